Background: an optimization exercise with open tools, aiming at small area, a short achievable clock period and few clock cycles per item. Do not read the settings as production practice.
At most, simulation tests tie the RTL to the original design; equivalence was not proved.
Runs are listed by start time; runs that overlapped did not see each other's results, and the first one shown may already differ from the original design.
Some runs may be left out. An edit can pass the tests and still lose a function that they never use.
No functional check of the RTL was part of runs 2 to 4, 7, 8 and 10.
Power figures rest on the tool's default switching activity, not on a simulated workload.

==> flow/constraint.sdc <==
create_clock -name core_clock -period 12.0 [get_ports {clk}]
set_input_delay 2.4000 -clock core_clock [delete_from_list [all_inputs] [get_ports {clk}]]
set_output_delay 2.4000 -clock core_clock [all_outputs]
set_load 0.01 [all_outputs]
==> flow/run.sh <==
#!/bin/bash
# synth_recipe.tcl (not shown) runs the flow's synth.tcl, then flattens the netlist and writes it again
# the make line also repeats each setting of config.mk as NAME=value (left out here)
make -C /OpenROAD-flow-scripts/flow DESIGN_CONFIG=/design/flow/config.mk WORK_HOME=/design/flow/orfs CLKGATE_MAP_FILE= SYNTH_SCRIPT=/design/flow/synth_recipe.tcl finish
==> flow/design.v <==
module re_dist (
    input  wire        clk,
    input  wire        rst,
    input  wire        start,
    input  wire        mode,
    input  wire [39:0] a,
    input  wire [39:0] b,
    input  wire [39:0] c,
    input  wire [39:0] d,
    input  wire [39:0] rx_time,
    output wire        ready,
    output reg         done,
    output reg         ok,
    output reg  [63:0] tof,
    output reg  [63:0] dist_mm
);
    localparam [28:0] SPEED_OF_LIGHT = 29'd299792458;
    localparam [41:0] DIV_MM         = 42'd64000000;
    localparam [2:0] S_IDLE = 3'd0,
                     S_MUL1 = 3'd1,
                     S_MUL2 = 3'd2,
                     S_CHK  = 3'd3,
                     S_DIV1 = 3'd4,
                     S_MULC = 3'd5,
                     S_DIV2 = 3'd6;
    reg [2:0]  state;
    reg [39:0] prt, rrt, prep, rrep;
    reg [63:0] p1, p2;
    reg        ovf;
    reg [63:0] num;       
    reg [41:0] den;       
    reg [41:0] rem;       
    reg [5:0]  cnt;
    assign ready = (state == S_IDLE);
    wire [39:0] mul_x = (state == S_MUL1) ? prt : prep;
    wire [39:0] mul_y = (state == S_MUL1) ? rrt : rrep;
    wire [79:0] prod  = mul_x * mul_y;
    wire [41:0] sum = {2'b00, prt} + {2'b00, rrt} + {2'b00, prep} + {2'b00, rrep};
    wire [42:0] trial   = {rem, num[63]} - {1'b0, den};
    wire        q_bit   = ~trial[42];
    wire [41:0] rem_nxt = q_bit ? trial[41:0] : {rem[40:0], num[63]};
    wire [63:0] num_nxt = {num[62:0], q_bit};
    wire [92:0] mc = num * SPEED_OF_LIGHT;
    always @(posedge clk) begin
        if (rst) begin
            state <= S_IDLE;
            done  <= 1'b0;
            ok    <= 1'b0;
        end else begin
            done <= 1'b0;
            case (state)
                S_IDLE: begin
                    if (start) begin
                        if (mode) begin
                            prep <= a;
                            prt  <= b;
                            rrt  <= rx_time - c;
                            rrep <= d;
                        end else begin
                            prt  <= a;
                            rrt  <= b;
                            prep <= c;
                            rrep <= d;
                        end
                        state <= S_MUL1;
                    end
                end
                S_MUL1: begin
                    p1    <= prod[63:0];
                    ovf   <= |prod[79:64];
                    state <= S_MUL2;
                end
                S_MUL2: begin
                    p2    <= prod[63:0];
                    ovf   <= ovf | (|prod[79:64]);
                    state <= S_CHK;
                end
                S_CHK: begin
                    if (ovf || sum == 42'd0 || p1 < p2) begin
                        ok    <= 1'b0;
                        done  <= 1'b1;
                        state <= S_IDLE;
                    end else begin
                        num   <= p1 - p2;
                        den   <= sum;
                        rem   <= 42'd0;
                        cnt   <= 6'd63;
                        state <= S_DIV1;
                    end
                end
                S_DIV1: begin
                    rem <= rem_nxt;
                    num <= num_nxt;
                    cnt <= cnt - 6'd1;
                    if (cnt == 6'd0) begin
                        tof   <= num_nxt;
                        num   <= num_nxt;
                        state <= S_MULC;
                    end
                end
                S_MULC: begin
                    if (|mc[92:64]) begin
                        ok    <= 1'b0;
                        done  <= 1'b1;
                        state <= S_IDLE;
                    end else begin
                        num   <= mc[63:0];
                        den   <= DIV_MM;
                        rem   <= 42'd0;
                        cnt   <= 6'd63;
                        state <= S_DIV2;
                    end
                end
                S_DIV2: begin
                    rem <= rem_nxt;
                    num <= num_nxt;
                    cnt <= cnt - 6'd1;
                    if (cnt == 6'd0) begin
                        dist_mm  <= num_nxt;
                        ok    <= 1'b1;
                        done  <= 1'b1;
                        state <= S_IDLE;
                    end
                end
                default: state <= S_IDLE;
            endcase
        end
    end
endmodule
==> flow/config.mk <==
export PLATFORM = sky130hd
export DESIGN_NAME = re_dist
export DESIGN_NICKNAME = re_dist
export VERILOG_FILES = /design/flow/design.v
export SDC_FILE = /design/flow/constraint.sdc
export NUM_CORES = 4
export LEC_CHECK = 0
export CAP_MARGIN = 20
export CORE_MARGIN = 2
export CORE_UTILIZATION = 40
export PLACE_DENSITY = 0.6
export SLEW_MARGIN = 20
==> impl_metrics.csv, run 1 <==
group,metric,value,unit
cells_and_area,syn_to_final_growth,9.74,%
die,core-area,0.279,sq mm
placement,portBuffers,334,
detailed_routing,drc,0,
cts,post_cts_buffers,0,
cts,clk_path_buf_depth,3,
cts,cts_tree,"done",
global_routing,grt_antenna_before_repair,17,
yosys,syn_avg_cell_area,9.66,sq um
worst_setup_path,cp_slowest_cell,"mux2_2",
cells_and_area,nFillCells,27058,
cells_and_area,fin_nets,15206,
global_routing,grt.overflow.total,0,
worst_setup_path,cp-endpoint,"ovf",
cts,ctsResizeCount,0,
die,die_height,533,um
die,chipWidth,533,um
cells_and_area,layout_commonest_cell,"inv_1",
cts,clk_pin_slew_worst_paths,0.06,ns
detailed_routing,viasPerCell,5.27,
worst_setup_path,r2r.worst_path.cells,36,
detailed_routing,drt_iter0_markers,6386,
die,pin_count,335,
sta,setup_tns,0,ns
yosys,synth-main-ff-cell,"edfxtp_1",
worst_setup_path,r2r_slack,0.68,ns
detailed_routing,drt-total-wl,379000,um
sta,finalHoldViolations,0,
sta,slew_headroom,0.173,
sta,maxSlewViolCount,0,
worst_setup_path,cp_common_cell,"fa_1",
yosys,ys_ff_latch,576,
yosys,yosysSeqAreaShare,0.154,
yosys,async_flop_share,0,
sta,tightest_slew,1.22,ns
flow_run,max_cap_violations,0,
cts,holdBufCountCts,0,
yosys,synth_warnings,1,
die,die_area,0.284,sq mm
run_status,status,"timing/DRC/antenna clean",
worst_setup_path,required,12.43,ns
worst_setup_path,cp.arrival,11.75,ns
cells_and_area,utilization,0.440,
placement,hpwl,321000,um
cts,clkLatencyLatePin,0.71,ns
cts,clock_tree.htree_level_count,3,
yosys,netlist_instances,11589,
sta,rsz0062_at_grt,"false",
die,rows,194,
detailed_routing,num_vias,82135,
worst_setup_path,end_kind,"flip-flop",
worst_setup_path,cpPeakStageDelay,0.76,ns
sta,max_freq,88.4,MHz
yosys,ys_types,107,
sta,fin_hold_ws,0.528,ns
detailed_routing,wl_per_cell,24.3,um
yosys,synth_edf_count,571,
sta,fin_crit_sh,0.943,
cts,root_buffer,"clkbuf_16",
cells_and_area,final_layout_size_suffix_gt1_frac,0.0522,
sta,setup_violations,0,
detailed_routing,dr.pass1.iters,6,
global_routing,track_usage,0.269,
placement,routabilityCongestion,1.02,
cts,cts.sinks,576,
detailed_routing,antenna_left,0,
placement,place_inst,15447,
cells_and_area,stdcell_count,15585,
worst_setup_path,r2r_start,"state[1]",
die,start_util,0.401,
sta,finClkSkew,0.0321,ns
worst_setup_path,startpoint,"state[1]",
cts,numCtsBuffers,71,
worst_setup_path,critPathKind,"reg2reg",
worst_setup_path,crit_fanout,40,
sta,period_minus_slack,11.32,ns
global_routing,grt_pass1_wl,566000,um
global_routing,grt_max_degree,132,
global_routing,grt_pass1_vias,86552,
worst_setup_path,worst_r2r_endpoint,"ovf",
cells_and_area,final_cell_mix,"inv_1 (2,735), fa_1 (2,248), nand2_1 (1,222)",
yosys,syn_area,0.112,sq mm
worst_setup_path,worstSetupStartpointType,"flip-flop",
min_path,hold_class,"reg2reg",
registers in the layout (all words and copies together) (netlist names):
signal and cells:
p1 64, cnt 6, rrt 40, state 3
done 1, prt 40, ok 1, den 42
rem 42, dist_mm 64, prep 40, rrep 40
num 64, ovf 1, p2 64, tof 64
how the worst min path moves through the flow:
| stage | from | endpoint | slack [ns] | cells after the start |
|---|---|---|---|---|
| 6_report | ok | ok | 0.53 | 2 |
| 5_1_grt | ok | ok | 0.57 | 2 |
| 4_1_cts | ok | ok | 0.52 | 2 |
| 3_5_place_dp | ok | ok | 0.49 | 2 |
| 3_3_place_gp | ok | ok | 0.49 | 2 |
| 2_1_floorplan | ok | ok | 0.53 | 2 |
worst max-delay path, delay by kind of cell, from the launching register on:
| family | cells | cell delay [ns] |
|---|---|---|
| flip-flops | 1 | 0.29 |
| AND/OR/NAND/NOR | 5 | 0.78 |
| adder cells (fa/ha/maj) | 9 | 4.48 |
| AO/OA/AOI/OAI | 11 | 2.90 |
| buffers and inverters | 10 | 1.72 |
| multiplexers | 1 | 0.76 |
synth_stat cells, types with 17 or more instances:
library cell	number	area [sq um]
nor2b_1	45	282
buf_2	17	85.1
and3_1	36	225
a31oi_1	43	269
o21bai_1	37	278
o21a_1	53	398
o21ai_0	300	1500
nand2b_1	55	344
a21oi_1	388	1940
xor2_1	128	1120
a22oi_1	50	375
inv_1	2735	10300
o31ai_1	25	188
mux2_2	150	1690
ha_1	957	12000
mux2i_1	116	1160
nand2_1	1223	4590
nand4_1	75	469
o211ai_1	22	165
xnor2_1	167	1460
nor4_1	26	163
and2_1	46	288
nor3_1	65	325
edfxtp_1	571	17100
fa_1	2248	45000
clkbuf_1	359	1350
a211oi_1	40	300
or3_1	17	106
nand3_1	98	490
buf_1	29	109
a21o_1	177	1330
or2_2	25	156
nor2_1	975	3660
area by class of cell:
| cell class | count | area, sq um | area share |
|---|---|---|---|
| diodes | 9 | 22.5 | 0.000183 |
| clock buffers | 79 | 1830 | 0.0149 |
| clock inverters | 49 | 554 | 0.00451 |
| inverters | 2736 | 10300 | 0.0836 |
| multi-input cells | 7852 | 83100 | 0.676 |
| flip-flops and latches | 576 | 17200 | 0.140 |
| well taps | 3724 | 4660 | 0.0379 |
| repair buffers | 560 | 5150 | 0.0420 |
cell families after synthesis:
kind of cell,Yosys count,synth area share
fa+ha+maj,3205,0.509
buf+inv,3161,0.107
simple gates,2748,0.104
compound gates,1335,0.0763
flops,576,0.154
xor+xnor,296,0.0232
mux,268,0.0257
per-stage QoR:
stage               instance area [sq um]  setup slack [ns]
floorplan                          112000              1.69
global placement                   120000             0.900
detailed placement                 120000             0.907
CTS                                123000             0.841
global route                       123000             0.279
finish                             123000             0.683
routing by layer:
layer	share of wire	vias to the layer above	global-route usage
met2	0.47	3166	0.437
li1	-	36384	-
met4	0.054	8	0.123
met3	0.073	690	0.0471
met1	0.41	41887	0.350
met5	0.00016	-	0
Testbench counts, summed over its fixed seeds: cycles 42,560, items 320.
Power of run 1 is left out: the tool's default activity adds up to more than one toggle a clock period on the data nets, which glitch-free logic cannot reach.
==> inputs of run 2 (changes only) <==
==> flow/design.v (replaced) <==
module re_dist_add #(parameter W = 8) (
    input  wire [W-1:0] a,
    input  wire [W-1:0] b,
    input  wire         cin,
    output wire [W-1:0] s,
    output wire         cout
);
    localparam N = W + 1;
    localparam TOP = (N > 64) ? 64 : (N > 32) ? 32 : (N > 16) ? 16 : (N > 8) ? 8 : (N > 4) ? 4 : (N > 2) ? 2 : 1;
    reg [N-1:0] g, p;
    reg [W-1:0] hp;
    integer i, l;
    always @* begin
        g[0] = cin;
        p[0] = 1'b0;
        for (i = 0; i < W; i = i + 1) begin
            g[i+1] = a[i] & b[i];
            p[i+1] = a[i] ^ b[i];
            hp[i]  = a[i] ^ b[i];
        end
        for (l = 1; l < N; l = l * 2)
            for (i = 2 * l - 1; i < N; i = i + 2 * l) begin
                g[i] = g[i] | (p[i] & g[i-l]);
                p[i] = p[i] & p[i-l];
            end
        for (l = TOP; l >= 1; l = l / 2)
            for (i = 3 * l - 1; i < N; i = i + 2 * l) begin
                g[i] = g[i] | (p[i] & g[i-l]);
                p[i] = p[i] & p[i-l];
            end
    end
    assign s    = hp ^ g[W-1:0];
    assign cout = g[W];
endmodule
module re_dist (
    input  wire        clk,
    input  wire        rst,
    input  wire        start,
    input  wire        mode,
    input  wire [39:0] a,
    input  wire [39:0] b,
    input  wire [39:0] c,
    input  wire [39:0] d,
    input  wire [39:0] rx_time,
    output wire        ready,
    output reg         done,
    output wire        ok,
    output wire [63:0] tof,
    output wire [63:0] dist_mm
);
    localparam integer K = 4;
    localparam integer W = 65 + K;
    localparam [24:0] DIVC = 25'd32000000;
    localparam [24:0] CLO  = 25'd21896229;       
    localparam [2:0] S_IDLE = 3'd0,
                     S_M0   = 3'd1,
                     S_M1   = 3'd2,
                     S_M2   = 3'd3,
                     S_DIV  = 3'd4;
    reg [2:0]  state;
    reg [63:0] X;         
    reg        xo;        
    reg [39:0] Y;         
    reg [39:0] Cc;        
    reg [39:0] Dd;        
    reg [63:0] P;         
    reg [41:0] s;
    reg [1:0]  sc;        
    reg        bad;
    reg        okr;
    reg        started;
    reg [4:0]  pos;
    assign ready   = (state == S_IDLE);
    assign ok      = okr;
    assign tof     = {33'd0, P[30:0]};
    assign dist_mm = {30'd0, Cc[33:0]};
    wire [K-1:0] chunk = Y[K-1:0];
    wire         msub  = (state == S_M2);
    wire [W-1:0] pin   = msub ? ~{{(W-64){1'b0}}, P} : {{(W-64){1'b0}}, P};
    wire [W-1:0] row [0:K-1];
    genvar gi;
    generate
        for (gi = 0; gi < K; gi = gi + 1) begin : g_row
            assign row[gi] = {{(W-64){1'b0}}, X & {64{chunk[gi]}}} << gi;
        end
    endgenerate
    wire [W-1:0] s1 = row[0] ^ row[1] ^ row[2];
    wire [W-1:0] c1 = ((row[0] & row[1]) | (row[0] & row[2]) | (row[1] & row[2])) << 1;
    wire [W-1:0] s2 = pin ^ row[3] ^ s1;
    wire [W-1:0] c2 = ((pin & row[3]) | (pin & s1) | (row[3] & s1)) << 1;
    wire [W-1:0] s3 = c1 ^ s2 ^ c2;
    wire [W-1:0] c3 = ((c1 & s2) | (c1 & c2) | (s2 & c2)) << 1;
    wire [W-1:0] msum;
    wire         mco;
    re_dist_add #(.W(W)) u_madd (.a(s3), .b(c3), .cin(1'b0), .s(msum), .cout(mco));
    wire [W-1:0] acc   = msub ? ~msum : msum;
    wire         mbad  = (|acc[W-1:64]) | (xo & (|chunk));
    wire         ylast = ~(|Y[39:K]);
    reg  [41:0] sa_x, sa_y;
    reg         sa_c;
    always @* begin
        sa_x = {2'b00, X[39:0]};
        sa_y = {2'b00, Y};
        sa_c = 1'b0;
        if (state == S_M0) begin
            sa_x = {2'b00, Y};
            sa_y = {2'b11, ~P[39:0]};
            sa_c = 1'b1;
        end else if (sc == 2'd1) begin
            sa_x = s;
            sa_y = {2'b00, Cc};
        end else if (sc == 2'd2) begin
            sa_x = s;
            sa_y = {2'b00, Dd};
        end
    end
    wire [41:0] sa;
    wire        sa_co;
    re_dist_add #(.W(42)) u_sadd (.a(sa_x), .b(sa_y), .cin(sa_c), .s(sa), .cout(sa_co));
    wire [41:0] R = X[41:0];
    wire [42:0] trial;
    wire        q;           
    re_dist_add #(.W(43)) u_dsub (.a({R, P[63]}), .b(~{1'b0, s}), .cin(1'b1), .s(trial), .cout(q));
    wire [41:0] r_nxt = q ? trial[41:0] : {R[40:0], P[63]};
    wire [49:0] sk_diff;
    wire        sk_ge;
    re_dist_add #(.W(50)) u_skip (.a({R, P[63:56]}), .b(~{8'd0, s}), .cin(1'b1), .s(sk_diff), .cout(sk_ge));
    wire        skip8 = ~started & (pos >= 5'd8) & ~sk_ge;
    wire [33:0] Q  = Cc[33:0];
    wire [24:0] R2 = Dd[24:0];
    wire [25:0] r2a;
    wire        c0;        
    re_dist_add #(.W(26)) u_r2a (.a({R2, 1'b0}), .b(~{1'b0, DIVC}), .cin(1'b1), .s(r2a), .cout(c0));
    wire [24:0] r2n0 = c0 ? r2a[24:0] : {R2[23:0], 1'b0};
    wire [33:0] qn0  = {Q[32:0], c0};
    wire        c1a = (R2 >= 25'd5051886);       
    wire        c1b = (R2 >= 25'd21051886);      
    wire [25:0] k1  = c1b ? (26'd42103771 ^ 26'h3ffffff) + 26'd1
                    : c1a ? (26'd10103771 ^ 26'h3ffffff) + 26'd1
                    : {1'b0, CLO};
    wire [25:0] t1;
    wire        t1co;
    re_dist_add #(.W(26)) u_t1 (.a({R2, 1'b0}), .b(k1), .cin(1'b0), .s(t1), .cout(t1co));
    wire [24:0] r2n1 = t1[24:0];
    wire [32:0] h1, h2;      
    wire        h1co, h2co;
    re_dist_add #(.W(33)) u_q2 (.a(Q[33:1]), .b(33'd0), .cin(1'b1), .s(h1), .cout(h1co));
    re_dist_add #(.W(33)) u_q3 (.a(Q[33:1]), .b({32'd0, Q[0]}), .cin(1'b1), .s(h2), .cout(h2co));
    wire [33:0] qp2 = {h1, Q[0]};                
    wire [33:0] qp3 = {h2, ~Q[0]};               
    wire [33:0] qn1 = c1b ? {qp3[32:0], 1'b0} : {qp2[32:0], c1a};
    wire        sready = (sc == 2'd3);
    always @(posedge clk) begin
        if (rst) begin
            state <= S_IDLE;
            done  <= 1'b0;
            okr   <= 1'b0;
        end else begin
            done <= 1'b0;
            if (state == S_M1 || state == S_M2 || state == S_DIV) begin
                if (!sready) begin
                    s  <= sa;
                    sc <= sc + 2'd1;
                end
            end
            case (state)
                S_IDLE: begin
                    if (start) begin
                        xo  <= 1'b0;
                        bad <= 1'b0;
                        okr <= 1'b0;
                        sc  <= 2'd0;
                        Dd  <= d;
                        if (mode) begin
                            X     <= {24'd0, b};
                            Y     <= rx_time;
                            Cc    <= a;
                            P     <= {24'd0, c};
                            state <= S_M0;
                        end else begin
                            X     <= {24'd0, a};
                            Y     <= b;
                            Cc    <= c;
                            P     <= 64'd0;
                            state <= S_M1;
                        end
                    end
                end
                S_M0: begin
                    Y     <= sa[39:0];
                    P     <= 64'd0;
                    state <= S_M1;
                end
                S_M1, S_M2: begin
                    P   <= acc[63:0];
                    bad <= bad | mbad;
                    X   <= X << K;
                    xo  <= xo | (|X[63:64-K]);
                    Y   <= Y >> K;
                    if (ylast) begin
                        if (state == S_M1) begin
                            X     <= {24'd0, Cc};
                            xo    <= 1'b0;
                            Y     <= Dd;
                            state <= S_M2;
                        end else if (bad | mbad) begin
                            done  <= 1'b1;
                            state <= S_IDLE;
                        end else begin
                            X       <= {33'd0, acc[63:31]};
                            P       <= {acc[30:0], 33'd0};
                            pos     <= 5'd30;
                            started <= 1'b0;
                            state   <= S_DIV;
                        end
                    end
                end
                S_DIV: begin
                    if (sready) begin
                        if (skip8) begin
                            X[41:0] <= {R[33:0], P[63:56]};
                            P       <= {P[55:0], 8'd0};
                            pos     <= pos - 5'd8;
                        end else begin
                            X[41:0] <= r_nxt;
                            P       <= {P[62:0], q};
                            pos     <= pos - 5'd1;
                            started <= started | q;
                            if (started) begin
                                Cc[33:0] <= q ? qn1 : qn0;
                                Dd[24:0] <= q ? r2n1 : r2n0;
                            end else begin
                                Cc[33:0] <= q ? 34'd4 : 34'd0;
                                Dd[24:0] <= q ? CLO : 25'd0;
                            end
                            if (pos == 5'd0) begin
                                okr   <= |s;
                                done  <= 1'b1;
                                state <= S_IDLE;
                            end
                        end
                    end
                end
                default: state <= S_IDLE;
            endcase
        end
    end
endmodule
==> run 2 against run 1 <==
Effect of this change:
- final cell count decreased by 66%
- register-to-register slack improved by 0.99 ns
- routed wire length decreased by 55%
- first-iteration DRC count decreased by 23%
- global-route usage increased by 8.8 points
- via count decreased by 60%
- fmax increased by 9.6%
- clock skew increased by 0.040 ns
- sequential share of layout area increased by 8.4 points
==> impl_metrics.csv, run 2 <==
group,metric,value,unit
run_status,status,"timing/DRC/antenna clean",
global_routing,grt_pass1_vias,31474,
power_and_ir_drop,p_per_area,220,mW/mm^2
die,die_area,0.0929,sq mm
yosys,async_flop_share,0,
placement,hpwl,132000,um
die,core-area,0.0899,sq mm
yosys,synth_edf_count,300,
sta,period_minus_slack,10.33,ns
cts,clk_path_buf_depth,3,
global_routing,track_usage,0.357,
yosys,netlist_instances,4009,
yosys,synthTopCellsByArea,"edfxtp_1 (25%), fa_1 (15%), ha_1 (8.4%)",
yosys,ys_types,80,
power_and_ir_drop,power_switching,4.62,mW
die,start_util,0.403,
cts,post_cts_buffers,0,
cells_and_area,utilization,0.452,
worst_setup_path,worstSetupStartpointType,"flip-flop",
yosys,synth_warnings,7,
cells_and_area,layout_commonest_cell,"nand2_1",
power_and_ir_drop,power.leakage,16.8,nW
sta,tightest_slew,1.25,ns
sta,layout_setup_ws,1.67,ns
yosys,synthTopCellsByCount,"nand2_1 (429), inv_1 (409), edfxtp_1 (300), fa_1 (268), ha_1 (242)",
cts,cts.sinks,305,
cts,cts_tree,"done",
detailed_routing,drt_iter0_markers,4931,
detailed_routing,wl_per_cell,32.2,um
cts,ctsResizeCount,0,
global_routing,grt_pass1_wl,237000,um
cts,holdBufCountCts,0,
power_and_ir_drop,swShare,0.515,
detailed_routing,num_vias,33198,
worst_setup_path,end_kind,"flip-flop",
power_and_ir_drop,p_clk_frac,0.150,
sta,max_freq,96.8,MHz
detailed_routing,antenna_left,0,
worst_setup_path,cpPeakStageDelay,0.76,ns
cts,root_buffer,"clkbuf_16",
yosys,yosys.area.top_type_share,0.249,
sta,finClkSkew,0.0718,ns
min_path,hold_class,"reg2reg",
cts,clock_tree.htree_level_count,2,
worst_setup_path,critPathKind,"reg2reg",
power_and_ir_drop,p_seq_frac,0.195,
yosys,yosysMostFrequentCell,"nand2_1",
detailed_routing,viasPerCell,6.28,
detailed_routing,dr.pass1.iters,7,
cells_and_area,nFillCells,8904,
die,chipWidth,305,um
cts,numCtsBuffers,41,
yosys,syn_area,0.0362,sq mm
sta,maxSlewViolCount,0,
global_routing,grt_antenna_before_repair,19,
worst_setup_path,cp_slowest_cell,"nand2_1",
yosys,ys_ff_latch,305,
die,pin_count,335,
cells_and_area,top_regs,"P: 64 flops, X: 64 flops, s: 42 flops",
yosys,synth-main-ff-cell,"edfxtp_1",
yosys,yosysSeqAreaShare,0.252,
yosys,syn_avg_cell_area,9.03,sq um
sta,setup_violations,0,
sta,fin_crit_sh,0.861,
cells_and_area,syn_to_final_growth,12.3,%
sta,setup_tns,0,ns
flow_run,max_cap_violations,0,
power_and_ir_drop,ir_drop,163,uV
cts,clkLatencyLatePin,0.63,ns
cts,clk_pin_slew_worst_paths,0.06,ns
worst_setup_path,required,12.31,ns
placement,place_ws,1.93,ns
power_and_ir_drop,power.internal,4.34,mW
yosys,yosysTopAreaCell,"edfxtp_1",
worst_setup_path,cp.arrival,10.64,ns
sta,finalHoldViolations,0,
placement,portBuffers,271,
global_routing,grt_max_degree,71,
die,rows,110,
cells_and_area,fin_nets,4783,
worst_setup_path,cp_common_cell,"buf_4",
power_and_ir_drop,total_power,8.96,mW
cells_and_area,final_layout_size_suffix_gt1_frac,0.0485,
detailed_routing,drt-total-wl,170000,um
global_routing,grt.overflow.total,0,
detailed_routing,drc,0,
worst_setup_path,crit_fanout,60,
placement,routabilityCongestion,1.02,
cells_and_area,final_cell_mix,"nand2_1 (425), inv_1 (409), edfxtp_1 (300)",
sta,rsz0062_at_grt,"false",
die,die_height,305,um
sta,slew_headroom,0.163,
power_and_ir_drop,combPwrFrac,0.654,
[run 2: layer usage]
layer / vias up / global-route usage / share of wire
li1: 13913 / - / -
met1: 16260 / 0.465 / 0.38
met2: 2486 / 0.498 / 0.40
met3: 513 / 0.130 / 0.14
met4: 26 / 0.225 / 0.071
met5: - / 0.00672 / 0.0017
[run 2: power groups by stage]
| stage | Sequential, mW | Combinational [mW] | Clock, mW |
|---|---|---|---|
| CTS | 1.72 | 5.67 | 1.34 |
| floorplan | 1.51 | 3.63 | 0 |
| global route | 1.73 | 6.23 | 1.38 |
| finish | 1.75 | 5.87 | 1.35 |
| detailed placement | 1.74 | 5.62 | 0 |
| global placement | 1.74 | 5.59 | 0 |
[run 2: final timing paths]
kind	startpoint	to	slack, ns	depth (start not counted)
setup / recovery	state[1]	P[4]	1.67	31
hold reg to reg	Dd[26]	Y[26]	0.59	1
hold / removal	Dd[26]	Y[26]	0.59	1
setup reg to reg	state[1]	P[4]	1.67	31
[run 2: layout make-up]
cell class              count  area, sq um  area share
multi-input cells        2980        24000       0.589
clock buffers              49         1060      0.0260
diodes                      8         20.0    0.000492
repair buffers            328         3140      0.0773
flip-flops and latches    305         9110       0.224
clock inverters            25          348     0.00855
well taps                1176         1470      0.0362
inverters                 413         1550      0.0382
[run 2: cell families after synthesis]
kind of cell    Yosys count  synth area share
flops                   305             0.252
compound gates          951             0.172
xor+xnor                236            0.0571
simple gates            989             0.127
other cells               2          0.000207
mux                     226            0.0635
fa+ha+maj               510             0.232
buf+inv                 790            0.0970
[run 2: critical path, delay by kind of cell, from the launching register on]
family	cells	cell delay (ns)
AOI/OAI and AO/OA	10	2.27
xor gates and xnor gates	2	0.34
adders and majority gates	4	1.73
buffers and inverters	6	2.29
DFF	1	0.67
and+or+nand+nor	9	2.61
[run 2: through the flow]
stage / hold slack (ns) / instance area (sq um) / instances
after floorplan: 0.490 / 36500 / 4075
after global placement: 0.559 / 39200 / 5202
after detailed placement: 0.564 / 39200 / 5202
after CTS: 0.582 / 40600 / 5276
after global routing: 0.620 / 40600 / 5277
final: 0.586 / 40700 / 5284
==> inputs of run 3 (changes only) <==
--- a/flow/design.v
+++ b/flow/design.v
@@ -77,4 +77,3 @@
     wire [K-1:0] chunk = Y[K-1:0];
-    wire         msub  = (state == S_M2);
-    wire [W-1:0] pin   = msub ? ~{{(W-64){1'b0}}, P} : {{(W-64){1'b0}}, P};
+    wire [W-1:0] pin   = {{(W-64){1'b0}}, P};
     wire [W-1:0] row [0:K-1];
@@ -95,3 +94,4 @@
     re_dist_add #(.W(W)) u_madd (.a(s3), .b(c3), .cin(1'b0), .s(msum), .cout(mco));
-    wire [W-1:0] acc   = msub ? ~msum : msum;
+    wire [W-1:0] acc   = msum;
+    wire [63:0]  dval  = ~msum[63:0];        
     wire         mbad  = (|acc[W-1:64]) | (xo & (|chunk));
@@ -201,2 +201,3 @@
                         if (state == S_M1) begin
+                            P     <= ~acc[63:0];
                             X     <= {24'd0, Cc};
@@ -205,11 +206,13 @@
                             state <= S_M2;
-                        end else if (bad | mbad) begin
-                            done  <= 1'b1;
-                            state <= S_IDLE;
                         end else begin
-                            X       <= {33'd0, acc[63:31]};
-                            P       <= {acc[30:0], 33'd0};
+                            X       <= {33'd0, dval[63:31]};
+                            P       <= {dval[30:0], 33'd0};
                             pos     <= 5'd30;
                             started <= 1'b0;
-                            state   <= S_DIV;
+                            if (bad | mbad) begin
+                                done  <= 1'b1;
+                                state <= S_IDLE;
+                            end else begin
+                                state <= S_DIV;
+                            end
                         end
--- a/flow/config.mk
+++ b/flow/config.mk
@@ -11,2 +11,3 @@
 export PLACE_DENSITY = 0.6
+export SETUP_SLACK_MARGIN = 5
 export SLEW_MARGIN = 20
==> run 3 against run 2 <==
Effect of this change:
- still clean on timing, DRC and antenna
- sequential power fell by 3%
- fmax rose by 52%
- synthesized area fell by 2.1%
- sequential share of layout area rose by 0.26 points
- first-iteration DRC count fell by 3.8%
- power fell by 14%
- critical path depth fell by 8
- final area fell by 1.1%
- count of clock-buffer cells in the layout rose by 6
- critical path type unchanged
==> impl_metrics.csv, run 3 <==
group,metric,value,unit
sta,slew_headroom,0.266,
run_status,status,"timing/DRC/antenna clean",
power_and_ir_drop,power.internal,3.95,mW
yosys,synth_edf_count,300,
sta,tightest_slew,1.09,ns
worst_setup_path,r2r_slack,5.20,ns
yosys,netlist_instances,3998,
placement,hpwl,130000,um
detailed_routing,viasPerCell,6.25,
worst_setup_path,worstSetupStartpointType,"flip-flop",
power_and_ir_drop,p_seq_frac,0.221,
worst_setup_path,critical_path.top_delay_family,"adder cells",
detailed_routing,antenna_left,0,
detailed_routing,wl_per_cell,32.4,um
cells_and_area,final_layout_size_suffix_gt1_frac,0.0536,
sta,maxSlewViolCount,0,
min_path,holdPathEnd,"okr",
yosys,yosysMostFrequentCell,"nand2_1",
yosys,yosysTopAreaCell,"edfxtp_1",
worst_setup_path,required,12.35,ns
worst_setup_path,r2r.worst_path.cells,23,
worst_setup_path,critPathKind,"reg2reg",
detailed_routing,dr.pass1.iters,7,
worst_setup_path,r2r_start,"Y[2]",
worst_setup_path,end_kind,"flip-flop",
power_and_ir_drop,swShare,0.487,
cells_and_area,top_regs,"P: 64 flops, X: 64 flops, s: 42 flops",
cells_and_area,syn_to_final_growth,13.4,%
power_and_ir_drop,p_per_area,192,mW/mm^2
sta,finalHoldViolations,0,
power_and_ir_drop,p_clk_frac,0.171,
worst_setup_path,path_buf_inv,4,
worst_setup_path,cp_slowest_cell,"fa_1",
worst_setup_path,cpPeakStageDelay,0.56,ns
min_path,hold_depth,2,
yosys,syn_area,0.0355,sq mm
power_and_ir_drop,ir_drop,112,uV
cts,holdBufCountCts,0,
yosys,synthTopCellsByArea,"edfxtp_1 (25%), fa_1 (15%), ha_1 (8.6%)",
cts,cts.sinks,305,
cts,numCtsBuffers,42,
global_routing,grt_pass1_wl,238000,um
worst_setup_path,cp_cell_sequence,"buf_12, nand2_1, fa_1, inv_1, fa_1, inv_1, fa_1, inv_1, ha_1, a21oi_1, o21ai_0, a221oi_2, nor2_1, a2111oi_2, o21bai_1, o41ai_4, nor3_1, nor4_2, nor3_1, fa_1, nor4_1, nand4_1, and2_1",
sta,fin_crit_sh,0.566,
yosys,synth_warnings,7,
yosys,synth-main-ff-cell,"edfxtp_1",
sta,period_minus_slack,6.80,ns
cts,cts_tree,"done",
power_and_ir_drop,power_switching,3.75,mW
global_routing,track_usage,0.370,
global_routing,grt_max_degree,130,
placement,routabilityCongestion,1.04,
power_and_ir_drop,combPwrFrac,0.609,
worst_setup_path,worst_r2r_endpoint,"bad",
die,chipWidth,302,um
cts,root_buffer,"clkbuf_16",
flow_run,max_cap_violations,0,
sta,layout_setup_ws,5.20,ns
worst_setup_path,cp.arrival,7.15,ns
sta,rsz0062_at_grt,"false",
global_routing,grt_antenna_before_repair,17,
yosys,yosys.area.top_type_share,0.254,
min_path,hold_class,"reg2reg",
global_routing,grt_pass1_vias,31155,
cts,clock_tree.htree_level_count,2,
cts,clk_pin_slew_worst_paths,0.06,ns
die,core-area,0.0881,sq mm
yosys,async_flop_share,0,
global_routing,grt.overflow.total,0,
yosys,yosysSeqAreaShare,0.257,
cells_and_area,nFillCells,8731,
cts,clk_path_buf_depth,3,
placement,place_ws,4.48,ns
yosys,ys_types,72,
worst_setup_path,cp_common_cell,"fa_1",
placement,portBuffers,271,
yosys,ys_ff_latch,305,
yosys,synthTopCellsByCount,"nand2_1 (448), inv_1 (405), edfxtp_1 (300), fa_1 (265), nor2_1 (260)",
die,pin_count,335,
cells_and_area,fin_nets,4803,
worst_setup_path,crit_fanout,65,
sta,setup_tns,0,ns
detailed_routing,drt-total-wl,171000,um
detailed_routing,drt_iter0_markers,4746,
min_path,hold_path_startpoint,"okr",
detailed_routing,drc,0,
cells_and_area,final_cell_mix,"nand2_1 (445), inv_1 (404), edfxtp_1 (300)",
die,die_area,0.0910,sq mm
sta,setup_violations,0,
sta,max_freq,147,MHz
die,die_height,302,um
die,start_util,0.402,
sta,finClkSkew,0.0360,ns
cts,clkLatencyLatePin,0.63,ns
detailed_routing,num_vias,33129,
yosys,syn_avg_cell_area,8.87,sq um
die,rows,109,
cells_and_area,layout_commonest_cell,"nand2_1",
power_and_ir_drop,power.leakage,17.8,nW
-- run 3: what timing repair did --
action,CTS,global route
endpoints found under the hold margin,0,0
endpoints found under the setup margin,42,36
cloned,0,1
setup buffers,1,10
resized for setup,7,17
-- run 3: layout make-up --
cell class | count | area [sq um] | share of cell area
flip-flops and latches | 305 | 9110 | 0.227
inverters | 405 | 1520 | 0.0378
clock buffers | 55 | 1100 | 0.0274
repair buffers | 360 | 3460 | 0.0860
clock inverters | 21 | 243 | 0.00604
multi-input cells | 2977 | 23300 | 0.579
well taps | 1165 | 1460 | 0.0363
diodes | 9 | 22.5 | 0.000560
-- run 3: how the worst max path moves through the flow --
stage / start / to / cells past startpoint
2_1_floorplan: start / P[0] / 3
3_3_place_gp: Y[1] / X[23] / 24
3_5_place_dp: Y[1] / X[23] / 24
4_1_cts: X[2] / X[19] / 25
5_1_grt: Y[2] / bad / 23
6_report: Y[2] / bad / 23
-- run 3: metrics by stage --
| stage | util | power [mW] | cell area, sq um | instances | hold slack, ns |
|---|---|---|---|---|---|
| finish | 0.456 | 7.71 | 40200 | 5297 | 0.528 |
| global placement | 0.438 | 6.15 | 38600 | 5199 | 0.501 |
| CTS | 0.454 | 7.54 | 40000 | 5277 | 0.531 |
| global route | 0.456 | 8.17 | 40200 | 5288 | 0.559 |
| detailed placement | 0.439 | 6.21 | 38600 | 5200 | 0.514 |
| floorplan | - | 4.66 | 35700 | 4064 | 0.498 |
-- run 3: power groups by stage --
stage	sequential (mW)	combinational, mW	clock [mW]
CTS	1.68	4.54	1.32
floorplan	1.51	3.15	0
finish	1.70	4.69	1.32
global route	1.69	5.13	1.35
global placement	1.70	4.44	0
detailed placement	1.70	4.50	0
-- run 3: logic make-up after synthesis --
logic type	Yosys count	share of synthesized area
mux	220	0.0630
simple gates	1090	0.141
fa+ha+maj	508	0.235
xor+xnor	104	0.0257
flops	305	0.257
other cells	2	0.000212
buf+inv	782	0.0984
compound gates	987	0.179
-- run 3: routing by layer --
metal  up-vias  routed length [um]  GRT usage
met3       466               24600      0.128
li1      13969                   -          -
met5         -                  36          0
met4         6               12500      0.212
met1     16267               64500      0.485
met2      2421               69900      0.528
-- run 3: worst reg2reg max path, delay by kind of cell, from the launching register on --
family / cells / cell delay (ns)
adder cells (fa/ha/maj): 5 / 2.32
AO/OA/AOI/OAI: 6 / 1.71
AND/OR/NAND/NOR: 8 / 1.57
buffers and inverters: 4 / 0.50
flip-flops: 1 / 0.43
==> inputs of run 4 (changes only) <==
--- a/flow/design.v
+++ b/flow/design.v
@@ -91,5 +91,3 @@
     wire [W-1:0] c3 = ((c1 & s2) | (c1 & c2) | (s2 & c2)) << 1;
-    wire [W-1:0] msum;
-    wire         mco;
-    re_dist_add #(.W(W)) u_madd (.a(s3), .b(c3), .cin(1'b0), .s(msum), .cout(mco));
+    wire [W-1:0] msum = s3 + c3;
     wire [W-1:0] acc   = msum;
@@ -116,14 +114,8 @@
     end
-    wire [41:0] sa;
-    wire        sa_co;
-    re_dist_add #(.W(42)) u_sadd (.a(sa_x), .b(sa_y), .cin(sa_c), .s(sa), .cout(sa_co));
+    wire [41:0] sa = sa_x + sa_y + {41'd0, sa_c};
     wire [41:0] R = X[41:0];
-    wire [42:0] trial;
-    wire        q;           
-    re_dist_add #(.W(43)) u_dsub (.a({R, P[63]}), .b(~{1'b0, s}), .cin(1'b1), .s(trial), .cout(q));
+    wire [43:0] trial = {1'b0, R, P[63]} - {2'b00, s};
+    wire        q     = ~trial[43];      
     wire [41:0] r_nxt = q ? trial[41:0] : {R[40:0], P[63]};
-    wire [49:0] sk_diff;
-    wire        sk_ge;
-    re_dist_add #(.W(50)) u_skip (.a({R, P[63:56]}), .b(~{8'd0, s}), .cin(1'b1), .s(sk_diff), .cout(sk_ge));
-    wire        skip8 = ~started & (pos >= 5'd8) & ~sk_ge;
+    wire        skip8 = ~started & (pos >= 5'd8) & ({R, P[63:56]} < {8'd0, s});
     wire [33:0] Q  = Cc[33:0];
==> run 4 against run 3 <==
Effect of this change:
- clock skew rose by 0.0048 ns
- synthesized cell count increased by 7.7%
- critical path type unchanged
- via count up 9.1%
- clock power grew 8%
- register-to-register slack lost 0.16 ns
- fmax down 2.4%
- sequential share of layout area down 0.85 points
- critical endpoint is now P[59]
- still clean on timing, DRC and antenna
==> impl_metrics.csv, run 4 <==
group,metric,value,unit
die,die_area,0.0954,sq mm
sta,rsz0062_at_grt,"false",
cts,clock_tree.htree_level_count,2,
cells_and_area,stdcell_count,5633,
cells_and_area,top_regs,"P: 64 flops, X: 64 flops, s: 42 flops",
cells_and_area,multi_input_area,0.0252,sq mm
cts,numCtsBuffers,43,
yosys,netlist_instances,4306,
cells_and_area,fin_nets,4984,
sta,slew_headroom,0.248,
worst_setup_path,crit_fanout,67,
global_routing,grt.overflow.total,0,
yosys,yosysSeqAreaShare,0.245,
yosys,synth_edf_count,300,
yosys,synth_warnings,3,
yosys,yosysTopAreaCell,"edfxtp_1",
die,rows,111,
die,chipWidth,309,um
cells_and_area,syn_to_final_growth,12.4,%
cts,clk_pin_slew_worst_paths,0.07,ns
cts,cts_tree,"done",
sta,setup_violations,0,
cells_and_area,layout_commonest_cell,"nand2_1",
yosys,ys_ff_latch,305,
sta,finClkSkew,0.0409,ns
sta,tightest_slew,1.13,ns
yosys,synthTopCellsByCount,"nand2_1 (478), inv_1 (320), edfxtp_1 (300), a21oi_1 (290), o21ai_0 (269)",
placement,place_inst,5540,
sta,finalHoldViolations,0,
cells_and_area,final_cell_mix,"nand2_1 (474), inv_1 (319), edfxtp_1 (300)",
yosys,yosys.area.top_type_share,0.242,
global_routing,grt_pass1_vias,33618,
yosys,syn_avg_cell_area,8.63,sq um
sta,setup_tns,0,ns
detailed_routing,antenna_left,0,
die,core-area,0.0919,sq mm
global_routing,grt_max_degree,86,
die,die_height,309,um
cts,clkLatencyLatePin,0.63,ns
placement,routabilityCongestion,1.01,
detailed_routing,viasPerCell,6.42,
cts,holdBufCountCts,0,
sta,period_minus_slack,6.96,ns
detailed_routing,num_vias,36145,
placement,portBuffers,271,
yosys,async_flop_share,0,
cts,cts.sinks,305,
global_routing,track_usage,0.360,
worst_setup_path,worstSetupStartpointType,"flip-flop",
sta,max_freq,144,MHz
die,pin_count,335,
yosys,synthTopCellsByArea,"edfxtp_1 (24%), fa_1 (11%), ha_1 (8.1%)",
worst_setup_path,end_kind,"flip-flop",
cts,clk_path_buf_depth,3,
yosys,yosysMostFrequentCell,"nand2_1",
worst_setup_path,critPathKind,"reg2reg",
yosys,synth-main-ff-cell,"edfxtp_1",
global_routing,grt_antenna_before_repair,15,
placement,hpwl,137000,um
die,start_util,0.404,
run_status,status,"timing/DRC/antenna clean",
flow_run,max_cap_violations,0,
worst_setup_path,required,12.37,ns
sta,fin_crit_sh,0.580,
sta,maxSlewViolCount,0,
min_path,hold_class,"reg2reg",
yosys,syn_area,0.0372,sq mm
cells_and_area,regArea,0.00911,sq mm
detailed_routing,drc,0,
detailed_routing,wl_per_cell,31.3,um
detailed_routing,drt_iter0_markers,5121,
detailed_routing,dr.pass1.iters,11,
cells_and_area,nFillCells,9241,
global_routing,grt_pass1_wl,248000,um
detailed_routing,drt-total-wl,176000,um
yosys,ys_types,85,
power_and_ir_drop,ir_drop,158,uV
worst_setup_path,cp.arrival,7.33,ns
power_and_ir_drop,power.leakage,17.0,nW
power_and_ir_drop,p_per_area,257,mW/mm^2
cts,root_buffer,"clkbuf_16",
cells_and_area,final_layout_size_suffix_gt1_frac,0.0489,
[run 4: layout make-up]
| class | instances | share of cell area |
|---|---|---|
| Inverter | 320 | 0.0288 |
| Clock inverter | 33 | 0.00911 |
| Clock buffer | 47 | 0.0266 |
| Antenna cell | 13 | 0.000779 |
| Multi-Input combinational cell | 3340 | 0.603 |
| Sequential cell | 305 | 0.218 |
| Timing Repair Buffer | 332 | 0.0760 |
| Tap cell | 1243 | 0.0372 |
[run 4: what timing repair did]
action | in CTS | in global routing
gates resized for setup | 0 | 1
hold endpoints to repair | 0 | 0
endpoints found under the setup margin | 0 | 3
setup buffers | 0 | 0
[run 4: report_power, final]
group / switching, mW / internal, mW
clock network: 0.587 / 0.842
registers: 0.407 / 1.44
logic: 4.99 / 2.46
[run 4: through the flow]
stage | worst slack (ns) | utilization | power (mW) | area (sq um) | hold slack, ns
after floorplan | 5.38 | - | 6.37 | 37400 | 0.493
after global placement | 5.26 | 0.438 | 8.96 | 40200 | 0.519
after detailed placement | 5.25 | 0.438 | 8.93 | 40200 | 0.532
after CTS | 5.18 | 0.454 | 10.4 | 41700 | 0.539
after global routing | 5.05 | 0.454 | 11.2 | 41700 | 0.558
final | 5.04 | 0.454 | 10.7 | 41800 | 0.536
[run 4: cells by family after synthesis]
kind of cell | count (synthesis) | synth area share
muxes | 267 | 0.0728
adders and majority gates | 438 | 0.187
xor gates and xnor gates | 166 | 0.0393
buffers and inverters | 727 | 0.0878
DFF | 305 | 0.245
and+or+nand+nor | 1199 | 0.152
other | 2 | 0.000202
AOI/OAI and AO/OA | 1202 | 0.215
[run 4: worst paths after layout]
| path | slack (ns) | end | from | cells past startpoint |
|---|---|---|---|---|
| worst max-delay path | 5.04 | P[59] | Y[2] | 18 |
| worst min-delay path | 0.54 | okr | okr | 2 |
| worst max register to register | 5.04 | P[59] | Y[2] | 18 |
| worst min register to register | 0.54 | okr | okr | 2 |
[run 4: per-layer routing]
| layer | vias up | wire length [um] | GRT usage | part of all wire |
|---|---|---|---|---|
| li1 | 15447 | - | - | - |
| met1 | 17455 | 67400 | 0.461 | 0.38 |
| met2 | 2653 | 73100 | 0.533 | 0.42 |
| met3 | 576 | 21500 | 0.102 | 0.12 |
| met4 | 14 | 14000 | 0.229 | 0.080 |
| met5 | - | 93 | 0 | 0.00053 |
[run 4: worst max-delay path: stages (launching register included)]
cell,delay (ns)
edfxtp_1,0.32
buf_4,0.65
nand2_1,0.18
fa_1,0.52
inv_1,0.05
fa_1,0.48
inv_1,0.06
fa_1,0.51
inv_1,0.05
ha_1,0.43
nand2_1,0.23
or3_1,0.44
or3_1,0.37
o22a_1,0.26
a221oi_2,0.62
a21boi_0,0.36
xnor2_1,0.65
nand2b_1,0.13
a221o_1,0.32
==> inputs of run 5 (changes only) <==
--- a/flow/design.v
+++ b/flow/design.v
@@ -102,5 +102,5 @@
         sa_c = 1'b0;
-        if (state == S_M0) begin
-            sa_x = {2'b00, Y};
-            sa_y = {2'b11, ~P[39:0]};
+        if (state == S_IDLE) begin
+            sa_x = {2'b00, rx_time};
+            sa_y = {2'b11, ~c};
             sa_c = 1'b1;
@@ -165,21 +165,14 @@
                         Dd  <= d;
+                        P     <= 64'd0;
+                        state <= S_M1;
                         if (mode) begin
-                            X     <= {24'd0, b};
-                            Y     <= rx_time;
-                            Cc    <= a;
-                            P     <= {24'd0, c};
-                            state <= S_M0;
+                            X  <= {24'd0, b};
+                            Y  <= sa[39:0];
+                            Cc <= a;
                         end else begin
-                            X     <= {24'd0, a};
-                            Y     <= b;
-                            Cc    <= c;
-                            P     <= 64'd0;
-                            state <= S_M1;
+                            X  <= {24'd0, a};
+                            Y  <= b;
+                            Cc <= c;
                         end
                     end
-                end
-                S_M0: begin
-                    Y     <= sa[39:0];
-                    P     <= 64'd0;
-                    state <= S_M1;
                 end
==> run 5 against run 4 <==
Effect of this change:
- die area is 2.3% lower
- sequential cell count unchanged
- sequential share of layout area rose by 0.56 points
- core utilization down 0.19 points
- count of clock-buffer cells in the layout increased by 4
- synthesized area is 2.4% lower
- critical path type unchanged
==> impl_metrics.csv, run 5 <==
group,metric,value,unit
min_path,holdPathEnd,"Y[36]",
cts,cts_tree,"done",
placement,routabilityCongestion,0.999,
yosys,async_flop_share,0,
yosys,yosysSeqAreaShare,0.251,
cells_and_area,syn_to_final_growth,12.2,%
cells_and_area,final_layout_size_suffix_gt1_frac,0.0479,
placement,portBuffers,271,
die,die_area,0.0931,sq mm
sta,layout_setup_ws,5.37,ns
run_status,status,"timing/DRC/antenna clean",
placement,place_ws,5.06,ns
cts,clock_tree.htree_level_count,2,
die,core-area,0.0900,sq mm
yosys,synth_warnings,3,
worst_setup_path,r2r_slack,5.37,ns
cells_and_area,nFillCells,8910,
cells_and_area,top_regs,"P: 64 flops, X: 64 flops, s: 42 flops",
yosys,yosysTopAreaCell,"edfxtp_1",
min_path,hold_class,"reg2reg",
min_path,hold_depth,2,
worst_setup_path,worst_r2r_endpoint,"s[41]",
detailed_routing,antenna_left,0,
global_routing,grt_max_degree,78,
yosys,yosys.area.top_type_share,0.248,
cts,cts.sinks,305,
worst_setup_path,critPathKind,"reg2reg",
worst_setup_path,cp_cell_sequence,"or3_2, buf_4, inv_2, buf_4, nand2_1, o21ai_0, ha_1, o21a_1, o31a_1, o311ai_0, a2111oi_2, o31ai_1, a21oi_1, o221a_2, o21ai_1, a21boi_1, o21bai_1, xor2_1",
detailed_routing,drc,0,
die,rows,110,
yosys,yosysMostFrequentCell,"nand2_1",
sta,setup_violations,0,
cts,root_buffer,"clkbuf_16",
worst_setup_path,end_kind,"flip-flop",
sta,max_freq,151,MHz
yosys,synth_edf_count,300,
cts,clk_path_buf_depth,3,
yosys,ys_ff_latch,305,
yosys,netlist_instances,4197,
global_routing,grt.overflow.total,0,
detailed_routing,drt_iter0_markers,3940,
flow_run,max_cap_violations,0,
worst_setup_path,cp_slowest_cell,"o311ai_0",
detailed_routing,viasPerCell,6.14,
placement,hpwl,112000,um
sta,tightest_slew,1.14,ns
detailed_routing,drt-total-wl,145000,um
worst_setup_path,worstSetupStartpointType,"flip-flop",
die,pin_count,335,
global_routing,grt_antenna_before_repair,5,
yosys,synth-main-ff-cell,"edfxtp_1",
cts,clkLatencyLatePin,0.61,ns
cts,holdBufCountCts,0,
cts,clk_pin_slew_worst_paths,0.06,ns
detailed_routing,wl_per_cell,26.6,um
yosys,syn_avg_cell_area,8.65,sq um
cells_and_area,final_cell_mix,"nand2_1 (467), a21oi_1 (341), inv_1 (307)",
sta,slew_headroom,0.238,
sta,fin_hold_ws,0.620,ns
sta,period_minus_slack,6.63,ns
min_path,hold_path_startpoint,"Dd[36]",
cells_and_area,fin_nets,4884,
global_routing,grt_pass1_wl,214000,um
die,start_util,0.403,
die,chipWidth,305,um
yosys,synthTopCellsByArea,"edfxtp_1 (25%), fa_1 (11%), ha_1 (8.3%)",
sta,fin_crit_sh,0.552,
worst_setup_path,cpPeakStageDelay,0.90,ns
yosys,ys_types,84,
yosys,syn_area,0.0363,sq mm
sta,finalHoldViolations,0,
cts,ctsResizeCount,0,
worst_setup_path,r2r_start,"state[0]",
sta,maxSlewViolCount,0,
cells_and_area,layout_commonest_cell,"nand2_1",
global_routing,track_usage,0.303,
worst_setup_path,cp.arrival,6.94,ns
detailed_routing,dr.pass1.iters,6,
global_routing,grt_pass1_vias,32727,
cts,numCtsBuffers,41,
sta,setup_tns,0,ns
worst_setup_path,r2r.worst_path.cells,18,
detailed_routing,num_vias,33506,
yosys,synthTopCellsByCount,"nand2_1 (469), a21oi_1 (341), inv_1 (308), edfxtp_1 (300), o21ai_0 (247)",
worst_setup_path,required,12.31,ns
worst_setup_path,cp_common_cell,"buf_4",
cts,post_cts_buffers,0,
sta,finClkSkew,0.0591,ns
worst_setup_path,crit_fanout,56,
sta,rsz0062_at_grt,"false",
die,die_height,305,um
[run 5: final cells by class]
type / instances / area (sq um) / area share
repair buffers: 338 / 3240 / 0.0795
inverters: 309 / 1160 / 0.0285
clock inverters: 24 / 297 / 0.00728
diodes: 2 / 5.00 / 0.000123
flip-flops and latches: 305 / 9110 / 0.224
multi-input cells: 3249 / 24400 / 0.598
clock buffers: 51 / 1070 / 0.0264
well taps: 1176 / 1470 / 0.0361
[run 5: worst max-delay path, delay by kind of cell (launching register included)]
family          cells  cell delay, ns
compound gates     11            3.18
fa+ha+maj           1            0.32
simple gates        2            0.84
xor+xnor            1            0.08
flops               1            0.47
buf+inv             3            1.37
[run 5: worst max-delay path by stage]
stage                from  endpoint  slack [ns]  cells after the start
6_report         state[0]     s[41]        5.37                     18
5_1_grt          state[0]     s[41]        5.03                     18
4_1_cts          state[0]     s[41]        5.39                     18
3_5_place_dp   rx_time[2]     s[41]        5.06                     15
3_3_place_gp   rx_time[0]     s[41]        4.89                     14
2_1_floorplan       start      P[0]        6.13                      4
[run 5: per-layer routing]
metal	vias to the layer above	wire length, um	GRT usage
li1	15007	-	-
met1	16474	59700	0.404
met2	1716	65400	0.485
met3	307	12600	0.0514
met4	2	7130	0.134
met5	-	18	0
[run 5: cell families after synthesis]
kind of cell               after synthesis  share of synthesized area
and+or+nand+nor                       1133                      0.149
buffers and inverters                  709                     0.0875
xor gates and xnor gates               169                     0.0408
AOI/OAI and AO/OA                     1202                      0.214
DFF                                    305                      0.251
other                                    2                   0.000207
muxes                                  241                     0.0672
adders and majority gates              436                      0.191
[run 5: metrics by stage]
stage,utilization,instance area [sq um],instances
after floorplan,-,36500,4263
after global placement,0.437,39300,5375
after detailed placement,0.437,39300,5375
after CTS,0.452,40700,5450
after global routing,0.452,40700,5452
final,0.452,40700,5454
Testbench counts for the RTL of run 5, summed over its fixed seeds: cycles 8,135, items 320.
Power of run 5 is not shown: default switching activity piles up to over one toggle a cycle in this logic, so the estimate is an artifact.
==> inputs of run 6 (changes only) <==
--- a/flow/design.v
+++ b/flow/design.v
@@ -50,3 +50,3 @@
 );
-    localparam integer K = 4;
+    localparam integer K = 6;
     localparam integer W = 65 + K;
@@ -85,8 +85,12 @@
     endgenerate
-    wire [W-1:0] s1 = row[0] ^ row[1] ^ row[2];
-    wire [W-1:0] c1 = ((row[0] & row[1]) | (row[0] & row[2]) | (row[1] & row[2])) << 1;
-    wire [W-1:0] s2 = pin ^ row[3] ^ s1;
-    wire [W-1:0] c2 = ((pin & row[3]) | (pin & s1) | (row[3] & s1)) << 1;
-    wire [W-1:0] s3 = c1 ^ s2 ^ c2;
-    wire [W-1:0] c3 = ((c1 & s2) | (c1 & c2) | (s2 & c2)) << 1;
+    wire [W-1:0] sa1 = row[0] ^ row[1] ^ row[2];
+    wire [W-1:0] ca1 = ((row[0] & row[1]) | (row[0] & row[2]) | (row[1] & row[2])) << 1;
+    wire [W-1:0] sb1 = row[3] ^ row[4] ^ row[5];
+    wire [W-1:0] cb1 = ((row[3] & row[4]) | (row[3] & row[5]) | (row[4] & row[5])) << 1;
+    wire [W-1:0] sa2 = sa1 ^ ca1 ^ sb1;
+    wire [W-1:0] ca2 = ((sa1 & ca1) | (sa1 & sb1) | (ca1 & sb1)) << 1;
+    wire [W-1:0] sb2 = cb1 ^ pin ^ sa2;
+    wire [W-1:0] cb2 = ((cb1 & pin) | (cb1 & sa2) | (pin & sa2)) << 1;
+    wire [W-1:0] s3  = ca2 ^ sb2 ^ cb2;
+    wire [W-1:0] c3  = ((ca2 & sb2) | (ca2 & cb2) | (sb2 & cb2)) << 1;
     wire [W-1:0] msum = s3 + c3;
@@ -96,26 +100,32 @@
     wire         ylast = ~(|Y[39:K]);
-    reg  [41:0] sa_x, sa_y;
-    reg         sa_c;
+    wire        sready = (sc == 2'd3);
+    wire [41:0] R = X[41:0];
+    reg  [42:0] ad_a, ad_b;
+    reg         ad_c;
     always @* begin
-        sa_x = {2'b00, X[39:0]};
-        sa_y = {2'b00, Y};
-        sa_c = 1'b0;
         if (state == S_IDLE) begin
-            sa_x = {2'b00, rx_time};
-            sa_y = {2'b11, ~c};
-            sa_c = 1'b1;
-        end else if (sc == 2'd1) begin
-            sa_x = s;
-            sa_y = {2'b00, Cc};
-        end else if (sc == 2'd2) begin
-            sa_x = s;
-            sa_y = {2'b00, Dd};
+            ad_a = {3'b000, rx_time};
+            ad_b = {3'b111, ~c};
+            ad_c = 1'b1;
+        end else if (!sready) begin
+            ad_a = (sc == 2'd0) ? {3'b000, X[39:0]} : {1'b0, s};
+            ad_b = (sc == 2'd0) ? {3'b000, Y} : (sc == 2'd1) ? {3'b000, Cc} : {3'b000, Dd};
+            ad_c = 1'b0;
+        end else begin
+            ad_a = {R, P[63]};
+            ad_b = ~{1'b0, s};
+            ad_c = 1'b1;
         end
     end
-    wire [41:0] sa = sa_x + sa_y + {41'd0, sa_c};
-    wire [41:0] R = X[41:0];
-    wire [43:0] trial = {1'b0, R, P[63]} - {2'b00, s};
-    wire        q     = ~trial[43];      
+    wire [42:0] ad_s;
+    wire        ad_co;
+    re_dist_add #(.W(43)) u_add (.a(ad_a), .b(ad_b), .cin(ad_c), .s(ad_s), .cout(ad_co));
+    wire [41:0] sa    = ad_s[41:0];
+    wire [42:0] trial = ad_s;
+    wire        q     = ad_co;           
     wire [41:0] r_nxt = q ? trial[41:0] : {R[40:0], P[63]};
-    wire        skip8 = ~started & (pos >= 5'd8) & ({R, P[63:56]} < {8'd0, s});
+    wire [49:0] sk_diff;
+    wire        sk_ge;
+    re_dist_add #(.W(50)) u_skip (.a({R, P[63:56]}), .b(~{8'd0, s}), .cin(1'b1), .s(sk_diff), .cout(sk_ge));
+    wire        skip8 = ~started & (pos >= 5'd8) & ~sk_ge;
     wire [33:0] Q  = Cc[33:0];
@@ -143,3 +153,2 @@
     wire [33:0] qn1 = c1b ? {qp3[32:0], 1'b0} : {qp2[32:0], c1a};
-    wire        sready = (sc == 2'd3);
     always @(posedge clk) begin
==> run 6 against run 5 <==
Effect of this change:
- still clean on timing, DRC and antenna
- count of clock-buffer cells in the layout decreased by 1
- non-clock buffer count up 5
- routed wire length is 12% higher
- sequential cell count is the same
- global-route usage is 1.9 points higher
- critical path depth decreased by 4
- largest cell class unchanged
==> impl_metrics.csv, run 6 <==
group,metric,value,unit
run_status,status,"timing/DRC/antenna clean",
detailed_routing,antenna_left,0,
cts,clk_path_buf_depth,3,
sta,rsz0062_at_grt,"false",
placement,hpwl,124000,um
detailed_routing,drt-total-wl,163000,um
detailed_routing,wl_met1,64700,um
global_routing,grt_pass1_wl,238000,um
placement,place_inst,5692,
worst_setup_path,crit_fanout,85,
cts,root_buffer,"clkbuf_16",
worst_setup_path,critical_path.top_delay_family,"compound AO/OA/AOI/OAI gates",
worst_setup_path,path_buf_inv,2,
flow_run,max_cap_violations,0,
global_routing,grt_max_degree,94,
detailed_routing,wl_per_cell,28.2,um
sta,fin_hold_ws,0.513,ns
cts,clock_tree.htree_level_count,2,
die,chipWidth,317,um
sta,maxSlewViolCount,0,
sta,max_freq,145,MHz
sta,setup_tns,0,ns
yosys,async_flop_share,0,
cells_and_area,final_layout_size_suffix_gt1_frac,0.0659,
cts,cts_tree,"done",
yosys,synthTopCellsByArea,"edfxtp_1 (23%), fa_1 (17%), ha_1 (6.9%)",
worst_setup_path,cp_slowest_cell,"a21oi_1",
yosys,syn_avg_cell_area,8.83,sq um
global_routing,track_usage,0.322,
yosys,netlist_instances,4430,
detailed_routing,highest_layer,"met5",
die,pin_count,335,
cts,numCtsBuffers,42,
yosys,synth-main-ff-cell,"edfxtp_1",
detailed_routing,dr_wl_met3,20000,um
worst_setup_path,worstSetupStartpointType,"primary input",
sta,finalHoldViolations,0,
yosys,syn_area,0.0391,sq mm
worst_setup_path,cpPeakStageDelay,0.61,ns
yosys,synth_warnings,5,
die,core-area,0.0969,sq mm
worst_setup_path,critPathKind,"in2reg",
detailed_routing,dr.pass1.iters,9,
worst_setup_path,end_kind,"flip-flop",
worst_setup_path,cp.arrival,7.29,ns
yosys,yosysMostFrequentCell,"nand2_1",
cells_and_area,final_cell_mix,"nand2_1 (677), inv_1 (494), fa_1 (338)",
placement,routabilityCongestion,1.03,
cells_and_area,syn_to_final_growth,11.9,%
sta,slew_headroom,0.230,
yosys,ys_ff_latch,305,
sta,tightest_slew,1.15,ns
die,rows,114,
die,start_util,0.404,
sta,setup_violations,0,
yosys,synth_edf_count,300,
yosys,yosys.area.top_type_share,0.230,
detailed_routing,drt_iter0_markers,4839,
yosys,ys_types,94,
worst_setup_path,cp_cell_sequence,"clkdlybuf4s50_1, o21ai_0, ha_1, o21a_1, o211ai_1, a21oi_1, o311ai_2, a21oi_1, o221ai_4, o21ai_4, buf_12, mux2i_1, o21ai_0, a21o_1",
cts,clkLatencyLatePin,0.64,ns
detailed_routing,num_vias,35648,
detailed_routing,viasPerCell,6.17,
die,die_area,0.100,sq mm
cells_and_area,stdcell_count,5773,
sta,period_minus_slack,6.88,ns
cells_and_area,fin_nets,5220,
global_routing,grt.overflow.total,0,
detailed_routing,drc,0,
yosys,yosysTopAreaCell,"edfxtp_1",
placement,portBuffers,271,
yosys,yosysSeqAreaShare,0.233,
global_routing,grt_pass1_vias,34550,
cts,clk_pin_slew_worst_paths,0.06,ns
sta,finClkSkew,0.0617,ns
cells_and_area,top_regs,"P: 64 flops, X: 64 flops, s: 42 flops",
yosys,synthTopCellsByCount,"nand2_1 (678), inv_1 (495), fa_1 (338), edfxtp_1 (300), o21ai_0 (293)",
global_routing,grt_antenna_before_repair,4,
cts,cts.sinks,305,
sta,fin_crit_sh,0.573,
die,die_height,317,um
min_path,hold_class,"reg2reg",
worst_setup_path,required,12.40,ns
detailed_routing,routed-wl-met2,69700,um
cells_and_area,layout_commonest_cell,"nand2_1",
run 6: cell types whose count changed after synthesis, sizes merged, moves of 40 or more:
cell    change
nand2     +209
inv       +188
fa        +142
a21oi      -97
o21ai      +51
o211ai     +41
o22a       -41
mux2       +40
mux2i      -40
mux4       +40
run 6: cell families (layout without fill, tap and decap cells):
group                    count (synthesis)  in the layout  share of synthesized area
AO/OA/AOI/OAI                         1032           1032                      0.170
XOR/XNOR                               119            119                     0.0267
adder cells (fa/ha/maj)                553            553                      0.242
buffers and inverters                  916            915                      0.102
flip-flops                             305            305                      0.233
multiplexers                           281            281                     0.0867
other                                    2             70                   0.000192
AND/OR/NAND/NOR                       1222           1222                      0.140
run 6: per-stage QoR:
stage                util  setup slack, ns  area, sq um
global route        0.452             5.00        43700
finish              0.452             5.12        43700
detailed placement  0.435             4.37        42200
CTS                 0.450             5.01        43600
floorplan               -             5.61        39400
global placement    0.435             4.56        42200
run 6: path summary, 6_finish.rpt:
path / depth (start not counted) / startpoint / to / slack [ns]
max: 14 / c[11] / X[11] / 5.12
min: 2 / okr / okr / 0.51
max reg2reg: 21 / state[0] / Y[34] / 5.23
min reg2reg: 2 / okr / okr / 0.51
run 6: worst min-delay path: stages (launching register included):
cell	delay [ns]
dfxtp_1	0.30
o311ai_0	0.09
o41ai_1	0.07
run 6: cell type report:
class	instances	area, sq um
timing repair buffer	343	3330
tap	1276	1600
antenna	2	5.00
sequential	305	9110
inverter	496	1860
multi-input combinational	3275	26500
clock inverter	26	267
clock buffer	50	1080
fill	9473	53100
run 6: repair_timing:
item / in CTS / in global routing
setup endpoints to repair: 24 / 123
endpoints found under the hold margin: 0 / 0
pin swaps: 0 / 2
hold buffers: 0 / 0
gates resized for setup: 9 / 30
setup buffers: 0 / 2
run 6: layer usage:
| layer | up-vias | global-route usage |
|---|---|---|
| met4 | 2 | 0.134 |
| met3 | 358 | 0.0774 |
| met1 | 17692 | 0.446 |
| met5 | - | 0 |
| met2 | 2327 | 0.483 |
| li1 | 15269 | - |
Testbench counts for the RTL of run 6, summed over its fixed seeds: cycles 6,976, items 320.
Power of run 6 is not shown: the default activity estimate is doubtful for this run.
==> inputs of run 7 (changes only) <==
==> flow/design.v (replaced) <==
module re_dist_add #(parameter W = 8) (
    input  wire [W-1:0] a,
    input  wire [W-1:0] b,
    input  wire         cin,
    output wire [W-1:0] s,
    output wire         cout
);
    localparam N = W + 1;
    localparam TOP = (N > 64) ? 64 : (N > 32) ? 32 : (N > 16) ? 16 : (N > 8) ? 8 : (N > 4) ? 4 : (N > 2) ? 2 : 1;
    reg [N-1:0] g, p;
    reg [W-1:0] hp;
    integer i, l;
    always @* begin
        g[0] = cin;
        p[0] = 1'b0;
        for (i = 0; i < W; i = i + 1) begin
            g[i+1] = a[i] & b[i];
            p[i+1] = a[i] ^ b[i];
            hp[i]  = a[i] ^ b[i];
        end
        for (l = 1; l < N; l = l * 2)
            for (i = 2 * l - 1; i < N; i = i + 2 * l) begin
                g[i] = g[i] | (p[i] & g[i-l]);
                p[i] = p[i] & p[i-l];
            end
        for (l = TOP; l >= 1; l = l / 2)
            for (i = 3 * l - 1; i < N; i = i + 2 * l) begin
                g[i] = g[i] | (p[i] & g[i-l]);
                p[i] = p[i] & p[i-l];
            end
    end
    assign s    = hp ^ g[W-1:0];
    assign cout = g[W];
endmodule
module re_dist (
    input  wire        clk,
    input  wire        rst,
    input  wire        start,
    input  wire        mode,
    input  wire [39:0] a,
    input  wire [39:0] b,
    input  wire [39:0] c,
    input  wire [39:0] d,
    input  wire [39:0] rx_time,
    output wire        ready,
    output reg         done,
    output wire        ok,
    output wire [63:0] tof,
    output wire [63:0] dist_mm
);
    localparam integer K = 6;
    localparam integer W = 65 + K;
    localparam [24:0] DIVC = 25'd32000000;
    localparam [24:0] CLO  = 25'd21896229;       
    reg        st_idle, st_m1, st_m2, st_div;
    reg [3:0]  sc;        
    reg [63:0] X;         
    reg        xo;        
    reg [39:0] Y;         
    reg [39:0] Cc;        
    reg [39:0] Dd;        
    reg [63:0] P;         
    reg [41:0] s;
    reg        bad;
    reg        okr;
    reg        started;
    reg [4:0]  pos;
    assign ready   = st_idle;
    assign ok      = okr;
    assign tof     = {33'd0, P[30:0]};
    assign dist_mm = {30'd0, Cc[33:0]};
    wire [K-1:0] chunk = Y[K-1:0];
    wire [W-1:0] pin   = {{(W-64){1'b0}}, P};
    wire [W-1:0] row [0:K-1];
    genvar gi;
    generate
        for (gi = 0; gi < K; gi = gi + 1) begin : g_row
            assign row[gi] = {{(W-64){1'b0}}, X & {64{chunk[gi]}}} << gi;
        end
    endgenerate
    wire [W-1:0] cs_s0 = row[0] ^ row[1] ^ row[2];
    wire [W-1:0] cs_c0 = ((row[0] & row[1]) | (row[0] & row[2]) | (row[1] & row[2])) << 1;
    wire [W-1:0] cs_s1 = row[3] ^ row[4] ^ row[5];
    wire [W-1:0] cs_c1 = ((row[3] & row[4]) | (row[3] & row[5]) | (row[4] & row[5])) << 1;
    wire [W-1:0] cs_s2 = pin ^ cs_s0 ^ cs_c0;
    wire [W-1:0] cs_c2 = ((pin & cs_s0) | (pin & cs_c0) | (cs_s0 & cs_c0)) << 1;
    wire [W-1:0] cs_s3 = cs_s1 ^ cs_c1 ^ cs_s2;
    wire [W-1:0] cs_c3 = ((cs_s1 & cs_c1) | (cs_s1 & cs_s2) | (cs_c1 & cs_s2)) << 1;
    wire [W-1:0] cs_s4 = cs_c2 ^ cs_s3 ^ cs_c3;
    wire [W-1:0] cs_c4 = ((cs_c2 & cs_s3) | (cs_c2 & cs_c3) | (cs_s3 & cs_c3)) << 1;
    wire [W-1:0] s3 = cs_s4;
    wire [W-1:0] c3 = cs_c4;
    wire [W-1:0] msum = s3 + c3;
    wire [63:0]  dval = ~msum[63:0];         
    wire         mbad = (|msum[W-1:64]) | (xo & (|chunk));
    wire         ylast = ~(|Y[39:K]);
    wire         m1end = st_m1 & ylast;
    wire         m2end = st_m2 & ylast & (sc[2] | sc[3]);
    wire [41:0] R = X[41:0];
    wire [42:0] ad_a = ({43{st_idle}}       & {3'b000, rx_time})
                     | ({43{sc[0]}}         & {3'b000, X[39:0]})
                     | ({43{sc[1] | sc[2]}} & {1'b0, s})
                     | ({43{sc[3]}}         & {R, P[63]});
    wire [42:0] ad_b = ({43{st_idle}}       & {3'b111, ~c})
                     | ({43{sc[0]}}         & {3'b000, Y})
                     | ({43{sc[1]}}         & {3'b000, Cc})
                     | ({43{sc[2]}}         & {3'b000, Dd})
                     | ({43{sc[3]}}         & ~{1'b0, s});
    wire        ad_c = st_idle | sc[3];
    wire [42:0] ad_s;
    wire        ad_co;
    re_dist_add #(.W(43)) u_add (.a(ad_a), .b(ad_b), .cin(ad_c), .s(ad_s), .cout(ad_co));
    wire [41:0] sa    = ad_s[41:0];
    wire [42:0] trial = ad_s;
    wire        q     = ad_co;           
    wire [41:0] r_nxt = q ? trial[41:0] : {R[40:0], P[63]};
    wire [49:0] sk_diff;
    wire        sk_ge;
    re_dist_add #(.W(50)) u_skip (.a({R, P[63:56]}), .b(~{8'd0, s}), .cin(1'b1), .s(sk_diff), .cout(sk_ge));
    wire        skip8 = ~started & (pos[4] | pos[3]) & ~sk_ge;
    wire        dlast = st_div & ~skip8 & (pos == 5'd0);
    wire [33:0] Q  = Cc[33:0];
    wire [24:0] R2 = Dd[24:0];
    wire [25:0] r2a;
    wire        c0;        
    re_dist_add #(.W(26)) u_r2a (.a({R2, 1'b0}), .b(~{1'b0, DIVC}), .cin(1'b1), .s(r2a), .cout(c0));
    wire [24:0] r2n0 = c0 ? r2a[24:0] : {R2[23:0], 1'b0};
    wire [33:0] qn0  = {Q[32:0], c0};
    wire        c1a = (R2 >= 25'd5051886);       
    wire        c1b = (R2 >= 25'd21051886);      
    wire [25:0] k1  = c1b ? (26'd42103771 ^ 26'h3ffffff) + 26'd1
                    : c1a ? (26'd10103771 ^ 26'h3ffffff) + 26'd1
                    : {1'b0, CLO};
    wire [25:0] t1;
    wire        t1co;
    re_dist_add #(.W(26)) u_t1 (.a({R2, 1'b0}), .b(k1), .cin(1'b0), .s(t1), .cout(t1co));
    wire [24:0] r2n1 = t1[24:0];
    wire [32:0] h1, h2;      
    wire        h1co, h2co;
    re_dist_add #(.W(33)) u_q2 (.a(Q[33:1]), .b(33'd0), .cin(1'b1), .s(h1), .cout(h1co));
    re_dist_add #(.W(33)) u_q3 (.a(Q[33:1]), .b({32'd0, Q[0]}), .cin(1'b1), .s(h2), .cout(h2co));
    wire [33:0] qp2 = {h1, Q[0]};                
    wire [33:0] qp3 = {h2, ~Q[0]};               
    wire [33:0] qn1 = c1b ? {qp3[32:0], 1'b0} : {qp2[32:0], c1a};
    always @(posedge clk) begin
        if (rst) begin
            st_idle <= 1'b1;
            st_m1   <= 1'b0;
            st_m2   <= 1'b0;
            st_div  <= 1'b0;
            sc      <= 4'd0;
            done    <= 1'b0;
        end else begin
            st_idle <= st_idle ? ~start : (m2end & (bad | mbad)) | dlast;
            st_m1   <= st_idle ? start : st_m1 & ~ylast;
            st_m2   <= m1end | (st_m2 & ~m2end);
            st_div  <= (m2end & ~(bad | mbad)) | (st_div & ~dlast);
            sc      <= st_idle ? {3'd0, start}
                     : ((m2end & (bad | mbad)) | dlast) ? 4'd0
                     : {sc[3] | sc[2], sc[1], sc[0], 1'b0};
            done    <= (m2end & (bad | mbad)) | dlast;
        end
    end
    always @(posedge clk) begin
        okr <= dlast & (|s);                  
        if (~st_idle & ~sc[3])
            s <= sa;
        if (st_idle) begin
            xo      <= 1'b0;
            bad     <= 1'b0;
            P       <= 64'd0;
            X       <= {24'd0, mode ? b : a};
            Y       <= mode ? sa[39:0] : b;
            Cc      <= mode ? a : c;
            Dd      <= d;
            pos     <= 5'd30;
            started <= 1'b0;
        end else if (st_div) begin
            Y       <= Y >> K;
            X[63:42] <= 22'd0;
            pos     <= pos - (skip8 ? 5'd8 : 5'd1);
            if (skip8) begin
                X[41:0] <= {R[33:0], P[63:56]};
                P       <= {P[55:0], 8'd0};
                Cc[33:0] <= 34'd0;
                Dd[24:0] <= 25'd0;
            end else begin
                X[41:0] <= r_nxt;
                P       <= {P[62:0], q};
                started <= started | q;
                if (started) begin
                    Cc[33:0] <= q ? qn1 : qn0;
                    Dd[24:0] <= q ? r2n1 : r2n0;
                end else begin
                    Cc[33:0] <= q ? 34'd4 : 34'd0;
                    Dd[24:0] <= q ? CLO : 25'd0;
                end
            end
        end else begin
            bad     <= bad | mbad;
            pos     <= 5'd30;
            started <= 1'b0;
            Y       <= Y >> K;
            P       <= msum[63:0];
            X       <= X << K;
            xo      <= xo | (|X[63:64-K]);
            if (m1end) begin
                P  <= dval;
                X  <= {24'd0, Cc};
                xo <= 1'b0;
                Y  <= Dd;
            end
            if (m2end) begin
                X <= {33'd0, dval[63:31]};
                P <= {dval[30:0], 33'd0};
            end
        end
    end
endmodule
==> run 7 against run 6 <==
Effect of this change:
- still clean
- routed wire length down 7.6%
- setup slack better by 0.047 ns
- non-clock buffer count decreased by 4
- sequential cell count rose by 3
- via count is 3.6% lower
- fmax up 0.68%
- sequential share of layout area is 3.0 points lower
- clock skew shrank 0.045 ns
- die area is 5.1% lower
- count of clock-buffer cells in the layout is 4 higher
- critical path type is now reg2reg
==> impl_metrics.csv, run 7 <==
group,metric,value,unit
yosys,netlist_instances,4532,
flow_run,max_cap_violations,0,
worst_setup_path,end_kind,"flip-flop",
yosys,ys_types,94,
cts,numCtsBuffers,42,
cells_and_area,layout_commonest_cell,"nand2_1",
sta,rsz0062_at_grt,"true",
worst_setup_path,critical_path.top_delay_family,"adder cells",
sta,fin_crit_sh,0.570,
sta,maxSlewViolCount,0,
yosys,synth_edf_count,122,
yosys,syn_area,0.0371,sq mm
cts,cts_tree,"done",
yosys,yosys.area_share.simple,0.169,
worst_setup_path,cpPeakStageDelay,0.53,ns
yosys,yosysSeqAreaShare,0.199,
cts,clock_tree.htree_level_count,2,
worst_setup_path,cp.arrival,7.35,ns
cells_and_area,final_layout_size_suffix_gt1_frac,0.0557,
sta,fin_hold_ws,0.504,ns
detailed_routing,drc,0,
placement,portBuffers,271,
yosys,synth_warnings,5,
global_routing,grt_max_degree,146,
sta,setup_tns,0,ns
cts,clk_path_buf_depth,3,
sta,period_minus_slack,6.83,ns
cells_and_area,final_cell_mix,"nand2_1 (638), inv_1 (547), fa_1 (338)",
cells_and_area,syn_to_final_growth,12.0,%
detailed_routing,antenna_left,0,
worst_setup_path,critPathKind,"reg2reg",
cts,root_buffer,"clkbuf_16",
yosys,synthTopCellsByArea,"fa_1 (18%), dfxtp_1 (10%), edfxtp_1 (9.9%)",
die,pin_count,335,
die,die_height,308,um
sta,slew_headroom,0.241,
yosys,synthAdderAreaFrac,0.254,
global_routing,grt_pass1_vias,33908,
die,chipWidth,308,um
cts,clk_pin_slew_worst_paths,0.06,ns
detailed_routing,viasPerCell,5.90,
yosys,yosys-mux-area-fraction,0.0350,
cells_and_area,fin_area,0.0415,sq mm
placement,routabilityCongestion,1.00,
worst_setup_path,cp_slowest_cell,"fa_1",
yosys,yosysMostFrequentCell,"nand2_1",
die,rows,111,
global_routing,grt.overflow.total,0,
detailed_routing,dr.pass1.iters,9,
worst_setup_path,path_buf_inv,4,
worst_setup_path,worstSetupStartpointType,"flip-flop",
yosys,synth-main-ff-cell,"dfxtp_1",
global_routing,grt_antenna_before_repair,9,
sta,max_freq,146,MHz
yosys,ys_ff_latch,308,
detailed_routing,drt-total-wl,150000,um
yosys,synthTopCellsByCount,"nand2_1 (638), inv_1 (548), fa_1 (338), o21ai_0 (282), clkbuf_1 (271)",
sta,finalHoldViolations,0,
run_status,status,"timing/DRC/antenna clean",
placement,dpl_cell_area,0.0400,sq mm
yosys,synth-xor-area-share,0.0285,
cts,clkLatencyLatePin,0.61,ns
global_routing,grt_pass1_wl,222000,um
min_path,hold_class,"reg2reg",
yosys,synth_comb_area_leader,"adder cells",
placement,hpwl,117000,um
worst_setup_path,cp_common_cell,"fa_1",
cts,post_cts_buffers,0,
yosys,async_flop_share,0,
detailed_routing,num_vias,34367,
die,start_util,0.404,
detailed_routing,wl_per_cell,25.8,um
worst_setup_path,cp_cell_sequence,"buf_4, buf_6, and2_1, fa_1, inv_1, fa_1, fa_1, fa_1, inv_1, ha_1, nand4_1, nor4_4, nand4_1, o21ai_2, nor2_1, o41ai_2, xnor2_1, mux2i_1, a21oi_1, a211oi_1",
sta,setup_violations,0,
yosys,yosysTopAreaCell,"fa_1",
global_routing,track_usage,0.314,
cts,cts.sinks,308,
die,die_area,0.0951,sq mm
yosys,synth_compound_area_frac,0.198,
sta,finClkSkew,0.0170,ns
yosys,yosys.area.top_type_share,0.183,
worst_setup_path,crit_fanout,38,
cells_and_area,top_regs,"P: 64 flops, X: 64 flops, s: 42 flops",
sta,tightest_slew,1.14,ns
cells_and_area,fin_nets,5298,
worst_setup_path,required,12.51,ns
die,core-area,0.0918,sq mm
detailed_routing,drt_iter0_markers,4283,
yosys,syn_avg_cell_area,8.18,sq um
[run 7: final timing paths]
kind	from	to	slack, ns	cells after the start
setup / recovery	Y[0]	P[46]	5.17	20
hold / removal	pos[2]	pos[2]	0.50	2
setup reg to reg	Y[0]	P[46]	5.17	20
hold reg to reg	pos[2]	pos[2]	0.50	2
[run 7: metrics by stage]
step                       util  setup slack (ns)  cells
after global placement    0.436              4.38   5739
after global routing      0.452              4.96   5820
after CTS                 0.451              5.00   5819
after detailed placement  0.436              4.31   5739
after floorplan               -              5.79   4598
final                     0.452              5.17   5824
[run 7: layout make-up]
class / count / area, sq um
diodes: 4 / 10.0
well taps: 1243 / 1560
clock buffers: 54 / 1180
clock inverters: 24 / 205
repair buffers: 339 / 3270
fillers: 9205 / 50300
flip-flops and latches: 308 / 7410
inverters: 550 / 2070
multi-input cells: 3302 / 25800
[run 7: tightest hold or removal path: cells and delay by family (launching register included)]
family | cells | cell delay [ns]
flip-flops | 1 | 0.34
AND/OR/NAND/NOR | 2 | 0.13
[run 7: cells by family after synthesis]
group | after synthesis
adder cells (fa/ha/maj) | 551
multiplexers | 124
AND/OR/NAND/NOR | 1342
AO/OA/AOI/OAI | 1096
other | 2
buffers and inverters | 990
flip-flops | 308
XOR/XNOR | 119
[run 7: timing repair]
item / 4_1_cts / 5_1_grt
pin swaps: 1 / 0
hold endpoints to repair: 0 / 0
hold buffers: 0 / 0
gates resized for setup: 4 / 15
cloned: 2 / 0
setup endpoints to repair: 16 / 22
[run 7: routing by layer]
metal / track usage / wire (um) / up-vias
li1: - / - / 15324
met1: 0.412 / 60300 / 16897
met5: 0 / 31 / -
met3: 0.0691 / 15500 / 320
met2: 0.498 / 67200 / 1822
met4: 0.132 / 7240 / 4
Power of run 7 is not shown: default switching activity piles up to over one toggle a cycle in this logic, so the estimate is an artifact.
==> inputs of run 8 (changes only) <==
--- a/flow/config.mk
+++ b/flow/config.mk
@@ -9,4 +9,4 @@
 export CORE_MARGIN = 2
-export CORE_UTILIZATION = 40
-export PLACE_DENSITY = 0.6
+export CORE_UTILIZATION = 65
+export PLACE_DENSITY = 0.75
 export SETUP_SLACK_MARGIN = 5
==> run 8 against run 7 <==
Effect of this change:
- still clean on timing, DRC and antenna
- routed wire length is 4.0% lower
- global-route usage is 17 points higher
- synthesized area stayed put
- sequential cell count stayed put
- via count is 4.7% higher
- core utilization is 27 points higher
- hold slack worse by 0.0013 ns
- setup slack worse by 0.11 ns
- count of clock-buffer cells in the layout stayed put
- final area is 2.4% lower
- final cell count is 8.8% lower
- critical endpoint is now P[43]
- largest cell class unchanged
==> impl_metrics.csv, run 8 <==
group,metric,value,unit
die,core-area,0.0564,sq mm
detailed_routing,antenna_left,0,
worst_setup_path,cp-endpoint,"P[43]",
cells_and_area,top_regs,"P: 64 flops, X: 64 flops, s: 42 flops",
yosys,yosys.area.top_type_share,0.183,
sta,max_freq,144,MHz
sta,finClkSkew,0.0284,ns
cts,clkLatencyLatePin,0.61,ns
yosys,netlist_instances,4532,
detailed_routing,dr.pass1.iters,14,
die,rows,87,
yosys,synth_warnings,5,
sta,finalHoldViolations,0,
cells_and_area,final_layout_size_suffix_gt1_frac,0.0494,
global_routing,grtUsageMet3,0.143,
die,pin_count,335,
global_routing,grt_max_degree,203,
yosys,yosysSeqAreaShare,0.199,
cts,post_cts_buffers,0,
global_routing,grt_pass1_vias,35389,
placement,portBuffers,271,
sta,setup_tns,0,ns
sta,tightest_slew,1.21,ns
cts,clock_tree.htree_level_count,2,
cts,clk_path_buf_depth,3,
cells_and_area,layout_commonest_cell,"nand2_1",
cts,numCtsBuffers,38,
yosys,ys_types,94,
run_status,status,"timing/DRC/antenna clean",
global_routing,grt.overflow.total,0,
sta,rsz0062_at_grt,"false",
die,chipWidth,243,um
global_routing,top_usage_layer,"met2",
die,die_height,243,um
global_routing,track_usage,0.481,
detailed_routing,viasPerCell,6.77,
worst_setup_path,startpoint,"Y[1]",
worst_setup_path,cp.arrival,7.40,ns
yosys,syn_avg_cell_area,8.18,sq um
global_routing,grt_use_met1,0.589,
die,start_util,0.657,
detailed_routing,drt_iter0_markers,5951,
detailed_routing,num_vias,35968,
cts,root_buffer,"clkbuf_16",
yosys,async_flop_share,0,
yosys,synthTopCellsByArea,"fa_1 (18%), dfxtp_1 (10%), edfxtp_1 (9.9%)",
detailed_routing,drt-total-wl,144000,um
yosys,synthTopCellsByCount,"nand2_1 (638), inv_1 (548), fa_1 (338), o21ai_0 (282), clkbuf_1 (271)",
worst_setup_path,worst_r2r_endpoint,"P[43]",
worst_setup_path,end_kind,"flip-flop",
global_routing,grt_pass1_wl,215000,um
sta,slew_headroom,0.191,
die,die_area,0.0589,sq mm
yosys,ys_ff_latch,308,
global_routing,grt.met2_usage,0.734,
worst_setup_path,cpPeakStageDelay,0.78,ns
cts,cts_tree,"done",
worst_setup_path,cp_common_cell,"fa_1",
worst_setup_path,r2r_slack,5.05,ns
worst_setup_path,r2r.worst_path.cells,18,
worst_setup_path,worstSetupStartpointType,"flip-flop",
sta,fin_crit_sh,0.579,
worst_setup_path,cp_cell_sequence,"buf_6, and2_1, fa_1, inv_1, fa_1, fa_1, fa_1, inv_1, ha_1, nand2_1, o21ai_0, a22oi_1, a211oi_1, nor4b_2, xnor2_1, xnor2_1, a2111oi_0, a211oi_1",
detailed_routing,wl_per_cell,27.1,um
yosys,syn_area,0.0371,sq mm
detailed_routing,drc,0,
sta,maxSlewViolCount,0,
worst_setup_path,crit_fanout,64,
placement,routabilityCongestion,1.05,
yosys,yosysTopAreaCell,"fa_1",
cts,holdBufCountCts,0,
worst_setup_path,cp_slowest_cell,"xnor2_1",
worst_setup_path,r2r_start,"Y[1]",
min_path,hold_class,"reg2reg",
cts,cts.sinks,308,
worst_setup_path,critPathKind,"reg2reg",
global_routing,grt_antenna_before_repair,12,
yosys,yosysMostFrequentCell,"nand2_1",
flow_run,max_cap_violations,0,
yosys,synth-main-ff-cell,"dfxtp_1",
cells_and_area,final_cell_mix,"nand2_1 (637), inv_1 (547), fa_1 (338)",
sta,fin_hold_ws,0.502,ns
worst_setup_path,required,12.45,ns
cells_and_area,fin_nets,5276,
placement,hpwl,110000,um
cts,clk_pin_slew_worst_paths,0.06,ns
yosys,synth_edf_count,122,
cells_and_area,syn_to_final_growth,9.36,%
sta,setup_violations,0,
sta,period_minus_slack,6.95,ns
[run 8: cell types whose count changed in the layout (fill, tap and decap cells not counted), moves of 3 or more]
| cell | delta |
|---|---|
| clkbuf_16 | -5 |
| clkinv_2 | +3 |
| clkbuf_1 | +5 |
| buf_4 | -15 |
| clkinv_4 | -3 |
| clkinv_1 | -4 |
[run 8: area by class of cell]
cell class | instances | area, sq um
multi-input cells | 3301 | 25800
fillers | 4431 | 15900
flip-flops and latches | 308 | 7410
repair buffers | 322 | 3120
inverters | 550 | 2070
clock buffers | 54 | 1070
well taps | 756 | 946
clock inverters | 16 | 125
diodes | 6 | 15.0
[run 8: worst min-delay path by stage]
stage,from,end,depth (start not counted)
6_report,bad,bad,2
5_1_grt,bad,bad,2
4_1_cts,bad,bad,2
3_5_place_dp,pos[2],pos[2],2
3_3_place_gp,Dd[34],Y[34],1
2_1_floorplan,P[56],X[0],2
[run 8: critical path, delay by kind of cell (launching register included)]
family          cells  cell delay [ns]
flops               1             0.48
compound gates      5             1.88
buf+inv             3             0.52
fa+ha+maj           5             2.31
xor+xnor            2             0.91
simple gates        3             0.58
[run 8: through the flow]
stage / worst slack, ns / cells / utilization / instance area [sq um]
3_3_place_gp: 4.57 / 5236 / 0.696 / 39200
5_1_grt: 5.02 / 5307 / 0.719 / 40500
6_report: 5.05 / 5313 / 0.719 / 40500
4_1_cts: 5.04 / 5306 / 0.717 / 40400
3_5_place_dp: 4.43 / 5236 / 0.696 / 39200
2_1_floorplan: 5.79 / 4598 / - / 37300
[run 8: what timing repair did]
item | in CTS | in global routing
endpoints found under the setup margin | 4 | 34
gates cloned | 0 | 1
gates resized for setup | 2 | 12
pin swaps | 0 | 1
[run 8: logic make-up after synthesis]
family,synth area share
simple gates,0.169
compound gates,0.198
buf+inv,0.115
fa+ha+maj,0.254
flops,0.199
mux,0.0350
xor+xnor,0.0285
other cells,0.000203
[run 8: per-layer routing]
layer	up-vias	wire, um
met1	17005	49300
met4	8	11800
li1	15278	-
met5	-	79
met2	2927	62700
met3	750	20100
Power of run 8 is left out for the same reason.
==> inputs of run 9 (changes only) <==
--- a/flow/design.v
+++ b/flow/design.v
@@ -59,2 +59,3 @@
     reg [39:0] Y;         
+    reg [K-1:0] ycn;      
     reg [39:0] Cc;        
@@ -77,3 +78,3 @@
         for (gi = 0; gi < K; gi = gi + 1) begin : g_row
-            assign row[gi] = {{(W-64){1'b0}}, X & {64{chunk[gi]}}} << gi;
+            assign row[gi] = {{(W-64){1'b0}}, X[63:32] & {32{~ycn[gi]}}, X[31:0] & {32{chunk[gi]}}} << gi;
         end
@@ -173,2 +174,3 @@
             Y       <= mode ? sa[39:0] : b;
+            ycn     <= ~(mode ? sa[K-1:0] : b[K-1:0]);
             Cc      <= mode ? a : c;
@@ -179,2 +181,3 @@
             Y       <= Y >> K;
+            ycn     <= ~Y[2*K-1:K];
             X[63:42] <= 22'd0;
@@ -203,2 +206,3 @@
             Y       <= Y >> K;
+            ycn     <= ~Y[2*K-1:K];
             P       <= msum[63:0];
@@ -211,2 +215,3 @@
                 Y  <= Dd;
+                ycn <= ~Dd[K-1:0];
             end
==> run 9 against run 8 <==
Effect of this change:
- still clean
- first-iteration DRC count down 16%
- critical path depth down 2
- non-clock buffer count up 2
- die area down 0.85%
- via count down 4.0%
- routed wire length down 3.4%
- final area up 0.15%
- setup slack better by 0.062 ns
- sequential share of layout area up 0.25 points
- register-to-register slack better by 0.18 ns
- core utilization up 0.39 points
- critical path type is now in2reg
==> impl_metrics.csv, run 9 <==
group,metric,value,unit
sta,period_minus_slack,6.89,ns
run_status,status,"timing/DRC/antenna clean",
yosys,synth-xor-area-share,0.0304,
worst_setup_path,cp_cell_sequence,"clkdlybuf4s50_1, o221ai_1, a221oi_1, fa_1, nand2b_1, a21oi_1, a2bb2oi_2, a211o_1, a41oi_2, a21oi_2, a211o_4, a31o_4, clkbuf_8, nand2_1, xor2_1, o22ai_1",
yosys,synth-main-ff-cell,"dfxtp_1",
yosys,yosys.area.top_type_share,0.184,
cts,holdBufCountCts,0,
global_routing,grt_max_degree,174,
sta,max_freq,145,MHz
cts,root_buffer,"clkbuf_16",
yosys,synth_warnings,5,
yosys,synthTopCellsByCount,"inv_1 (525), nand2_1 (472), fa_1 (338), a21oi_1 (264), clkbuf_1 (257)",
cts,numCtsBuffers,40,
placement,hpwl,104000,um
sta,tightest_slew,1.26,ns
placement,dpl_cell_area,0.0390,sq mm
min_path,hold_class,"reg2reg",
yosys,syn_avg_cell_area,8.38,sq um
die,die_height,242,um
global_routing,grt_antenna_before_repair,10,
yosys,yosys-mux-area-fraction,0.0392,
sta,layout_setup_ws,5.11,ns
worst_setup_path,cp.arrival,7.19,ns
die,core-area,0.0562,sq mm
placement,routabilityCongestion,1.09,
die,pin_count,335,
sta,finalHoldViolations,0,
worst_setup_path,crit_fanout,74,
cells_and_area,syn_to_final_growth,10.5,%
worst_setup_path,end_kind,"flip-flop",
yosys,yosysMostFrequentCell,"inv_1",
die,chipWidth,242,um
yosys,syn_area,0.0367,sq mm
detailed_routing,dr.pass1.iters,14,
sta,maxSlewViolCount,0,
worst_setup_path,path_buf_inv,2,
yosys,synthAdderAreaFrac,0.257,
detailed_routing,drt_iter0_markers,5027,
cells_and_area,fin_nets,5151,
placement,place_ws,4.29,ns
cells_and_area,layout_commonest_cell,"inv_1",
yosys,async_flop_share,0,
yosys,ys_ff_latch,314,
sta,setup_violations,0,
global_routing,grt_pass1_wl,208000,um
worst_setup_path,required,12.30,ns
cts,clk_pin_slew_worst_paths,0.06,ns
die,start_util,0.654,
cts,clock_tree.htree_level_count,2,
yosys,ys_types,91,
die,rows,87,
yosys,yosys.area_share.simple,0.163,
cts,clk_path_buf_depth,3,
die,die_area,0.0584,sq mm
yosys,yosysSeqAreaShare,0.204,
detailed_routing,drt-total-wl,139000,um
detailed_routing,antenna_left,0,
yosys,synthTopCellsByArea,"fa_1 (18%), dfxtp_1 (10%), edfxtp_1 (10%)",
yosys,netlist_instances,4385,
cells_and_area,top_regs,"P: 64 flops, X: 64 flops, s: 42 flops",
cts,cts.sinks,314,
global_routing,grt_pass1_vias,33876,
sta,fin_crit_sh,0.574,
cells_and_area,final_layout_size_suffix_gt1_frac,0.0499,
detailed_routing,num_vias,34535,
yosys,synth_comb_area_leader,"adder cells",
worst_setup_path,critical_path.top_delay_family,"compound AO/OA/AOI/OAI gates",
sta,rsz0062_at_grt,"false",
sta,setup_tns,0,ns
cts,clkLatencyLatePin,0.61,ns
worst_setup_path,cp_slowest_cell,"clkbuf_8",
detailed_routing,drc,0,
yosys,yosysTopAreaCell,"fa_1",
worst_setup_path,worstSetupStartpointType,"primary input",
sta,finClkSkew,0.0266,ns
detailed_routing,viasPerCell,6.66,
detailed_routing,wl_per_cell,26.8,um
sta,slew_headroom,0.155,
yosys,synth_compound_area_frac,0.195,
global_routing,track_usage,0.469,
worst_setup_path,critPathKind,"in2reg",
cts,cts_tree,"done",
worst_setup_path,cpPeakStageDelay,0.57,ns
yosys,synth_edf_count,122,
cells_and_area,final_cell_mix,"inv_1 (524), nand2_1 (471), fa_1 (338)",
placement,portBuffers,271,
global_routing,grt.overflow.total,0,
cells_and_area,fin_area,0.0406,sq mm
sta,fin_hold_ws,0.485,ns
flow_run,max_cap_violations,0,
run 9: cell types whose count changed in the layout (fill, tap and decap cells not counted), sizes merged, moves of 26 or more:
| cell | before | now |
|---|---|---|
| nand2 | 639 | 472 |
| nor2b | 8 | 127 |
| and2 | 237 | 133 |
| nand2b | 13 | 89 |
| o22ai | 20 | 88 |
| o21ai | 288 | 221 |
| a22oi | 57 | 15 |
| a222oi | 85 | 48 |
| mux2i | 78 | 110 |
| a211o | 10 | 39 |
| inv | 550 | 524 |
run 9: layer usage:
layer	global-route usage	wire length, um	vias to the layer above
li1	-	-	14805
met5	0	31	-
met4	0.295	10900	6
met2	0.706	59400	2688
met3	0.126	19000	619
met1	0.601	49900	16417
run 9: final timing paths:
| check | startpoint | end | slack [ns] | depth (start not counted) |
|---|---|---|---|---|
| max reg2reg | Y[2] | X[19] | 5.23 | 20 |
| max | c[0] | Cc[6] | 5.11 | 16 |
| min reg2reg | Dd[35] | Y[35] | 0.49 | 2 |
| min | Dd[35] | Y[35] | 0.49 | 2 |
run 9: through the flow:
step                 util  std cells
floorplan               -       4451
detailed placement  0.694       5108
CTS                 0.720       5182
global route        0.723       5184
finish              0.723       5187
global placement    0.694       5108
run 9: what timing repair did:
item,4_1_cts,5_1_grt
resized for setup,6,26
pin swaps,0,2
setup endpoints to repair,16,103
setup buffers,0,2
run 9: kinds of logic after synthesis:
family	count (synthesis)
AO/OA/AOI/OAI	1070
XOR/XNOR	126
adder cells (fa/ha/maj)	551
buffers and inverters	948
flip-flops	314
multiplexers	140
other	2
AND/OR/NAND/NOR	1234
run 9: layout make-up:
| type | count | area, sq um |
|---|---|---|
| Multi-Input combinational cell | 3189 | 25600 |
| Fill cell | 4464 | 15600 |
| Sequential cell | 314 | 7530 |
| Timing Repair Buffer | 324 | 3160 |
| Inverter | 527 | 1980 |
| Clock buffer | 55 | 1140 |
| Tap cell | 756 | 946 |
| Clock inverter | 19 | 246 |
| Antenna cell | 3 | 7.51 |
run 9: worst register-to-register path: cells and delay by family (launching register included):
family          cells  cell delay (ns)
fa+ha+maj           5             2.49
compound gates      6             1.72
simple gates        5             1.27
xor+xnor            1             0.44
buf+inv             3             0.36
flops               1             0.35
Testbench counts for the RTL of run 9, summed over its fixed seeds: cycles 6,976, items 320.
Power of run 9 is left out for the same reason.
==> inputs of run 10 (changes only) <==
--- a/flow/design.v
+++ b/flow/design.v
@@ -33,2 +33,42 @@
     assign cout = g[W];
+endmodule
+module re_dist_dstep (
+    input  wire [24:0] r2,
+    input  wire        b,
+    output wire [24:0] r2n,
+    output wire [2:0]  j
+);
+    wire c0  = (r2 >= 25'd16000000);     
+    wire c1a = (r2 >= 25'd5051886);      
+    wire c1b = (r2 >= 25'd21051886);     
+    wire [1:0]  k  = b ? (c1b ? 2'd2 : c1a ? 2'd1 : 2'd0) : {1'b0, c0};
+    wire [25:0] kc = b ? (c1b ? 26'h3ffffff - 26'd42103771 + 26'd1
+                        : c1a ? 26'h3ffffff - 26'd10103771 + 26'd1
+                        : 26'd21896229)
+                       : (c0 ? 26'h3ffffff - 26'd32000000 + 26'd1 : 26'd0);
+    wire [25:0] t;
+    wire        tco;
+    re_dist_add #(.W(26)) u_t (.a({r2, 1'b0}), .b(kc), .cin(1'b0), .s(t), .cout(tco));
+    assign r2n = t[24:0];
+    assign j   = {b, k};
+endmodule
+module re_dist_dstep_f (
+    input  wire [24:0] r2,
+    input  wire        b,
+    output wire [24:0] r2n,
+    output wire [2:0]  j
+);
+    wire [25:0] k0 = b ? 26'd21896229 : 26'd0;
+    wire [25:0] k1 = b ? 26'h3ffffff - 26'd10103771 + 26'd1 : 26'h3ffffff - 26'd32000000 + 26'd1;
+    wire [25:0] k2 = b ? 26'h3ffffff - 26'd42103771 + 26'd1 : 26'h3ffffff - 26'd64000000 + 26'd1;
+    wire [25:0] t0, t1, t2;
+    wire        c0, c1, c2;      
+    re_dist_add #(.W(26)) u_t0 (.a({r2, 1'b0}), .b(k0), .cin(1'b0), .s(t0), .cout(c0));
+    re_dist_add #(.W(26)) u_t1 (.a({r2, 1'b0}), .b(k1), .cin(1'b0), .s(t1), .cout(c1));
+    re_dist_add #(.W(26)) u_t2 (.a({r2, 1'b0}), .b(k2), .cin(1'b0), .s(t2), .cout(c2));
+    assign r2n = c2 ? t2[24:0] : c1 ? t1[24:0] : t0[24:0];
+    wire e0  = (r2 >= 25'd16000000);     
+    wire e1a = (r2 >= 25'd5051886);      
+    wire e1b = (r2 >= 25'd21051886);     
+    assign j   = b ? {1'b1, e1b, e1a & ~e1b} : {2'b00, e0};
 endmodule
@@ -52,5 +92,3 @@
     localparam integer W = 65 + K;
-    localparam [24:0] DIVC = 25'd32000000;
-    localparam [24:0] CLO  = 25'd21896229;       
-    reg        st_idle, st_m1, st_m2, st_div;
+    reg        st_idle, st_m1, st_m2, st_div, st_fin;
     reg [3:0]  sc;        
@@ -68,5 +106,6 @@
     reg [4:0]  pos;
+    reg        bv, bq1, bq0;    
     assign ready   = st_idle;
     assign ok      = okr;
-    assign tof     = {33'd0, P[30:0]};
+    assign tof     = {33'd0, P[32:2]};        
     assign dist_mm = {30'd0, Cc[33:0]};
@@ -99,9 +138,8 @@
     wire         m2end = st_m2 & ylast & (sc[2] | sc[3]);
+    wire         mfail = m2end & (bad | mbad);
     wire [41:0] R = X[41:0];
-    wire [42:0] ad_a = ({43{st_idle}}       & {3'b000, rx_time})
-                     | ({43{sc[0]}}         & {3'b000, X[39:0]})
+    wire [42:0] ad_a = ({43{sc[0]}}         & {3'b000, X[39:0]})
                      | ({43{sc[1] | sc[2]}} & {1'b0, s})
                      | ({43{sc[3]}}         & {R, P[63]});
-    wire [42:0] ad_b = ({43{st_idle}}       & {3'b111, ~c})
-                     | ({43{sc[0]}}         & {3'b000, Y})
+    wire [42:0] ad_b = ({43{sc[0]}}         & {3'b000, Y})
                      | ({43{sc[1]}}         & {3'b000, Cc})
@@ -109,3 +147,3 @@
                      | ({43{sc[3]}}         & ~{1'b0, s});
-    wire        ad_c = st_idle | sc[3];
+    wire        ad_c = sc[3];
     wire [42:0] ad_s;
@@ -114,5 +152,10 @@
     wire [41:0] sa    = ad_s[41:0];
-    wire [42:0] trial = ad_s;
-    wire        q     = ad_co;           
-    wire [41:0] r_nxt = q ? trial[41:0] : {R[40:0], P[63]};
+    wire        q1    = ad_co;           
+    wire [41:0] r1    = q1 ? ad_s[41:0] : {R[40:0], P[63]};
+    wire [42:0] a2_s;
+    wire        q0;                      
+    wire [42:0] a2_a = st_idle ? {3'b000, rx_time} : {r1, P[62]};
+    wire [42:0] a2_b = st_idle ? {3'b111, ~c} : ~{1'b0, s};
+    re_dist_add #(.W(43)) u_add2 (.a(a2_a), .b(a2_b), .cin(1'b1), .s(a2_s), .cout(q0));
+    wire [41:0] r2q   = q0 ? a2_s[41:0] : {r1[40:0], P[62]};
     wire [49:0] sk_diff;
@@ -120,27 +163,26 @@
     re_dist_add #(.W(50)) u_skip (.a({R, P[63:56]}), .b(~{8'd0, s}), .cin(1'b1), .s(sk_diff), .cout(sk_ge));
-    wire        skip8 = ~started & (pos[4] | pos[3]) & ~sk_ge;
-    wire        dlast = st_div & ~skip8 & (pos == 5'd0);
+    wire        skip8 = st_div & ~started & (pos >= 5'd9) & ~sk_ge;
+    wire        dlast = st_div & ~skip8 & (pos == 5'd1);
     wire [33:0] Q  = Cc[33:0];
     wire [24:0] R2 = Dd[24:0];
-    wire [25:0] r2a;
-    wire        c0;        
-    re_dist_add #(.W(26)) u_r2a (.a({R2, 1'b0}), .b(~{1'b0, DIVC}), .cin(1'b1), .s(r2a), .cout(c0));
-    wire [24:0] r2n0 = c0 ? r2a[24:0] : {R2[23:0], 1'b0};
-    wire [33:0] qn0  = {Q[32:0], c0};
-    wire        c1a = (R2 >= 25'd5051886);       
-    wire        c1b = (R2 >= 25'd21051886);      
-    wire [25:0] k1  = c1b ? (26'd42103771 ^ 26'h3ffffff) + 26'd1
-                    : c1a ? (26'd10103771 ^ 26'h3ffffff) + 26'd1
-                    : {1'b0, CLO};
-    wire [25:0] t1;
-    wire        t1co;
-    re_dist_add #(.W(26)) u_t1 (.a({R2, 1'b0}), .b(k1), .cin(1'b0), .s(t1), .cout(t1co));
-    wire [24:0] r2n1 = t1[24:0];
-    wire [32:0] h1, h2;      
-    wire        h1co, h2co;
-    re_dist_add #(.W(33)) u_q2 (.a(Q[33:1]), .b(33'd0), .cin(1'b1), .s(h1), .cout(h1co));
-    re_dist_add #(.W(33)) u_q3 (.a(Q[33:1]), .b({32'd0, Q[0]}), .cin(1'b1), .s(h2), .cout(h2co));
-    wire [33:0] qp2 = {h1, Q[0]};                
-    wire [33:0] qp3 = {h2, ~Q[0]};               
-    wire [33:0] qn1 = c1b ? {qp3[32:0], 1'b0} : {qp2[32:0], c1a};
+    wire [24:0] r2a, r2b;
+    wire [2:0]  ja, jb;
+    re_dist_dstep u_da (.r2(R2),  .b(bq1), .r2n(r2a), .j(ja));
+    re_dist_dstep_f u_db (.r2(r2a), .b(bq0), .r2n(r2b), .j(jb));
+    wire [4:0]  t   = {1'b0, ja, 1'b0} + {2'b00, jb};
+    wire [33:0] qa1 = Q + 34'd1;
+    wire [33:0] qa2 = Q + 34'd2;
+    wire [33:0] qa3 = Q + 34'd3;
+    wire [33:0] qa4 = Q + 34'd4;
+    reg  [33:0] qu;
+    always @* begin
+        case (t[4:2])
+            3'd0:    qu = Q;
+            3'd1:    qu = qa1;
+            3'd2:    qu = qa2;
+            3'd3:    qu = qa3;
+            default: qu = qa4;
+        endcase
+    end
+    wire [33:0] qn = {qu[31:0], t[1:0]};
     always @(posedge clk) begin
@@ -151,2 +193,3 @@
             st_div  <= 1'b0;
+            st_fin  <= 1'b0;
             sc      <= 4'd0;
@@ -154,3 +197,3 @@
         end else begin
-            st_idle <= st_idle ? ~start : (m2end & (bad | mbad)) | dlast;
+            st_idle <= st_idle ? ~start : mfail | st_fin;
             st_m1   <= st_idle ? start : st_m1 & ~ylast;
@@ -158,6 +201,7 @@
             st_div  <= (m2end & ~(bad | mbad)) | (st_div & ~dlast);
+            st_fin  <= dlast;
             sc      <= st_idle ? {3'd0, start}
-                     : ((m2end & (bad | mbad)) | dlast) ? 4'd0
+                     : (mfail | st_fin) ? 4'd0
                      : {sc[3] | sc[2], sc[1], sc[0], 1'b0};
-            done    <= (m2end & (bad | mbad)) | dlast;
+            done    <= mfail | st_fin;
         end
@@ -165,5 +209,12 @@
     always @(posedge clk) begin
-        okr <= dlast & (|s);                  
+        okr <= st_fin & (|s);                 
         if (~st_idle & ~sc[3])
             s <= sa;
+        bv  <= st_div & ~skip8;
+        bq1 <= q1;
+        bq0 <= q0;
+        if (bv) begin
+            Cc[33:0] <= qn;
+            Dd[24:0] <= r2b;
+        end
         if (st_idle) begin
@@ -173,9 +224,9 @@
             X       <= {24'd0, mode ? b : a};
-            Y       <= mode ? sa[39:0] : b;
-            ycn     <= ~(mode ? sa[K-1:0] : b[K-1:0]);
+            Y       <= mode ? a2_s[39:0] : b;
+            ycn     <= ~(mode ? a2_s[K-1:0] : b[K-1:0]);
             Cc      <= mode ? a : c;
             Dd      <= d;
-            pos     <= 5'd30;
+            pos     <= 5'd31;
             started <= 1'b0;
-        end else if (st_div) begin
+        end else if (st_div | st_fin) begin
             Y       <= Y >> K;
@@ -183,3 +234,3 @@
             X[63:42] <= 22'd0;
-            pos     <= pos - (skip8 ? 5'd8 : 5'd1);
+            pos     <= pos - (skip8 ? 5'd8 : 5'd2);
             if (skip8) begin
@@ -187,15 +238,6 @@
                 P       <= {P[55:0], 8'd0};
-                Cc[33:0] <= 34'd0;
-                Dd[24:0] <= 25'd0;
             end else begin
-                X[41:0] <= r_nxt;
-                P       <= {P[62:0], q};
-                started <= started | q;
-                if (started) begin
-                    Cc[33:0] <= q ? qn1 : qn0;
-                    Dd[24:0] <= q ? r2n1 : r2n0;
-                end else begin
-                    Cc[33:0] <= q ? 34'd4 : 34'd0;
-                    Dd[24:0] <= q ? CLO : 25'd0;
-                end
+                X[41:0] <= r2q;
+                P       <= {P[61:0], q1, q0};
+                started <= started | q1 | q0;
             end
@@ -203,3 +245,3 @@
             bad     <= bad | mbad;
-            pos     <= 5'd30;
+            pos     <= 5'd31;
             started <= 1'b0;
@@ -211,6 +253,6 @@
             if (m1end) begin
-                P  <= dval;
-                X  <= {24'd0, Cc};
-                xo <= 1'b0;
-                Y  <= Dd;
+                P   <= dval;
+                X   <= {24'd0, Cc};
+                xo  <= 1'b0;
+                Y   <= Dd;
                 ycn <= ~Dd[K-1:0];
@@ -218,7 +260,9 @@
             if (m2end) begin
-                X <= {33'd0, dval[63:31]};
-                P <= {dval[30:0], 33'd0};
-            end
-        end
-    end
-endmodule
+                X  <= {32'd0, dval[63:32]};
+                P  <= {dval[31:0], 32'd0};
+                Cc <= 40'd0;
+                Dd <= 40'd0;
+            end
+        end
+    end
+endmodule
--- a/flow/config.mk
+++ b/flow/config.mk
@@ -9,4 +9,4 @@
 export CORE_MARGIN = 2
-export CORE_UTILIZATION = 65
-export PLACE_DENSITY = 0.75
+export CORE_UTILIZATION = 40
+export PLACE_DENSITY = 0.6
 export SETUP_SLACK_MARGIN = 5
==> run 10 against run 9 <==
Effect of this change:
- via count grew 23%
- sequential cell count grew 3
- final cell count grew 31%
- synthesized cell count grew 20%
- clock skew grew 0.00091 ns
- hold slack gained 0.0064 ns
- register-to-register slack lost 0.58 ns
- sequential share of layout area shrank 4.3 points
- setup slack lost 0.47 ns
- core utilization shrank 25 points
- final area grew 22%
- critical endpoint is now Cc[33]
==> impl_metrics.csv, run 10 <==
group,metric,value,unit
run_status,status,"timing/DRC/antenna clean",
worst_setup_path,end_kind,"flip-flop",
global_routing,grt.met2_usage,0.518,
sta,max_freq,136,MHz
worst_setup_path,cpPeakStageDelay,0.61,ns
yosys,synth_edf_count,63,
worst_setup_path,path_buf_inv,5,
worst_setup_path,cp_slowest_cell,"fa_2",
cells_and_area,layout_commonest_cell,"inv_1",
die,rows,119,
yosys,synthTopCellsByCount,"inv_1 (575), nand2_1 (423), fa_1 (373), a21oi_1 (362), o21ai_0 (330)",
sta,finalHoldViolations,0,
yosys,yosysSeqAreaShare,0.163,
worst_setup_path,worstSetupStartpointType,"flip-flop",
placement,hpwl,145000,um
detailed_routing,wl_per_cell,28.5,um
die,core-area,0.106,sq mm
cts,cts_tree,"done",
worst_setup_path,cp_common_cell,"a21oi_2",
die,pin_count,335,
global_routing,grt_pass1_wl,279000,um
cells_and_area,fin_nets,6216,
cells_and_area,final_layout_size_suffix_gt1_frac,0.0972,
yosys,syn_avg_cell_area,8.11,sq um
yosys,synthTopCellsByArea,"fa_1 (17%), dfxtp_1 (12%), ha_1 (7.9%)",
detailed_routing,num_vias,42504,
cts,numCtsBuffers,44,
die,die_height,331,um
detailed_routing,drt_iter0_markers,5763,
min_path,hold_class,"reg2reg",
sta,setup_violations,0,
global_routing,grt_antenna_before_repair,15,
global_routing,grtUsageMet3,0.0791,
cts,clk_path_buf_depth,3,
placement,routabilityCongestion,1.04,
cts,clock_tree.htree_level_count,2,
detailed_routing,drc,0,
yosys,syn_area,0.0427,sq mm
sta,maxSlewViolCount,0,
detailed_routing,drt-total-wl,194000,um
cells_and_area,nFillCells,10327,
flow_run,max_cap_violations,0,
sta,rsz0062_at_grt,"true",
sta,fin_hold_ws,0.492,ns
global_routing,top_usage_layer,"met2",
yosys,ys_ff_latch,317,
cells_and_area,top_regs,"P: 64 flops, X: 64 flops, s: 42 flops",
cts,holdBufCountCts,0,
placement,portBuffers,271,
sta,period_minus_slack,7.35,ns
yosys,netlist_instances,5266,
worst_setup_path,cp.arrival,7.83,ns
global_routing,grt_pass1_vias,41103,
yosys,yosysTopAreaCell,"fa_1",
yosys,synth-main-ff-cell,"dfxtp_1",
cts,clkLatencyLatePin,0.66,ns
sta,tightest_slew,1.25,ns
die,start_util,0.405,
detailed_routing,antenna_left,0,
cts,root_buffer,"clkbuf_16",
die,chipWidth,331,um
global_routing,grt_use_met1,0.456,
cells_and_area,syn_to_final_growth,15.8,%
global_routing,grt_max_degree,169,
yosys,ys_types,100,
yosys,synth_warnings,4,
cts,cts.sinks,317,
sta,setup_tns,0,ns
worst_setup_path,crit_fanout,6,
sta,fin_crit_sh,0.613,
cts,clk_pin_slew_worst_paths,0.06,ns
die,die_area,0.109,sq mm
detailed_routing,viasPerCell,6.25,
worst_setup_path,required,12.48,ns
global_routing,grt.overflow.total,0,
detailed_routing,dr.pass1.iters,8,
worst_setup_path,critPathKind,"reg2reg",
yosys,yosysMostFrequentCell,"inv_1",
worst_setup_path,critical_path.top_delay_family,"compound AO/OA/AOI/OAI gates",
cells_and_area,final_cell_mix,"inv_1 (568), nand2_1 (410), fa_1 (367)",
yosys,yosys.area.top_type_share,0.175,
sta,slew_headroom,0.157,
global_routing,track_usage,0.346,
yosys,async_flop_share,0,
sta,finClkSkew,0.0275,ns
[run 10: changes by cell type after synthesis, moves of 46 or more]
cell	previous run	this run
o21ai_0	214	330
and2_1	132	231
a21oi_1	264	362
nor2b_1	127	212
nand2b_1	89	19
dfxtp_1	192	254
a221o_1	14	73
edfxtp_1	122	63
nor2_1	222	281
ha_1	213	271
inv_1	525	575
nand2_1	472	423
o22ai_1	88	41
mux2i_1	110	156
[run 10: cells by family (layout without fill, tap and decap cells)]
family / Yosys count / count (layout) / synth area share
AO/OA/AOI/OAI: 1410 / 1410 / 0.220
AND/OR/NAND/NOR: 1485 / 1488 / 0.175
flip-flops: 317 / 317 / 0.163
adder cells (fa/ha/maj): 644 / 644 / 0.254
other: 1 / 70 / 0.0000878
XOR/XNOR: 161 / 161 / 0.0337
buffers and inverters: 1045 / 1117 / 0.105
multiplexers: 203 / 203 / 0.0490
[run 10: final timing paths]
kind / startpoint / end / slack (ns) / cells after the start
worst min-delay path: P[45] / P[47] / 0.49 / 2
worst max-delay path: Dd[1] / Cc[33] / 4.65 / 39
worst max register to register: Dd[1] / Cc[33] / 4.65 / 39
worst min register to register: P[45] / P[47] / 0.49 / 2
[run 10: worst register-to-register path: cells and delay by family (launching register included)]
kind / cells / cell delay [ns]
buf+inv: 5 / 0.61
fa+ha+maj: 5 / 1.84
flops: 1 / 0.30
compound gates: 19 / 3.07
simple gates: 10 / 1.36
[run 10: timing repair]
action                                  4_1_cts  5_1_grt
setup buffers                                63       18
pin swaps                                    72       65
resized for setup                           177      122
gates cloned                                 10        1
endpoints found under the setup margin      119      100
[run 10: final cells by class]
type	count	area, sq um	area share
Timing Repair inverter	2	12.5	0.000253
Tap cell	1391	1740	0.0352
Multi-Input combinational cell	3969	32500	0.658
Inverter	578	2190	0.0443
Sequential cell	317	7020	0.142
Clock buffer	70	1340	0.0271
Antenna cell	7	17.5	0.000354
Timing Repair Buffer	456	4460	0.0902
Clock inverter	11	136	0.00276
[run 10: metal layers]
metal	vias up	part of all wire
li1	18269	-
met2	2790	0.42
met5	-	0.00045
met4	12	0.071
met3	615	0.11
met1	20818	0.40
[run 10: stage by stage]
| stage | utilization | cells | instance area [sq um] | worst slack, ns |
|---|---|---|---|---|
| after floorplan | - | 5328 | 43000 | 4.96 |
| after global placement | 0.435 | 6621 | 45900 | 2.89 |
| after detailed placement | 0.435 | 6621 | 46000 | 2.74 |
| after CTS | 0.463 | 6775 | 48800 | 4.84 |
| after global routing | 0.468 | 6794 | 49400 | 4.37 |
| final | 0.468 | 6801 | 49400 | 4.65 |
Power of run 10 is left out for the same reason.
==> inputs of run 11 (changes only) <==
--- a/flow/design.v
+++ b/flow/design.v
@@ -94,9 +94,9 @@
     reg [3:0]  sc;        
-    reg [63:0] X;         
+    reg [69:0] X;         
     reg        xo;        
     reg [39:0] Y;         
-    reg [K-1:0] ycn;      
+    reg        yprev;     
     reg [39:0] Cc;        
     reg [39:0] Dd;        
-    reg [63:0] P;         
+    reg [W-1:0] P;        
     reg [41:0] s;
@@ -111,9 +111,14 @@
     assign dist_mm = {30'd0, Cc[33:0]};
-    wire [K-1:0] chunk = Y[K-1:0];
-    wire [W-1:0] pin   = {{(W-64){1'b0}}, P};
-    wire [W-1:0] row [0:K-1];
+    wire [6:0]   yb = {Y[5:0], yprev};
+    wire [W-1:0] row [0:2];
+    wire [2:0]   neg;
     genvar gi;
     generate
-        for (gi = 0; gi < K; gi = gi + 1) begin : g_row
-            assign row[gi] = {{(W-64){1'b0}}, X[63:32] & {32{~ycn[gi]}}, X[31:0] & {32{chunk[gi]}}} << gi;
+        for (gi = 0; gi < 3; gi = gi + 1) begin : g_row
+            wire b0 = yb[2*gi], b1 = yb[2*gi+1], b2 = yb[2*gi+2];
+            wire one = b1 ^ b0;
+            wire two = (b2 & ~b1 & ~b0) | (~b2 & b1 & b0);
+            assign neg[gi] = b2 & ~(b1 & b0);
+            wire [W-1:0] mag = ({W{one}} & {1'b0, X}) | ({W{two}} & {X, 1'b0});
+            assign row[gi] = {W{neg[gi]}} ^ (mag << (2*gi));
         end
@@ -121,20 +126,14 @@
     wire [W-1:0] cs_s0 = row[0] ^ row[1] ^ row[2];
-    wire [W-1:0] cs_c0 = ((row[0] & row[1]) | (row[0] & row[2]) | (row[1] & row[2])) << 1;
-    wire [W-1:0] cs_s1 = row[3] ^ row[4] ^ row[5];
-    wire [W-1:0] cs_c1 = ((row[3] & row[4]) | (row[3] & row[5]) | (row[4] & row[5])) << 1;
-    wire [W-1:0] cs_s2 = pin ^ cs_s0 ^ cs_c0;
-    wire [W-1:0] cs_c2 = ((pin & cs_s0) | (pin & cs_c0) | (cs_s0 & cs_c0)) << 1;
-    wire [W-1:0] cs_s3 = cs_s1 ^ cs_c1 ^ cs_s2;
-    wire [W-1:0] cs_c3 = ((cs_s1 & cs_c1) | (cs_s1 & cs_s2) | (cs_c1 & cs_s2)) << 1;
-    wire [W-1:0] cs_s4 = cs_c2 ^ cs_s3 ^ cs_c3;
-    wire [W-1:0] cs_c4 = ((cs_c2 & cs_s3) | (cs_c2 & cs_c3) | (cs_s3 & cs_c3)) << 1;
-    wire [W-1:0] s3 = cs_s4;
-    wire [W-1:0] c3 = cs_c4;
-    wire [W-1:0] msum = s3 + c3;
-    wire [63:0]  dval = ~msum[63:0];         
-    wire         mbad = (|msum[W-1:64]) | (xo & (|chunk));
-    wire         ylast = ~(|Y[39:K]);
+    wire [W-1:0] cs_c0 = {((row[0] & row[1]) | (row[0] & row[2]) | (row[1] & row[2])), neg[0]};
+    wire [W-1:0] cs_s1 = P ^ cs_s0 ^ cs_c0;
+    wire [W-1:0] cs_c1 = {((P & cs_s0) | (P & cs_c0) | (cs_s0 & cs_c0)), neg[1]};
+    wire [W-1:0] msum  = cs_s1 + cs_c1 + {{(W-1){1'b0}}, neg[2]};
+    wire [63:0]  dval  = ~msum[63:0];        
+    wire         mbad  = (xo | (|X[69:64])) & (|Y);
+    wire         ylast = ~(|Y[39:K]) & ~Y[K-1];
     wire         m1end = st_m1 & ylast;
     wire         m2end = st_m2 & ylast & (sc[2] | sc[3]);
-    wire         mfail = m2end & (bad | mbad);
+    wire         p1big = |msum[W-1:64];        
+    wire         dneg  = ~(&msum[W-1:64]);     
+    wire         mfail = m2end & (bad | mbad | dneg);
     wire [41:0] R = X[41:0];
@@ -200,3 +199,3 @@
             st_m2   <= m1end | (st_m2 & ~m2end);
-            st_div  <= (m2end & ~(bad | mbad)) | (st_div & ~dlast);
+            st_div  <= (m2end & ~(bad | mbad | dneg)) | (st_div & ~dlast);
             st_fin  <= dlast;
@@ -222,6 +221,6 @@
             bad     <= 1'b0;
-            P       <= 64'd0;
-            X       <= {24'd0, mode ? b : a};
+            P       <= {W{1'b0}};
+            X       <= {30'd0, mode ? b : a};
             Y       <= mode ? a2_s[39:0] : b;
-            ycn     <= ~(mode ? a2_s[K-1:0] : b[K-1:0]);
+            yprev   <= 1'b0;
             Cc      <= mode ? a : c;
@@ -232,4 +231,5 @@
             Y       <= Y >> K;
-            ycn     <= ~Y[2*K-1:K];
-            X[63:42] <= 22'd0;
+            yprev   <= Y[K-1];
+            X[69:42] <= 28'd0;
+            P[W-1:64] <= {(W-64){1'b0}};
             pos     <= pos - (skip8 ? 5'd8 : 5'd2);
@@ -237,6 +237,6 @@
                 X[41:0] <= {R[33:0], P[63:56]};
-                P       <= {P[55:0], 8'd0};
+                P[63:0] <= {P[55:0], 8'd0};
             end else begin
                 X[41:0] <= r2q;
-                P       <= {P[61:0], q1, q0};
+                P[63:0] <= {P[61:0], q1, q0};
                 started <= started | q1 | q0;
@@ -248,16 +248,17 @@
             Y       <= Y >> K;
-            ycn     <= ~Y[2*K-1:K];
-            P       <= msum[63:0];
+            yprev   <= Y[K-1];
+            P       <= msum;
             X       <= X << K;
-            xo      <= xo | (|X[63:64-K]);
+            xo      <= xo | (|X[69:70-K]);
             if (m1end) begin
-                P   <= dval;
-                X   <= {24'd0, Cc};
-                xo  <= 1'b0;
-                Y   <= Dd;
-                ycn <= ~Dd[K-1:0];
+                bad   <= bad | mbad | p1big;
+                P     <= ~msum;
+                X     <= {30'd0, Cc};
+                xo    <= 1'b0;
+                Y     <= Dd;
+                yprev <= 1'b0;
             end
             if (m2end) begin
-                X  <= {32'd0, dval[63:32]};
-                P  <= {dval[31:0], 32'd0};
+                X  <= {38'd0, dval[63:32]};
+                P  <= {{(W-64){1'b0}}, dval[31:0], 32'd0};
                 Cc <= 40'd0;
==> run 11 against run 10 <==
Effect of this change:
- first-iteration DRC count shrank 7.6%
- critical path type unchanged
- sequential share of layout area grew 0.99 points
- synthesized area shrank 6.8%
- setup slack gained 0.041 ns
- highest routed layer unchanged
- global-route usage grew 0.47 points
- register-to-register slack gained 0.04 ns
- clock skew grew 0.022 ns
- fmax grew 0.56%
- final cell count shrank 6.4%
- sequential cell count grew 8
==> impl_metrics.csv, run 11 <==
group,metric,value,unit
yosys,syn_avg_cell_area,8.05,sq um
worst_setup_path,cp.arrival,7.85,ns
yosys,syn_area,0.0398,sq mm
worst_setup_path,cp.depth,31,
detailed_routing,viasPerCell,6.42,
global_routing,grt_antenna_before_repair,12,
yosys,yosys.area.top_type_share,0.132,
cts,clk_pin_slew_worst_paths,0.06,ns
cells_and_area,final_cell_mix,"nand2_1 (463), inv_1 (374), xnor2_1 (330)",
cells_and_area,syn_to_final_growth,18.7,%
cts,clk_path_buf_depth,3,
detailed_routing,num_vias,40872,
cts,cts_tree,"done",
cells_and_area,top_regs,"P: 71 flops, X: 70 flops, s: 42 flops",
run_status,status,"timing/DRC/antenna clean",
cts,root_buffer,"clkbuf_16",
worst_setup_path,worstSetupStartpointType,"flip-flop",
sta,slew_headroom,0.131,
worst_setup_path,end_kind,"flip-flop",
sta,period_minus_slack,7.31,ns
cts,clkLatencyLatePin,0.65,ns
global_routing,grt_pass1_vias,38859,
yosys,synth-main-ff-cell,"dfxtp_1",
yosys,synth_edf_count,63,
detailed_routing,wl_per_cell,29.7,um
sta,finClkSkew,0.0500,ns
worst_setup_path,path_buf_inv,4,
yosys,yosysTopAreaCell,"dfxtp_1",
cells_and_area,multi_input_area,0.0307,sq mm
detailed_routing,drt_iter0_markers,5323,
yosys,yosysMostFrequentCell,"nand2_1",
yosys,ys_types,99,
die,die_height,320,um
yosys,async_flop_share,0,
sta,maxSlewViolCount,0,
die,core-area,0.0986,sq mm
detailed_routing,antenna_left,0,
sta,layout_setup_ws,4.69,ns
worst_setup_path,critical_path.top_delay_family,"compound AO/OA/AOI/OAI gates",
worst_setup_path,critPathKind,"reg2reg",
worst_setup_path,required,12.54,ns
flow_run,max_cap_violations,0,
global_routing,grt.overflow.total,0,
worst_setup_path,r2r.worst_path.cells,31,
die,die_area,0.102,sq mm
placement,place_ws,3.00,ns
yosys,ys_ff_latch,325,
cells_and_area,largest_reg_flops,71,
cells_and_area,top_register,"P",
global_routing,grt_pass1_wl,268000,um
placement,hpwl,139000,um
die,rows,115,
yosys,synthTopCellsByArea,"dfxtp_1 (13%), fa_1 (10%), ha_1 (8.1%)",
worst_setup_path,cpPeakStageDelay,0.47,ns
cells_and_area,regArea,0.00718,sq mm
cts,cts.sinks,325,
global_routing,grt_max_degree,189,
min_path,hold_depth,2,
worst_setup_path,cp_slowest_cell,"a222oi_1",
sta,setup_tns,0,ns
cells_and_area,nFillCells,9525,
yosys,yosysSeqAreaShare,0.179,
sta,tightest_slew,1.30,ns
yosys,synth_warnings,4,
cts,clock_tree.htree_level_count,2,
placement,routabilityCongestion,1.01,
detailed_routing,drt-total-wl,189000,um
global_routing,track_usage,0.351,
min_path,hold_class,"reg2reg",
sta,finalHoldViolations,0,
worst_setup_path,crit_fanout,10,
yosys,netlist_instances,4944,
die,pin_count,335,
sta,rsz0062_at_grt,"true",
cells_and_area,layout_commonest_cell,"nand2_1",
yosys,synthTopCellsByCount,"nand2_1 (477), inv_1 (381), o21ai_0 (342), xnor2_1 (342), a21oi_1 (310)",
placement,portBuffers,271,
cells_and_area,fin_nets,5703,
detailed_routing,drc,0,
sta,fin_crit_sh,0.609,
detailed_routing,dr.pass1.iters,8,
die,start_util,0.404,
cells_and_area,final_layout_size_suffix_gt1_frac,0.132,
sta,max_freq,137,MHz
die,chipWidth,320,um
cts,numCtsBuffers,45,
sta,setup_violations,0,
-- run 11: cell types whose count changed after synthesis, moves of 170 or more --
cell | before | now
nor2b_1 | 212 | 25
inv_1 | 575 | 381
xnor2_1 | 103 | 342
fa_1 | 373 | 203
a22oi_1 | 9 | 222
and2_1 | 231 | 33
-- run 11: worst register-to-register path: cells and delay by family, from the launching register on --
family                   cells  cell delay [ns]
adder cells (fa/ha/maj)      3             0.88
XOR/XNOR                     1             0.16
multiplexers                 3             0.68
AND/OR/NAND/NOR              3             0.77
AO/OA/AOI/OAI               17             3.82
buffers and inverters        4             0.59
flip-flops                   1             0.35
-- run 11: cell type report --
cell class | count | area share
Antenna cell | 4 | 0.000212
Clock inverter | 17 | 0.00365
Clock buffer | 67 | 0.0288
Timing Repair Buffer | 480 | 0.102
Multi-Input combinational cell | 3802 | 0.649
Sequential cell | 325 | 0.152
Tap cell | 1287 | 0.0341
Inverter | 385 | 0.0312
-- run 11: logic make-up (layout without fill, tap and decap cells) --
kind of cell             after synthesis  after routing  share of synthesized area
AO/OA/AOI/OAI                       1498           1502                      0.253
XOR/XNOR                             408            408                     0.0897
adder cells (fa/ha/maj)              460            460                      0.183
buffers and inverters                883            949                     0.0974
flip-flops                           325            325                      0.179
multiplexers                         257            257                     0.0672
other                                  1             67                  0.0000942
AND/OR/NAND/NOR                     1112           1112                      0.130
-- run 11: what timing repair did --
action,in CTS,in global routing
hold buffers,0,0
hold endpoints to repair,0,0
gates cloned,12,6
setup buffers,54,49
gates resized for setup,182,252
pin swaps,72,120
endpoints found under the setup margin,125,106
-- run 11: per-layer routing --
layer	vias up	GRT usage	share of wire
met4	8	0.207	0.074
met3	682	0.0754	0.11
met1	19700	0.457	0.39
met5	-	0	0.00019
met2	2731	0.534	0.43
li1	17751	-	-
-- run 11: metrics by stage --
step           cell area (sq um)  hold WS [ns]  std cells   util
2_1_floorplan              40100         0.467       5006      -
3_3_place_gp               42800         0.495       6158  0.435
3_5_place_dp               42800         0.504       6158  0.435
4_1_cts                    45800         0.518       6308  0.465
5_1_grt                    47300         0.561       6363  0.480
6_report                   47300         0.536       6367  0.480
-- run 11: worst paths after layout --
check	startpoint	end	slack [ns]
worst max-delay path	sc[1]	X[30]	4.69
worst min register to register	pos[4]	pos[4]	0.54
worst min-delay path	pos[4]	pos[4]	0.54
worst max register to register	sc[1]	X[30]	4.69
Testbench counts for the RTL of run 11, summed over its fixed seeds: cycles 5,740, items 320.
Power of run 11 is left out for the same reason.
==> inputs of run 12 (changes only) <==
--- a/flow/design.v
+++ b/flow/design.v
@@ -159,7 +159,10 @@
     wire [41:0] r2q   = q0 ? a2_s[41:0] : {r1[40:0], P[62]};
+    wire        dfirst = (pos == 5'd31);
+    wire [49:0] sk_a = dfirst ? {2'b00, R[31:0], P[63:48]} : {R, P[63:56]};
     wire [49:0] sk_diff;
     wire        sk_ge;
-    re_dist_add #(.W(50)) u_skip (.a({R, P[63:56]}), .b(~{8'd0, s}), .cin(1'b1), .s(sk_diff), .cout(sk_ge));
-    wire        skip8 = st_div & ~started & (pos >= 5'd9) & ~sk_ge;
-    wire        dlast = st_div & ~skip8 & (pos == 5'd1);
+    re_dist_add #(.W(50)) u_skip (.a(sk_a), .b(~{8'd0, s}), .cin(1'b1), .s(sk_diff), .cout(sk_ge));
+    wire        skip16 = st_div & dfirst & ~sk_ge;
+    wire        skip8  = st_div & ~dfirst & ~started & (pos >= 5'd9) & ~sk_ge;
+    wire        dlast  = st_div & ~skip8 & ~skip16 & (pos == 5'd1);
     wire [33:0] Q  = Cc[33:0];
@@ -211,3 +214,3 @@
             s <= sa;
-        bv  <= st_div & ~skip8;
+        bv  <= st_div & ~skip8 & ~skip16;
         bq1 <= q1;
@@ -234,4 +237,7 @@
             P[W-1:64] <= {(W-64){1'b0}};
-            pos     <= pos - (skip8 ? 5'd8 : 5'd2);
-            if (skip8) begin
+            pos     <= pos - (skip16 ? 5'd16 : skip8 ? 5'd8 : 5'd2);
+            if (skip16) begin
+                X[41:0] <= {R[25:0], P[63:48]};
+                P[63:0] <= {P[47:0], 16'd0};
+            end else if (skip8) begin
                 X[41:0] <= {R[33:0], P[63:56]};
==> run 12 against run 11 <==
Effect of this change:
- final area rose by 3.8%
- sequential cell count stayed put
- fmax shrank 3.9%
- clock skew down 0.017 ns
- sequential share of layout area shrank 0.54 points
- count of clock-buffer cells in the layout did not move
- non-clock buffer count grew 48
- critical path type unchanged
- largest cell class unchanged
- highest routed layer unchanged
==> impl_metrics.csv, run 12 <==
group,metric,value,unit
run_status,status,"timing/DRC/antenna clean",
yosys,async_flop_share,0,
placement,routabilityCongestion,1.02,
die,rows,116,
detailed_routing,viasPerCell,6.49,
yosys,yosysTopAreaCell,"dfxtp_1",
global_routing,grt.overflow.total,0,
die,die_height,323,um
sta,fin_crit_sh,0.634,
sta,rsz0062_at_grt,"true",
worst_setup_path,required,12.52,ns
cells_and_area,top_register,"P",
worst_setup_path,cp_common_cell,"buf_12",
global_routing,grt_pass1_wl,289000,um
flow_run,max_cap_violations,0,
sta,period_minus_slack,7.61,ns
worst_setup_path,worstSetupStartpointType,"flip-flop",
sta,finClkSkew,0.0326,ns
worst_setup_path,cp.arrival,8.13,ns
die,core-area,0.100,sq mm
global_routing,grt.met2_usage,0.551,
die,pin_count,335,
worst_setup_path,crit_fanout,6,
global_routing,grt_max_degree,106,
placement,portBuffers,271,
yosys,ys_types,100,
min_path,hold_class,"reg2reg",
global_routing,grt_antenna_before_repair,8,
worst_setup_path,r2r.worst_path.cells,36,
worst_setup_path,critPathKind,"reg2reg",
sta,max_freq,131,MHz
detailed_routing,drc,0,
sta,slew_headroom,0.145,
global_routing,grt_pass1_vias,41548,
placement,hpwl,146000,um
detailed_routing,dr.pass1.iters,11,
cts,clock_tree.htree_level_count,2,
cells_and_area,nFillCells,9931,
cells_and_area,fin_nets,6003,
global_routing,grtUsageMet3,0.114,
cts,clkLatencyLatePin,0.66,ns
sta,tightest_slew,1.27,ns
detailed_routing,antenna_left,0,
cells_and_area,final_layout_size_suffix_gt1_frac,0.129,
sta,layout_setup_ws,4.39,ns
yosys,synthTopCellsByCount,"nand2_1 (612), inv_1 (389), a21oi_1 (360), xnor2_1 (356), clkbuf_1 (343)",
die,chipWidth,323,um
yosys,yosysMostFrequentCell,"nand2_1",
cells_and_area,top_regs,"P: 71 flops, X: 70 flops, s: 42 flops",
sta,finalHoldViolations,0,
cells_and_area,largest_reg_flops,71,
sta,setup_tns,0,ns
worst_setup_path,cp_slowest_cell,"a2111oi_4",
cts,root_buffer,"clkbuf_16",
global_routing,top_usage_layer,"met2",
yosys,synth_warnings,4,
yosys,netlist_instances,5220,
detailed_routing,num_vias,43673,
placement,place_ws,2.22,ns
cells_and_area,final_cell_mix,"nand2_1 (589), inv_1 (384), xnor2_1 (348)",
die,start_util,0.405,
die,die_area,0.104,sq mm
yosys,ys_ff_latch,325,
detailed_routing,drt_iter0_markers,6383,
cells_and_area,fin_area,0.0491,sq mm
placement,dpl_cell_area,0.0439,sq mm
global_routing,track_usage,0.376,
cells_and_area,layout_commonest_cell,"nand2_1",
yosys,syn_avg_cell_area,7.79,sq um
yosys,syn_area,0.0407,sq mm
cts,clk_pin_slew_worst_paths,0.06,ns
sta,setup_violations,0,
yosys,synth_edf_count,63,
worst_setup_path,startpoint,"sc[1]",
worst_setup_path,cpPeakStageDelay,0.46,ns
cells_and_area,syn_to_final_growth,20.6,%
min_path,hold_path_startpoint,"started",
yosys,synthTopCellsByArea,"dfxtp_1 (13%), fa_1 (10%), ha_1 (7.9%)",
detailed_routing,wl_per_cell,30.3,um
yosys,synth-main-ff-cell,"dfxtp_1",
cts,numCtsBuffers,45,
yosys,yosys.area.top_type_share,0.129,
yosys,yosysSeqAreaShare,0.175,
sta,maxSlewViolCount,0,
cts,cts.sinks,325,
detailed_routing,drt-total-wl,204000,um
worst_setup_path,r2r_start,"sc[1]",
cts,holdBufCountCts,0,
min_path,hold_depth,1,
worst_setup_path,end_kind,"flip-flop",
global_routing,grt_use_met1,0.472,
cts,cts_tree,"done",
cts,clk_path_buf_depth,3,
## run 12: changes by cell type in the layout (fill, tap and decap cells not counted), sizes merged, moves of 13 or more
| cell | delta |
|---|---|
| mux2i | -14 |
| a21boi | +21 |
| a21oi | +48 |
| mux2 | -63 |
| a221oi | -19 |
| o22ai | +48 |
| a22oi | +28 |
| nand2b | -13 |
| xnor2 | +14 |
| buf | +52 |
| o311ai | +17 |
| o21a | -14 |
| a31oi | +24 |
| nand2 | +136 |
## run 12: timing repair
item	in CTS	in global routing
resized for setup	261	232
endpoints found under the setup margin	128	121
cloned	14	4
setup buffers	102	41
pin swaps	98	135
## run 12: path summary, 6_finish.rpt
check | end | slack [ns]
max | X[31] | 4.39
min | started | 0.48
max reg2reg | X[31] | 4.39
min reg2reg | started | 0.48
## run 12: metrics by stage
step	hold slack [ns]	utilization	cells
final	0.478	0.489	6734
after global routing	0.503	0.489	6732
after CTS	0.474	0.475	6687
after detailed placement	0.455	0.437	6488
after global placement	0.457	0.437	6488
after floorplan	0.434	-	5282
## run 12: layout make-up
type,instances,area [sq um],share of cell area
multi-input cells,4041,31700,0.647
repair inverters,2,60.1,0.00122
clock inverters,16,168,0.00342
flip-flops and latches,325,7190,0.146
inverters,396,1560,0.0318
well taps,1357,1700,0.0346
clock buffers,67,1400,0.0284
repair buffers,528,5260,0.107
diodes,2,5.00,0.000102
## run 12: cells by family after synthesis
| logic type | synth area share |
|---|---|
| buffers and inverters | 0.0983 |
| XOR/XNOR | 0.0900 |
| adder cells (fa/ha/maj) | 0.179 |
| other | 0.0000922 |
| multiplexers | 0.0449 |
| AO/OA/AOI/OAI | 0.273 |
| flip-flops | 0.175 |
| AND/OR/NAND/NOR | 0.140 |
## run 12: critical path: cells and delay by family, from the launching register on
| family | cells | cell delay [ns] |
|---|---|---|
| adders and majority gates | 2 | 0.59 |
| AOI/OAI and AO/OA | 12 | 2.87 |
| DFF | 1 | 0.35 |
| muxes | 1 | 0.19 |
| buffers and inverters | 11 | 1.50 |
| and+or+nand+nor | 10 | 1.91 |
## run 12: routing by layer
metal / up-vias / share of wire
met5: - / 0.00075
met4: 8 / 0.084
met3: 836 / 0.13
met2: 3248 / 0.41
met1: 20832 / 0.37
li1: 18749 / -
Testbench counts for the RTL of run 12, summed over its fixed seeds: cycles 5,420, items 320.
Power of run 12 is left out for the same reason.
==> inputs of run 13 (changes only) <==
==> flow/design.v (replaced) <==
module re_dist_add #(parameter W = 8) (
    input  wire [W-1:0] a,
    input  wire [W-1:0] b,
    input  wire         cin,
    output wire [W-1:0] s,
    output wire         cout
);
    localparam N = W + 1;
    localparam TOP = (N > 64) ? 64 : (N > 32) ? 32 : (N > 16) ? 16 : (N > 8) ? 8 : (N > 4) ? 4 : (N > 2) ? 2 : 1;
    reg [N-1:0] g, p;
    reg [W-1:0] hp;
    integer i, l;
    always @* begin
        g[0] = cin;
        p[0] = 1'b0;
        for (i = 0; i < W; i = i + 1) begin
            g[i+1] = a[i] & b[i];
            p[i+1] = a[i] ^ b[i];
            hp[i]  = a[i] ^ b[i];
        end
        for (l = 1; l < N; l = l * 2)
            for (i = 2 * l - 1; i < N; i = i + 2 * l) begin
                g[i] = g[i] | (p[i] & g[i-l]);
                p[i] = p[i] & p[i-l];
            end
        for (l = TOP; l >= 1; l = l / 2)
            for (i = 3 * l - 1; i < N; i = i + 2 * l) begin
                g[i] = g[i] | (p[i] & g[i-l]);
                p[i] = p[i] & p[i-l];
            end
    end
    assign s    = hp ^ g[W-1:0];
    assign cout = g[W];
endmodule
module re_dist (
    input  wire        clk,
    input  wire        rst,
    input  wire        start,
    input  wire        mode,
    input  wire [39:0] a,
    input  wire [39:0] b,
    input  wire [39:0] c,
    input  wire [39:0] d,
    input  wire [39:0] rx_time,
    output wire        ready,
    output reg         done,
    output wire        ok,
    output wire [63:0] tof,
    output wire [63:0] dist_mm
);
    localparam integer K = 6;
    localparam integer W = 65 + K;
    localparam [24:0] DIVC = 25'd32000000;
    localparam [24:0] CLO  = 25'd21896229;       
    reg        st_idle, st_m1, st_m2, st_div;
    reg [3:0]  sc;        
    reg [69:0] X;         
    reg        xo;        
    reg [39:0] Y;         
    reg        yprev;     
    reg [39:0] Cc;        
    reg [39:0] Dd;        
    reg [W-1:0] P;        
    reg [41:0] s;
    reg        bad;
    reg        okr;
    reg        started;
    reg [4:0]  pos;
    assign ready   = st_idle;
    assign ok      = okr;
    assign tof     = {33'd0, P[30:0]};
    assign dist_mm = {30'd0, Cc[33:0]};
    wire [6:0]   yb = {Y[5:0], yprev};
    wire [W-1:0] row [0:2];
    wire [2:0]   neg;
    genvar gi;
    generate
        for (gi = 0; gi < 3; gi = gi + 1) begin : g_row
            wire b0 = yb[2*gi], b1 = yb[2*gi+1], b2 = yb[2*gi+2];
            wire one = b1 ^ b0;
            wire two = (b2 & ~b1 & ~b0) | (~b2 & b1 & b0);
            assign neg[gi] = b2 & ~(b1 & b0);
            wire [W-1:0] mag = ({W{one}} & {1'b0, X}) | ({W{two}} & {X, 1'b0});
            assign row[gi] = {W{neg[gi]}} ^ (mag << (2*gi));
        end
    endgenerate
    wire [W-1:0] cs_s0 = row[0] ^ row[1] ^ row[2];
    wire [W-1:0] cs_c0 = {((row[0] & row[1]) | (row[0] & row[2]) | (row[1] & row[2])), neg[0]};
    wire [W-1:0] cs_s1 = P ^ cs_s0 ^ cs_c0;
    wire [W-1:0] cs_c1 = {((P & cs_s0) | (P & cs_c0) | (cs_s0 & cs_c0)), neg[1]};
    wire [W-1:0] msum  = cs_s1 + cs_c1 + {{(W-1){1'b0}}, neg[2]};
    wire [63:0]  dval  = ~msum[63:0];        
    wire         mbad  = (xo | (|X[69:64])) & (|Y);
    wire         ylast = ~(|Y[39:K]) & ~Y[K-1];
    wire         m1end = st_m1 & ylast;
    wire         m2end = st_m2 & ylast & (sc[2] | sc[3]);
    wire         p1big = |msum[W-1:64];        
    wire         dneg  = ~(&msum[W-1:64]);     
    wire         mfail = m2end & (bad | mbad | dneg);
    wire [41:0] R = X[41:0];
    wire [42:0] ad_a = ({43{st_idle}}       & {3'b000, rx_time})
                     | ({43{sc[0]}}         & {3'b000, X[39:0]})
                     | ({43{sc[1] | sc[2]}} & {1'b0, s})
                     | ({43{sc[3]}}         & {R, P[63]});
    wire [42:0] ad_b = ({43{st_idle}}       & {3'b111, ~c})
                     | ({43{sc[0]}}         & {3'b000, Y})
                     | ({43{sc[1]}}         & {3'b000, Cc})
                     | ({43{sc[2]}}         & {3'b000, Dd})
                     | ({43{sc[3]}}         & ~{1'b0, s});
    wire        ad_c = st_idle | sc[3];
    wire [42:0] ad_s;
    wire        ad_co;
    re_dist_add #(.W(43)) u_add (.a(ad_a), .b(ad_b), .cin(ad_c), .s(ad_s), .cout(ad_co));
    wire [41:0] sa    = ad_s[41:0];
    wire [42:0] trial = ad_s;
    wire        q     = ad_co;           
    wire [41:0] r_nxt = q ? trial[41:0] : {R[40:0], P[63]};
    wire [49:0] sk_diff;
    wire        sk_ge;
    re_dist_add #(.W(50)) u_skip (.a({R, P[63:56]}), .b(~{8'd0, s}), .cin(1'b1), .s(sk_diff), .cout(sk_ge));
    wire        skip8 = ~started & (pos[4] | pos[3]) & ~sk_ge;
    wire        dlast = st_div & ~skip8 & (pos == 5'd0);
    wire [33:0] Q  = Cc[33:0];
    wire [24:0] R2 = Dd[24:0];
    wire [25:0] r2a;
    wire        c0;        
    re_dist_add #(.W(26)) u_r2a (.a({R2, 1'b0}), .b(~{1'b0, DIVC}), .cin(1'b1), .s(r2a), .cout(c0));
    wire [24:0] r2n0 = c0 ? r2a[24:0] : {R2[23:0], 1'b0};
    wire [33:0] qn0  = {Q[32:0], c0};
    wire        c1a = (R2 >= 25'd5051886);       
    wire        c1b = (R2 >= 25'd21051886);      
    wire [25:0] k1  = c1b ? (26'd42103771 ^ 26'h3ffffff) + 26'd1
                    : c1a ? (26'd10103771 ^ 26'h3ffffff) + 26'd1
                    : {1'b0, CLO};
    wire [25:0] t1;
    wire        t1co;
    re_dist_add #(.W(26)) u_t1 (.a({R2, 1'b0}), .b(k1), .cin(1'b0), .s(t1), .cout(t1co));
    wire [24:0] r2n1 = t1[24:0];
    wire [32:0] h1, h2;      
    wire        h1co, h2co;
    re_dist_add #(.W(33)) u_q2 (.a(Q[33:1]), .b(33'd0), .cin(1'b1), .s(h1), .cout(h1co));
    re_dist_add #(.W(33)) u_q3 (.a(Q[33:1]), .b({32'd0, Q[0]}), .cin(1'b1), .s(h2), .cout(h2co));
    wire [33:0] qp2 = {h1, Q[0]};                
    wire [33:0] qp3 = {h2, ~Q[0]};               
    wire [33:0] qn1 = c1b ? {qp3[32:0], 1'b0} : {qp2[32:0], c1a};
    always @(posedge clk) begin
        if (rst) begin
            st_idle <= 1'b1;
            st_m1   <= 1'b0;
            st_m2   <= 1'b0;
            st_div  <= 1'b0;
            sc      <= 4'd0;
            done    <= 1'b0;
        end else begin
            st_idle <= st_idle ? ~start : mfail | dlast;
            st_m1   <= st_idle ? start : st_m1 & ~ylast;
            st_m2   <= m1end | (st_m2 & ~m2end);
            st_div  <= (m2end & ~(bad | mbad | dneg)) | (st_div & ~dlast);
            sc      <= st_idle ? {3'd0, start}
                     : (mfail | dlast) ? 4'd0
                     : {sc[3] | sc[2], sc[1], sc[0], 1'b0};
            done    <= mfail | dlast;
        end
    end
    always @(posedge clk) begin
        okr <= dlast & (|s);                  
        if (~st_idle & ~sc[3])
            s <= sa;
        if (st_idle) begin
            xo      <= 1'b0;
            bad     <= 1'b0;
            P       <= {W{1'b0}};
            X       <= {30'd0, mode ? b : a};
            Y       <= mode ? sa[39:0] : b;
            yprev   <= 1'b0;
            Cc      <= mode ? a : c;
            Dd      <= d;
            pos     <= 5'd30;
            started <= 1'b0;
        end else if (st_div) begin
            Y       <= Y >> K;
            yprev   <= Y[K-1];
            X[69:42] <= 28'd0;
            P[W-1:64] <= {(W-64){1'b0}};
            pos     <= pos - (skip8 ? 5'd8 : 5'd1);
            if (skip8) begin
                X[41:0] <= {R[33:0], P[63:56]};
                P[63:0] <= {P[55:0], 8'd0};
                Cc[33:0] <= 34'd0;
                Dd[24:0] <= 25'd0;
            end else begin
                X[41:0] <= r_nxt;
                P[63:0] <= {P[62:0], q};
                started <= started | q;
                if (started) begin
                    Cc[33:0] <= q ? qn1 : qn0;
                    Dd[24:0] <= q ? r2n1 : r2n0;
                end else begin
                    Cc[33:0] <= q ? 34'd4 : 34'd0;
                    Dd[24:0] <= q ? CLO : 25'd0;
                end
            end
        end else begin
            bad     <= bad | mbad;
            pos     <= 5'd30;
            started <= 1'b0;
            Y       <= Y >> K;
            yprev   <= Y[K-1];
            P       <= msum;
            X       <= X << K;
            xo      <= xo | (|X[69:70-K]);
            if (m1end) begin
                bad   <= bad | mbad | p1big;
                P     <= ~msum;
                X     <= {30'd0, Cc};
                xo    <= 1'b0;
                Y     <= Dd;
                yprev <= 1'b0;
            end
            if (m2end) begin
                X <= {39'd0, dval[63:31]};
                P <= {{(W-64){1'b0}}, dval[30:0], 33'd0};
            end
        end
    end
endmodule
==> run 13 against run 12 <==
Effect of this change:
- still clean on timing, DRC and antenna
- synthesized cell count is 19% lower
- fmax grew 12%
- sequential cell count fell by 3
- via count down 24%
- critical endpoint is now P[56]
- highest routed layer unchanged
==> impl_metrics.csv, run 13 <==
group,metric,value,unit
global_routing,grt_pass1_vias,32417,
global_routing,grt_use_met1,0.404,
sta,period_minus_slack,6.78,ns
yosys,synth_edf_count,122,
yosys,syn_avg_cell_area,8.35,sq um
global_routing,grt_antenna_before_repair,6,
cts,holdBufCountCts,0,
yosys,yosysTopAreaCell,"dfxtp_1",
cells_and_area,final_layout_size_suffix_gt1_frac,0.0508,
cells_and_area,top_regs,"P: 71 flops, X: 70 flops, s: 42 flops",
yosys,synth_compound_area_frac,0.245,
global_routing,grt.overflow.total,0,
worst_setup_path,critPathKind,"reg2reg",
cells_and_area,syn_to_final_growth,12.1,%
detailed_routing,viasPerCell,6.19,
yosys,synth_warnings,5,
worst_setup_path,cp_slowest_cell,"xor2_1",
placement,place_ws,4.66,ns
sta,fin_crit_sh,0.565,
sta,max_freq,147,MHz
sta,slew_headroom,0.221,
global_routing,top_usage_layer,"met2",
yosys,synth-xor-area-share,0.101,
cells_and_area,largest_reg_flops,71,
sta,finClkSkew,0.0251,ns
worst_setup_path,crit_fanout,44,
yosys,synthTopCellsByArea,"dfxtp_1 (11%), edfxtp_1 (10%), fa_1 (9.6%)",
global_routing,grt.met2_usage,0.487,
yosys,yosysSeqAreaShare,0.218,
cells_and_area,multi_input_area,0.0242,sq mm
cells_and_area,final_cell_mix,"inv_1 (361), nand2_1 (350), clkdlybuf4s50_1 (270)",
cts,clock_tree.htree_level_count,2,
yosys,syn_area,0.0352,sq mm
detailed_routing,antenna_left,0,
sta,tightest_slew,1.16,ns
die,rows,108,
worst_setup_path,required,12.51,ns
worst_setup_path,cpPeakStageDelay,0.68,ns
sta,setup_violations,0,
yosys,synth-main-ff-cell,"dfxtp_1",
sta,layout_setup_ws,5.22,ns
cells_and_area,layout_commonest_cell,"inv_1",
detailed_routing,drc,0,
cells_and_area,top_register,"P",
yosys,yosys.area_share.simple,0.112,
yosys,ys_ff_latch,322,
cts,clk_path_buf_depth,3,
worst_setup_path,cp.arrival,7.30,ns
cts,root_buffer,"clkbuf_16",
global_routing,grt_max_degree,148,
cts,clk_pin_slew_worst_paths,0.06,ns
run_status,status,"timing/DRC/antenna clean",
placement,hpwl,108000,um
worst_setup_path,critical_path.top_delay_family,"adder cells",
worst_setup_path,cp_cell_sequence,"ha_4, nand2b_4, buf_8, xor2_1, fa_1, inv_1, fa_1, inv_1, ha_1, nand4_2, or3_1, or2_1, nor3_1, o21ai_1, a211oi_2, nor2_1, xor2_1, xnor2_1, a211o_1",
die,die_area,0.0903,sq mm
yosys,synth_comb_area_leader,"compound AO/OA/AOI/OAI gates",
yosys,yosys.area.top_type_share,0.114,
cts,cts_tree,"done",
detailed_routing,num_vias,33226,
yosys,yosysMostFrequentCell,"inv_1",
yosys,ys_types,109,
flow_run,max_cap_violations,0,
die,die_height,301,um
sta,finalHoldViolations,0,
detailed_routing,drt_iter0_markers,4057,
worst_setup_path,path_buf_inv,3,
cells_and_area,nFillCells,8581,
placement,routabilityCongestion,1.01,
min_path,hold_class,"reg2reg",
detailed_routing,dr.pass1.iters,9,
worst_setup_path,end_kind,"flip-flop",
worst_setup_path,worstSetupStartpointType,"flip-flop",
yosys,async_flop_share,0,
sta,rsz0062_at_grt,"false",
cells_and_area,regArea,0.00768,sq mm
yosys,netlist_instances,4209,
global_routing,track_usage,0.311,
die,chipWidth,301,um
yosys,yosys-mux-area-fraction,0.0528,
sta,setup_tns,0,ns
yosys,synthAdderAreaFrac,0.166,
die,core-area,0.0869,sq mm
detailed_routing,drt-total-wl,145000,um
cts,clkLatencyLatePin,0.62,ns
cts,numCtsBuffers,44,
global_routing,grtUsageMet3,0.0632,
die,start_util,0.405,
placement,portBuffers,271,
yosys,synthTopCellsByCount,"inv_1 (362), nand2_1 (354), a21oi_1 (263), clkbuf_1 (249), xnor2_1 (233)",
die,pin_count,335,
sta,maxSlewViolCount,0,
cts,cts.sinks,322,
detailed_routing,wl_per_cell,27.0,um
cells_and_area,fin_nets,4753,
global_routing,grt_pass1_wl,213000,um
[run 13: changes by cell type after synthesis, moves of 33 or more]
cell	previous run	this run
clkbuf_1	343	249
fa_1	203	168
xor2_1	62	162
o21ai_0	300	177
a21oi_1	360	263
ha_1	257	199
nand2_1	612	354
edfxtp_1	63	122
xnor2_1	356	233
o22ai_1	89	130
nor2_1	236	203
a221o_1	54	2
dfxtp_1	262	200
[run 13: cell type report]
type,instances,share of cell area
antenna,1,0.0000635
timing repair buffer,322,0.0805
clock inverter,19,0.00670
inverter,367,0.0351
multi-input combinational,3125,0.615
sequential,322,0.195
clock buffer,61,0.0316
tap,1155,0.0367
[run 13: cells by family after synthesis]
group / count (synthesis)
flip-flops: 322
multiplexers: 184
adder cells (fa/ha/maj): 367
XOR/XNOR: 400
AND/OR/NAND/NOR: 843
other: 2
AO/OA/AOI/OAI: 1263
buffers and inverters: 828
[run 13: repair_timing]
item,4_1_cts,5_1_grt
setup buffers,0,2
cloned,0,0
pin swaps,0,2
resized for setup,4,11
endpoints found under the setup margin,9,22
[run 13: path summary, 6_finish.rpt]
| path | slack (ns) | cells past startpoint | endpoint | from |
|---|---|---|---|---|
| setup / recovery | 5.22 | 19 | P[56] | Y[1] |
| hold / removal | 0.50 | 2 | Y[36] | Dd[36] |
| setup reg to reg | 5.22 | 19 | P[56] | Y[1] |
| hold reg to reg | 0.50 | 2 | Y[36] | Dd[36] |
[run 13: worst min-delay path, cell delays in order (launching register included)]
cell,delay [ns]
edfxtp_1,0.34
nand2_1,0.05
o21ai_0,0.08
[run 13: metal layers]
layer	up-vias	wire (um)	part of all wire
li1	14812	-	-
met4	2	8500	0.059
met2	1904	64600	0.45
met5	-	12	0.000083
met1	16112	57900	0.40
met3	396	13900	0.096
[run 13: per-stage QoR]
| stage | area [sq um] | utilization | instances | hold WS [ns] |
|---|---|---|---|---|
| floorplan | 35400 | - | 4275 | 0.444 |
| global placement | 37800 | 0.435 | 5287 | 0.479 |
| detailed placement | 37800 | 0.435 | 5288 | 0.480 |
| CTS | 39300 | 0.453 | 5368 | 0.501 |
| global route | 39400 | 0.454 | 5371 | 0.519 |
| finish | 39400 | 0.454 | 5372 | 0.499 |
Testbench counts for the RTL of run 13, summed over its fixed seeds: cycles 7,128, items 320.
Power of run 13 is left out for the same reason.
==> inputs of run 14 (changes only) <==
--- a/flow/design.v
+++ b/flow/design.v
@@ -117,7 +117,11 @@
     wire [41:0] r_nxt = q ? trial[41:0] : {R[40:0], P[63]};
+    wire        dfirst = (pos == 5'd30);
+    wire [49:0] sk_a = dfirst ? {1'b0, R[32:0], P[63:48]} : {R, P[63:56]};
     wire [49:0] sk_diff;
     wire        sk_ge;
-    re_dist_add #(.W(50)) u_skip (.a({R, P[63:56]}), .b(~{8'd0, s}), .cin(1'b1), .s(sk_diff), .cout(sk_ge));
-    wire        skip8 = ~started & (pos[4] | pos[3]) & ~sk_ge;
-    wire        dlast = st_div & ~skip8 & (pos == 5'd0);
+    re_dist_add #(.W(50)) u_skip (.a(sk_a), .b(~{8'd0, s}), .cin(1'b1), .s(sk_diff), .cout(sk_ge));
+    wire        skip16 = dfirst & ~sk_ge;
+    wire        skip8  = ~dfirst & ~started & (pos[4] | pos[3]) & ~sk_ge;
+    wire        skip   = skip16 | skip8;
+    wire        dlast  = st_div & ~skip & (pos == 5'd0);
     wire [33:0] Q  = Cc[33:0];
@@ -184,6 +188,6 @@
             P[W-1:64] <= {(W-64){1'b0}};
-            pos     <= pos - (skip8 ? 5'd8 : 5'd1);
-            if (skip8) begin
-                X[41:0] <= {R[33:0], P[63:56]};
-                P[63:0] <= {P[55:0], 8'd0};
+            pos     <= pos - (skip16 ? 5'd16 : skip8 ? 5'd8 : 5'd1);
+            if (skip) begin
+                X[41:0] <= skip16 ? {R[25:0], P[63:48]} : {R[33:0], P[63:56]};
+                P[63:0] <= skip16 ? {P[47:0], 16'd0} : {P[55:0], 8'd0};
                 Cc[33:0] <= 34'd0;
==> run 14 against run 13 <==
Effect of this change:
- still clean on timing, DRC and antenna
- sequential share of layout area down 0.61 points
- first-iteration DRC count up 33%
- critical path depth unchanged
- sequential cell count did not move
==> impl_metrics.csv, run 14 <==
group,metric,value,unit
cells_and_area,fin_nets,5090,
yosys,yosys.area_share.simple,0.139,
global_routing,grt.overflow.total,0,
die,pin_count,335,
yosys,yosys-mux-area-fraction,0.0413,
detailed_routing,drt_iter0_markers,5400,
sta,slew_headroom,0.228,
yosys,syn_avg_cell_area,7.97,sq um
cells_and_area,layout_commonest_cell,"nand2_1",
yosys,synth_warnings,5,
run_status,status,"timing/DRC/antenna clean",
global_routing,track_usage,0.332,
cells_and_area,largest_reg_flops,71,
worst_setup_path,r2r_slack,5.14,ns
detailed_routing,num_vias,36116,
yosys,netlist_instances,4534,
cts,root_buffer,"clkbuf_16",
global_routing,grt_max_degree,90,
worst_setup_path,cp_common_cell,"fa_1",
yosys,yosysSeqAreaShare,0.212,
yosys,yosysMostFrequentCell,"nand2_1",
cts,clock_tree.htree_level_count,2,
detailed_routing,antenna_left,0,
die,core-area,0.0897,sq mm
cts,holdBufCountCts,0,
detailed_routing,drt-total-wl,160000,um
detailed_routing,wl_per_cell,27.9,um
worst_setup_path,cp.depth,19,
placement,hpwl,119000,um
worst_setup_path,r2r.worst_path.cells,19,
cts,cts_tree,"done",
yosys,synth_compound_area_frac,0.252,
die,die_height,305,um
worst_setup_path,end_kind,"flip-flop",
flow_run,max_cap_violations,0,
cts,numCtsBuffers,43,
worst_setup_path,r2r_start,"Y[0]",
cells_and_area,nFillCells,9000,
sta,period_minus_slack,6.86,ns
sta,finClkSkew,0.0557,ns
detailed_routing,dr.pass1.iters,10,
die,rows,110,
placement,routabilityCongestion,1.03,
yosys,ys_types,86,
sta,setup_violations,0,
yosys,synth-main-ff-cell,"dfxtp_1",
worst_setup_path,critPathKind,"reg2reg",
die,chipWidth,305,um
detailed_routing,drc,0,
worst_setup_path,cp-endpoint,"P[56]",
cts,clk_path_buf_depth,3,
global_routing,grt_pass1_vias,34062,
global_routing,grt_pass1_wl,233000,um
cells_and_area,top_regs,"P: 71 flops, X: 70 flops, s: 42 flops",
detailed_routing,viasPerCell,6.30,
yosys,synthTopCellsByArea,"dfxtp_1 (11%), edfxtp_1 (10%), fa_1 (9.3%)",
min_path,hold_class,"reg2reg",
yosys,async_flop_share,0,
yosys,synthTopCellsByCount,"nand2_1 (672), inv_1 (370), clkbuf_1 (280), o21ai_0 (275), a22oi_1 (260)",
worst_setup_path,worstSetupStartpointType,"flip-flop",
worst_setup_path,cp.arrival,7.32,ns
cts,clk_pin_slew_worst_paths,0.06,ns
sta,fin_crit_sh,0.572,
placement,portBuffers,271,
global_routing,grt_antenna_before_repair,4,
cts,cts.sinks,322,
worst_setup_path,startpoint,"Y[0]",
yosys,synth_edf_count,122,
cells_and_area,final_cell_mix,"nand2_1 (669), inv_1 (368), o21ai_0 (271)",
die,die_area,0.0928,sq mm
cells_and_area,syn_to_final_growth,12.6,%
worst_setup_path,cp_cell_sequence,"ha_2, buf_12, nand2_1, xnor2_1, fa_1, fa_1, fa_1, fa_1, nand2b_1, a21o_1, a211oi_1, o2111ai_1, o211a_1, o21a_1, o41ai_2, xor2_2, xnor2_1, a221oi_1, o22ai_1",
yosys,synth_comb_area_leader,"compound AO/OA/AOI/OAI gates",
sta,max_freq,146,MHz
yosys,synthAdderAreaFrac,0.162,
worst_setup_path,crit_fanout,70,
worst_setup_path,cp_slowest_cell,"fa_1",
cts,clkLatencyLatePin,0.64,ns
yosys,yosys.area.top_type_share,0.111,
yosys,ys_ff_latch,322,
worst_setup_path,path_buf_inv,1,
sta,tightest_slew,1.16,ns
worst_setup_path,worst_r2r_endpoint,"P[56]",
worst_setup_path,cpPeakStageDelay,0.59,ns
sta,maxSlewViolCount,0,
sta,finalHoldViolations,0,
sta,setup_tns,0,ns
yosys,syn_area,0.0361,sq mm
die,start_util,0.403,
worst_setup_path,required,12.46,ns
sta,rsz0062_at_grt,"false",
yosys,yosysTopAreaCell,"dfxtp_1",
cells_and_area,final_layout_size_suffix_gt1_frac,0.0624,
worst_setup_path,critical_path.top_delay_family,"compound AO/OA/AOI/OAI gates",
cells_and_area,top_register,"P",
yosys,synth-xor-area-share,0.0916,
-- run 14: cell types whose count changed after synthesis, moves of 33 or more --
| cell | delta |
|---|---|
| o22ai_1 | -73 |
| a22oi_1 | +43 |
| mux2_2 | +38 |
| mux2i_1 | -78 |
| a222oi_1 | +33 |
| nand2_1 | +318 |
| a21oi_1 | -39 |
| o21ai_0 | +98 |
-- run 14: final cells by class --
| class | instances | area (sq um) | area share |
|---|---|---|---|
| well taps | 1176 | 1470 | 0.0362 |
| multi-input cells | 3433 | 25300 | 0.622 |
| clock buffers | 55 | 1160 | 0.0285 |
| clock inverters | 23 | 265 | 0.00652 |
| flip-flops and latches | 322 | 7680 | 0.189 |
| diodes | 3 | 7.51 | 0.000185 |
| inverters | 372 | 1400 | 0.0344 |
| repair buffers | 347 | 3390 | 0.0834 |
-- run 14: how the worst min path moves through the flow --
stage / from / end / slack (ns) / cells after the start
after floorplan: xo / xo / 0.46 / 2
after global placement: st_m2 / st_m2 / 0.49 / 2
after detailed placement: xo / xo / 0.49 / 2
after CTS: xo / xo / 0.50 / 2
after global routing: xo / xo / 0.55 / 2
final: xo / xo / 0.50 / 2
-- run 14: cells by family after synthesis --
group	Yosys count
buffers and inverters	845
and+or+nand+nor	1144
adders and majority gates	367
DFF	322
AOI/OAI and AO/OA	1333
xor gates and xnor gates	378
other	2
muxes	143
-- run 14: what timing repair did --
action | 4_1_cts | 5_1_grt
gates resized for setup | 15 | 26
setup buffers | 0 | 1
pin swaps | 0 | 2
endpoints found under the setup margin | 23 | 42
-- run 14: worst register-to-register path, stage by stage (launching register included) --
cell	delay [ns]
dfxtp_1	0.43
ha_2	0.41
buf_12	0.33
nand2_1	0.16
xnor2_1	0.16
fa_1	0.59
fa_1	0.45
fa_1	0.48
fa_1	0.47
nand2b_1	0.19
a21o_1	0.21
a211oi_1	0.44
o2111ai_1	0.29
o211a_1	0.31
o21a_1	0.31
o41ai_2	0.44
xor2_2	0.47
xnor2_1	0.15
a221oi_1	0.29
o22ai_1	0.13
-- run 14: stage by stage --
step	setup WS [ns]	util	std cells	area [sq um]	hold slack, ns
finish	5.14	0.453	5731	40700	0.502
global route	5.00	0.453	5728	40700	0.549
CTS	5.03	0.452	5726	40500	0.502
detailed placement	4.17	0.435	5648	39000	0.494
global placement	4.18	0.434	5646	39000	0.487
floorplan	5.50	-	4600	36400	0.458
-- run 14: per-layer routing --
metal / vias up / part of all wire / GRT usage / wire length [um]
met1: 17528 / 0.40 / 0.452 / 64700
met4: 4 / 0.048 / 0.138 / 7710
li1: 15891 / - / - / -
met3: 410 / 0.11 / 0.0661 / 17600
met2: 2283 / 0.44 / 0.512 / 69900
met5: - / 0.00029 / 0 / 46
Testbench counts for the RTL of run 14, summed over its fixed seeds: cycles 6,818, items 320.
Power of run 14 is left out for the same reason.
==> inputs of run 15 (changes only) <==
--- a/flow/design.v
+++ b/flow/design.v
@@ -70,3 +70,3 @@
     assign ok      = okr;
-    assign tof     = {33'd0, P[30:0]};
+    assign tof     = P[63:0];                
     assign dist_mm = {30'd0, Cc[33:0]};
@@ -90,3 +90,5 @@
     wire [W-1:0] cs_c1 = {((P & cs_s0) | (P & cs_c0) | (cs_s0 & cs_c0)), neg[1]};
-    wire [W-1:0] msum  = cs_s1 + cs_c1 + {{(W-1){1'b0}}, neg[2]};
+    wire [W-1:0] msum;
+    wire         mco;
+    re_dist_add #(.W(W)) u_madd (.a(cs_s1), .b(cs_c1), .cin(neg[2]), .s(msum), .cout(mco));
     wire [63:0]  dval  = ~msum[63:0];        
==> run 15 against run 14 <==
Effect of this change:
- final area down 0.93%
- via count down 7.6%
- largest cell class unchanged
- fmax up 1.5%
==> impl_metrics.csv, run 15 <==
group,metric,value,unit
run_status,status,"timing/DRC/antenna clean",
sta,finClkSkew,0.0521,ns
cells_and_area,final_cell_mix,"nand2_1 (541), inv_1 (402), clkdlybuf4s50_1 (303)",
sta,period_minus_slack,6.76,ns
yosys,syn_avg_cell_area,8.39,sq um
detailed_routing,dr.pass1.iters,9,
global_routing,track_usage,0.330,
global_routing,grt_antenna_before_repair,7,
sta,max_freq,148,MHz
yosys,netlist_instances,4167,
yosys,ys_types,82,
sta,layout_setup_ws,5.24,ns
detailed_routing,highest_layer,"met5",
detailed_routing,viasPerCell,6.18,
detailed_routing,routed-wl-met2,66500,um
sta,slew_headroom,0.168,
sta,maxSlewViolCount,0,
yosys,ys_ff_latch,322,
cells_and_area,largest_reg_flops,71,
detailed_routing,drc,0,
cells_and_area,final_layout_size_suffix_gt1_frac,0.0766,
sta,fin_crit_sh,0.564,
placement,routabilityCongestion,1.02,
cells_and_area,top_register,"P",
detailed_routing,wl_met1,60400,um
worst_setup_path,critPathKind,"reg2reg",
sta,tightest_slew,1.25,ns
yosys,yosysSeqAreaShare,0.219,
yosys,synthTopCellsByCount,"nand2_1 (544), inv_1 (403), xnor2_1 (284), a22oi_1 (272)",
sta,finalHoldViolations,0,
worst_setup_path,cp.arrival,7.32,ns
placement,hpwl,113000,um
yosys,yosys.area.top_type_share,0.116,
cts,clk_path_buf_depth,3,
cells_and_area,utilization,0.465,
die,chipWidth,300,um
yosys,synthTopCellsByArea,"fa_1 (12%), dfxtp_1 (11%), edfxtp_1 (10%)",
cts,cts_tree,"done",
yosys,synth-main-ff-cell,"dfxtp_1",
flow_run,max_cap_violations,0,
die,core-area,0.0868,sq mm
yosys,synth_warnings,6,
global_routing,grt_max_degree,169,
cells_and_area,syn_to_final_growth,15.3,%
placement,portBuffers,304,
die,rows,108,
detailed_routing,drt_iter0_markers,4860,
die,die_area,0.0898,sq mm
yosys,synth_edf_count,122,
cts,holdBufCountCts,0,
yosys,yosysMostFrequentCell,"nand2_1",
worst_setup_path,crit_fanout,70,
cts,cts.sinks,322,
die,pin_count,335,
sta,rsz0062_at_grt,"false",
die,die_height,300,um
global_routing,grt_pass1_wl,221000,um
worst_setup_path,worstSetupStartpointType,"flip-flop",
placement,place_ws,3.67,ns
yosys,syn_area,0.0350,sq mm
sta,setup_violations,0,
detailed_routing,antenna_left,0,
cts,numCtsBuffers,44,
detailed_routing,num_vias,33382,
sta,fin_hold_ws,0.496,ns
yosys,async_flop_share,0,
detailed_routing,drt-total-wl,155000,um
cells_and_area,layout_commonest_cell,"nand2_1",
yosys,yosysTopAreaCell,"fa_1",
cts,clk_pin_slew_worst_paths,0.06,ns
worst_setup_path,r2r_slack,5.24,ns
detailed_routing,dr_wl_met3,18100,um
cells_and_area,fin_nets,4813,
cts,clock_tree.htree_level_count,2,
cts,clkLatencyLatePin,0.62,ns
worst_setup_path,end_kind,"flip-flop",
die,start_util,0.403,
global_routing,grt.overflow.total,0,
cells_and_area,top_regs,"P: 71 flops, X: 70 flops, s: 42 flops",
detailed_routing,wl_per_cell,28.7,um
cts,root_buffer,"clkbuf_16",
sta,setup_tns,0,ns
min_path,hold_class,"reg2reg",
global_routing,grt_pass1_vias,32010,
worst_setup_path,required,12.55,ns
[run 15: cell count changes after synthesis, sizes merged, moves of 34 or more]
cell | before | now
xor2 | 149 | 91
a21o | 93 | 42
mux2i | 93 | 136
inv | 371 | 407
nand2 | 672 | 545
xnor2 | 229 | 284
o21ai | 288 | 186
fa | 168 | 202
clkbuf | 280 | 221
[run 15: path summary, 6_finish.rpt]
path,startpoint,end,depth (start not counted)
max,Y[0],sc[3],26
min,bad,bad,2
max reg2reg,Y[0],sc[3],26
min reg2reg,bad,bad,2
[run 15: per-layer routing]
layer  GRT usage  up-vias
met2       0.496     2151
met3      0.0769      471
met5           0        -
met4       0.190        4
met1       0.434    16216
li1            -    14540
[run 15: cells by family after synthesis]
kind of cell,after synthesis,synth area share
fa+ha+maj,400,0.187
xor+xnor,376,0.0946
simple gates,947,0.118
flops,322,0.219
other cells,2,0.000215
mux,190,0.0563
buf+inv,852,0.110
compound gates,1078,0.215
[run 15: area by class of cell]
type / count / area [sq um]
fillers: 8613 / 46400
multi-input cells: 3026 / 23900
flip-flops and latches: 322 / 7690
clock buffers: 60 / 1310
repair buffers: 407 / 4240
diodes: 4 / 10.0
clock inverters: 19 / 198
inverters: 408 / 1560
well taps: 1155 / 1450
[run 15: critical path, cell delays in order, from the launching register on]
cell and delay, ns:
dfxtp_1 0.45, ha_2 0.34, buf_12 0.19, a22oi_1 0.38, xnor2_1 0.18, fa_1 0.43
inv_1 0.09, fa_1 0.42, ha_1 0.37, nand4_1 0.22, nor4_4 0.39, nand4_1 0.21
a2111oi_2 0.24, nor2_1 0.11, nand4_1 0.19, a21o_1 0.17, a41oi_1 0.15, a211o_1 0.30
fa_1 0.38, xnor2_1 0.20, xnor2_1 0.16, xnor2_1 0.15, xnor3_2 0.30, nor3b_2 0.22
o21a_2 0.18, nand2_1 0.06, nor2_1 0.08
[run 15: through the flow]
step           std cells  instance area, sq um
6_report            5401                 40300
5_1_grt             5397                 40300
4_1_cts             5374                 39800
3_5_place_dp        5286                 37900
3_3_place_gp        5286                 37900
2_1_floorplan       4200                 35100
[run 15: repair_timing]
item / CTS / global route
setup buffers: 5 / 12
endpoints found under the setup margin: 67 / 93
pin swaps: 8 / 17
gates resized for setup: 58 / 37
gates cloned: 4 / 11
Testbench counts for the RTL of run 15, summed over its fixed seeds: cycles 6,818, items 320.
Power of run 15 is left out for the same reason.
==> inputs of run 16 (changes only) <==
--- a/flow/design.v
+++ b/flow/design.v
@@ -70,3 +70,3 @@
     assign ok      = okr;
-    assign tof     = P[63:0];                
+    assign tof     = {33'd0, P[30:0]};
     assign dist_mm = {30'd0, Cc[33:0]};
@@ -90,5 +90,3 @@
     wire [W-1:0] cs_c1 = {((P & cs_s0) | (P & cs_c0) | (cs_s0 & cs_c0)), neg[1]};
-    wire [W-1:0] msum;
-    wire         mco;
-    re_dist_add #(.W(W)) u_madd (.a(cs_s1), .b(cs_c1), .cin(neg[2]), .s(msum), .cout(mco));
+    wire [W-1:0] msum  = cs_s1 + cs_c1 + {{(W-1){1'b0}}, neg[2]};
     wire [63:0]  dval  = ~msum[63:0];        
--- a/flow/config.mk
+++ b/flow/config.mk
@@ -10,2 +10,3 @@
 export CORE_UTILIZATION = 40
+export CTS_BUF_LIST = sky130_fd_sc_hd__clkbuf_4 sky130_fd_sc_hd__clkbuf_8
 export PLACE_DENSITY = 0.6
==> run 16 against run 15 <==
Effect of this change:
- still clean on timing, DRC and antenna
- die area up 3.3%
- synthesized area up 3.4%
- non-clock buffer count down 61
- sequential share of layout area down 0.23 points
- synthesized cell count up 8.8%
- hold slack worse by 0.0014 ns
- core utilization down 1.1 points
- routed wire length up 3.0%
- register-to-register slack worse by 0.17 ns
- count of clock-buffer cells in the layout up 42
- final area up 1.1%
- critical endpoint is now P[56]
- largest cell class unchanged
==> impl_metrics.csv, run 16 <==
group,metric,value,unit
run_status,status,"timing/DRC/antenna clean",
cts,root_buffer,"clkbuf_8",
cts,clk_pin_slew_worst_paths,0.07,ns
detailed_routing,dr.pass1.iters,9,
sta,tightest_slew,1.29,ns
worst_setup_path,crit_fanout,54,
yosys,yosysMostFrequentCell,"nand2_1",
cts,post_cts_buffers,0,
global_routing,grt_pass1_vias,34311,
sta,setup_tns,0,ns
yosys,yosysSeqAreaShare,0.212,
detailed_routing,drc,0,
yosys,ys_types,86,
die,rows,110,
cells_and_area,final_layout_size_suffix_gt1_frac,0.0729,
worst_setup_path,required,12.59,ns
yosys,yosysTopAreaCell,"dfxtp_1",
yosys,syn_area,0.0361,sq mm
cts,cts.sinks,322,
sta,period_minus_slack,6.93,ns
worst_setup_path,startpoint,"Y[1]",
sta,slew_headroom,0.132,
cells_and_area,final_cell_mix,"nand2_1 (669), inv_1 (368), o21ai_0 (271)",
global_routing,grt_max_degree,90,
cells_and_area,largest_reg_flops,71,
worst_setup_path,worstSetupStartpointType,"flip-flop",
sta,max_freq,144,MHz
yosys,synth-main-ff-cell,"dfxtp_1",
yosys,syn_avg_cell_area,7.97,sq um
sta,finClkSkew,0.0561,ns
cells_and_area,top_regs,"P: 71 flops, X: 70 flops, s: 42 flops",
cts,clkLatencyLatePin,0.73,ns
global_routing,track_usage,0.333,
flow_run,max_cap_violations,0,
placement,routabilityCongestion,1.03,
placement,portBuffers,271,
cts,clk_path_buf_depth,3,
detailed_routing,viasPerCell,6.27,
detailed_routing,drt_iter0_markers,5368,
cells_and_area,layout_commonest_cell,"nand2_1",
worst_setup_path,cp-endpoint,"P[56]",
yosys,async_flop_share,0,
cells_and_area,fin_nets,5115,
worst_setup_path,cp.arrival,7.53,ns
cells_and_area,utilization,0.454,
cts,clock_tree.htree_level_count,3,
die,die_height,305,um
yosys,synth_edf_count,122,
yosys,ys_ff_latch,322,
cells_and_area,fin_area,0.0407,sq mm
detailed_routing,wl_per_cell,27.7,um
global_routing,grt.overflow.total,0,
sta,fin_crit_sh,0.578,
worst_setup_path,r2r_start,"Y[1]",
yosys,synth_warnings,5,
die,die_area,0.0928,sq mm
worst_setup_path,critPathKind,"reg2reg",
sta,layout_setup_ws,5.07,ns
worst_setup_path,end_kind,"flip-flop",
sta,finalHoldViolations,0,
yosys,synthTopCellsByArea,"dfxtp_1 (11%), edfxtp_1 (10%), fa_1 (9.3%)",
global_routing,grt_pass1_wl,233000,um
placement,hpwl,119000,um
sta,setup_violations,0,
worst_setup_path,r2r.worst_path.cells,19,
cells_and_area,syn_to_final_growth,12.7,%
worst_setup_path,r2r_slack,5.07,ns
yosys,netlist_instances,4534,
min_path,hold_class,"reg2reg",
yosys,synthTopCellsByCount,"nand2_1 (672), inv_1 (370), clkbuf_1 (280), o21ai_0 (275), a22oi_1 (260)",
die,start_util,0.403,
placement,dpl_cell_area,0.0390,sq mm
sta,rsz0062_at_grt,"true",
die,chipWidth,305,um
global_routing,grt_antenna_before_repair,6,
die,pin_count,335,
cts,cts_tree,"done",
yosys,yosys.area.top_type_share,0.111,
detailed_routing,drt-total-wl,160000,um
sta,maxSlewViolCount,0,
detailed_routing,antenna_left,0,
placement,place_ws,4.17,ns
detailed_routing,num_vias,36204,
die,core-area,0.0897,sq mm
cts,numCtsBuffers,69,
worst_setup_path,worst_r2r_endpoint,"P[56]",
cells_and_area,top_register,"P",
==> run 16: cell types whose count changed in the layout (fill, tap and decap cells not counted), sizes merged, moves of 33 or more <==
cell | previous run | this run
mux2i | 136 | 93
xnor2 | 284 | 229
fa | 202 | 168
xor2 | 91 | 149
o21ai | 186 | 288
conb | 35 | 68
nand2 | 545 | 672
a21o | 42 | 93
inv | 411 | 374
clkdlybuf4s50 | 303 | 270
clkbuf | 66 | 103
==> run 16: worst min path at each step <==
| stage | cells after the start | start | slack, ns | endpoint |
|---|---|---|---|---|
| floorplan | 2 | xo | 0.46 | xo |
| global placement | 2 | st_m2 | 0.49 | st_m2 |
| detailed placement | 2 | xo | 0.49 | xo |
| CTS | 2 | xo | 0.50 | xo |
| global route | 2 | xo | 0.55 | xo |
| finish | 2 | xo | 0.49 | xo |
==> run 16: kinds of logic (layout without fill, tap and decap cells) <==
group | Yosys count | in the layout | synth area share
and+or+nand+nor | 1144 | 1144 | 0.139
buffers and inverters | 845 | 842 | 0.102
muxes | 143 | 143 | 0.0413
DFF | 322 | 322 | 0.212
AOI/OAI and AO/OA | 1333 | 1333 | 0.252
adders and majority gates | 367 | 367 | 0.162
other | 2 | 72 | 0.000208
xor gates and xnor gates | 378 | 378 | 0.0916
==> run 16: per-layer routing <==
layer,track usage,wire [um],part of all wire,vias to the layer above
met3,0.0768,17700,0.11,437
met2,0.507,69300,0.43,2298
met4,0.153,8380,0.052,4
li1,-,-,-,15942
met1,0.448,64400,0.40,17523
met5,0,23,0.00014,-
==> run 16: through the flow <==
stage          std cells  hold slack (ns)
4_1_cts             5772            0.501
5_1_grt             5775            0.548
6_report            5777            0.495
3_3_place_gp        5646            0.487
3_5_place_dp        5648            0.494
2_1_floorplan       4600            0.458
==> run 16: what timing repair did <==
| action | CTS | global route |
|---|---|---|
| gates resized for setup | 13 | 21 |
| endpoints found under the setup margin | 18 | 44 |
| hold buffers | 0 | 0 |
==> run 16: worst max-delay path, cell delays in order (launching register included) <==
cell	delay, ns
dfxtp_1	0.70
ha_4	0.21
nand2b_4	0.36
buf_8	0.48
xor2_1	0.19
fa_1	0.64
inv_1	0.10
fa_1	0.48
inv_1	0.04
ha_1	0.45
nand4_1	0.24
nor3_1	0.39
o2111ai_1	0.31
o211a_1	0.31
o21a_1	0.30
o41ai_2	0.44
xor2_2	0.42
xnor2_1	0.13
a221oi_1	0.29
o22ai_1	0.13
==> run 16: final cells by class <==
type | instances | area (sq um)
Sequential cell | 322 | 7680
Clock inverter | 22 | 249
Multi-Input combinational cell | 3433 | 25300
Inverter | 372 | 1400
Tap cell | 1176 | 1470
Fill cell | 9018 | 49000
Clock buffer | 102 | 1280
Antenna cell | 4 | 10.0
Timing Repair Buffer | 346 | 3350
Testbench counts for the RTL of run 16, summed over its fixed seeds: cycles 6,818, items 320.
Power of run 16 is left out for the same reason.
==> inputs of run 17 (changes only) <==
--- a/flow/design.v
+++ b/flow/design.v
@@ -70,3 +70,3 @@
     assign ok      = okr;
-    assign tof     = {33'd0, P[30:0]};
+    assign tof     = P[63:0];                
     assign dist_mm = {30'd0, Cc[33:0]};
@@ -90,3 +90,5 @@
     wire [W-1:0] cs_c1 = {((P & cs_s0) | (P & cs_c0) | (cs_s0 & cs_c0)), neg[1]};
-    wire [W-1:0] msum  = cs_s1 + cs_c1 + {{(W-1){1'b0}}, neg[2]};
+    wire [W-1:0] msum;
+    wire         mco;
+    re_dist_add #(.W(W)) u_madd (.a(cs_s1), .b(cs_c1), .cin(neg[2]), .s(msum), .cout(mco));
     wire [63:0]  dval  = ~msum[63:0];        
==> run 17 against run 16 <==
Effect of this change:
- critical path depth increased by 8
- core utilization increased by 0.91 points
- synthesized area decreased by 3.3%
- routed wire length decreased by 2.8%
- via count decreased by 7.0%
- first-iteration DRC count decreased by 3.3%
- synthesized cell count decreased by 8.1%
- register-to-register slack improved by 0.04 ns
- sequential cell count unchanged
- highest routed layer unchanged
==> impl_metrics.csv, run 17 <==
group,metric,value,unit
cts,root_buffer,"clkbuf_8",
sta,fin_crit_sh,0.575,
yosys,synthTopCellsByArea,"fa_1 (12%), dfxtp_1 (11%), edfxtp_1 (10%)",
sta,maxSlewViolCount,0,
worst_setup_path,cp.arrival,7.43,ns
worst_setup_path,end_kind,"flip-flop",
die,pin_count,335,
worst_setup_path,worstSetupStartpointType,"flip-flop",
global_routing,grt_pass1_vias,32156,
sta,setup_tns,0,ns
yosys,synth_edf_count,122,
die,core-area,0.0868,sq mm
die,die_height,300,um
cts,numCtsBuffers,69,
cells_and_area,fin_nets,4831,
yosys,yosysTopAreaCell,"fa_1",
worst_setup_path,required,12.53,ns
sta,finClkSkew,0.0473,ns
sta,rsz0062_at_grt,"true",
sta,setup_violations,0,
worst_setup_path,cpPeakStageDelay,0.54,ns
cts,holdBufCountCts,0,
global_routing,grt.overflow.total,0,
worst_setup_path,cp_slowest_cell,"fa_1",
yosys,yosys.area.top_type_share,0.116,
die,start_util,0.403,
yosys,ys_ff_latch,322,
worst_setup_path,crit_fanout,33,
worst_setup_path,r2r_slack,5.10,ns
detailed_routing,drt_iter0_markers,5192,
sta,tightest_slew,1.23,ns
yosys,ys_types,82,
die,die_area,0.0898,sq mm
yosys,synthTopCellsByCount,"nand2_1 (544), inv_1 (403), xnor2_1 (284), a22oi_1 (272)",
cells_and_area,layout_commonest_cell,"nand2_1",
yosys,netlist_instances,4167,
detailed_routing,drc,0,
die,rows,108,
yosys,syn_avg_cell_area,8.39,sq um
cells_and_area,top_regs,"P: 71 flops, X: 70 flops, s: 42 flops",
detailed_routing,num_vias,33684,
yosys,async_flop_share,0,
run_status,status,"timing/DRC/antenna clean",
global_routing,track_usage,0.332,
cells_and_area,nFillCells,8652,
die,chipWidth,300,um
detailed_routing,wl_per_cell,28.6,um
sta,slew_headroom,0.180,
sta,period_minus_slack,6.90,ns
cells_and_area,multi_input_area,0.0239,sq mm
cts,clk_path_buf_depth,3,
flow_run,max_cap_violations,0,
sta,max_freq,145,MHz
yosys,yosysSeqAreaShare,0.219,
min_path,hold_class,"reg2reg",
global_routing,grt_antenna_before_repair,7,
global_routing,grt_pass1_wl,222000,um
cells_and_area,syn_to_final_growth,14.9,%
cells_and_area,largest_reg_flops,71,
placement,hpwl,113000,um
cts,cts.sinks,322,
worst_setup_path,path_buf_inv,5,
cts,clk_pin_slew_worst_paths,0.07,ns
detailed_routing,drt-total-wl,155000,um
cells_and_area,final_layout_size_suffix_gt1_frac,0.0866,
cts,clock_tree.htree_level_count,3,
yosys,synth-main-ff-cell,"dfxtp_1",
detailed_routing,dr.pass1.iters,13,
yosys,syn_area,0.0350,sq mm
global_routing,grt_max_degree,169,
cts,cts_tree,"done",
detailed_routing,antenna_left,0,
cells_and_area,top_register,"P",
cells_and_area,final_cell_mix,"nand2_1 (541), inv_1 (402), clkdlybuf4s50_1 (303)",
worst_setup_path,critical_path.top_delay_family,"compound AO/OA/AOI/OAI gates",
worst_setup_path,critPathKind,"reg2reg",
cts,clkLatencyLatePin,0.71,ns
yosys,yosysMostFrequentCell,"nand2_1",
placement,portBuffers,304,
sta,finalHoldViolations,0,
placement,routabilityCongestion,1.02,
detailed_routing,viasPerCell,6.19,
cells_and_area,regArea,0.00769,sq mm
yosys,synth_warnings,6,
## run 17: changes by cell type in the layout (fill, tap and decap cells not counted), moves of 24 or more
cell / previous run / this run
inv_1: 368 / 402
conb_1: 68 / 35
nand2_1: 669 / 541
a21o_1: 93 / 42
xnor2_1: 221 / 284
mux2i_1: 93 / 136
clkdlybuf4s50_1: 270 / 303
a221oi_1: 26 / 2
fa_1: 168 / 201
xor2_1: 146 / 86
o21ai_0: 271 / 159
o22ai_1: 57 / 25
## run 17: cells by family (layout without fill, tap and decap cells)
group | count (synthesis) | count (layout) | share of synthesized area
buffers and inverters | 852 | 935 | 0.110
adders and majority gates | 400 | 400 | 0.187
muxes | 190 | 190 | 0.0563
xor gates and xnor gates | 376 | 376 | 0.0946
and+or+nand+nor | 947 | 947 | 0.118
DFF | 322 | 322 | 0.219
AOI/OAI and AO/OA | 1078 | 1078 | 0.215
other | 2 | 37 | 0.000215
## run 17: tightest hold or removal path, stage by stage (launching register included)
cell and delay (ns):
dfxtp_1 0.34, nor2_1 0.05, nor2_1 0.07
## run 17: final cells by class
class | count | area share
Multi-Input combinational cell | 3026 | 0.594
Sequential cell | 322 | 0.191
Timing Repair Buffer | 400 | 0.103
Inverter | 408 | 0.0387
Tap cell | 1155 | 0.0360
Clock buffer | 106 | 0.0329
Clock inverter | 21 | 0.00340
Antenna cell | 2 | 0.000125
## run 17: final timing paths
path / depth (start not counted) / from / end
worst max-delay path: 27 / Y[5] / P[42]
worst min-delay path: 2 / bad / bad
worst max register to register: 27 / Y[5] / P[42]
worst min register to register: 2 / bad / bad
## run 17: stage by stage
| stage | hold WS, ns | instance area, sq um | utilization | setup slack [ns] | instances |
|---|---|---|---|---|---|
| 2_1_floorplan | 0.441 | 35100 | - | 5.15 | 4200 |
| 3_3_place_gp | 0.472 | 37900 | 0.437 | 3.82 | 5286 |
| 3_5_place_dp | 0.484 | 37900 | 0.437 | 3.67 | 5286 |
| 4_1_cts | 0.495 | 39800 | 0.459 | 5.00 | 5423 |
| 5_1_grt | 0.525 | 40200 | 0.463 | 4.88 | 5439 |
| 6_report | 0.495 | 40200 | 0.463 | 5.10 | 5440 |
## run 17: repair_timing
item | in CTS | in global routing
setup buffers | 6 | 8
pin swaps | 8 | 13
setup endpoints to repair | 66 | 71
resized for setup | 57 | 39
cloned | 4 | 7
## run 17: metal layers
metal	track usage	routed length, um	vias to the layer above
met5	0	42	-
met1	0.436	60500	16405
met2	0.505	67400	2223
li1	-	-	14584
met4	0.178	9340	8
met3	0.0794	18100	464
Testbench counts for the RTL of run 17, summed over its fixed seeds: cycles 6,818, items 320.
Power of run 17 is left out for the same reason.

## separate check: timing with driven ports
In the flow no input, the clock included, has a driving cell. The finished layouts below were timed again as built, in two steps.
Step 1: set_driving_cell puts a clkbuf_16 on clk and a buf_2 on each other input, an assumption about the parent block.
Step 2 moves the port delays by t, midway between the first and last clock arrival at a register: inputs arrive t later, outputs are due t later. That takes back most of the time a late clock gives input paths.
a / b / c = no drivers / after step 1 / after step 2; a / b = the first two.
run	t, ns	slack for setup (ns)	hold WS [ns]	worst slew at a driven data input, ns
run 1	0.798	0.683 / 0.683 / 0.683	0.528 / 0.528 / 0.528	0.13
run 2	0.669	1.670 / 1.670 / 1.670	0.586 / 0.586 / 0.586	0.08
run 3	0.684	5.203 / 5.203 / 5.203	0.528 / 0.528 / 0.528	0.07
run 4	0.693	5.038 / 5.038 / 5.038	0.536 / 0.536 / 0.536	0.19
run 5	0.650	5.371 / 5.371 / 5.018	0.620 / 0.620 / 0.620	0.14
run 6	0.679	5.119 / 5.148 / 4.468	0.513 / 0.513 / 0.513	0.25
run 7	0.671	5.165 / 5.165 / 4.561	0.504 / 0.504 / 0.504	0.10
run 8	0.663	5.051 / 5.051 / 4.544	0.502 / 0.502 / 0.502	0.07
run 9	0.667	5.113 / 5.156 / 4.489	0.485 / 0.485 / 0.485	0.07
run 10	0.709	4.647 / 4.647 / 4.647	0.492 / 0.492 / 0.492	0.07
run 11	0.704	4.688 / 4.688 / 4.688	0.536 / 0.536 / 0.536	0.09
run 12	0.716	4.393 / 4.393 / 4.393	0.478 / 0.478 / 0.478	0.08
run 13	0.679	5.218 / 5.218 / 4.630	0.499 / 0.499 / 0.499	0.05
run 14	0.684	5.136 / 5.136 / 4.599	0.502 / 0.502 / 0.502	0.10
run 15	0.666	5.237 / 5.237 / 4.641	0.496 / 0.496 / 0.496	0.05
run 16	0.778	5.066 / 5.066 / 4.477	0.495 / 0.495 / 0.495	0.10
run 17	0.751	5.103 / 5.103 / 4.601	0.495 / 0.495 / 0.495	0.05
After both steps setup and hold are still met in every run listed. For run 6, which loses most, drivers alone change the setup slack by +0.029 ns; drivers and shift together by -0.651 ns.
